This design comes from an exercise in tuning for small area, a short achievable clock period and few clock cycles per item on the open sky130 flow, not from production work.
At most, simulation tests tie the RTL to the original design; equivalence was not proved.
The runs stand in the order in which they began. Some may have run side by side, so a run need not build on the results above it, and the first need not be the original design.
Not every run is shown, and edits may drop behaviour that the tests do not exercise.
Function not checked in run 2: the RTL went through the layout flow alone.

$ cat config.mk
export PLATFORM = sky130hd
export DESIGN_NAME = fastpfor_pack
export DESIGN_NICKNAME = fastpfor_pack
export VERILOG_FILES = /design/flow/design.v
export SDC_FILE = /design/flow/constraint.sdc
export NUM_CORES = 4
export LEC_CHECK = 0
export CAP_MARGIN = 20
export CORE_MARGIN = 2
export CORE_UTILIZATION = 40
export SLEW_MARGIN = 20
$ cat constraint.sdc
create_clock -name core_clock -period 8.0 [get_ports {clk}]
set_input_delay 1.6000 -clock core_clock [delete_from_list [all_inputs] [get_ports {clk}]]
set_output_delay 1.6000 -clock core_clock [all_outputs]
set_load 0.01 [all_outputs]
$ cat run.sh
#!/bin/bash
# synth_recipe.tcl (not shown) runs the flow's synth.tcl, then flattens the netlist and writes it again
# the make line also repeats each setting of config.mk as NAME=value (left out here)
make -C /OpenROAD-flow-scripts/flow DESIGN_CONFIG=/design/flow/config.mk WORK_HOME=/design/flow/orfs CLKGATE_MAP_FILE= SYNTH_SCRIPT=/design/flow/synth_recipe.tcl finish
$ cat design.v
module fastpfor_pack (
    input  wire         clk,
    input  wire         rst,
    input  wire         in_valid,
    output wire         in_ready,
    input  wire [127:0] in_data,
    input  wire [5:0]   in_width,
    output reg          out_valid,
    input  wire         out_ready,
    output reg  [31:0]  out_word
);
    reg [127:0] hold;
    reg [5:0]   hold_w;
    reg         hold_valid;
    reg [1:0]   lane;
    reg [2:0]   beat;        
    reg [5:0]   chunk_w;     
    reg [63:0]  acc;
    reg [5:0]   fill;
    wire out_free = !out_valid || out_ready;
    wire step     = hold_valid && out_free;           
    wire consume  = step && (lane == 2'd3);            
    assign in_ready = !hold_valid || consume;
    wire accept   = in_valid && in_ready;
    wire [5:0]  beat_w = (beat == 3'd0) ? in_width : chunk_w;
    wire [31:0] v     = hold[32*lane +: 32];
    wire [31:0] mask  = (hold_w >= 6'd32) ? 32'hFFFF_FFFF : ((32'd1 << hold_w) - 32'd1);
    wire [63:0] field = {32'd0, v & mask} << fill;
    wire [63:0] nacc  = acc | field;
    wire [6:0]  nfill = {1'b0, fill} + {1'b0, hold_w};
    always @(posedge clk) begin
        if (rst) begin
            hold       <= 128'd0;
            hold_w     <= 6'd0;
            hold_valid <= 1'b0;
            lane       <= 2'd0;
            beat       <= 3'd0;
            chunk_w    <= 6'd0;
            acc        <= 64'd0;
            fill       <= 6'd0;
            out_valid  <= 1'b0;
            out_word   <= 32'd0;
        end else begin
            if (out_valid && out_ready)
                out_valid <= 1'b0;
            if (step) begin
                lane <= lane + 2'd1;
                if (nfill >= 7'd32) begin
                    out_word  <= nacc[31:0];
                    out_valid <= 1'b1;
                    acc       <= nacc >> 32;
                    fill      <= nfill[5:0] - 6'd32;
                end else begin
                    acc  <= nacc;
                    fill <= nfill[5:0];
                end
            end
            if (accept) begin
                hold       <= in_data;
                hold_w     <= beat_w;
                hold_valid <= 1'b1;
                beat       <= beat + 3'd1;
                if (beat == 3'd0)
                    chunk_w <= in_width;
            end else if (consume) begin
                hold_valid <= 1'b0;
            end
        end
    end
endmodule
==> impl_metrics.prom, run 1 <==
# TYPE chip_impl_metric gauge
chip_impl_info{name="run_status",value="finished clean"} 1
chip_impl_metric{name="nNetsFinal",unit=""} 2005
chip_impl_metric{name="grt_pass1_vias",unit=""} 13479
chip_impl_metric{name="postCtsHoldBufs",unit=""} 0
chip_impl_metric{name="summed_area_of_non_filler_cells_in_the_final_layout",unit="µm²"} 16800
chip_impl_metric{name="syn_area",unit="µm²"} 14100
chip_impl_info{name="worstSetupEndpoint",value="acc[24]$_SDFFE_PP0P_"} 1
chip_impl_info{name="min-delay-path-class",value="reg -> reg"} 1
chip_impl_metric{name="tritoncts_num_sinks",unit=""} 243
chip_impl_metric{name="worst_slew_margin_rel",unit="%"} 30.6
chip_impl_metric{name="timing.critical_path.required",unit="ps"} 8470
chip_impl_metric{name="floorplan.die.height",unit="µm"} 192
chip_impl_metric{name="insertion_delay",unit="ps"} 570
chip_impl_metric{name="cts.htree.levels",unit=""} 1
chip_impl_metric{name="synth_enable_flop_cells",unit=""} 0
chip_impl_metric{name="yosys_warnings",unit=""} 1
chip_impl_metric{name="max_slew.worst_pin.slew",unit="ps"} 1030
chip_impl_metric{name="fp-row-count",unit=""} 68
chip_impl_metric{name="yosys_register_bits",unit=""} 243
chip_impl_info{name="start_kind",value="flip-flop"} 1
chip_impl_metric{name="n_fill_cell",unit=""} 3429
chip_impl_metric{name="routed_wirelength",unit="µm"} 52000
chip_impl_metric{name="clock_edge_transition_at_the_registers_on_the_reported_setup_and_hold_paths",unit="ps"} 60
chip_impl_metric{name="post_cts_setup_buffer_count",unit=""} 0
chip_impl_metric{name="synth_seq_area_share",unit="%"} 34.5
chip_impl_metric{name="fin_worst_skew",unit="ps"} 36.6
chip_impl_metric{name="setup-tns-final",unit="ps"} 0
chip_impl_metric{name="numPortBuffers",unit=""} 171
chip_impl_metric{name="antennaDiodeCount",unit=""} 0
chip_impl_metric{name="die-width",unit="µm"} 192
chip_impl_metric{name="buffer_depth_of_the_longest_clock_path",unit=""} 3
chip_impl_metric{name="fp.coreArea",unit="µm²"} 34600
chip_impl_metric{name="numCtsBuffers",unit=""} 26
chip_impl_metric{name="post_route_cells_drive_above_1_share",unit="%"} 8.38
chip_impl_info{name="worst_r2r_endpoint",value="acc[24]$_SDFFE_PP0P_"} 1
chip_impl_metric{name="post_synth_num_cell_types",unit=""} 85
chip_impl_metric{name="place.detailed.hpwl",unit="µm"} 36800
chip_impl_info{name="grt_setup_unrepaired",value="no"} 1
chip_impl_info{name="worst_setup_path_end_kind",value="flip-flop"} 1
chip_impl_metric{name="async_flop_share",unit="%"} 0
chip_impl_metric{name="antenna_violating_nets_post_route",unit=""} 0
chip_impl_info{name="critical_path_class",value="reg -> reg"} 1
chip_impl_metric{name="min_period",unit="ps"} 5010
chip_impl_metric{name="routabilityCongestion",unit=""} 0.968
chip_impl_metric{name="ff2ff_path_depth",unit=""} 12
chip_impl_info{name="setup.worst_path.start",value="hold_w[5]$_SDFFE_PP0P_"} 1
chip_impl_metric{name="cap_violations",unit=""} 0
chip_impl_metric{name="synthesis.nets",unit=""} 1933
chip_impl_metric{name="timing.fmax",unit="GHz"} 0.199
chip_impl_metric{name="drt_iter0_markers",unit=""} 1837
chip_impl_info{name="r2r_start",value="hold_w[5]$_SDFFE_PP0P_"} 1
chip_impl_metric{name="route.detailed.wl_per_inst",unit="µm"} 22.3
chip_impl_metric{name="setup_viol",unit=""} 0
chip_impl_metric{name="grt_start_max_net_pins",unit=""} 100
chip_impl_metric{name="grt-ovfl-total",unit=""} 0
chip_impl_metric{name="postCtsResizedCells",unit=""} 0
chip_impl_metric{name="grt_use_total",unit="%"} 27.8
chip_impl_info{name="tritoncts_clock_tree",value="built"} 1
chip_impl_metric{name="num_vias",unit=""} 14455
chip_impl_metric{name="initial_core_util",unit="%"} 40.7
chip_impl_info{name="clock-root-buffer",value="sky130_fd_sc_hd__clkbuf_16"} 1
chip_impl_metric{name="timing_max_transition_violations_final",unit=""} 0
chip_impl_info{name="most_instantiated_flip_flop_cell_in_the_synthesis_netlist",value="sky130_fd_sc_hd__dfxtp_1"} 1
chip_impl_metric{name="post_synth.cell_area_avg",unit="µm²"} 7.91
chip_impl_metric{name="pin_count",unit=""} 172
chip_impl_metric{name="regToRegSetupSlack",unit="ps"} 2990
chip_impl_metric{name="finalHoldViolCount",unit=""} 0
chip_impl_metric{name="antenna_violations_before_repair",unit=""} 0
chip_impl_metric{name="route.detailed.drc",unit=""} 0
chip_impl_metric{name="vias_per_cell",unit=""} 6.21
chip_impl_metric{name="fin_crit_sh",unit="%"} 62.7
chip_impl_metric{name="critPathArrivalTime",unit="ps"} 5490
chip_impl_metric{name="grt_first_pass_wirelength",unit="µm"} 79400
chip_impl_metric{name="flow.area_growth_from_synthesis",unit="%"} 19.2
chip_impl_metric{name="synth_cells",unit=""} 1783
chip_impl_metric{name="placed_area",unit="µm²"} 16000
chip_impl_metric{name="dr.pass1.iters",unit=""} 6
chip_impl_metric{name="die_area",unit="µm²"} 36800
chip_impl_metric{name="timing.critical_path.fanout_max",unit=""} 22
==> kinds of logic after synthesis <==
group           share of synthesized area (%)
buf+inv                                  5.11
fa+ha+maj                                1.12
xor+xnor                                0.435
compound gates                           29.1
mux                                      11.0
flops                                    34.5
simple gates                             18.8
==> final cells by class <==
class,count,area [µm²],share of cell area [%]
Inverter,28,105,0.625
Multi-Input combinational cell,1358,8540,50.8
Tap cell,455,569,3.39
Timing Repair Buffer,198,1920,11.4
Clock buffer,42,771,4.59
Clock inverter,4,33.8,0.201
Sequential cell,243,4870,29.0
==> synthesized netlist by cell type, types with 5 or more instances <==
library cell,instances,area (µm²)
sky130_fd_sc_hd__nand2_1,346,1300
sky130_fd_sc_hd__dfxtp_1,243,4860
sky130_fd_sc_hd__a21oi_1,213,1070
sky130_fd_sc_hd__nor2_1,143,537
sky130_fd_sc_hd__clkbuf_1,119,447
sky130_fd_sc_hd__o21ai_0,81,405
sky130_fd_sc_hd__nor3_1,56,280
sky130_fd_sc_hd__a211oi_1,47,353
sky130_fd_sc_hd__mux4_2,42,946
sky130_fd_sc_hd__mux2i_1,41,410
sky130_fd_sc_hd__inv_1,24,90.1
sky130_fd_sc_hd__nand3_1,22,110
sky130_fd_sc_hd__o31ai_1,21,158
sky130_fd_sc_hd__a31oi_1,19,119
sky130_fd_sc_hd__buf_2,18,90.1
sky130_fd_sc_hd__o211a_1,18,180
sky130_fd_sc_hd__o211ai_1,17,128
sky130_fd_sc_hd__o22ai_1,17,106
sky130_fd_sc_hd__a311oi_1,14,123
sky130_fd_sc_hd__buf_1,14,52.6
sky130_fd_sc_hd__mux2_2,14,158
sky130_fd_sc_hd__a221oi_1,13,114
sky130_fd_sc_hd__and2_1,13,81.3
sky130_fd_sc_hd__a21o_1,11,82.6
sky130_fd_sc_hd__ha_1,11,138
sky130_fd_sc_hd__a211o_1,10,87.6
sky130_fd_sc_hd__a221o_1,10,100
sky130_fd_sc_hd__o21a_1,10,75.1
sky130_fd_sc_hd__a22o_1,9,78.8
sky130_fd_sc_hd__a22oi_1,9,67.6
sky130_fd_sc_hd__o221ai_1,9,78.8
sky130_fd_sc_hd__o31a_1,8,70.1
sky130_fd_sc_hd__o32ai_1,8,70.1
sky130_fd_sc_hd__o2bb2ai_1,7,61.3
sky130_fd_sc_hd__and3_1,6,37.5
sky130_fd_sc_hd__nand2b_1,6,37.5
sky130_fd_sc_hd__nor4_1,6,37.5
sky130_fd_sc_hd__o311ai_0,6,52.6
sky130_fd_sc_hd__a311o_1,5,50.1
sky130_fd_sc_hd__a31o_2,5,43.8
sky130_fd_sc_hd__xnor2_1,5,43.8
==> sequential cells by signal, summed over array words and instances (netlist names) <==
signal / flops
hold_w: 6
fill: 6
hold_valid: 1
out_word: 32
acc: 64
beat: 3
out_valid: 1
lane: 2
hold: 128
==> worst min path at each step <==
stage	startpoint	to	cells after the start
floorplan	hold[102]$_SDFFE_PP0P_	hold[102]$_SDFFE_PP0P_	2
global placement	hold[22]$_SDFFE_PP0P_	hold[22]$_SDFFE_PP0P_	2
detailed placement	hold[35]$_SDFFE_PP0P_	hold[35]$_SDFFE_PP0P_	2
CTS	hold[35]$_SDFFE_PP0P_	hold[35]$_SDFFE_PP0P_	2
global route	hold[109]$_SDFFE_PP0P_	hold[109]$_SDFFE_PP0P_	2
finish	hold[36]$_SDFFE_PP0P_	hold[36]$_SDFFE_PP0P_	2
==> cells in the final DEF, fill, tap and decap left out, types with 26 or more instances in the layout <==
master,n
sky130_fd_sc_hd__a211oi_1,47
sky130_fd_sc_hd__a21oi_1,212
sky130_fd_sc_hd__buf_4,27
sky130_fd_sc_hd__clkbuf_16,26
sky130_fd_sc_hd__clkdlybuf4s50_1,170
sky130_fd_sc_hd__dfxtp_1,240
sky130_fd_sc_hd__mux2i_1,41
sky130_fd_sc_hd__mux4_2,42
sky130_fd_sc_hd__nand2_1,345
sky130_fd_sc_hd__nor2_1,143
sky130_fd_sc_hd__nor3_1,56
sky130_fd_sc_hd__o21ai_0,81
==> through the flow <==
| stage | setup WS (ps) | hold slack [ps] | utilization, % | std cells |
|---|---|---|---|---|
| floorplan | 4040 | 433 | - | 1783 |
| global placement | 3300 | 440 | 46.2 | 2282 |
| detailed placement | 3130 | 444 | 46.2 | 2282 |
| CTS | 3110 | 452 | 48.5 | 2328 |
| global route | 2710 | 470 | 48.5 | 2328 |
| finish | 2990 | 452 | 48.5 | 2328 |
==> critical path: stages, from the launching register on <==
cell and delay (ps):
sky130_fd_sc_hd__dfxtp_1 810, sky130_fd_sc_hd__inv_1 490, sky130_fd_sc_hd__nand3_1 230, sky130_fd_sc_hd__ha_1 630, sky130_fd_sc_hd__or3b_2 490, sky130_fd_sc_hd__a211oi_1 400
sky130_fd_sc_hd__o41ai_1 120, sky130_fd_sc_hd__o21bai_1 260, sky130_fd_sc_hd__a221oi_1 780, sky130_fd_sc_hd__a22oi_1 140, sky130_fd_sc_hd__nand2_1 210, sky130_fd_sc_hd__a221oi_1 130
sky130_fd_sc_hd__a211oi_1 260
==> metal layers <==
metal,vias to the layer above,routed length (µm),global-route usage [%]
met4,0,1750,9.20
met1,6916,22100,38.1
met5,-,0,0
li1,6708,-,-
met2,712,23000,43.0
met3,119,5150,6.56
Testbench counts, summed over its fixed seeds: cycles 40,976, chunks 1,280.
Power of run 1 is not shown: the default activity estimate is doubtful for this run.
==> inputs of run 2 (changes only) <==
==> design.v (replaced) <==
module fastpfor_pack (
    input  wire         clk,
    input  wire         rst,
    input  wire         in_valid,
    output wire         in_ready,
    input  wire [127:0] in_data,
    input  wire [5:0]   in_width,
    output reg          out_valid,
    input  wire         out_ready,
    output reg  [31:0]  out_word
);
    function [31:0] rotl;
        input [31:0] x;
        input [4:0]  r;
        reg   [31:0] t;
        begin
            t = x;
            if (r[0]) t = {t[30:0], t[31]};
            if (r[1]) t = {t[29:0], t[31:30]};
            if (r[2]) t = {t[27:0], t[31:28]};
            if (r[3]) t = {t[23:0], t[31:24]};
            if (r[4]) t = {t[15:0], t[31:16]};
            rotl = t;
        end
    endfunction
    reg [127:0] hold;
    reg [5:0]   hw;          
    reg         hv;          
    reg         half;        
    reg [2:0]   beat;        
    reg [5:0]   chunk_w;     
    reg [95:0]  acc;
    reg [6:0]   cnt;
    wire out_free = !out_valid || out_ready;
    wire mrg      = hv && (cnt[6:5] == 2'd0);         
    wire wz       = (hw == 6'd0);
    wire consume  = mrg && (half || wz);
    assign in_ready = !hv || consume;
    wire accept   = in_valid && in_ready;
    wire [31:0] mask = hw[5] ? 32'hFFFF_FFFF : ~(32'hFFFF_FFFF << hw[4:0]);
    wire [31:0] v0   = (half ? hold[95:64]  : hold[31:0])  & mask;
    wire [31:0] v1   = (half ? hold[127:96] : hold[63:32]) & mask;
    wire [4:0]  r0   = cnt[4:0];
    wire [5:0]  s1   = {1'b0, cnt[4:0]} + hw;
    wire [4:0]  r1   = s1[4:0];
    wire        q1   = s1[5];
    wire [31:0] rot0 = rotl(v0, r0);
    wire [31:0] rot1 = rotl(v1, r1);
    wire [31:0] th0  = 32'hFFFF_FFFF << r0;
    wire [31:0] th1  = 32'hFFFF_FFFF << r1;
    wire [31:0] m0 = ((rot0 & th0) | (acc[31:0] & ~th0)) | (q1 ? 32'd0 : (rot1 & th1));
    wire [31:0] m1 = (rot0 & ~th0) | (q1 ? (rot1 & th1) : (rot1 & ~th1));
    wire [31:0] m2 = q1 ? (rot1 & ~th1) : 32'd0;
    wire [95:0] mv    = mrg ? {m2, m1, m0} : acc;
    wire [7:0]  total = {1'b0, cnt} + (mrg ? {1'b0, hw, 1'b0} : 8'd0);
    wire        emit  = out_free && (total >= 8'd32);
    always @(posedge clk) begin
        if (emit) begin
            out_word <= mv[31:0];
            acc      <= {32'd0, mv[95:32]};
        end else begin
            acc      <= mv;
        end
        if (accept)
            hold <= in_data;
        if (rst) begin
            hv        <= 1'b0;
            half      <= 1'b0;
            beat      <= 3'd0;
            chunk_w   <= 6'd0;
            hw        <= 6'd0;
            cnt       <= 7'd0;
            out_valid <= 1'b0;
        end else begin
            if (emit)
                out_valid <= 1'b1;
            else if (out_ready)
                out_valid <= 1'b0;
            cnt <= emit ? total[6:0] - 7'd32 : total[6:0];
            if (mrg)
                half <= !half && !wz;
            if (accept) begin
                hv   <= 1'b1;
                hw   <= (beat == 3'd0) ? in_width : chunk_w;
                beat <= beat + 3'd1;
                if (beat == 3'd0)
                    chunk_w <= in_width;
            end else if (consume) begin
                hv <= 1'b0;
            end
        end
    end
endmodule
==> run 2 against run 1 <==
Against the previous run: cell count rose by 0.60%; worst hold slack improved by 7.3 ps; global-route usage rose by 0.061 points; synthesized cell count fell by 5.8%; fmax rose by 3.6%; count of clock-buffer cells in the layout rose by 6; wire length rose by 21%; non-clock buffer count rose by 15; largest cell class unchanged.
==> impl_metrics.prom, run 2 <==
# TYPE chip_impl_metric gauge
chip_impl_metric{name="antennaDiodeCount",unit=""} 0
chip_impl_info{name="start_kind",value="flip-flop"} 1
chip_impl_metric{name="timing_max_transition_violations_final",unit=""} 0
chip_impl_metric{name="finalHoldViolCount",unit=""} 0
chip_impl_metric{name="postCtsResizedCells",unit=""} 0
chip_impl_info{name="layout.cells.most_common",value="sky130_fd_sc_hd__clkdlybuf4s50_1"} 1
chip_impl_info{name="hold_path_startpoint",value="acc[64]$_SDFF_PP0_"} 1
chip_impl_metric{name="grt_pass1_vias",unit=""} 14625
chip_impl_metric{name="synth_cells",unit=""} 1679
chip_impl_metric{name="antenna_violating_nets_post_route",unit=""} 0
chip_impl_metric{name="max_reg_flops",unit=""} 128
chip_impl_metric{name="critPathArrivalTime",unit="ps"} 3240
chip_impl_info{name="critical_path.cell_chain",value="buf_4 > nor4_4 > and2_1 > o21ai_0 > nand2_1 > clkdlybuf4s50_1"} 1
chip_impl_metric{name="yosys_warnings",unit=""} 1
chip_impl_metric{name="min_period",unit="ps"} 4840
chip_impl_metric{name="clock_edge_transition_at_the_registers_on_the_reported_setup_and_hold_paths",unit="ps"} 60
chip_impl_info{name="critical_path_class",value="reg -> out"} 1
chip_impl_info{name="netlist_top_cells_count",value="166 x sky130_fd_sc_hd__nor2_1, 160 x sky130_fd_sc_hd__edfxtp_1, 114 x sky130_fd_sc_hd__dfxtp_1, 112 x sky130_fd_sc_hd__a21oi_1, 110 x sky130_fd_sc_hd__nand2_1"} 1
chip_impl_metric{name="timing.critical_path.required",unit="ps"} 6400
chip_impl_metric{name="routed_wirelength",unit="µm"} 62900
chip_impl_metric{name="post_route_cells_drive_above_1_share",unit="%"} 14.2
chip_impl_metric{name="routabilityCongestion",unit=""} 0.983
chip_impl_info{name="largest_registers_ranked_by_flip_flop_count",value="hold (128), acc (96), out_word (32)"} 1
chip_impl_metric{name="buffer_depth_of_the_longest_clock_path",unit=""} 3
chip_impl_info{name="tritoncts_clock_tree",value="built"} 1
chip_impl_metric{name="grt-ovfl-total",unit=""} 0
chip_impl_info{name="most_instantiated_flip_flop_cell_in_the_synthesis_netlist",value="sky130_fd_sc_hd__edfxtp_1"} 1
chip_impl_metric{name="fin_worst_skew",unit="ps"} 17.5
chip_impl_metric{name="tritoncts_num_sinks",unit=""} 274
chip_impl_metric{name="grt_start_max_net_pins",unit=""} 77
chip_impl_metric{name="insertion_delay",unit="ps"} 590
chip_impl_metric{name="yosys_register_bits",unit=""} 274
chip_impl_metric{name="worst_slew_margin_rel",unit="%"} 23.5
chip_impl_metric{name="route.detailed.drc",unit=""} 0
chip_impl_metric{name="pin_count",unit=""} 172
chip_impl_info{name="clock-root-buffer",value="sky130_fd_sc_hd__clkbuf_16"} 1
chip_impl_metric{name="drt_iter0_markers",unit=""} 2044
chip_impl_info{name="mostFrequentLayoutCells",value="171 x sky130_fd_sc_hd__clkdlybuf4s50_1, 165 x sky130_fd_sc_hd__nor2_1, 160 x sky130_fd_sc_hd__edfxtp_1"} 1
chip_impl_metric{name="flow.area_growth_from_synthesis",unit="%"} 18.4
chip_impl_metric{name="max_slew.worst_pin.slew",unit="ps"} 1140
chip_impl_metric{name="nNetsFinal",unit=""} 1931
chip_impl_metric{name="numPortBuffers",unit=""} 171
chip_impl_metric{name="num_vias",unit=""} 15192
chip_impl_info{name="synth.most_common_cell",value="sky130_fd_sc_hd__nor2_1"} 1
chip_impl_metric{name="grt_first_pass_wirelength",unit="µm"} 93900
chip_impl_info{name="worst_setup_path_end_kind",value="output pin"} 1
chip_impl_metric{name="post_synth.cell_area_avg",unit="µm²"} 10.2
chip_impl_metric{name="setup-tns-final",unit="ps"} 0
chip_impl_info{name="top_register",value="hold"} 1
chip_impl_info{name="run_status",value="finished clean"} 1
chip_impl_metric{name="synth_seq_area_share",unit="%"} 41.3
chip_impl_metric{name="cap_violations",unit=""} 0
chip_impl_metric{name="numCtsBuffers",unit=""} 30
chip_impl_metric{name="setup_viol",unit=""} 0
chip_impl_info{name="min-delay-path-class",value="reg -> reg"} 1
chip_impl_metric{name="dr.pass1.iters",unit=""} 7
chip_impl_metric{name="yosysTopAreaCellShare",unit="%"} 28.0
chip_impl_metric{name="place.detailed.hpwl",unit="µm"} 46100
chip_impl_metric{name="syn_area",unit="µm²"} 17100
chip_impl_metric{name="vias_per_cell",unit=""} 6.49
chip_impl_metric{name="fin_crit_sh",unit="%"} 60.5
chip_impl_metric{name="timing.fmax",unit="GHz"} 0.207
chip_impl_metric{name="synth_enable_flop_cells",unit=""} 160
chip_impl_metric{name="cts.htree.levels",unit=""} 1
chip_impl_metric{name="timing.critical_path.fanout_max",unit=""} 36
chip_impl_info{name="r2r_start",value="hw[1]$_SDFFE_PP0P_"} 1
chip_impl_metric{name="floorplan.die.height",unit="µm"} 211
chip_impl_metric{name="postCtsHoldBufs",unit=""} 0
chip_impl_metric{name="die-width",unit="µm"} 211
chip_impl_metric{name="initial_core_util",unit="%"} 40.7
chip_impl_info{name="synthTopCellsByArea",value="sky130_fd_sc_hd__edfxtp_1 28%, sky130_fd_sc_hd__dfxtp_1 13%, sky130_fd_sc_hd__mux4_2 8.8%"} 1
chip_impl_metric{name="post_cts_setup_buffer_count",unit=""} 0
chip_impl_metric{name="fp-row-count",unit=""} 75
chip_impl_info{name="grt_setup_unrepaired",value="no"} 1
chip_impl_metric{name="synthesis.nets",unit=""} 1831
chip_impl_info{name="setup.worst_path.start",value="hw[5]$_SDFFE_PP0P_"} 1
chip_impl_metric{name="fp.coreArea",unit="µm²"} 42100
chip_impl_metric{name="cp_slowest_stage_delay",unit="ps"} 710
chip_impl_metric{name="route.detailed.wl_per_inst",unit="µm"} 26.8
chip_impl_metric{name="grt_use_total",unit="%"} 27.9
chip_impl_metric{name="antenna_violations_before_repair",unit=""} 1
chip_impl_metric{name="die_area",unit="µm²"} 44500
chip_impl_info{name="cpMaxStageDelayCell",value="sky130_fd_sc_hd__nor4_4"} 1
chip_impl_info{name="netlist.top_cell.by_area",value="sky130_fd_sc_hd__edfxtp_1"} 1
chip_impl_metric{name="async_flop_share",unit="%"} 0
chip_impl_metric{name="post_synth_num_cell_types",unit=""} 93
-- run 2: changes by cell type after synthesis, moves of 18 or more --
cell and delta:
sky130_fd_sc_hd__a211oi_1 -23, sky130_fd_sc_hd__nand2_1 -236, sky130_fd_sc_hd__clkbuf_1 -36, sky130_fd_sc_hd__mux4_2 +25, sky130_fd_sc_hd__nor2_1 +23, sky130_fd_sc_hd__dfxtp_1 -129, sky130_fd_sc_hd__a21oi_1 -101, sky130_fd_sc_hd__o22ai_1 +18
sky130_fd_sc_hd__edfxtp_1 +160, sky130_fd_sc_hd__mux2i_1 +60, sky130_fd_sc_hd__mux2_2 +36
-- run 2: routing by layer --
| layer | track usage, % | vias to the layer above | wire, µm |
|---|---|---|---|
| li1 | - | 6759 | - |
| met1 | 37.6 | 7410 | 25900 |
| met2 | 42.5 | 841 | 27700 |
| met3 | 5.74 | 182 | 5810 |
| met4 | 14.2 | 0 | 3420 |
| met5 | 0 | - | 0 |
-- run 2: layout make-up --
| type | instances | area (µm²) |
|---|---|---|
| clock buffer | 48 | 900 |
| clock inverter | 8 | 146 |
| fill | 3866 | 21800 |
| inverter | 29 | 111 |
| multi-input combinational | 1231 | 9350 |
| sequential | 274 | 7090 |
| tap | 539 | 674 |
| timing repair buffer | 213 | 2030 |
-- run 2: final timing paths --
check | end | slack (ps) | depth (start not counted)
setup reg to reg | acc[19]$_DFF_P_ | 3270 | 13
hold / removal | acc[64]$_SDFF_PP0_ | 460 | 2
hold reg to reg | acc[64]$_SDFF_PP0_ | 460 | 2
setup / recovery | in_ready | 3160 | 6
-- run 2: critical path, delay by kind of cell, from the launching register on --
family          cells  cell delay, ps
buf+inv             2             830
simple gates        3            1250
flops               1             320
compound gates      1             220
-- run 2: kinds of logic after synthesis --
| group | after synthesis | share of synthesized area, % |
|---|---|---|
| and+or+nand+nor | 443 | 11.9 |
| muxes | 222 | 18.3 |
| AOI/OAI and AO/OA | 538 | 22.0 |
| DFF | 274 | 41.3 |
| xor gates and xnor gates | 14 | 0.715 |
| adders and majority gates | 14 | 1.11 |
| buffers and inverters | 174 | 4.63 |
-- run 2: metrics by stage --
stage,utilization [%],cell area [µm²],worst slack (ps),instances,hold slack [ps]
6_report,48.2,20300,3160,2342,459
5_1_grt,48.2,20300,2990,2342,482
4_1_cts,48.2,20300,3190,2342,456
3_5_place_dp,45.7,19300,3320,2286,447
3_3_place_gp,45.7,19300,3430,2286,445
2_1_floorplan,-,17200,1330,1679,434
Power of run 2 is not shown: the default activity estimate is doubtful for this run.
==> inputs of run 3 (changes only) <==
==> design.v (replaced) <==
module fastpfor_pack (
    input  wire         clk,
    input  wire         rst,
    input  wire         in_valid,
    output wire         in_ready,
    input  wire [127:0] in_data,
    input  wire [5:0]   in_width,
    output reg          out_valid,
    input  wire         out_ready,
    output reg  [31:0]  out_word
);
    function [31:0] rotl;
        input [31:0] x;
        input [4:0]  r;
        reg   [31:0] t;
        begin
            t = x;
            if (r[0]) t = {t[30:0], t[31]};
            if (r[1]) t = {t[29:0], t[31:30]};
            if (r[2]) t = {t[27:0], t[31:28]};
            if (r[3]) t = {t[23:0], t[31:24]};
            if (r[4]) t = {t[15:0], t[31:16]};
            rotl = t;
        end
    endfunction
    reg [127:0] hold;
    reg [5:0]   hw;          
    reg         hv;          
    reg         half;        
    reg         quad;        
    reg [2:0]   beat;        
    reg [5:0]   chunk_w;     
    reg         rdy;         
    reg [95:0]  acc;
    reg [6:0]   cnt;
    reg         mrg;         
    reg [6:0]   s1, s2, s4;
    reg [5:0]   s3;
    reg [31:0]  cmask;       
    wire out_free = !out_valid || out_ready;
    wire consume  = mrg && (half || quad);
    assign in_ready = rdy;
    wire accept   = in_valid && rdy;
    wire [9:0]  lc   = quad ? hold[73:64]  : 10'd0;
    wire [9:0]  ld   = quad ? hold[105:96] : 10'd0;
    wire [31:0] la   = rotl(hold[31:0], {cnt[4:1], 1'b0})
                     | rotl({22'd0, lc}, {s2[4:1], 1'b0});
    wire [31:0] lb   = rotl(hold[63:32], s1[4:0])
                     | rotl({22'd0, ld}, s3[4:0]);
    wire [31:0] th0  = 32'hFFFF_FFFF << {cnt[4:1], 1'b0};
    wire [31:0] th1  = 32'hFFFF_FFFF << s1[4:0];
    wire        q1   = s1[5];
    wire [31:0] m0   = (acc[31:0] & ~th0) | (la & th0) | (q1 ? 32'd0 : (lb & th1));
    wire [31:0] m1   = (la & ~th0) | (q1 ? (lb & th1) : (lb & ~th1));
    wire [31:0] m2   = q1 ? (lb & ~th1) : 32'd0;
    wire [95:0] mv   = mrg ? {m2, m1, m0} : acc;
    wire [6:0]  total = !mrg ? cnt : quad ? s4 : s2;
    wire        emit  = out_free && (total[6:5] != 2'd0);
    wire        hv_n   = accept || (hv && !consume);
    wire        half_n = mrg ? (!half && !quad) : half;
    wire        first  = rdy && (beat == 3'd0);         
    wire [5:0]  w_n    = rdy ? chunk_w : hw;
    wire [5:0]  hw_n   = first ? in_width : w_n;
    wire        quad_n = (hw_n[5:4] == 2'd0) && (hw_n[3] == 1'b0 || hw_n[2:1] == 2'd0);
    wire [6:0]  cnt_n  = emit ? total - 7'd32 : total;
    wire        mrg_n  = hv_n && (cnt_n[6:5] == 2'd0);
    wire        rdy_n  = !hv_n || (cnt_n[6:5] == 2'd0 && (half_n || quad_n));
    wire [5:0]  in_w3  = {in_width[4:0], 1'b0} + in_width[4:0];
    wire [5:0]  w3_n   = {w_n[4:0], 1'b0} + w_n[4:0];
    wire [31:0] in_m   = in_width[5] ? 32'hFFFF_FFFF : ~(32'hFFFF_FFFF << in_width[4:0]);
    wire [31:0] mload  = (beat == 3'd0) ? in_m : cmask;
    wire [6:0]  s1_n   = first ? {1'b0, in_width} : {2'b0, total[4:0]} + {1'b0, w_n};
    wire [6:0]  s2_n   = first ? {in_width, 1'b0} : {2'b0, total[4:0]} + {w_n, 1'b0};
    wire [5:0]  s3_n   = first ? in_w3 : {1'b0, total[4:0]} + w3_n;
    wire [6:0]  s4_n   = first ? {1'b0, in_width[3:0], 2'b0} : {2'b0, total[4:0]} + {1'b0, w_n[3:0], 2'b0};
    always @(posedge clk) begin
        if (emit) begin
            out_word <= mv[31:0];
            acc      <= {mv[95:64], mv[95:32]};
        end else begin
            acc      <= mv;
        end
        if (rdy)
            hold <= in_data & {4{mload}};
        else if (mrg && !half)
            hold[63:0] <= hold[127:64];
        hw   <= hw_n;
        quad <= quad_n;
        s1   <= s1_n;
        s2   <= s2_n;
        s3   <= s3_n;
        s4   <= s4_n;
        if (rst) begin
            hv        <= 1'b0;
            half      <= 1'b0;
            beat      <= 3'd0;
            chunk_w   <= 6'd0;
            cnt       <= 7'd0;
            mrg       <= 1'b0;
            out_valid <= 1'b0;
            rdy       <= 1'b1;
        end else begin
            if (emit)
                out_valid <= 1'b1;
            else if (out_ready)
                out_valid <= 1'b0;
            cnt  <= cnt_n;
            mrg  <= mrg_n;
            hv   <= hv_n;
            half <= half_n;
            rdy  <= rdy_n;
            if (accept) begin
                beat <= beat + 3'd1;
                if (beat == 3'd0) begin
                    chunk_w <= in_width;
                    cmask   <= in_m;
                end
            end
        end
    end
endmodule
--- a/config.mk
+++ b/config.mk
@@ -8,4 +8,5 @@
 export CAP_MARGIN = 20
 export CORE_MARGIN = 2
 export CORE_UTILIZATION = 40
+export SETUP_SLACK_MARGIN = 5
 export SLEW_MARGIN = 20
==> run 3 against run 2 <==
Against the previous run: worst hold slack lost 1.2 ps; sequential cell count grew 65; critical endpoint is now acc[16]$_DFF_P_; global-route usage shrank 0.23 points; core utilization is 1.3 points higher; first-iteration DRC count grew 5.0%; count of clock-buffer cells in the layout decreased by 2; design area is 31% higher.
==> impl_metrics.prom, run 3 <==
# TYPE chip_impl_metric gauge
chip_impl_metric{name="grt_use_total",unit="%"} 27.7
chip_impl_metric{name="cp_slowest_stage_delay",unit="ps"} 600
chip_impl_metric{name="grt-ovfl-total",unit=""} 0
chip_impl_info{name="netlist_top_cells_count",value="241 x sky130_fd_sc_hd__nand2_1, 192 x sky130_fd_sc_hd__edfxtp_1, 157 x sky130_fd_sc_hd__nor2_1, 147 x sky130_fd_sc_hd__dfxtp_1, 147 x sky130_fd_sc_hd__o21ai_0"} 1
chip_impl_metric{name="num_vias",unit=""} 19240
chip_impl_info{name="mostFrequentLayoutCells",value="237 x sky130_fd_sc_hd__nand2_1, 192 x sky130_fd_sc_hd__edfxtp_1, 150 x sky130_fd_sc_hd__nor2_1"} 1
chip_impl_metric{name="setup-tns-final",unit="ps"} 0
chip_impl_metric{name="nNetsFinal",unit=""} 2546
chip_impl_info{name="largest_registers_ranked_by_flip_flop_count",value="hold (128), acc (96)"} 1
chip_impl_metric{name="placement.setup.worst_slack",unit="ps"} 3780
chip_impl_metric{name="max_reg_flops",unit=""} 128
chip_impl_metric{name="fp.coreArea",unit="µm²"} 53700
chip_impl_metric{name="die-width",unit="µm"} 237
chip_impl_info{name="critical-path-top-delay-family",value="multiplexers"} 1
chip_impl_metric{name="fin_worst_skew",unit="ps"} 22.0
chip_impl_metric{name="yosys_register_bits",unit=""} 339
chip_impl_metric{name="post_synth.cell_area_avg",unit="µm²"} 9.72
chip_impl_metric{name="antennaDiodeCount",unit=""} 0
chip_impl_info{name="netlist.top_cell.by_area",value="sky130_fd_sc_hd__edfxtp_1"} 1
chip_impl_metric{name="clock_edge_transition_at_the_registers_on_the_reported_setup_and_hold_paths",unit="ps"} 70
chip_impl_info{name="cpMaxStageDelayCell",value="sky130_fd_sc_hd__mux4_2"} 1
chip_impl_metric{name="cap_violations",unit=""} 0
chip_impl_metric{name="timing.final.ws_setup",unit="ps"} 4970
chip_impl_metric{name="grt_pass1_vias",unit=""} 17900
chip_impl_metric{name="route.detailed.drc",unit=""} 0
chip_impl_info{name="start_kind",value="flip-flop"} 1
chip_impl_metric{name="cts.htree.levels",unit=""} 2
chip_impl_metric{name="grt_first_pass_wirelength",unit="µm"} 117000
chip_impl_metric{name="synth_seq_area_share",unit="%"} 40.1
chip_impl_info{name="clock-root-buffer",value="sky130_fd_sc_hd__clkbuf_16"} 1
chip_impl_info{name="critical_path_class",value="reg -> reg"} 1
chip_impl_info{name="layout.cells.most_common",value="sky130_fd_sc_hd__nand2_1"} 1
chip_impl_metric{name="numPortBuffers",unit=""} 171
chip_impl_metric{name="post_synth_num_cell_types",unit=""} 74
chip_impl_metric{name="post_route_cells_drive_above_1_share",unit="%"} 18.7
chip_impl_info{name="tritoncts_clock_tree",value="built"} 1
chip_impl_metric{name="min_period",unit="ps"} 3030
chip_impl_metric{name="routabilityCongestion",unit=""} 0.944
chip_impl_metric{name="numCtsBuffers",unit=""} 39
chip_impl_metric{name="grt_start_max_net_pins",unit=""} 98
chip_impl_info{name="run_status",value="finished clean"} 1
chip_impl_metric{name="antenna_violating_nets_post_route",unit=""} 0
chip_impl_metric{name="yosys_warnings",unit=""} 1
chip_impl_metric{name="drt_iter0_markers",unit=""} 2146
chip_impl_metric{name="yosysTopAreaCellShare",unit="%"} 26.5
chip_impl_metric{name="place.detailed.hpwl",unit="µm"} 56200
chip_impl_metric{name="floorplan.die.height",unit="µm"} 237
chip_impl_metric{name="flow.area_growth_from_synthesis",unit="%"} 22.3
chip_impl_info{name="synthTopCellsByArea",value="sky130_fd_sc_hd__edfxtp_1 27%, sky130_fd_sc_hd__dfxtp_1 14%, sky130_fd_sc_hd__mux4_2 11%"} 1
chip_impl_metric{name="routed_wirelength",unit="µm"} 80600
chip_impl_metric{name="async_flop_share",unit="%"} 0
chip_impl_metric{name="vias_per_cell",unit=""} 6.21
chip_impl_metric{name="timing.fmax",unit="GHz"} 0.330
chip_impl_metric{name="insertion_delay",unit="ps"} 570
chip_impl_metric{name="setup_viol",unit=""} 0
chip_impl_metric{name="critPathArrivalTime",unit="ps"} 3500
chip_impl_metric{name="synth_enable_flop_cells",unit=""} 192
chip_impl_info{name="synth.most_common_cell",value="sky130_fd_sc_hd__nand2_1"} 1
chip_impl_metric{name="route.detailed.wl_per_inst",unit="µm"} 26.0
chip_impl_metric{name="crit_buf_inv",unit=""} 2
chip_impl_metric{name="fp-row-count",unit=""} 85
chip_impl_info{name="most_instantiated_flip_flop_cell_in_the_synthesis_netlist",value="sky130_fd_sc_hd__edfxtp_1"} 1
chip_impl_info{name="grt_setup_unrepaired",value="yes"} 1
chip_impl_metric{name="synthesis.nets",unit=""} 2411
chip_impl_metric{name="timing_max_transition_violations_final",unit=""} 0
chip_impl_metric{name="tritoncts_num_sinks",unit=""} 339
chip_impl_info{name="top_register",value="hold"} 1
chip_impl_metric{name="finalHoldViolCount",unit=""} 0
chip_impl_metric{name="buffer_depth_of_the_longest_clock_path",unit=""} 3
chip_impl_metric{name="antenna_violations_before_repair",unit=""} 0
chip_impl_metric{name="initial_core_util",unit="%"} 40.5
chip_impl_metric{name="max_slew.worst_pin.slew",unit="ps"} 1080
chip_impl_metric{name="pin_count",unit=""} 172
chip_impl_metric{name="worst_slew_margin_rel",unit="%"} 27.9
chip_impl_metric{name="dr.pass1.iters",unit=""} 7
chip_impl_info{name="critical_path.cell_chain",value="buf_6 > buf_16 > mux4_2 > mux4_2 > mux2_2 > a211o_1 > nand3_2 > o221ai_2 > mux2_2"} 1
chip_impl_metric{name="timing.critical_path.fanout_max",unit=""} 5
chip_impl_metric{name="timing.critical_path.required",unit="ps"} 8460
chip_impl_metric{name="synth_cells",unit=""} 2236
chip_impl_metric{name="syn_area",unit="µm²"} 21700
chip_impl_metric{name="postCtsHoldBufs",unit=""} 0
chip_impl_info{name="worst_setup_path_end_kind",value="flip-flop"} 1
chip_impl_metric{name="die_area",unit="µm²"} 56200
chip_impl_metric{name="fin_crit_sh",unit="%"} 37.9
chip_impl_info{name="min-delay-path-class",value="reg -> reg"} 1
-- run 3: cell count changes in the layout (fill, tap and decap cells not counted), sizes merged, moves of 41 or more --
cell and delta:
and2 +52, nand3 +58, o21ai +57, mux4 +41, nand2 +131, inv +107
-- run 3: logic make-up (layout without fill, tap and decap cells) --
logic type | Yosys count | in the layout | share of synthesized area (%)
DFF | 339 | 339 | 40.1
muxes | 256 | 256 | 18.3
adders and majority gates | 37 | 37 | 2.41
and+or+nand+nor | 673 | 676 | 14.2
AOI/OAI and AO/OA | 585 | 585 | 17.6
xor gates and xnor gates | 49 | 49 | 1.98
buffers and inverters | 297 | 460 | 5.34
-- run 3: layer usage --
metal  share of wire [%]  wire length (µm)  GRT usage, %
met2                  45             36600          43.9
met3                 9.4              7570          5.02
met1                  41             32900          37.8
met4                 4.4              3570          10.1
met5                   0                 0             0
-- run 3: repair_timing --
| action | CTS | global route |
|---|---|---|
| endpoints found under the setup margin | 391 | 97 |
| setup buffers | 31 | 12 |
| cloned | 10 | 7 |
| gates resized for setup | 142 | 66 |
| pin swaps | 7 | 10 |
-- run 3: path summary, 6_finish.rpt --
| check | cells past startpoint | endpoint | startpoint | slack (ps) |
|---|---|---|---|---|
| worst max-delay path | 9 | acc[16]$_DFF_P_ | s1[1]$_DFF_P_ | 4970 |
| worst min-delay path | 2 | acc[83]$_DFF_P_ | acc[83]$_DFF_P_ | 460 |
| worst max register to register | 9 | acc[16]$_DFF_P_ | s1[1]$_DFF_P_ | 4970 |
| worst min register to register | 2 | acc[83]$_DFF_P_ | acc[83]$_DFF_P_ | 460 |
-- run 3: layout make-up --
| type | instances | area [µm²] |
|---|---|---|
| Timing Repair inverter | 2 | 10.0 |
| Inverter | 133 | 527 |
| Timing Repair Buffer | 253 | 2680 |
| Tap cell | 696 | 871 |
| Sequential cell | 339 | 8750 |
| Clock buffer | 46 | 1050 |
| Multi-Input combinational cell | 1603 | 12400 |
| Clock inverter | 26 | 280 |
| Fill cell | 4868 | 27100 |
-- run 3: worst register-to-register path: cells and delay by family, from the launching register on --
| family | cells | cell delay [ps] |
|---|---|---|
| AO/OA/AOI/OAI | 2 | 390 |
| multiplexers | 4 | 1740 |
| buffers and inverters | 2 | 260 |
| flip-flops | 1 | 440 |
| AND/OR/NAND/NOR | 1 | 100 |
-- run 3: stage by stage --
| step | cell area, µm² | util, % | cells | hold slack (ps) |
|---|---|---|---|---|
| after floorplan | 21800 | - | 2236 | 423 |
| after global placement | 23900 | 44.5 | 2966 | 438 |
| after detailed placement | 23900 | 44.5 | 2966 | 445 |
| after CTS | 26100 | 48.6 | 3079 | 457 |
| after global routing | 26600 | 49.5 | 3098 | 469 |
| final | 26600 | 49.5 | 3098 | 458 |
Testbench counts for the RTL of run 3, summed over its fixed seeds: cycles 18,035, chunks 1,280.
Power of run 3 is not shown: the default activity estimate is doubtful for this run.
==> inputs of run 4 (changes only) <==
--- a/design.v
+++ b/design.v
@@ -9,19 +9,20 @@
     input  wire         out_ready,
     output reg  [31:0]  out_word
 );
-    function [31:0] rotl;
+    function [31:0] rot4;
         input [31:0] x;
-        input [4:0]  r;
-        reg   [31:0] t;
+        input [3:0]  oh;
+        input [4:0]  k;
         begin
-            t = x;
-            if (r[0]) t = {t[30:0], t[31]};
-            if (r[1]) t = {t[29:0], t[31:30]};
-            if (r[2]) t = {t[27:0], t[31:28]};
-            if (r[3]) t = {t[23:0], t[31:24]};
-            if (r[4]) t = {t[15:0], t[31:16]};
-            rotl = t;
+            rot4 = ({32{oh[0]}} & x)
+                 | ({32{oh[1]}} & ((x << k)      | (x >> (6'd32 - k))))
+                 | ({32{oh[2]}} & ((x << 2 * k)  | (x >> (6'd32 - 2 * k))))
+                 | ({32{oh[3]}} & ((x << 3 * k)  | (x >> (6'd32 - 3 * k))));
         end
+    endfunction
+    function [3:0] onehot;
+        input [1:0] v;
+        onehot = 4'b0001 << v;
     endfunction
     reg [127:0] hold;
     reg [5:0]   hw;          
@@ -34,19 +35,23 @@
     reg [95:0]  acc;
     reg [6:0]   cnt;
     reg         mrg;         
-    reg [6:0]   s1, s2, s4;
-    reg [5:0]   s3;
-    reg [31:0]  cmask;       
+    reg [6:0]   s1, send;
+    reg [3:0]   ra1, ra2, rb1, rb2, rc1, rc2, rd1, rd2;
+    reg         rb3, rd3;
     wire out_free = !out_valid || out_ready;
     wire consume  = mrg && (half || quad);
     assign in_ready = rdy;
     wire accept   = in_valid && rdy;
     wire [9:0]  lc   = quad ? hold[73:64]  : 10'd0;
     wire [9:0]  ld   = quad ? hold[105:96] : 10'd0;
-    wire [31:0] la   = rotl(hold[31:0], {cnt[4:1], 1'b0})
-                     | rotl({22'd0, lc}, {s2[4:1], 1'b0});
-    wire [31:0] lb   = rotl(hold[63:32], s1[4:0])
-                     | rotl({22'd0, ld}, s3[4:0]);
+    wire [31:0] ra   = rot4(rot4(hold[31:0], ra1, 5'd2), ra2, 5'd8);
+    wire [31:0] rc   = rot4(rot4({22'd0, lc}, rc1, 5'd2), rc2, 5'd8);
+    wire [31:0] rb0  = rot4(rot4(hold[63:32], rb1, 5'd1), rb2, 5'd4);
+    wire [31:0] rd0  = rot4(rot4({22'd0, ld}, rd1, 5'd1), rd2, 5'd4);
+    wire [31:0] rb   = rb3 ? {rb0[15:0], rb0[31:16]} : rb0;
+    wire [31:0] rd   = rd3 ? {rd0[15:0], rd0[31:16]} : rd0;
+    wire [31:0] la   = ra | rc;
+    wire [31:0] lb   = rb | rd;
     wire [31:0] th0  = 32'hFFFF_FFFF << {cnt[4:1], 1'b0};
     wire [31:0] th1  = 32'hFFFF_FFFF << s1[4:0];
     wire        q1   = s1[5];
@@ -54,21 +59,21 @@
     wire [31:0] m1   = (la & ~th0) | (q1 ? (lb & th1) : (lb & ~th1));
     wire [31:0] m2   = q1 ? (lb & ~th1) : 32'd0;
     wire [95:0] mv   = mrg ? {m2, m1, m0} : acc;
-    wire [6:0]  total = !mrg ? cnt : quad ? s4 : s2;
+    wire [6:0]  total = mrg ? send : cnt;
     wire        emit  = out_free && (total[6:5] != 2'd0);
     wire        hv_n   = accept || (hv && !consume);
     wire        half_n = mrg ? (!half && !quad) : half;
     wire        first  = rdy && (beat == 3'd0);         
     wire [5:0]  w_n    = rdy ? chunk_w : hw;
     wire [5:0]  hw_n   = first ? in_width : w_n;
-    wire        quad_n = (hw_n[5:4] == 2'd0) && (hw_n[3] == 1'b0 || hw_n[2:1] == 2'd0);
+    wire        quad_n = (hw_n <= 6'd10);
     wire [6:0]  cnt_n  = emit ? total - 7'd32 : total;
     wire        mrg_n  = hv_n && (cnt_n[6:5] == 2'd0);
     wire        rdy_n  = !hv_n || (cnt_n[6:5] == 2'd0 && (half_n || quad_n));
     wire [5:0]  in_w3  = {in_width[4:0], 1'b0} + in_width[4:0];
     wire [5:0]  w3_n   = {w_n[4:0], 1'b0} + w_n[4:0];
-    wire [31:0] in_m   = in_width[5] ? 32'hFFFF_FFFF : ~(32'hFFFF_FFFF << in_width[4:0]);
-    wire [31:0] mload  = (beat == 3'd0) ? in_m : cmask;
+    wire [5:0]  wload  = (beat == 3'd0) ? in_width : chunk_w;
+    wire [31:0] mload  = wload[5] ? 32'hFFFF_FFFF : ~(32'hFFFF_FFFF << wload[4:0]);
     wire [6:0]  s1_n   = first ? {1'b0, in_width} : {2'b0, total[4:0]} + {1'b0, w_n};
     wire [6:0]  s2_n   = first ? {in_width, 1'b0} : {2'b0, total[4:0]} + {w_n, 1'b0};
     wire [5:0]  s3_n   = first ? in_w3 : {1'b0, total[4:0]} + w3_n;
@@ -87,9 +92,17 @@
         hw   <= hw_n;
         quad <= quad_n;
         s1   <= s1_n;
-        s2   <= s2_n;
-        s3   <= s3_n;
-        s4   <= s4_n;
+        ra1  <= onehot(total[2:1]);
+        ra2  <= onehot(total[4:3]);
+        rb1  <= onehot(s1_n[1:0]);
+        rb2  <= onehot(s1_n[3:2]);
+        rb3  <= s1_n[4];
+        rc1  <= onehot(s2_n[2:1]);
+        rc2  <= onehot(s2_n[4:3]);
+        rd1  <= onehot(s3_n[1:0]);
+        rd2  <= onehot(s3_n[3:2]);
+        rd3  <= s3_n[4];
+        send <= quad_n ? s4_n : s2_n;
         if (rst) begin
             hv        <= 1'b0;
             half      <= 1'b0;
@@ -111,10 +124,8 @@
             rdy  <= rdy_n;
             if (accept) begin
                 beat <= beat + 3'd1;
-                if (beat == 3'd0) begin
+                if (beat == 3'd0)
                     chunk_w <= in_width;
-                    cmask   <= in_m;
-                end
             end
         end
     end
==> flow/run.sh (new file) <==
#!/bin/bash
set -o pipefail
export SETUP_SLACK_MARGIN=5.35
export BUFFER_PORTS_ARGS="-buffer_cell sky130_fd_sc_hd__buf_2"
bash standard.sh 2>&1 | tee standard.log
==> standard.sh (new file) <==
#!/bin/bash
# synth_recipe.tcl (not shown) runs the flow's synth.tcl, then flattens the netlist and writes it again
# the make line also repeats each setting of config.mk as NAME=value (left out here)
make -C /OpenROAD-flow-scripts/flow DESIGN_CONFIG=/design/flow/config.mk WORK_HOME=/design/flow/orfs CLKGATE_MAP_FILE= SYNTH_SCRIPT=/design/flow/synth_recipe.tcl "${@:-finish}"
--- a/config.mk
+++ b/config.mk
@@ -8,5 +8,6 @@
 export CAP_MARGIN = 20
 export CORE_MARGIN = 2
 export CORE_UTILIZATION = 40
-export SETUP_SLACK_MARGIN = 5
+export CTS_CLUSTER_DIAMETER = 80
+export CTS_CLUSTER_SIZE = 30
 export SLEW_MARGIN = 20
removed: run.sh
==> run 4 against run 3 <==
Against the previous run: still clean on timing, DRC and antenna; first-iteration DRC count rose by 16%; register-to-register slack better by 350 ps; synthesized area shrank 7.8%; non-clock buffer count up 30; via count grew 2.3%; count of clock-buffer cells in the layout decreased by 19; wire length is 0.74% lower; worst setup slack improved by 240 ps; clock skew is 14 ps higher; largest cell class unchanged.
==> impl_metrics.prom, run 4 <==
# TYPE chip_impl_metric gauge
chip_impl_metric{name="vias_per_cell",unit=""} 6.28
chip_impl_metric{name="pin_count",unit=""} 172
chip_impl_metric{name="grt_use_total",unit="%"} 29.5
chip_impl_metric{name="min_period",unit="ps"} 2790
chip_impl_metric{name="buffer_depth_of_the_longest_clock_path",unit=""} 3
chip_impl_info{name="top_register",value="hold"} 1
chip_impl_metric{name="routabilityCongestion",unit=""} 0.970
chip_impl_metric{name="regToRegSetupSlack",unit="ps"} 5320
chip_impl_metric{name="ff2ff_path_depth",unit=""} 8
chip_impl_metric{name="numCtsBuffers",unit=""} 24
chip_impl_metric{name="antenna_violations_before_repair",unit=""} 0
chip_impl_metric{name="fin_worst_skew",unit="ps"} 35.7
chip_impl_info{name="r2r_start",value="hold[47]$_DFFE_PP_"} 1
chip_impl_metric{name="dr.pass1.iters",unit=""} 8
chip_impl_info{name="mostFrequentLayoutCells",value="216 x sky130_fd_sc_hd__nand2_1, 182 x sky130_fd_sc_hd__o21ai_0, 170 x sky130_fd_sc_hd__buf_2"} 1
chip_impl_metric{name="synth_cells",unit=""} 2294
chip_impl_metric{name="fp.coreArea",unit="µm²"} 49800
chip_impl_metric{name="grt-ovfl-total",unit=""} 0
chip_impl_metric{name="postCtsHoldBufs",unit=""} 0
chip_impl_metric{name="num_vias",unit=""} 19690
chip_impl_info{name="worst_setup_path_end_kind",value="output pin"} 1
chip_impl_metric{name="setup_viol",unit=""} 0
chip_impl_info{name="run_status",value="finished clean"} 1
chip_impl_metric{name="routed_wirelength",unit="µm"} 80000
chip_impl_metric{name="grt_start_max_net_pins",unit=""} 110
chip_impl_metric{name="synth_enable_flop_cells",unit=""} 160
chip_impl_info{name="maxUsedRoutingLayer",value="met4"} 1
chip_impl_info{name="critical_path.cell_chain",value="buf_16 > buf_6"} 1
chip_impl_metric{name="yosys_warnings",unit=""} 1
chip_impl_info{name="synth.most_common_cell",value="sky130_fd_sc_hd__nand2_1"} 1
chip_impl_info{name="critical_path_class",value="reg -> out"} 1
chip_impl_metric{name="finalHoldViolCount",unit=""} 0
chip_impl_metric{name="drt-met1-wl",unit="µm"} 33100
chip_impl_metric{name="synth_seq_area_share",unit="%"} 41.0
chip_impl_metric{name="cap_violations",unit=""} 0
chip_impl_metric{name="post_synth.cell_area_avg",unit="µm²"} 8.73
chip_impl_metric{name="worst_slew_margin_rel",unit="%"} 39.4
chip_impl_metric{name="post_synth_num_cell_types",unit=""} 78
chip_impl_metric{name="timing.critical_path.fanout_max",unit=""} 3
chip_impl_info{name="worst_r2r_endpoint",value="acc[27]$_DFF_P_"} 1
chip_impl_metric{name="cp_slowest_stage_delay",unit="ps"} 380
chip_impl_metric{name="floorplan.die.height",unit="µm"} 228
chip_impl_metric{name="place.detailed.hpwl",unit="µm"} 56500
chip_impl_metric{name="route.detailed.drc",unit=""} 0
chip_impl_info{name="tritoncts_clock_tree",value="built"} 1
chip_impl_metric{name="timing_max_transition_violations_final",unit=""} 0
chip_impl_metric{name="critPathArrivalTime",unit="ps"} 1190
chip_impl_metric{name="setup-tns-final",unit="ps"} 0
chip_impl_metric{name="route.met3.wl",unit="µm"} 6890
chip_impl_metric{name="route.detailed.wl_per_inst",unit="µm"} 25.5
chip_impl_metric{name="numPortBuffers",unit=""} 171
chip_impl_metric{name="yosysTopAreaCellShare",unit="%"} 24.0
chip_impl_metric{name="fin_crit_sh",unit="%"} 34.9
chip_impl_metric{name="wl_met2",unit="µm"} 35600
chip_impl_metric{name="min_delay_path_depth",unit=""} 2
chip_impl_metric{name="drt_iter0_markers",unit=""} 2498
chip_impl_info{name="most_instantiated_flip_flop_cell_in_the_synthesis_netlist",value="sky130_fd_sc_hd__dfxtp_1"} 1
chip_impl_info{name="whs_endpoint",value="acc[68]$_DFF_P_"} 1
chip_impl_info{name="layout.cells.most_common",value="sky130_fd_sc_hd__nand2_1"} 1
chip_impl_metric{name="initial_core_util",unit="%"} 40.3
chip_impl_metric{name="max_slew.worst_pin.slew",unit="ps"} 908
chip_impl_metric{name="max_reg_flops",unit=""} 128
chip_impl_metric{name="grt_first_pass_wirelength",unit="µm"} 118000
chip_impl_metric{name="cts.htree.levels",unit=""} 1
chip_impl_metric{name="antennaDiodeCount",unit=""} 0
chip_impl_metric{name="die_area",unit="µm²"} 51900
chip_impl_info{name="start_kind",value="flip-flop"} 1
chip_impl_metric{name="grt_pass1_vias",unit=""} 18564
chip_impl_info{name="grt_setup_unrepaired",value="yes"} 1
chip_impl_metric{name="timing.fmax",unit="GHz"} 0.358
chip_impl_metric{name="insertion_delay",unit="ps"} 580
chip_impl_metric{name="die-width",unit="µm"} 228
chip_impl_info{name="largest_registers_ranked_by_flip_flop_count",value="hold (128), acc (96), out_word (32)"} 1
chip_impl_metric{name="antenna_violating_nets_post_route",unit=""} 0
chip_impl_metric{name="yosys_register_bits",unit=""} 330
chip_impl_metric{name="fp-row-count",unit=""} 82
chip_impl_info{name="synthTopCellsByArea",value="sky130_fd_sc_hd__edfxtp_1 24%, sky130_fd_sc_hd__dfxtp_1 17%, sky130_fd_sc_hd__o21ai_0 5.0%"} 1
chip_impl_info{name="netlist_top_cells_count",value="224 x sky130_fd_sc_hd__nand2_1, 200 x sky130_fd_sc_hd__o21ai_0, 178 x sky130_fd_sc_hd__nor2_1, 170 x sky130_fd_sc_hd__dfxtp_1, 160 x sky130_fd_sc_hd__edfxtp_1"} 1
chip_impl_metric{name="nNetsFinal",unit=""} 2611
chip_impl_metric{name="clock_edge_transition_at_the_registers_on_the_reported_setup_and_hold_paths",unit="ps"} 90
chip_impl_info{name="netlist.top_cell.by_area",value="sky130_fd_sc_hd__edfxtp_1"} 1
chip_impl_metric{name="tritoncts_num_sinks",unit=""} 330
chip_impl_metric{name="flow.area_growth_from_synthesis",unit="%"} 21.7
chip_impl_info{name="cpMaxStageDelayCell",value="sky130_fd_sc_hd__dfxtp_4"} 1
chip_impl_metric{name="synthesis.nets",unit=""} 2462
chip_impl_metric{name="post_route_cells_drive_above_1_share",unit="%"} 22.5
chip_impl_metric{name="async_flop_share",unit="%"} 0
chip_impl_metric{name="timing.critical_path.required",unit="ps"} 6400
chip_impl_info{name="clock-root-buffer",value="sky130_fd_sc_hd__clkbuf_16"} 1
chip_impl_info{name="min-delay-path-class",value="reg -> reg"} 1
chip_impl_info{name="hold_path_startpoint",value="acc[68]$_DFF_P_"} 1
chip_impl_metric{name="syn_area",unit="µm²"} 20000
[run 4: cells by family after synthesis]
family / after synthesis / share of synthesized area (%)
compound gates: 885 / 30.6
simple gates: 651 / 14.9
flops: 330 / 41.0
buf+inv: 278 / 5.28
mux: 73 / 4.00
xor+xnor: 47 / 2.05
fa+ha+maj: 30 / 2.17
[run 4: cell type report]
class | count | area, µm²
multi-input cells | 1686 | 11800
clock buffers | 27 | 633
clock inverters | 17 | 337
fillers | 4687 | 25400
repair inverters | 2 | 16.3
inverters | 116 | 477
well taps | 672 | 841
repair buffers | 283 | 2070
flip-flops and latches | 330 | 8230
[run 4: layer usage]
metal | track usage [%] | up-vias
li1 | - | 8945
met3 | 4.86 | 167
met1 | 39.7 | 9502
met5 | 0 | -
met2 | 46.1 | 1076
met4 | 14.8 | 0
[run 4: timing repair]
| item | CTS | global route |
|---|---|---|
| gates cloned | 8 | 1 |
| pin swaps | 13 | 26 |
| setup buffers | 36 | 30 |
| setup endpoints to repair | 331 | 132 |
| gates resized for setup | 84 | 85 |
[run 4: worst max-delay path: cells and delay by family (launching register included)]
kind	cells	cell delay, ps
buffers and inverters	2	240
DFF	1	380
[run 4: worst max-delay path by stage]
stage,from,endpoint,cells after the start
after floorplan,in_width[0],send[6]$_DFF_P_,5
after global placement,out_ready,acc[6]$_DFF_P_,9
after detailed placement,out_ready,acc[6]$_DFF_P_,9
after CTS,out_word[21]$_DFFE_PP_,out_word[21],1
after global routing,rdy$_SDFF_PP1_,in_ready,2
final,rdy$_SDFF_PP1_,in_ready,2
[run 4: per-stage QoR]
step	std cells	utilization, %	worst slack (ps)	hold WS (ps)	instance area, µm²
global route	3133	49.0	5180	475	24400
global placement	3013	44.0	3960	426	21900
floorplan	2294	-	5080	415	20700
detailed placement	3014	44.0	3970	435	21900
CTS	3102	47.8	5180	453	23800
finish	3133	49.0	5210	451	24400
Testbench counts for the RTL of run 4, summed over its fixed seeds: cycles 17,555, chunks 1,280.
Power of run 4 is not shown: the default activity estimate is doubtful for this run.
==> inputs of run 5 (changes only) <==
==> run.sh (new file) <==
#!/bin/bash
# synth_recipe.tcl (not shown) runs the flow's synth.tcl, then flattens the netlist and writes it again
# the make line also repeats each setting of config.mk as NAME=value (left out here)
make -C /OpenROAD-flow-scripts/flow DESIGN_CONFIG=/design/flow/config.mk WORK_HOME=/design/flow/orfs CLKGATE_MAP_FILE= SYNTH_SCRIPT=/design/flow/synth_recipe.tcl finish
--- a/config.mk
+++ b/config.mk
@@ -10,4 +10,5 @@
 export CORE_UTILIZATION = 40
 export CTS_CLUSTER_DIAMETER = 80
 export CTS_CLUSTER_SIZE = 30
+export SETUP_SLACK_MARGIN = 5
 export SLEW_MARGIN = 20
removed: flow/run.sh
removed: standard.sh
==> run 5 against run 4 <==
Against the previous run: count of clock-buffer cells in the layout down 3; fmax down 5.5%; critical path type is now reg -> reg; register-to-register slack worse by 280 ps; first-iteration DRC count down 1.6%; still clean on timing, DRC and antenna; critical path depth up 6; worst hold slack better by 10 ps.
==> impl_metrics.prom, run 5 <==
# TYPE chip_impl_metric gauge
chip_impl_info{name="run_status",value="finished clean"} 1
chip_impl_info{name="clock-root-buffer",value="sky130_fd_sc_hd__clkbuf_16"} 1
chip_impl_info{name="mostFrequentLayoutCells",value="220 x sky130_fd_sc_hd__nand2_1, 198 x sky130_fd_sc_hd__o21ai_0, 167 x sky130_fd_sc_hd__nor2_1"} 1
chip_impl_metric{name="post_synth.cell_area_avg",unit="µm²"} 8.73
chip_impl_metric{name="synth_seq_area_share",unit="%"} 41.0
chip_impl_metric{name="synth_enable_flop_cells",unit=""} 160
chip_impl_metric{name="max_reg_flops",unit=""} 128
chip_impl_metric{name="grt_start_max_net_pins",unit=""} 98
chip_impl_metric{name="nNetsFinal",unit=""} 2561
chip_impl_metric{name="cap_violations",unit=""} 0
chip_impl_info{name="layout.cells.most_common",value="sky130_fd_sc_hd__nand2_1"} 1
chip_impl_info{name="synthTopCellsByArea",value="sky130_fd_sc_hd__edfxtp_1 24%, sky130_fd_sc_hd__dfxtp_1 17%, sky130_fd_sc_hd__o21ai_0 5.0%"} 1
chip_impl_info{name="netlist.top_cell.by_area",value="sky130_fd_sc_hd__edfxtp_1"} 1
chip_impl_metric{name="flow.area_growth_from_synthesis",unit="%"} 19.6
chip_impl_metric{name="route.detailed.wl_per_inst",unit="µm"} 26.2
chip_impl_metric{name="fin_crit_sh",unit="%"} 37.0
chip_impl_metric{name="syn_area",unit="µm²"} 20000
chip_impl_metric{name="register_area",unit="µm²"} 8230
chip_impl_metric{name="max_slew.worst_pin.slew",unit="ps"} 1110
chip_impl_info{name="tritoncts_clock_tree",value="built"} 1
chip_impl_metric{name="n_fill_cell",unit=""} 4734
chip_impl_metric{name="grt_pass1_vias",unit=""} 18261
chip_impl_metric{name="cts.htree.levels",unit=""} 1
chip_impl_info{name="netlist_top_cells_count",value="224 x sky130_fd_sc_hd__nand2_1, 200 x sky130_fd_sc_hd__o21ai_0, 178 x sky130_fd_sc_hd__nor2_1, 170 x sky130_fd_sc_hd__dfxtp_1, 160 x sky130_fd_sc_hd__edfxtp_1"} 1
chip_impl_metric{name="setup_viol",unit=""} 0
chip_impl_info{name="worst_setup_path_end_kind",value="flip-flop"} 1
chip_impl_metric{name="timing_max_transition_violations_final",unit=""} 0
chip_impl_metric{name="pin_count",unit=""} 172
chip_impl_metric{name="worst_slew_margin_rel",unit="%"} 25.1
chip_impl_info{name="min-delay-path-class",value="reg -> reg"} 1
chip_impl_metric{name="synth_cells",unit=""} 2294
chip_impl_metric{name="route.detailed.drc",unit=""} 0
chip_impl_metric{name="place.detailed.hpwl",unit="µm"} 59200
chip_impl_info{name="grt_setup_unrepaired",value="yes"} 1
chip_impl_metric{name="fp-row-count",unit=""} 82
chip_impl_metric{name="synthesis.nets",unit=""} 2462
chip_impl_info{name="top_register",value="hold"} 1
chip_impl_metric{name="fp.coreArea",unit="µm²"} 49800
chip_impl_metric{name="die-width",unit="µm"} 228
chip_impl_metric{name="fin_worst_skew",unit="ps"} 36.3
chip_impl_info{name="critical_path_class",value="reg -> reg"} 1
chip_impl_metric{name="dr.pass1.iters",unit=""} 10
chip_impl_info{name="start_kind",value="flip-flop"} 1
chip_impl_metric{name="die_area",unit="µm²"} 51900
chip_impl_metric{name="setup-tns-final",unit="ps"} 0
chip_impl_info{name="synth.most_common_cell",value="sky130_fd_sc_hd__nand2_1"} 1
chip_impl_metric{name="timing.fmax",unit="GHz"} 0.338
chip_impl_metric{name="finalHoldViolCount",unit=""} 0
chip_impl_metric{name="antennaDiodeCount",unit=""} 0
chip_impl_metric{name="num_vias",unit=""} 19424
chip_impl_metric{name="buffer_depth_of_the_longest_clock_path",unit=""} 3
chip_impl_metric{name="clock_edge_transition_at_the_registers_on_the_reported_setup_and_hold_paths",unit="ps"} 110
chip_impl_metric{name="antenna_violating_nets_post_route",unit=""} 0
chip_impl_metric{name="yosysTopAreaCellShare",unit="%"} 24.0
chip_impl_metric{name="floorplan.die.height",unit="µm"} 228
chip_impl_metric{name="multi_input_area",unit="µm²"} 11200
chip_impl_metric{name="post_route_cells_drive_above_1_share",unit="%"} 10.3
chip_impl_metric{name="tritoncts_num_sinks",unit=""} 330
chip_impl_metric{name="grt_use_total",unit="%"} 30.0
chip_impl_metric{name="min_period",unit="ps"} 2960
chip_impl_metric{name="async_flop_share",unit="%"} 0
chip_impl_metric{name="timing.critical_path.required",unit="ps"} 8530
chip_impl_metric{name="numPortBuffers",unit=""} 171
chip_impl_metric{name="yosys_register_bits",unit=""} 330
chip_impl_metric{name="grt-ovfl-total",unit=""} 0
chip_impl_metric{name="routed_wirelength",unit="µm"} 80900
chip_impl_metric{name="insertion_delay",unit="ps"} 600
chip_impl_info{name="most_instantiated_flip_flop_cell_in_the_synthesis_netlist",value="sky130_fd_sc_hd__dfxtp_1"} 1
chip_impl_metric{name="vias_per_cell",unit=""} 6.30
chip_impl_metric{name="timing.critical_path.fanout_max",unit=""} 33
chip_impl_metric{name="numCtsBuffers",unit=""} 24
chip_impl_metric{name="antenna_violations_before_repair",unit=""} 0
chip_impl_info{name="largest_registers_ranked_by_flip_flop_count",value="hold (128), acc (96), out_word (32)"} 1
chip_impl_metric{name="yosys_warnings",unit=""} 1
chip_impl_metric{name="grt_first_pass_wirelength",unit="µm"} 119000
chip_impl_metric{name="initial_core_util",unit="%"} 40.3
chip_impl_metric{name="post_synth_num_cell_types",unit=""} 78
chip_impl_metric{name="routabilityCongestion",unit=""} 0.965
chip_impl_metric{name="critPathArrivalTime",unit="ps"} 3490
chip_impl_metric{name="drt_iter0_markers",unit=""} 2458
==> run 5: cells by family after synthesis <==
| kind of cell | Yosys count | share of synthesized area [%] |
|---|---|---|
| buffers and inverters | 278 | 5.28 |
| AND/OR/NAND/NOR | 651 | 14.9 |
| XOR/XNOR | 47 | 2.05 |
| flip-flops | 330 | 41.0 |
| adder cells (fa/ha/maj) | 30 | 2.17 |
| multiplexers | 73 | 4.00 |
| AO/OA/AOI/OAI | 885 | 30.6 |
==> run 5: metrics by stage <==
stage	cells	area (µm²)	util, %	setup slack [ps]	hold WS (ps)
after floorplan	2294	20100	-	5000	415
after global placement	3009	22300	44.8	3370	426
after global routing	3083	24000	48.1	4910	482
final	3083	24000	48.1	5040	462
after detailed placement	3009	22300	44.8	3360	434
after CTS	3078	23800	47.8	4990	457
==> run 5: path summary, 6_finish.rpt <==
kind	endpoint	start	cells after the start	slack, ps
hold reg to reg	acc[68]$_DFF_P_	acc[68]$_DFF_P_	2	460
hold / removal	acc[68]$_DFF_P_	acc[68]$_DFF_P_	2	460
setup / recovery	acc[12]$_DFF_P_	s1[5]$_DFF_P_	8	5040
setup reg to reg	acc[12]$_DFF_P_	s1[5]$_DFF_P_	8	5040
==> run 5: routing by layer <==
layer / part of all wire, % / up-vias / routed length (µm) / global-route usage (%)
li1: - / 8853 / - / -
met1: 42 / 9385 / 34000 / 40.9
met2: 45 / 1013 / 36100 / 46.6
met3: 7.8 / 173 / 6350 / 4.34
met4: 5.6 / 0 / 4520 / 14.9
met5: 0 / - / 0 / 0
==> run 5: what timing repair did <==
| item | CTS | global route |
|---|---|---|
| endpoints found under the setup margin | 274 | 48 |
| hold buffers | 0 | 0 |
| pin swaps | 3 | 0 |
| setup buffers | 22 | 3 |
| gates cloned | 3 | 1 |
| hold endpoints to repair | 0 | 0 |
| resized for setup | 111 | 30 |
==> run 5: cell type report <==
cell class | count | share of cell area [%]
Clock buffer | 24 | 2.51
Clock inverter | 20 | 1.42
Inverter | 116 | 1.86
Multi-Input combinational cell | 1686 | 46.7
Sequential cell | 330 | 34.3
Tap cell | 672 | 3.51
Timing Repair Buffer | 235 | 9.68
==> run 5: critical path: stages (launching register included) <==
cell and delay [ps]:
sky130_fd_sc_hd__dfxtp_1 310, sky130_fd_sc_hd__buf_4 280, sky130_fd_sc_hd__inv_2 650, sky130_fd_sc_hd__nand2_1 150, sky130_fd_sc_hd__nor2_1 690, sky130_fd_sc_hd__o221ai_1 320
sky130_fd_sc_hd__o211ai_1 240, sky130_fd_sc_hd__nor2_1 70, sky130_fd_sc_hd__a31oi_1 140
Power of run 5 is not shown: the default activity estimate is doubtful for this run.
==> inputs of run 6 (changes only) <==
--- a/design.v
+++ b/design.v
@@ -32,14 +32,17 @@
     reg [2:0]   beat;        
     reg [5:0]   chunk_w;     
     reg         rdy;         
-    reg [95:0]  acc;
+    reg [63:0]  acc;
     reg [6:0]   cnt;
     reg         mrg;         
+    reg         big;         
     reg [6:0]   s1, send;
     reg [3:0]   ra1, ra2, rb1, rb2, rc1, rc2, rd1, rd2;
     reg         rb3, rd3;
     wire out_free = !out_valid || out_ready;
-    wire consume  = mrg && (half || quad);
+    wire blocked  = mrg && big && !out_free;           
+    wire go       = mrg && !blocked;                   
+    wire consume  = go && (half || quad);
     assign in_ready = rdy;
     wire accept   = in_valid && rdy;
     wire [9:0]  lc   = quad ? hold[73:64]  : 10'd0;
@@ -58,7 +61,7 @@
     wire [31:0] m0   = (acc[31:0] & ~th0) | (la & th0) | (q1 ? 32'd0 : (lb & th1));
     wire [31:0] m1   = (la & ~th0) | (q1 ? (lb & th1) : (lb & ~th1));
     wire [31:0] m2   = q1 ? (lb & ~th1) : 32'd0;
-    wire [95:0] mv   = mrg ? {m2, m1, m0} : acc;
+    wire [63:0] mv   = go ? {m1, m0} : acc;
     wire [6:0]  total = mrg ? send : cnt;
     wire        emit  = out_free && (total[6:5] != 2'd0);
     wire        hv_n   = accept || (hv && !consume);
@@ -69,7 +72,8 @@
     wire        quad_n = (hw_n <= 6'd10);
     wire [6:0]  cnt_n  = emit ? total - 7'd32 : total;
     wire        mrg_n  = hv_n && (cnt_n[6:5] == 2'd0);
-    wire        rdy_n  = !hv_n || (cnt_n[6:5] == 2'd0 && (half_n || quad_n));
+    wire        ov_n   = emit || (out_valid && !out_ready);
+    wire        rdy_n  = !hv_n || (!blocked && cnt_n[6:5] == 2'd0 && (half_n || quad_n) && !(ov_n && big_n));
     wire [5:0]  in_w3  = {in_width[4:0], 1'b0} + in_width[4:0];
     wire [5:0]  w3_n   = {w_n[4:0], 1'b0} + w_n[4:0];
     wire [5:0]  wload  = (beat == 3'd0) ? in_width : chunk_w;
@@ -78,31 +82,36 @@
     wire [6:0]  s2_n   = first ? {in_width, 1'b0} : {2'b0, total[4:0]} + {w_n, 1'b0};
     wire [5:0]  s3_n   = first ? in_w3 : {1'b0, total[4:0]} + w3_n;
     wire [6:0]  s4_n   = first ? {1'b0, in_width[3:0], 2'b0} : {2'b0, total[4:0]} + {1'b0, w_n[3:0], 2'b0};
+    wire [6:0]  send_n = quad_n ? s4_n : s2_n;
+    wire        big_n  = (send_n > 7'd64);
     always @(posedge clk) begin
         if (emit) begin
             out_word <= mv[31:0];
-            acc      <= {mv[95:64], mv[95:32]};
+            acc      <= {m2, mv[63:32]};
         end else begin
             acc      <= mv;
         end
         if (rdy)
             hold <= in_data & {4{mload}};
-        else if (mrg && !half)
+        else if (go && !half)
             hold[63:0] <= hold[127:64];
         hw   <= hw_n;
         quad <= quad_n;
-        s1   <= s1_n;
-        ra1  <= onehot(total[2:1]);
-        ra2  <= onehot(total[4:3]);
-        rb1  <= onehot(s1_n[1:0]);
-        rb2  <= onehot(s1_n[3:2]);
-        rb3  <= s1_n[4];
-        rc1  <= onehot(s2_n[2:1]);
-        rc2  <= onehot(s2_n[4:3]);
-        rd1  <= onehot(s3_n[1:0]);
-        rd2  <= onehot(s3_n[3:2]);
-        rd3  <= s3_n[4];
-        send <= quad_n ? s4_n : s2_n;
+        if (!blocked) begin
+            s1   <= s1_n;
+            ra1  <= onehot(total[2:1]);
+            ra2  <= onehot(total[4:3]);
+            rb1  <= onehot(s1_n[1:0]);
+            rb2  <= onehot(s1_n[3:2]);
+            rb3  <= s1_n[4];
+            rc1  <= onehot(s2_n[2:1]);
+            rc2  <= onehot(s2_n[4:3]);
+            rd1  <= onehot(s3_n[1:0]);
+            rd2  <= onehot(s3_n[3:2]);
+            rd3  <= s3_n[4];
+            send <= send_n;
+            big  <= big_n;
+        end
         if (rst) begin
             hv        <= 1'b0;
             half      <= 1'b0;
@@ -113,14 +122,13 @@
             out_valid <= 1'b0;
             rdy       <= 1'b1;
         end else begin
-            if (emit)
-                out_valid <= 1'b1;
-            else if (out_ready)
-                out_valid <= 1'b0;
-            cnt  <= cnt_n;
-            mrg  <= mrg_n;
+            out_valid <= ov_n;
+            if (!blocked) begin
+                cnt  <= cnt_n;
+                mrg  <= mrg_n;
+                half <= half_n;
+            end
             hv   <= hv_n;
-            half <= half_n;
             rdy  <= rdy_n;
             if (accept) begin
                 beat <= beat + 3'd1;
==> flow/run.sh (new file) <==
#!/bin/bash
set -o pipefail
export SETUP_SLACK_MARGIN=5.35
export BUFFER_PORTS_ARGS="-buffer_cell sky130_fd_sc_hd__buf_2"
bash standard.sh 2>&1 | tee standard.log
==> standard.sh (new file) <==
#!/bin/bash
# synth_recipe.tcl (not shown) runs the flow's synth.tcl, then flattens the netlist and writes it again
# the make line also repeats each setting of config.mk as NAME=value (left out here)
make -C /OpenROAD-flow-scripts/flow DESIGN_CONFIG=/design/flow/config.mk WORK_HOME=/design/flow/orfs CLKGATE_MAP_FILE= SYNTH_SCRIPT=/design/flow/synth_recipe.tcl "${@:-finish}"
--- a/config.mk
+++ b/config.mk
@@ -10,5 +10,4 @@
 export CORE_UTILIZATION = 40
 export CTS_CLUSTER_DIAMETER = 80
 export CTS_CLUSTER_SIZE = 30
-export SETUP_SLACK_MARGIN = 5
 export SLEW_MARGIN = 20
removed: run.sh
==> run 6 against run 5 <==
Against the previous run: non-clock buffer count up 142; cell count up 2.4%; global-route usage up 1.1 points; critical path depth down 7; fmax up 4.2%; worst setup slack better by 120 ps; synthesized cell count down 2.6%; core utilization up 4.2 points; die area down 1.6%; register-to-register slack better by 150 ps; critical path type is now reg -> out.
==> impl_metrics.prom, run 6 <==
# TYPE chip_impl_metric gauge
chip_impl_metric{name="dr.pass1.iters",unit=""} 9
chip_impl_metric{name="synth_enable_flop_cells",unit=""} 207
chip_impl_info{name="netlist_top_cells_count",value="245 x sky130_fd_sc_hd__o21ai_0, 207 x sky130_fd_sc_hd__edfxtp_1, 200 x sky130_fd_sc_hd__nand2_1, 179 x sky130_fd_sc_hd__nor2_1, 115 x sky130_fd_sc_hd__clkbuf_1"} 1
chip_impl_info{name="synth.most_common_cell",value="sky130_fd_sc_hd__o21ai_0"} 1
chip_impl_metric{name="yosysTopAreaCellShare",unit="%"} 31.5
chip_impl_metric{name="setup-tns-final",unit="ps"} 0
chip_impl_metric{name="num_vias",unit=""} 20412
chip_impl_info{name="critical_path.cell_chain",value="buf_2"} 1
chip_impl_metric{name="critPathArrivalTime",unit="ps"} 1240
chip_impl_info{name="synthTopCellsByArea",value="sky130_fd_sc_hd__edfxtp_1 32%, sky130_fd_sc_hd__dfxtp_1 9.3%, sky130_fd_sc_hd__o21ai_0 6.2%"} 1
chip_impl_metric{name="floorplan.die.height",unit="µm"} 226
chip_impl_metric{name="post_route_cells_drive_above_1_share",unit="%"} 29.1
chip_impl_metric{name="numPortBuffers",unit=""} 171
chip_impl_metric{name="drt_iter0_markers",unit=""} 2848
chip_impl_info{name="worst_setup_path_end_kind",value="output pin"} 1
chip_impl_info{name="critical_path_class",value="reg -> out"} 1
chip_impl_info{name="netlist.top_cell.by_area",value="sky130_fd_sc_hd__edfxtp_1"} 1
chip_impl_metric{name="setup_viol",unit=""} 0
chip_impl_metric{name="grt-ovfl-total",unit=""} 0
chip_impl_metric{name="grt_start_max_net_pins",unit=""} 103
chip_impl_metric{name="buffer_depth_of_the_longest_clock_path",unit=""} 3
chip_impl_info{name="run_status",value="finished clean"} 1
chip_impl_info{name="top_register",value="hold"} 1
chip_impl_metric{name="vias_per_cell",unit=""} 6.46
chip_impl_metric{name="timing.critical_path.fanout_max",unit=""} 1
chip_impl_info{name="critical-path-top-delay-family",value="flip-flops"} 1
chip_impl_metric{name="grt_first_pass_wirelength",unit="µm"} 120000
chip_impl_info{name="min-delay-path-class",value="reg -> reg"} 1
chip_impl_info{name="clock-root-buffer",value="sky130_fd_sc_hd__clkbuf_16"} 1
chip_impl_metric{name="post_synth_num_cell_types",unit=""} 88
chip_impl_metric{name="timing.fmax",unit="GHz"} 0.352
chip_impl_metric{name="yosys_register_bits",unit=""} 299
chip_impl_metric{name="antenna_violating_nets_post_route",unit=""} 0
chip_impl_info{name="start_kind",value="flip-flop"} 1
chip_impl_metric{name="grt_pass1_vias",unit=""} 19044
chip_impl_metric{name="synth_seq_area_share",unit="%"} 40.9
chip_impl_metric{name="crit_buf_inv",unit=""} 1
chip_impl_metric{name="insertion_delay",unit="ps"} 610
chip_impl_info{name="cpMaxStageDelayCell",value="sky130_fd_sc_hd__edfxtp_1"} 1
chip_impl_metric{name="cts.htree.levels",unit=""} 1
chip_impl_metric{name="antenna_violations_before_repair",unit=""} 5
chip_impl_metric{name="max_slew.worst_pin.slew",unit="ps"} 1170
chip_impl_info{name="mostFrequentLayoutCells",value="207 x sky130_fd_sc_hd__edfxtp_1, 182 x sky130_fd_sc_hd__o21ai_0, 176 x sky130_fd_sc_hd__nand2_1"} 1
chip_impl_metric{name="finalHoldViolCount",unit=""} 0
chip_impl_metric{name="routabilityCongestion",unit=""} 1.00
chip_impl_metric{name="timing_max_transition_violations_final",unit=""} 0
chip_impl_metric{name="post-place-cells",unit=""} 2922
chip_impl_metric{name="route.detailed.wl_per_inst",unit="µm"} 26.4
chip_impl_metric{name="place.detailed.hpwl",unit="µm"} 54600
chip_impl_metric{name="die_area",unit="µm²"} 51100
chip_impl_metric{name="grt_use_total",unit="%"} 31.1
chip_impl_metric{name="tritoncts_num_sinks",unit=""} 299
chip_impl_metric{name="timing.critical_path.required",unit="ps"} 6400
chip_impl_metric{name="fp-row-count",unit=""} 81
chip_impl_metric{name="flow.area_growth_from_synthesis",unit="%"} 29.5
chip_impl_metric{name="fin_worst_skew",unit="ps"} 63.4
chip_impl_metric{name="fin_crit_sh",unit="%"} 35.5
chip_impl_info{name="layout.cells.most_common",value="sky130_fd_sc_hd__edfxtp_1"} 1
chip_impl_metric{name="fp.coreArea",unit="µm²"} 48700
chip_impl_metric{name="routed_wirelength",unit="µm"} 83300
chip_impl_metric{name="cp_slowest_stage_delay",unit="ps"} 490
chip_impl_metric{name="max_reg_flops",unit=""} 128
chip_impl_metric{name="final.hold.worst_slack",unit="ps"} 504
chip_impl_metric{name="async_flop_share",unit="%"} 0
chip_impl_metric{name="synthesis.nets",unit=""} 2403
chip_impl_metric{name="post_synth.cell_area_avg",unit="µm²"} 8.82
chip_impl_metric{name="die-width",unit="µm"} 226
chip_impl_info{name="grt_setup_unrepaired",value="yes"} 1
chip_impl_metric{name="nNetsFinal",unit=""} 2643
chip_impl_metric{name="worst_slew_margin_rel",unit="%"} 21.9
chip_impl_info{name="most_instantiated_flip_flop_cell_in_the_synthesis_netlist",value="sky130_fd_sc_hd__edfxtp_1"} 1
chip_impl_metric{name="yosys_warnings",unit=""} 1
chip_impl_metric{name="clock_edge_transition_at_the_registers_on_the_reported_setup_and_hold_paths",unit="ps"} 90
chip_impl_metric{name="pin_count",unit=""} 172
chip_impl_metric{name="min_period",unit="ps"} 2840
chip_impl_metric{name="numCtsBuffers",unit=""} 24
chip_impl_metric{name="initial_core_util",unit="%"} 40.4
chip_impl_metric{name="cap_violations",unit=""} 0
chip_impl_metric{name="number_of_non_filler_instances_in_the_completed_layout",unit=""} 3158
chip_impl_metric{name="route.detailed.drc",unit=""} 0
chip_impl_info{name="largest_registers_ranked_by_flip_flop_count",value="hold (128), acc (64), out_word (32)"} 1
chip_impl_metric{name="syn_area",unit="µm²"} 19700
chip_impl_metric{name="final_core_utilization",unit="%"} 52.4
chip_impl_metric{name="synth_cells",unit=""} 2235
chip_impl_info{name="tritoncts_clock_tree",value="built"} 1
## run 6: changes by cell type in the layout (fill, tap and decap cells not counted), sizes merged, moves of 21 or more
| cell | before | now |
|---|---|---|
| buf | 60 | 367 |
| clkdlybuf4s50 | 131 | 0 |
| dfxtp | 170 | 92 |
| o21ai | 202 | 263 |
| a21oi | 140 | 89 |
| edfxtp | 160 | 207 |
| dlygate4sd2 | 37 | 0 |
| nand2 | 224 | 200 |
| a22o | 75 | 97 |
| nand4 | 9 | 30 |
## run 6: logic make-up (layout without fill, tap and decap cells)
kind of cell / count (synthesis) / in the layout / synth area share (%)
adder cells (fa/ha/maj): 30 / 30 / 2.21
other: 0 / 1 / 0
AO/OA/AOI/OAI: 864 / 864 / 30.3
AND/OR/NAND/NOR: 674 / 680 / 16.2
buffers and inverters: 271 / 523 / 5.56
multiplexers: 55 / 55 / 2.98
flip-flops: 299 / 299 / 40.9
XOR/XNOR: 42 / 42 / 1.87
## run 6: timing repair
item / 4_1_cts / 5_1_grt
cloned: 16 / 6
endpoints found under the setup margin: 393 / 211
gates resized for setup: 123 / 166
setup buffers: 104 / 65
pin swaps: 18 / 50
hold buffers: 0 / 0
## run 6: layout make-up
class,count,area [µm²]
multi-input cells,1671,12200
repair buffers,377,3080
clock inverters,18,251
flip-flops and latches,299,8080
well taps,664,831
clock buffers,26,639
fillers,4360,23200
diodes,1,2.50
inverters,101,410
repair inverters,1,5.00
## run 6: final timing paths
path                     startpoint              endpoint  slack (ps)  cells past startpoint
max          out_word[10]$_DFFE_PP_          out_word[10]        5160                      1
min             cnt[6]$_SDFFE_PP0N_   cnt[6]$_SDFFE_PP0N_         500                      2
max reg2reg          rdy$_SDFF_PP1_  rd2[3]$_SDFFCE_PN0N_        5190                     10
min reg2reg     cnt[6]$_SDFFE_PP0N_   cnt[6]$_SDFFE_PP0N_         500                      2
## run 6: stage by stage
stage,cell area [µm²],setup slack (ps)
floorplan,20600,4210
global placement,21500,3300
detailed placement,21500,3280
CTS,24200,5170
global route,25500,5150
finish,25500,5160
## run 6: routing by layer
layer,up-vias,part of all wire (%),GRT usage [%]
met3,257,9.8,6.61
met2,1211,45,49.4
met1,9919,40,40.6
met5,-,0.079,0
li1,9017,-,-
met4,8,5.4,14.4
Testbench counts for the RTL of run 6, summed over its fixed seeds: cycles 17,555, chunks 1,280.
Power of run 6 is not shown: the default activity estimate is doubtful for this run.
==> inputs of run 7 (changes only) <==
==> design.v: back to that of run 4 <==
--- a/config.mk
+++ b/config.mk
@@ -7,7 +7,5 @@
 export LEC_CHECK = 0
 export CAP_MARGIN = 20
 export CORE_MARGIN = 2
-export CORE_UTILIZATION = 40
-export CTS_CLUSTER_DIAMETER = 80
-export CTS_CLUSTER_SIZE = 30
+export CORE_UTILIZATION = 55
 export SLEW_MARGIN = 20
==> run 7 against run 6 <==
Against the previous run: still clean; cell count decreased by 6.9%; wire length decreased by 7.5%; sequential cell count increased by 31; largest cell class unchanged.
==> impl_metrics.prom, run 7 <==
# TYPE chip_impl_metric gauge
chip_impl_info{name="run_status",value="finished clean"} 1
chip_impl_info{name="most_instantiated_flip_flop_cell_in_the_synthesis_netlist",value="sky130_fd_sc_hd__dfxtp_1"} 1
chip_impl_info{name="critical_path_class",value="reg -> out"} 1
chip_impl_metric{name="synth_seq_area_share",unit="%"} 41.0
chip_impl_metric{name="post_synth_num_cell_types",unit=""} 78
chip_impl_metric{name="cap_violations",unit=""} 0
chip_impl_metric{name="global_route.usage.met3",unit="%"} 8.71
chip_impl_info{name="top_register",value="hold"} 1
chip_impl_metric{name="max_reg_flops",unit=""} 128
chip_impl_metric{name="post_synth.cell_area_avg",unit="µm²"} 8.73
chip_impl_info{name="cpMaxStageDelayCell",value="sky130_fd_sc_hd__edfxtp_1"} 1
chip_impl_info{name="start_kind",value="flip-flop"} 1
chip_impl_metric{name="fin_worst_skew",unit="ps"} 25.2
chip_impl_metric{name="crit_buf_inv",unit=""} 1
chip_impl_metric{name="place.detailed.hpwl",unit="µm"} 53900
chip_impl_metric{name="flow.area_growth_from_synthesis",unit="%"} 20.9
chip_impl_metric{name="drt_iter0_markers",unit=""} 2741
chip_impl_metric{name="routabilityCongestion",unit=""} 1.01
chip_impl_metric{name="synth-adder-area-share",unit="%"} 2.17
chip_impl_info{name="min-delay-path-class",value="reg -> reg"} 1
chip_impl_metric{name="timing.fmax",unit="GHz"} 0.362
chip_impl_metric{name="regToRegSetupSlack",unit="ps"} 5330
chip_impl_metric{name="antenna_violating_nets_post_route",unit=""} 0
chip_impl_info{name="global_route_hottest_layer",value="met2"} 1
chip_impl_metric{name="grt_pass1_vias",unit=""} 18829
chip_impl_metric{name="postCtsHoldBufs",unit=""} 0
chip_impl_metric{name="n_fill_cell",unit=""} 2889
chip_impl_info{name="combinational_family_with_the_most_area_after_synthesis",value="compound AO/OA/AOI/OAI gates"} 1
chip_impl_metric{name="yosys_warnings",unit=""} 1
chip_impl_info{name="synth.most_common_cell",value="sky130_fd_sc_hd__nand2_1"} 1
chip_impl_metric{name="clock_edge_transition_at_the_registers_on_the_reported_setup_and_hold_paths",unit="ps"} 60
chip_impl_metric{name="yosysTopAreaCellShare",unit="%"} 24.0
chip_impl_metric{name="timing_max_transition_violations_final",unit=""} 0
chip_impl_metric{name="timing.critical_path.required",unit="ps"} 6400
chip_impl_metric{name="antenna_violations_before_repair",unit=""} 2
chip_impl_metric{name="synth-compound-area-share",unit="%"} 30.6
chip_impl_metric{name="syn_area",unit="µm²"} 20000
chip_impl_metric{name="min_period",unit="ps"} 2760
chip_impl_metric{name="synth-simple-area-share",unit="%"} 14.9
chip_impl_metric{name="cp_slowest_stage_delay",unit="ps"} 430
chip_impl_metric{name="die_area",unit="µm²"} 38000
chip_impl_metric{name="timing.critical_path.fanout_max",unit=""} 1
chip_impl_info{name="critical_path.cell_chain",value="buf_2"} 1
chip_impl_metric{name="async_flop_share",unit="%"} 0
chip_impl_info{name="tritoncts_clock_tree",value="built"} 1
chip_impl_metric{name="initial_core_util",unit="%"} 56.1
chip_impl_info{name="worst_setup_path_end_kind",value="output pin"} 1
chip_impl_metric{name="synth_enable_flop_cells",unit=""} 160
chip_impl_metric{name="die-width",unit="µm"} 195
chip_impl_metric{name="fin_crit_sh",unit="%"} 34.5
chip_impl_metric{name="nNetsFinal",unit=""} 2617
chip_impl_metric{name="gr_met1_demand_resource",unit="%"} 51.3
chip_impl_metric{name="insertion_delay",unit="ps"} 570
chip_impl_metric{name="num_vias",unit=""} 20326
chip_impl_info{name="layout.cells.most_common",value="sky130_fd_sc_hd__nand2_1"} 1
chip_impl_metric{name="synth.area.mux_share",unit="%"} 4.00
chip_impl_metric{name="synthXorXnorAreaFrac",unit="%"} 2.05
chip_impl_metric{name="tritoncts_num_sinks",unit=""} 330
chip_impl_metric{name="grt-ovfl-total",unit=""} 0
chip_impl_metric{name="buffer_depth_of_the_longest_clock_path",unit=""} 3
chip_impl_metric{name="vias_per_cell",unit=""} 6.91
chip_impl_metric{name="pin_count",unit=""} 172
chip_impl_metric{name="critPathArrivalTime",unit="ps"} 1160
chip_impl_info{name="netlist_top_cells_count",value="224 x sky130_fd_sc_hd__nand2_1, 200 x sky130_fd_sc_hd__o21ai_0, 178 x sky130_fd_sc_hd__nor2_1, 170 x sky130_fd_sc_hd__dfxtp_1, 160 x sky130_fd_sc_hd__edfxtp_1"} 1
chip_impl_metric{name="setup-tns-final",unit="ps"} 0
chip_impl_metric{name="numPortBuffers",unit=""} 171
chip_impl_info{name="synthTopCellsByArea",value="sky130_fd_sc_hd__edfxtp_1 24%, sky130_fd_sc_hd__dfxtp_1 17%, sky130_fd_sc_hd__o21ai_0 5.0%"} 1
chip_impl_metric{name="grt_use_total",unit="%"} 39.0
chip_impl_metric{name="yosys_register_bits",unit=""} 330
chip_impl_metric{name="setup_viol",unit=""} 0
chip_impl_metric{name="grt_first_pass_wirelength",unit="µm"} 114000
chip_impl_metric{name="fp-row-count",unit=""} 69
chip_impl_metric{name="routed_wirelength",unit="µm"} 77100
chip_impl_info{name="grt_setup_unrepaired",value="yes"} 1
chip_impl_metric{name="post_route_cells_drive_above_1_share",unit="%"} 22.1
chip_impl_metric{name="dr.pass1.iters",unit=""} 11
chip_impl_info{name="mostFrequentLayoutCells",value="217 x sky130_fd_sc_hd__nand2_1, 186 x sky130_fd_sc_hd__o21ai_0, 168 x sky130_fd_sc_hd__buf_2"} 1
chip_impl_metric{name="finalHoldViolCount",unit=""} 0
chip_impl_info{name="netlist.top_cell.by_area",value="sky130_fd_sc_hd__edfxtp_1"} 1
chip_impl_metric{name="worst_slew_margin_rel",unit="%"} 22.3
chip_impl_metric{name="route.detailed.drc",unit=""} 0
chip_impl_metric{name="numCtsBuffers",unit=""} 38
chip_impl_metric{name="floorplan.die.height",unit="µm"} 195
chip_impl_metric{name="synthesis.nets",unit=""} 2462
chip_impl_info{name="critical-path-top-delay-family",value="flip-flops"} 1
chip_impl_metric{name="cts.htree.levels",unit=""} 2
chip_impl_info{name="largest_registers_ranked_by_flip_flop_count",value="hold (128), acc (96), out_word (32)"} 1
chip_impl_metric{name="globalRouteMet2Util",unit="%"} 59.0
chip_impl_metric{name="synth_cells",unit=""} 2294
chip_impl_metric{name="route.detailed.wl_per_inst",unit="µm"} 26.2
chip_impl_metric{name="fp.coreArea",unit="µm²"} 35700
chip_impl_info{name="clock-root-buffer",value="sky130_fd_sc_hd__clkbuf_16"} 1
chip_impl_metric{name="grt_start_max_net_pins",unit=""} 101
chip_impl_metric{name="max_slew.worst_pin.slew",unit="ps"} 1160
run 7: cells by family (layout without fill, tap and decap cells):
| kind of cell | after synthesis | in the layout |
|---|---|---|
| adder cells (fa/ha/maj) | 30 | 30 |
| AO/OA/AOI/OAI | 885 | 885 |
| XOR/XNOR | 47 | 47 |
| AND/OR/NAND/NOR | 651 | 651 |
| other | 0 | 2 |
| multiplexers | 73 | 73 |
| buffers and inverters | 278 | 462 |
| flip-flops | 330 | 330 |
run 7: layer usage:
metal | share of wire [%] | vias to the layer above | wire length [µm]
met5 | 0 | - | 0
met2 | 43 | 1386 | 33200
met1 | 38 | 9684 | 29600
met3 | 11 | 268 | 8790
met4 | 7.1 | 0 | 5500
li1 | - | 8988 | -
run 7: worst paths after layout:
kind	startpoint	end	cells past startpoint
setup / recovery	out_word[20]$_DFFE_PP_	out_word[20]	1
hold / removal	acc[68]$_DFF_P_	acc[68]$_DFF_P_	2
setup reg to reg	hold[49]$_DFFE_PP_	acc[27]$_DFF_P_	7
hold reg to reg	acc[68]$_DFF_P_	acc[68]$_DFF_P_	2
run 7: repair_timing:
| item | in CTS | in global routing |
|---|---|---|
| setup endpoints to repair | 303 | 129 |
| setup buffers | 28 | 43 |
| resized for setup | 61 | 73 |
| pin swaps | 8 | 21 |
| gates cloned | 3 | 3 |
run 7: metrics by stage:
stage	cells	worst slack, ps	util [%]	hold slack [ps]	instance area [µm²]
2_1_floorplan	2294	5080	-	415	20700
3_3_place_gp	2793	4370	60.3	432	21600
3_5_place_dp	2793	4300	60.3	435	21600
4_1_cts	2893	5210	65.8	447	23500
5_1_grt	2941	5240	67.8	473	24200
6_report	2941	5240	67.8	446	24200
run 7: layout make-up:
| type | instances | area, µm² | share of cell area (%) |
|---|---|---|---|
| inverters | 116 | 474 | 1.96 |
| multi-input cells | 1686 | 11700 | 48.1 |
| repair inverters | 1 | 7.51 | 0.0310 |
| well taps | 461 | 577 | 2.38 |
| repair buffers | 276 | 1930 | 7.98 |
| clock buffers | 44 | 1010 | 4.19 |
| clock inverters | 25 | 323 | 1.33 |
| diodes | 2 | 5.00 | 0.0207 |
| flip-flops and latches | 330 | 8230 | 34.0 |
run 7: tightest hold or removal path, stage by stage, from the launching register on:
cell and delay [ps]:
sky130_fd_sc_hd__dfxtp_1 300, sky130_fd_sc_hd__nand2_1 60, sky130_fd_sc_hd__nand2_1 60
Testbench counts for the RTL of run 7, summed over its fixed seeds: cycles 17,555, chunks 1,280.
Power of run 7 is not shown: the default activity estimate is doubtful for this run.
==> inputs of run 8 (changes only) <==
--- a/design.v
+++ b/design.v
@@ -56,8 +56,8 @@
     wire [31:0] th1  = 32'hFFFF_FFFF << s1[4:0];
     wire        q1   = s1[5];
     wire [31:0] m0   = (acc[31:0] & ~th0) | (la & th0) | (q1 ? 32'd0 : (lb & th1));
-    wire [31:0] m1   = (la & ~th0) | (q1 ? (lb & th1) : (lb & ~th1));
-    wire [31:0] m2   = q1 ? (lb & ~th1) : 32'd0;
+    wire [31:0] m1   = (la & ~th0) | (q1 ? (lb & th1) : lb);
+    wire [31:0] m2   = lb;
     wire [95:0] mv   = mrg ? {m2, m1, m0} : acc;
     wire [6:0]  total = mrg ? send : cnt;
     wire        emit  = out_free && (total[6:5] != 2'd0);
@@ -86,7 +86,7 @@
             acc      <= mv;
         end
         if (rdy)
-            hold <= in_data & {4{mload}};
+            hold <= {in_data[127:96], in_data[95:0] & {3{mload}}};
         else if (mrg && !half)
             hold[63:0] <= hold[127:64];
         hw   <= hw_n;
==> run 8 against run 7 <==
Against the previous run: critical path depth stayed put; design area is 6.1% lower; worst setup slack better by 71 ps; sequential cell count stayed put; wire length is 6.8% lower; core utilization is 3.4 points lower; critical endpoint is now out_word[11]; synthesized area is 2.4% lower; die area is 2.4% lower; still clean.
==> impl_metrics.prom, run 8 <==
# TYPE chip_impl_metric gauge
chip_impl_metric{name="timing.fmax",unit="GHz"} 0.372
chip_impl_metric{name="floorplan.die.height",unit="µm"} 193
chip_impl_metric{name="cap_violations",unit=""} 0
chip_impl_metric{name="yosys_register_bits",unit=""} 330
chip_impl_info{name="netlist.top_cell.by_area",value="sky130_fd_sc_hd__edfxtp_1"} 1
chip_impl_metric{name="clock_edge_transition_at_the_registers_on_the_reported_setup_and_hold_paths",unit="ps"} 60
chip_impl_metric{name="synthXorXnorAreaFrac",unit="%"} 0.851
chip_impl_metric{name="number_of_non_filler_instances_in_the_completed_layout",unit=""} 2839
chip_impl_metric{name="fp.coreArea",unit="µm²"} 35300
chip_impl_metric{name="antenna_violations_before_repair",unit=""} 3
chip_impl_metric{name="num_vias",unit=""} 19346
chip_impl_metric{name="globalRouteMet2Util",unit="%"} 59.1
chip_impl_metric{name="post_route_cells_drive_above_1_share",unit="%"} 18.5
chip_impl_metric{name="critPathArrivalTime",unit="ps"} 1090
chip_impl_metric{name="grt_start_max_net_pins",unit=""} 100
chip_impl_metric{name="die-width",unit="µm"} 193
chip_impl_info{name="synth.most_common_cell",value="sky130_fd_sc_hd__o21ai_0"} 1
chip_impl_metric{name="grt_first_pass_wirelength",unit="µm"} 107000
chip_impl_info{name="largest_registers_ranked_by_flip_flop_count",value="hold (128), acc (96), out_word (32)"} 1
chip_impl_metric{name="grt-ovfl-total",unit=""} 0
chip_impl_metric{name="max_slew.worst_pin.slew",unit="ps"} 984
chip_impl_metric{name="setup_viol",unit=""} 0
chip_impl_info{name="min-delay-path-class",value="reg -> reg"} 1
chip_impl_metric{name="synth_seq_area_share",unit="%"} 42.0
chip_impl_metric{name="crit_buf_inv",unit=""} 1
chip_impl_metric{name="buffer_depth_of_the_longest_clock_path",unit=""} 3
chip_impl_metric{name="timing.critical_path.required",unit="ps"} 6400
chip_impl_metric{name="synth_enable_flop_cells",unit=""} 160
chip_impl_metric{name="post_synth_num_cell_types",unit=""} 82
chip_impl_metric{name="post-place-cells",unit=""} 2731
chip_impl_metric{name="worst_slew_margin_rel",unit="%"} 33.7
chip_impl_info{name="clock-root-buffer",value="sky130_fd_sc_hd__clkbuf_16"} 1
chip_impl_metric{name="yosys_warnings",unit=""} 1
chip_impl_info{name="critical_path_class",value="reg -> out"} 1
chip_impl_metric{name="global_route.usage.met3",unit="%"} 7.98
chip_impl_metric{name="fin_crit_sh",unit="%"} 33.6
chip_impl_info{name="mostFrequentLayoutCells",value="236 x sky130_fd_sc_hd__o21ai_0, 204 x sky130_fd_sc_hd__nor2_1, 193 x sky130_fd_sc_hd__nand2_1"} 1
chip_impl_metric{name="cts.htree.levels",unit=""} 2
chip_impl_info{name="run_status",value="finished clean"} 1
chip_impl_metric{name="initial_core_util",unit="%"} 55.4
chip_impl_metric{name="yosysTopAreaCellShare",unit="%"} 24.6
chip_impl_metric{name="final_core_utilization",unit="%"} 64.4
chip_impl_metric{name="synth-adder-area-share",unit="%"} 2.23
chip_impl_info{name="global_route_hottest_layer",value="met2"} 1
chip_impl_metric{name="flow.area_growth_from_synthesis",unit="%"} 16.4
chip_impl_metric{name="tritoncts_num_sinks",unit=""} 330
chip_impl_metric{name="synth_cells",unit=""} 2239
chip_impl_metric{name="routabilityCongestion",unit=""} 0.984
chip_impl_info{name="cpMaxStageDelayCell",value="sky130_fd_sc_hd__edfxtp_1"} 1
chip_impl_metric{name="syn_area",unit="µm²"} 19500
chip_impl_info{name="layout.cells.most_common",value="sky130_fd_sc_hd__o21ai_0"} 1
chip_impl_metric{name="placement.setup.worst_slack",unit="ps"} 4090
chip_impl_metric{name="synthesis.nets",unit=""} 2407
chip_impl_metric{name="synth-compound-area-share",unit="%"} 30.8
chip_impl_metric{name="routed_wirelength",unit="µm"} 71800
chip_impl_info{name="tritoncts_clock_tree",value="built"} 1
chip_impl_metric{name="grt_pass1_vias",unit=""} 17655
chip_impl_metric{name="pin_count",unit=""} 172
chip_impl_metric{name="nNetsFinal",unit=""} 2518
chip_impl_metric{name="dr.pass1.iters",unit=""} 9
chip_impl_metric{name="max_reg_flops",unit=""} 128
chip_impl_metric{name="antennaDiodeCount",unit=""} 0
chip_impl_metric{name="min_period",unit="ps"} 2690
chip_impl_metric{name="timing_max_transition_violations_final",unit=""} 0
chip_impl_metric{name="numCtsBuffers",unit=""} 37
chip_impl_metric{name="insertion_delay",unit="ps"} 580
chip_impl_metric{name="grt_use_total",unit="%"} 38.3
chip_impl_info{name="grt_setup_unrepaired",value="yes"} 1
chip_impl_info{name="critical-path-top-delay-family",value="flip-flops"} 1
chip_impl_metric{name="numPortBuffers",unit=""} 171
chip_impl_info{name="critical_path.cell_chain",value="buf_2"} 1
chip_impl_metric{name="timing.critical_path.fanout_max",unit=""} 1
chip_impl_metric{name="timing.final.ws_setup",unit="ps"} 5310
chip_impl_metric{name="die_area",unit="µm²"} 37100
chip_impl_metric{name="fin_worst_skew",unit="ps"} 23.0
chip_impl_metric{name="n_fill_cell",unit=""} 2997
chip_impl_metric{name="finalHoldViolCount",unit=""} 0
chip_impl_metric{name="route.detailed.wl_per_inst",unit="µm"} 25.3
chip_impl_info{name="netlist_top_cells_count",value="253 x sky130_fd_sc_hd__o21ai_0, 211 x sky130_fd_sc_hd__nor2_1, 195 x sky130_fd_sc_hd__nand2_1, 170 x sky130_fd_sc_hd__dfxtp_1, 160 x sky130_fd_sc_hd__edfxtp_1"} 1
chip_impl_metric{name="vias_per_cell",unit=""} 6.81
chip_impl_metric{name="async_flop_share",unit="%"} 0
chip_impl_info{name="worst_setup_path_end_kind",value="output pin"} 1
chip_impl_metric{name="route.detailed.drc",unit=""} 0
chip_impl_info{name="most_instantiated_flip_flop_cell_in_the_synthesis_netlist",value="sky130_fd_sc_hd__dfxtp_1"} 1
chip_impl_metric{name="fp-row-count",unit=""} 69
chip_impl_metric{name="postCtsHoldBufs",unit=""} 0
chip_impl_metric{name="cp_slowest_stage_delay",unit="ps"} 380
chip_impl_metric{name="gr_met1_demand_resource",unit="%"} 50.3
chip_impl_metric{name="synth.area.mux_share",unit="%"} 4.03
chip_impl_info{name="start_kind",value="flip-flop"} 1
chip_impl_metric{name="synth-simple-area-share",unit="%"} 14.6
chip_impl_metric{name="place.detailed.hpwl",unit="µm"} 51500
chip_impl_metric{name="antenna_violating_nets_post_route",unit=""} 0
chip_impl_info{name="combinational_family_with_the_most_area_after_synthesis",value="compound AO/OA/AOI/OAI gates"} 1
chip_impl_info{name="synthTopCellsByArea",value="sky130_fd_sc_hd__edfxtp_1 25%, sky130_fd_sc_hd__dfxtp_1 17%, sky130_fd_sc_hd__o21ai_0 6.5%"} 1
chip_impl_metric{name="drt_iter0_markers",unit=""} 2805
chip_impl_info{name="top_register",value="hold"} 1
chip_impl_metric{name="setup-tns-final",unit="ps"} 0
chip_impl_metric{name="post_synth.cell_area_avg",unit="µm²"} 8.73
## run 8: final cells by class
cell class                 count  area [µm²]  share of cell area (%)
multi-input combinational   1631       10800                    47.4
sequential                   330        8250                    36.2
timing repair buffer         230        1560                    6.87
clock buffer                  45         966                    4.25
tap                          461         577                    2.54
inverter                     120         455                    2.00
clock inverter                22         169                   0.742
## run 8: logic make-up (layout without fill, tap and decap cells)
| family | after synthesis | in the layout |
|---|---|---|
| AO/OA/AOI/OAI | 881 | 881 |
| XOR/XNOR | 19 | 19 |
| adder cells (fa/ha/maj) | 30 | 30 |
| buffers and inverters | 279 | 417 |
| flip-flops | 330 | 330 |
| multiplexers | 71 | 72 |
| AND/OR/NAND/NOR | 629 | 629 |
## run 8: tightest hold or removal path: cells and delay by family, from the launching register on
kind                   cells  cell delay, ps
AO/OA/AOI/OAI              1              80
buffers and inverters      1              50
flip-flops                 1             300
## run 8: repair_timing
action | in CTS | in global routing
pin swaps | 4 | 6
gates resized for setup | 62 | 62
endpoints found under the setup margin | 321 | 142
setup buffers | 20 | 14
gates cloned | 5 | 2
## run 8: through the flow
stage | area [µm²] | hold WS, ps
2_1_floorplan | 19700 | 418
3_3_place_gp | 20600 | 434
3_5_place_dp | 20600 | 435
4_1_cts | 22400 | 453
5_1_grt | 22800 | 469
6_report | 22800 | 455
## run 8: metal layers
layer  up-vias  share of wire, %
met5         -             0.045
met1      9185                39
met3       237                10
met2      1239                45
li1       8681                 -
met4         4               5.6
## run 8: final timing paths
path                            endpoint  cells after the start                   start  slack, ps
setup / recovery            out_word[11]                      1  out_word[11]$_DFFE_PP_       5310
hold / removal           acc[81]$_DFF_P_                      2         acc[81]$_DFF_P_        450
setup reg to reg  out_word[28]$_DFFE_PP_                      7      hold[42]$_DFFE_PP_       5390
hold reg to reg          acc[81]$_DFF_P_                      2         acc[81]$_DFF_P_        450
Testbench counts for the RTL of run 8, summed over its fixed seeds: cycles 17,555, chunks 1,280.
Power of run 8 is not shown: the default activity estimate is doubtful for this run.
==> inputs of run 9 (changes only) <==
--- a/design.v
+++ b/design.v
@@ -42,8 +42,8 @@
     wire consume  = mrg && (half || quad);
     assign in_ready = rdy;
     wire accept   = in_valid && rdy;
-    wire [9:0]  lc   = quad ? hold[73:64]  : 10'd0;
-    wire [9:0]  ld   = quad ? hold[105:96] : 10'd0;
+    wire [9:0]  lc   = hold[73:64];
+    wire [9:0]  ld   = hold[105:96];
     wire [31:0] ra   = rot4(rot4(hold[31:0], ra1, 5'd2), ra2, 5'd8);
     wire [31:0] rc   = rot4(rot4({22'd0, lc}, rc1, 5'd2), rc2, 5'd8);
     wire [31:0] rb0  = rot4(rot4(hold[63:32], rb1, 5'd1), rb2, 5'd4);
@@ -97,9 +97,9 @@
         rb1  <= onehot(s1_n[1:0]);
         rb2  <= onehot(s1_n[3:2]);
         rb3  <= s1_n[4];
-        rc1  <= onehot(s2_n[2:1]);
+        rc1  <= quad_n ? onehot(s2_n[2:1]) : 4'd0;
         rc2  <= onehot(s2_n[4:3]);
-        rd1  <= onehot(s3_n[1:0]);
+        rd1  <= quad_n ? onehot(s3_n[1:0]) : 4'd0;
         rd2  <= onehot(s3_n[3:2]);
         rd3  <= s3_n[4];
         send <= quad_n ? s4_n : s2_n;
==> run 9 against run 8 <==
Against the previous run: still clean; fmax fell by 0.43%; design area rose by 0.96%; first-iteration DRC count rose by 1.5%; count of clock-buffer cells in the layout rose by 6; critical path type unchanged; highest routed layer is now met4.
==> impl_metrics.prom, run 9 <==
# TYPE chip_impl_metric gauge
chip_impl_metric{name="grt-ovfl-total",unit=""} 0
chip_impl_info{name="worstSetupEndpoint",value="in_ready"} 1
chip_impl_info{name="min-delay-path-class",value="reg -> reg"} 1
chip_impl_metric{name="async_flop_share",unit="%"} 0
chip_impl_metric{name="post_synth_num_cell_types",unit=""} 76
chip_impl_info{name="layout.cells.most_common",value="sky130_fd_sc_hd__o21ai_0"} 1
chip_impl_metric{name="timing.critical_path.required",unit="ps"} 6400
chip_impl_info{name="netlist_top_cells_count",value="291 x sky130_fd_sc_hd__o21ai_0, 183 x sky130_fd_sc_hd__nor2_1, 182 x sky130_fd_sc_hd__nand2_1, 170 x sky130_fd_sc_hd__dfxtp_1, 160 x sky130_fd_sc_hd__edfxtp_1"} 1
chip_impl_info{name="worst_r2r_endpoint",value="out_word[26]$_DFFE_PP_"} 1
chip_impl_info{name="critical-path-top-delay-family",value="flip-flops"} 1
chip_impl_metric{name="max_slew.worst_pin.slew",unit="ps"} 1120
chip_impl_metric{name="yosysTopAreaCellShare",unit="%"} 24.7
chip_impl_metric{name="route.detailed.wl_per_inst",unit="µm"} 25.4
chip_impl_info{name="most_instantiated_flip_flop_cell_in_the_synthesis_netlist",value="sky130_fd_sc_hd__dfxtp_1"} 1
chip_impl_metric{name="routed_wirelength",unit="µm"} 71900
chip_impl_metric{name="synth_cells",unit=""} 2225
chip_impl_metric{name="clock_edge_transition_at_the_registers_on_the_reported_setup_and_hold_paths",unit="ps"} 60
chip_impl_metric{name="syn_area",unit="µm²"} 19500
chip_impl_metric{name="antenna_violating_nets_post_route",unit=""} 0
chip_impl_metric{name="fin_crit_sh",unit="%"} 33.8
chip_impl_metric{name="crit_buf_inv",unit=""} 1
chip_impl_info{name="clock-root-buffer",value="sky130_fd_sc_hd__clkbuf_16"} 1
chip_impl_metric{name="critical_path_depth",unit=""} 1
chip_impl_metric{name="antenna_violations_before_repair",unit=""} 4
chip_impl_metric{name="worst_slew_margin_rel",unit="%"} 24.8
chip_impl_metric{name="fp.coreArea",unit="µm²"} 34700
chip_impl_metric{name="synth_enable_flop_cells",unit=""} 160
chip_impl_metric{name="postCtsHoldBufs",unit=""} 0
chip_impl_info{name="mostFrequentLayoutCells",value="276 x sky130_fd_sc_hd__o21ai_0, 178 x sky130_fd_sc_hd__nand2_1, 170 x sky130_fd_sc_hd__nor2_1"} 1
chip_impl_metric{name="initial_core_util",unit="%"} 56.0
chip_impl_metric{name="min_period",unit="ps"} 2700
chip_impl_info{name="worst_setup_path_end_kind",value="output pin"} 1
chip_impl_metric{name="synth_seq_area_share",unit="%"} 42.2
chip_impl_metric{name="post_synth.cell_area_avg",unit="µm²"} 8.74
chip_impl_metric{name="grt_use_total",unit="%"} 37.7
chip_impl_metric{name="synthesis.nets",unit=""} 2393
chip_impl_metric{name="timing.fmax",unit="GHz"} 0.370
chip_impl_info{name="cpMaxStageDelayCell",value="sky130_fd_sc_hd__dfxtp_4"} 1
chip_impl_info{name="largest_registers_ranked_by_flip_flop_count",value="hold (128), acc (96), out_word (32)"} 1
chip_impl_info{name="synthTopCellsByArea",value="sky130_fd_sc_hd__edfxtp_1 25%, sky130_fd_sc_hd__dfxtp_1 17%, sky130_fd_sc_hd__o21ai_0 7.5%"} 1
chip_impl_info{name="run_status",value="finished clean"} 1
chip_impl_metric{name="setup_viol",unit=""} 0
chip_impl_info{name="synth.most_common_cell",value="sky130_fd_sc_hd__o21ai_0"} 1
chip_impl_info{name="critical_path.cell_chain",value="buf_6"} 1
chip_impl_metric{name="nNetsFinal",unit=""} 2512
chip_impl_metric{name="dr.pass1.iters",unit=""} 8
chip_impl_metric{name="fin_worst_skew",unit="ps"} 17.8
chip_impl_metric{name="vias_per_cell",unit=""} 6.84
chip_impl_metric{name="grt_pass1_vias",unit=""} 17609
chip_impl_metric{name="num_vias",unit=""} 19380
chip_impl_metric{name="tritoncts_num_sinks",unit=""} 330
chip_impl_metric{name="regToRegSetupSlack",unit="ps"} 5360
chip_impl_info{name="critical_path_class",value="reg -> out"} 1
chip_impl_info{name="start_kind",value="flip-flop"} 1
chip_impl_metric{name="floorplan.die.height",unit="µm"} 192
chip_impl_info{name="setup.worst_path.start",value="rdy$_SDFF_PP1_"} 1
chip_impl_info{name="grt_setup_unrepaired",value="yes"} 1
chip_impl_metric{name="pin_count",unit=""} 172
chip_impl_metric{name="die-width",unit="µm"} 192
chip_impl_metric{name="route.detailed.drc",unit=""} 0
chip_impl_metric{name="post_route_cells_drive_above_1_share",unit="%"} 19.6
chip_impl_info{name="top_register",value="hold"} 1
chip_impl_metric{name="fp-row-count",unit=""} 68
chip_impl_info{name="tritoncts_clock_tree",value="built"} 1
chip_impl_metric{name="ff2ff_path_depth",unit=""} 7
chip_impl_info{name="netlist.top_cell.by_area",value="sky130_fd_sc_hd__edfxtp_1"} 1
chip_impl_metric{name="drt_iter0_markers",unit=""} 2847
chip_impl_metric{name="critPathArrivalTime",unit="ps"} 1100
chip_impl_metric{name="numPortBuffers",unit=""} 171
chip_impl_metric{name="routabilityCongestion",unit=""} 0.989
chip_impl_metric{name="yosys_warnings",unit=""} 1
chip_impl_metric{name="timing_max_transition_violations_final",unit=""} 0
chip_impl_metric{name="setup-tns-final",unit="ps"} 0
chip_impl_metric{name="place.detailed.hpwl",unit="µm"} 50200
chip_impl_metric{name="insertion_delay",unit="ps"} 560
chip_impl_metric{name="yosys_register_bits",unit=""} 330
chip_impl_metric{name="cts.htree.levels",unit=""} 2
chip_impl_metric{name="numCtsBuffers",unit=""} 38
chip_impl_metric{name="grt_start_max_net_pins",unit=""} 114
chip_impl_metric{name="grt_first_pass_wirelength",unit="µm"} 105000
chip_impl_metric{name="buffer_depth_of_the_longest_clock_path",unit=""} 3
chip_impl_metric{name="flow.area_growth_from_synthesis",unit="%"} 18.1
chip_impl_metric{name="die_area",unit="µm²"} 36900
chip_impl_info{name="r2r_start",value="hold[105]$_DFFE_PP_"} 1
chip_impl_metric{name="finalHoldViolCount",unit=""} 0
chip_impl_metric{name="cp_slowest_stage_delay",unit="ps"} 420
chip_impl_metric{name="max_reg_flops",unit=""} 128
chip_impl_metric{name="timing.critical_path.fanout_max",unit=""} 5
chip_impl_metric{name="cap_violations",unit=""} 0
-- run 9: changes by cell type after synthesis, sizes merged, moves of 16 or more --
cell	before	now
o21a	12	28
a222oi	27	6
nor2	211	183
o21ai	256	316
a31oi	18	36
a22o	112	130
-- run 9: worst min path at each step --
stage	from	end	slack, ps	cells after the start
floorplan	acc[70]$_DFF_P_	acc[70]$_DFF_P_	420	2
global placement	acc[70]$_DFF_P_	acc[70]$_DFF_P_	430	2
detailed placement	acc[70]$_DFF_P_	acc[70]$_DFF_P_	440	2
CTS	acc[70]$_DFF_P_	acc[70]$_DFF_P_	450	2
global route	acc[70]$_DFF_P_	acc[70]$_DFF_P_	480	2
finish	acc[70]$_DFF_P_	acc[70]$_DFF_P_	450	2
-- run 9: cells by family after synthesis --
family                   share of synthesized area [%]
AND/OR/NAND/NOR                                   13.5
buffers and inverters                             5.59
AO/OA/AOI/OAI                                     31.9
adder cells (fa/ha/maj)                           2.29
flip-flops                                        42.2
XOR/XNOR                                         0.810
multiplexers                                      3.73
-- run 9: layer usage --
| metal | part of all wire, % | global-route usage [%] | up-vias |
|---|---|---|---|
| li1 | - | - | 8655 |
| met1 | 39 | 50.5 | 9300 |
| met2 | 45 | 58.8 | 1214 |
| met3 | 9.9 | 6.34 | 211 |
| met4 | 5.4 | 19.2 | 0 |
| met5 | 0 | 0 | - |
-- run 9: what timing repair did --
item | 4_1_cts | 5_1_grt
pin swaps | 7 | 22
cloned | 1 | 4
gates resized for setup | 57 | 74
setup buffers | 19 | 29
endpoints found under the setup margin | 288 | 146
-- run 9: stage by stage --
step           setup slack, ps  instance area (µm²)  instances  hold WS [ps]  util [%]
2_1_floorplan             4990                19700       2225           420         -
5_1_grt                   5270                23000       2832           476      66.2
3_5_place_dp              3900                20500       2706           438      59.2
6_report                  5300                23000       2832           450      66.2
3_3_place_gp              3960                20500       2706           433      59.2
4_1_cts                   5240                22300       2795           449      64.2
-- run 9: cell type report --
type,instances,area [µm²]
inverters,111,437
multi-input cells,1619,10800
clock buffers,51,1050
diodes,4,10.0
flip-flops and latches,330,8240
repair buffers,244,1700
clock inverters,18,189
well taps,455,569
fillers,2812,11700
Testbench counts for the RTL of run 9, summed over its fixed seeds: cycles 17,555, chunks 1,280.
Power of run 9 is not shown: the default activity estimate is doubtful for this run.
==> inputs of run 10 (changes only) <==
--- a/config.mk
+++ b/config.mk
@@ -7,5 +7,5 @@
 export LEC_CHECK = 0
 export CAP_MARGIN = 20
 export CORE_MARGIN = 2
-export CORE_UTILIZATION = 55
+export CORE_UTILIZATION = 65
 export SLEW_MARGIN = 20
==> run 10 against run 9 <==
Against the previous run: synthesized cell count did not move; worst hold slack improved by 5.5 ps; first-iteration DRC count rose by 24%; core utilization rose by 10 points; sequential cell count did not move; highest routed layer unchanged.
==> impl_metrics.prom, run 10 <==
# TYPE chip_impl_metric gauge
chip_impl_metric{name="floorplan.die.height",unit="µm"} 177
chip_impl_metric{name="cap_violations",unit=""} 0
chip_impl_metric{name="grt_use_total",unit="%"} 43.6
chip_impl_info{name="top_register",value="hold"} 1
chip_impl_metric{name="pin_count",unit=""} 172
chip_impl_metric{name="timing.critical_path.fanout_max",unit=""} 7
chip_impl_metric{name="cts.htree.levels",unit=""} 2
chip_impl_metric{name="routabilityCongestion",unit=""} 0.999
chip_impl_info{name="tritoncts_clock_tree",value="built"} 1
chip_impl_metric{name="buffer_depth_of_the_longest_clock_path",unit=""} 3
chip_impl_metric{name="timing.fmax",unit="GHz"} 0.362
chip_impl_info{name="layout.cells.most_common",value="sky130_fd_sc_hd__o21ai_0"} 1
chip_impl_metric{name="insertion_delay",unit="ps"} 540
chip_impl_metric{name="fin_worst_skew",unit="ps"} 13.8
chip_impl_metric{name="tritoncts_num_sinks",unit=""} 330
chip_impl_metric{name="finalHoldViolCount",unit=""} 0
chip_impl_info{name="synth.most_common_cell",value="sky130_fd_sc_hd__o21ai_0"} 1
chip_impl_metric{name="routed_wirelength",unit="µm"} 71500
chip_impl_info{name="worst_setup_path_end_kind",value="output pin"} 1
chip_impl_info{name="critical_path.cell_chain",value="buf_16 > buf_6"} 1
chip_impl_info{name="critical_path_class",value="reg -> out"} 1
chip_impl_metric{name="post_route_cells_drive_above_1_share",unit="%"} 19.1
chip_impl_metric{name="grt_first_pass_wirelength",unit="µm"} 105000
chip_impl_info{name="largest_registers_ranked_by_flip_flop_count",value="hold (128), acc (96), out_word (32)"} 1
chip_impl_info{name="netlist.top_cell.by_area",value="sky130_fd_sc_hd__edfxtp_1"} 1
chip_impl_metric{name="antennaDiodeCount",unit=""} 0
chip_impl_metric{name="final.hold.worst_slack",unit="ps"} 456
chip_impl_metric{name="grt-ovfl-total",unit=""} 0
chip_impl_metric{name="post_synth_num_cell_types",unit=""} 76
chip_impl_metric{name="timing.critical_path.required",unit="ps"} 6400
chip_impl_metric{name="async_flop_share",unit="%"} 0
chip_impl_metric{name="fp.coreArea",unit="µm²"} 29600
chip_impl_metric{name="initial_core_util",unit="%"} 65.8
chip_impl_info{name="netlist_top_cells_count",value="291 x sky130_fd_sc_hd__o21ai_0, 183 x sky130_fd_sc_hd__nor2_1, 182 x sky130_fd_sc_hd__nand2_1, 170 x sky130_fd_sc_hd__dfxtp_1, 160 x sky130_fd_sc_hd__edfxtp_1"} 1
chip_impl_metric{name="antenna_violations_before_repair",unit=""} 1
chip_impl_metric{name="numCtsBuffers",unit=""} 37
chip_impl_metric{name="drt_iter0_markers",unit=""} 3541
chip_impl_metric{name="num_vias",unit=""} 19864
chip_impl_metric{name="die-width",unit="µm"} 177
chip_impl_info{name="worst_r2r_endpoint",value="out_word[23]$_DFFE_PP_"} 1
chip_impl_metric{name="post_synth.cell_area_avg",unit="µm²"} 8.74
chip_impl_metric{name="fp-row-count",unit=""} 63
chip_impl_metric{name="setup-tns-final",unit="ps"} 0
chip_impl_metric{name="summed_area_of_non_filler_cells_in_the_final_layout",unit="µm²"} 22600
chip_impl_metric{name="clock_edge_transition_at_the_registers_on_the_reported_setup_and_hold_paths",unit="ps"} 60
chip_impl_info{name="mostFrequentLayoutCells",value="281 x sky130_fd_sc_hd__o21ai_0, 177 x sky130_fd_sc_hd__nand2_1, 173 x sky130_fd_sc_hd__nor2_1"} 1
chip_impl_metric{name="regToRegSetupSlack",unit="ps"} 5380
chip_impl_metric{name="min_period",unit="ps"} 2770
chip_impl_metric{name="cp_slowest_stage_delay",unit="ps"} 360
chip_impl_metric{name="numPortBuffers",unit=""} 171
chip_impl_metric{name="vias_per_cell",unit=""} 7.21
chip_impl_metric{name="max_slew.worst_pin.slew",unit="ps"} 1220
chip_impl_info{name="setup.worst_path.start",value="rdy$_SDFF_PP1_"} 1
chip_impl_info{name="clock-root-buffer",value="sky130_fd_sc_hd__clkbuf_16"} 1
chip_impl_metric{name="die_area",unit="µm²"} 31300
chip_impl_metric{name="synthesis.nets",unit=""} 2393
chip_impl_info{name="start_kind",value="flip-flop"} 1
chip_impl_metric{name="synth_enable_flop_cells",unit=""} 160
chip_impl_metric{name="nNetsFinal",unit=""} 2505
chip_impl_metric{name="fin_crit_sh",unit="%"} 34.6
chip_impl_metric{name="timing_max_transition_violations_final",unit=""} 0
chip_impl_metric{name="grt_start_max_net_pins",unit=""} 108
chip_impl_metric{name="syn_area",unit="µm²"} 19500
chip_impl_metric{name="dr.pass1.iters",unit=""} 9
chip_impl_info{name="synthTopCellsByArea",value="sky130_fd_sc_hd__edfxtp_1 25%, sky130_fd_sc_hd__dfxtp_1 17%, sky130_fd_sc_hd__o21ai_0 7.5%"} 1
chip_impl_info{name="grt_setup_unrepaired",value="yes"} 1
chip_impl_info{name="min-delay-path-class",value="reg -> reg"} 1
chip_impl_info{name="r2r_start",value="hold[59]$_DFFE_PP_"} 1
chip_impl_metric{name="ff2ff_path_depth",unit=""} 7
chip_impl_info{name="most_instantiated_flip_flop_cell_in_the_synthesis_netlist",value="sky130_fd_sc_hd__dfxtp_1"} 1
chip_impl_metric{name="route.detailed.drc",unit=""} 0
chip_impl_info{name="run_status",value="finished clean"} 1
chip_impl_metric{name="grt_pass1_vias",unit=""} 18127
chip_impl_metric{name="final_core_utilization",unit="%"} 76.6
chip_impl_info{name="cpMaxStageDelayCell",value="sky130_fd_sc_hd__dfxtp_4"} 1
chip_impl_metric{name="yosysTopAreaCellShare",unit="%"} 24.7
chip_impl_metric{name="antenna_violating_nets_post_route",unit=""} 0
chip_impl_metric{name="worst_slew_margin_rel",unit="%"} 18.8
chip_impl_metric{name="route.detailed.wl_per_inst",unit="µm"} 25.9
chip_impl_metric{name="synth_cells",unit=""} 2225
chip_impl_metric{name="yosys_register_bits",unit=""} 330
chip_impl_metric{name="place.detailed.hpwl",unit="µm"} 48300
chip_impl_metric{name="critPathArrivalTime",unit="ps"} 1170
chip_impl_metric{name="postCtsHoldBufs",unit=""} 0
chip_impl_metric{name="max_reg_flops",unit=""} 128
chip_impl_metric{name="setup_viol",unit=""} 0
chip_impl_metric{name="flow.area_growth_from_synthesis",unit="%"} 16.3
chip_impl_metric{name="placed_area",unit="µm²"} 20400
chip_impl_metric{name="synth_seq_area_share",unit="%"} 42.2
chip_impl_info{name="worstSetupEndpoint",value="in_ready"} 1
chip_impl_metric{name="yosys_warnings",unit=""} 1
-- run 10: worst max-delay path, delay by kind of cell (launching register included) --
kind | cells | cell delay (ps)
buffers and inverters | 2 | 270
DFF | 1 | 360
-- run 10: timing repair --
action                                 in CTS  in global routing
setup buffers                              22                 23
gates cloned                                4                  2
endpoints found under the hold margin       0                  0
setup endpoints to repair                 334                151
gates resized for setup                    52                 61
pin swaps                                   5                 11
-- run 10: cell type report --
class | count | area [µm²]
inverter | 111 | 429
sequential | 330 | 8250
multi-input combinational | 1619 | 10700
timing repair buffer | 238 | 1680
clock buffer | 57 | 1040
fill | 2059 | 6920
tap | 390 | 488
clock inverter | 11 | 85.1
-- run 10: metal layers --
layer / track usage, % / wire [µm] / vias to the layer above
met5: 0 / 0 / -
met3: 12.0 / 9290 / 379
met1: 54.0 / 25300 / 9252
met4: 27.4 / 5560 / 0
met2: 67.4 / 31400 / 1593
li1: - / - / 8640
-- run 10: worst min-delay path by stage --
stage	end	startpoint	depth (start not counted)
3_5_place_dp	acc[70]$_DFF_P_	acc[70]$_DFF_P_	2
6_report	acc[70]$_DFF_P_	acc[70]$_DFF_P_	2
5_1_grt	acc[70]$_DFF_P_	acc[70]$_DFF_P_	2
2_1_floorplan	acc[70]$_DFF_P_	acc[70]$_DFF_P_	2
3_3_place_gp	acc[81]$_DFF_P_	acc[81]$_DFF_P_	1
4_1_cts	acc[70]$_DFF_P_	acc[70]$_DFF_P_	2
-- run 10: through the flow --
stage / cells / worst slack (ps)
detailed placement: 2636 / 4090
global route: 2756 / 5230
floorplan: 2225 / 4990
global placement: 2636 / 4180
finish: 2756 / 5230
CTS: 2730 / 5140
-- run 10: cells by family after synthesis --
group	after synthesis	share of synthesized area (%)
buffers and inverters	276	5.59
flip-flops	330	42.2
AND/OR/NAND/NOR	574	13.5
AO/OA/AOI/OAI	931	31.9
adder cells (fa/ha/maj)	31	2.29
multiplexers	65	3.73
XOR/XNOR	18	0.810
Power of run 10 is not shown: the default activity estimate is doubtful for this run.
==> inputs of run 11 (changes only) <==
--- a/design.v
+++ b/design.v
@@ -25,7 +25,6 @@
         onehot = 4'b0001 << v;
     endfunction
     reg [127:0] hold;
-    reg [5:0]   hw;          
     reg         hv;          
     reg         half;        
     reg         quad;        
@@ -64,7 +63,7 @@
     wire        hv_n   = accept || (hv && !consume);
     wire        half_n = mrg ? (!half && !quad) : half;
     wire        first  = rdy && (beat == 3'd0);         
-    wire [5:0]  w_n    = rdy ? chunk_w : hw;
+    wire [5:0]  w_n    = chunk_w;
     wire [5:0]  hw_n   = first ? in_width : w_n;
     wire        quad_n = (hw_n <= 6'd10);
     wire [6:0]  cnt_n  = emit ? total - 7'd32 : total;
@@ -89,7 +88,6 @@
             hold <= {in_data[127:96], in_data[95:0] & {3{mload}}};
         else if (mrg && !half)
             hold[63:0] <= hold[127:64];
-        hw   <= hw_n;
         quad <= quad_n;
         s1   <= s1_n;
         ra1  <= onehot(total[2:1]);
--- a/config.mk
+++ b/config.mk
@@ -7,5 +7,5 @@
 export LEC_CHECK = 0
 export CAP_MARGIN = 20
 export CORE_MARGIN = 2
-export CORE_UTILIZATION = 65
+export CORE_UTILIZATION = 55
 export SLEW_MARGIN = 20
==> run 11 against run 10 <==
Against the previous run: synthesized cell count decreased by 1.6%; cell count rose by 1.2%; worst setup slack gained 99 ps.
==> impl_metrics.prom, run 11 <==
# TYPE chip_impl_metric gauge
chip_impl_metric{name="nNetsFinal",unit=""} 2473
chip_impl_metric{name="syn_area",unit="µm²"} 19100
chip_impl_metric{name="tritoncts_num_sinks",unit=""} 324
chip_impl_metric{name="num_vias",unit=""} 19046
chip_impl_metric{name="timing.critical_path.required",unit="ps"} 6400
chip_impl_metric{name="route.detailed.drc",unit=""} 0
chip_impl_info{name="synth.most_common_cell",value="sky130_fd_sc_hd__o21ai_0"} 1
chip_impl_metric{name="fp.coreArea",unit="µm²"} 34400
chip_impl_metric{name="fin_worst_skew",unit="ps"} 18.1
chip_impl_metric{name="fin_crit_sh",unit="%"} 33.3
chip_impl_metric{name="synth_seq_area_share",unit="%"} 42.3
chip_impl_metric{name="clock_edge_transition_at_the_registers_on_the_reported_setup_and_hold_paths",unit="ps"} 60
chip_impl_metric{name="routed_wirelength",unit="µm"} 72000
chip_impl_info{name="layout.cells.most_common",value="sky130_fd_sc_hd__o21ai_0"} 1
chip_impl_metric{name="initial_core_util",unit="%"} 55.7
chip_impl_metric{name="yosysTopAreaCellShare",unit="%"} 25.1
chip_impl_metric{name="multi_input_area",unit="µm²"} 10600
chip_impl_metric{name="cp_slowest_stage_delay",unit="ps"} 370
chip_impl_metric{name="n_fill_cell",unit=""} 2921
chip_impl_info{name="hold_path_startpoint",value="acc[86]$_DFF_P_"} 1
chip_impl_info{name="critical-path-top-delay-family",value="flip-flops"} 1
chip_impl_metric{name="synth_cells",unit=""} 2190
chip_impl_metric{name="min_delay_path_depth",unit=""} 2
chip_impl_info{name="mostFrequentLayoutCells",value="258 x sky130_fd_sc_hd__o21ai_0, 206 x sky130_fd_sc_hd__nand2_1, 173 x sky130_fd_sc_hd__nor2_1"} 1
chip_impl_metric{name="drt_iter0_markers",unit=""} 2729
chip_impl_metric{name="insertion_delay",unit="ps"} 540
chip_impl_metric{name="vias_per_cell",unit=""} 6.83
chip_impl_info{name="global_route_hottest_layer",value="met2"} 1
chip_impl_metric{name="flow.area_growth_from_synthesis",unit="%"} 16.5
chip_impl_metric{name="grt_use_total",unit="%"} 38.9
chip_impl_metric{name="async_flop_share",unit="%"} 0
chip_impl_info{name="grt_setup_unrepaired",value="yes"} 1
chip_impl_metric{name="synth.area.mux_share",unit="%"} 3.34
chip_impl_metric{name="max_reg_flops",unit=""} 128
chip_impl_info{name="most_instantiated_flip_flop_cell_in_the_synthesis_netlist",value="sky130_fd_sc_hd__dfxtp_1"} 1
chip_impl_metric{name="synthXorXnorAreaFrac",unit="%"} 0.961
chip_impl_metric{name="finalHoldViolCount",unit=""} 0
chip_impl_metric{name="timing.fmax",unit="GHz"} 0.375
chip_impl_metric{name="timing.critical_path.fanout_max",unit=""} 1
chip_impl_metric{name="yosys_register_bits",unit=""} 324
chip_impl_info{name="start_kind",value="flip-flop"} 1
chip_impl_metric{name="cts.htree.levels",unit=""} 2
chip_impl_info{name="clock-root-buffer",value="sky130_fd_sc_hd__clkbuf_16"} 1
chip_impl_info{name="worst_r2r_endpoint",value="out_word[4]$_DFFE_PP_"} 1
chip_impl_metric{name="critPathArrivalTime",unit="ps"} 1070
chip_impl_metric{name="post_synth_num_cell_types",unit=""} 81
chip_impl_metric{name="max_slew.worst_pin.slew",unit="ps"} 975
chip_impl_info{name="r2r_start",value="hold[40]$_DFFE_PP_"} 1
chip_impl_metric{name="grt_first_pass_wirelength",unit="µm"} 107000
chip_impl_metric{name="regToRegSetupSlack",unit="ps"} 5370
chip_impl_metric{name="antenna_violating_nets_post_route",unit=""} 0
chip_impl_metric{name="cap_violations",unit=""} 0
chip_impl_metric{name="synth-simple-area-share",unit="%"} 14.0
chip_impl_metric{name="buffer_depth_of_the_longest_clock_path",unit=""} 3
chip_impl_metric{name="grt_pass1_vias",unit=""} 17381
chip_impl_metric{name="worst_slew_margin_rel",unit="%"} 34.4
chip_impl_info{name="critical_path_class",value="reg -> out"} 1
chip_impl_metric{name="synthesis.nets",unit=""} 2357
chip_impl_metric{name="post_route_cells_drive_above_1_share",unit="%"} 18.6
chip_impl_metric{name="pin_count",unit=""} 172
chip_impl_metric{name="route.detailed.wl_per_inst",unit="µm"} 25.8
chip_impl_info{name="whs_endpoint",value="acc[86]$_DFF_P_"} 1
chip_impl_info{name="worst_setup_path_end_kind",value="output pin"} 1
chip_impl_info{name="min-delay-path-class",value="reg -> reg"} 1
chip_impl_metric{name="timing_max_transition_violations_final",unit=""} 0
chip_impl_metric{name="synth-adder-area-share",unit="%"} 2.21
chip_impl_metric{name="die_area",unit="µm²"} 36300
chip_impl_metric{name="post_synth.cell_area_avg",unit="µm²"} 8.74
chip_impl_info{name="combinational_family_with_the_most_area_after_synthesis",value="compound AO/OA/AOI/OAI gates"} 1
chip_impl_metric{name="grt_start_max_net_pins",unit=""} 100
chip_impl_metric{name="gr_met1_demand_resource",unit="%"} 51.7
chip_impl_info{name="netlist.top_cell.by_area",value="sky130_fd_sc_hd__edfxtp_1"} 1
chip_impl_metric{name="ff2ff_path_depth",unit=""} 5
chip_impl_metric{name="crit_buf_inv",unit=""} 1
chip_impl_info{name="synthTopCellsByArea",value="sky130_fd_sc_hd__edfxtp_1 25%, sky130_fd_sc_hd__dfxtp_1 17%, sky130_fd_sc_hd__o21ai_0 7.1%"} 1
chip_impl_metric{name="setup_viol",unit=""} 0
chip_impl_metric{name="floorplan.die.height",unit="µm"} 191
chip_impl_metric{name="place.detailed.hpwl",unit="µm"} 51600
chip_impl_metric{name="dr.pass1.iters",unit=""} 8
chip_impl_metric{name="die-width",unit="µm"} 191
chip_impl_metric{name="yosys_warnings",unit=""} 1
chip_impl_metric{name="numPortBuffers",unit=""} 171
chip_impl_metric{name="fp-row-count",unit=""} 68
chip_impl_info{name="netlist_top_cells_count",value="271 x sky130_fd_sc_hd__o21ai_0, 212 x sky130_fd_sc_hd__nand2_1, 187 x sky130_fd_sc_hd__nor2_1, 164 x sky130_fd_sc_hd__dfxtp_1, 160 x sky130_fd_sc_hd__edfxtp_1"} 1
chip_impl_info{name="largest_registers_ranked_by_flip_flop_count",value="hold (128), acc (96), out_word (32)"} 1
chip_impl_metric{name="routabilityCongestion",unit=""} 1.01
chip_impl_metric{name="synth-compound-area-share",unit="%"} 31.8
chip_impl_metric{name="global_route.usage.met3",unit="%"} 7.73
chip_impl_metric{name="globalRouteMet2Util",unit="%"} 60.3
chip_impl_info{name="critical_path.cell_chain",value="buf_2"} 1
chip_impl_metric{name="register_area",unit="µm²"} 8110
chip_impl_info{name="tritoncts_clock_tree",value="built"} 1
chip_impl_metric{name="numCtsBuffers",unit=""} 36
chip_impl_metric{name="synth_enable_flop_cells",unit=""} 160
chip_impl_info{name="top_register",value="hold"} 1
chip_impl_metric{name="setup-tns-final",unit="ps"} 0
chip_impl_metric{name="antenna_violations_before_repair",unit=""} 0
chip_impl_metric{name="antennaDiodeCount",unit=""} 0
chip_impl_info{name="cpMaxStageDelayCell",value="sky130_fd_sc_hd__edfxtp_1"} 1
chip_impl_metric{name="min_period",unit="ps"} 2670
chip_impl_info{name="run_status",value="finished clean"} 1
chip_impl_metric{name="grt-ovfl-total",unit=""} 0
run 11: changes by cell type after synthesis, moves of 14 or more:
cell / before / now
sky130_fd_sc_hd__a22oi_1: 79 / 106
sky130_fd_sc_hd__o21ai_0: 291 / 271
sky130_fd_sc_hd__o21ai_1: 25 / 11
sky130_fd_sc_hd__nand2_1: 182 / 212
sky130_fd_sc_hd__a22o_1: 130 / 113
sky130_fd_sc_hd__o21a_1: 28 / 12
run 11: worst max path at each step:
stage                           start            endpoint  slack, ps  cells after the start
2_1_floorplan             in_width[5]  hold[38]$_DFFE_PP_       5270                      5
3_3_place_gp                out_ready     acc[10]$_DFF_P_       4470                      6
3_5_place_dp           mrg$_SDFF_PP0_     acc[54]$_DFF_P_       4430                      8
4_1_cts            hold[97]$_DFFE_PP_     acc[22]$_DFF_P_       5280                      7
5_1_grt                mrg$_SDFF_PP0_     send[5]$_DFF_P_       5290                     12
6_report       out_word[23]$_DFFE_PP_        out_word[23]       5330                      1
run 11: logic make-up (layout without fill, tap and decap cells):
| kind of cell | after synthesis | in the layout |
|---|---|---|
| and+or+nand+nor | 593 | 593 |
| AOI/OAI and AO/OA | 897 | 897 |
| adders and majority gates | 29 | 29 |
| muxes | 59 | 59 |
| buffers and inverters | 267 | 410 |
| xor gates and xnor gates | 21 | 21 |
| DFF | 324 | 324 |
run 11: timing repair:
| item | 4_1_cts | 5_1_grt |
|---|---|---|
| pin swaps | 5 | 19 |
| gates resized for setup | 60 | 44 |
| hold buffers | 0 | 0 |
| cloned | 2 | 2 |
| setup buffers | 18 | 19 |
| hold endpoints to repair | 0 | 0 |
| endpoints found under the setup margin | 238 | 161 |
run 11: stage by stage:
step           util [%]  instance area, µm²  hold slack [ps]  std cells  setup WS (ps)
2_1_floorplan         -               19400              422       2190           5270
3_3_place_gp       59.1               20300              437       2682           4470
3_5_place_dp       59.1               20300              438       2682           4430
4_1_cts            63.8               21900              448       2767           5280
5_1_grt            64.9               22300              486       2788           5290
6_report           64.9               22300              459       2788           5330
run 11: metal layers:
| layer | up-vias | part of all wire [%] | wire length [µm] |
|---|---|---|---|
| li1 | 8532 | - | - |
| met1 | 8972 | 38 | 27600 |
| met2 | 1318 | 45 | 32100 |
| met3 | 224 | 11 | 8190 |
| met4 | 0 | 5.7 | 4100 |
| met5 | - | 0 | 0 |
run 11: area by class of cell:
cell class	instances	area share, %
Multi-Input combinational cell	1599	47.4
Sequential cell	324	36.4
Timing Repair Buffer	235	6.56
Clock buffer	46	4.34
Tap cell	455	2.55
Inverter	109	1.91
Clock inverter	19	0.847
Timing Repair inverter	1	0.0224
Testbench counts for the RTL of run 11, summed over its fixed seeds: cycles 17,555, chunks 1,280.
Power of run 11 is not shown: the default activity estimate is doubtful for this run.
==> inputs of run 12 (changes only) <==
--- a/config.mk
+++ b/config.mk
@@ -9,3 +9,4 @@
 export CORE_MARGIN = 2
 export CORE_UTILIZATION = 55
 export SLEW_MARGIN = 20
+export TNS_END_PERCENT = 30
==> run 12 against run 11 <==
Against the previous run: still clean on timing, DRC and antenna; fmax shrank 3.5%; first-iteration DRC count grew 4.5%; count of clock-buffer cells in the layout grew 3; critical path depth grew 4; design area shrank 1.2%; clock skew grew 1.1 ps; non-clock buffer count shrank 7; sequential share of layout area grew 0.46 points; cell count shrank 0.25%; register-to-register slack lost 30 ps; critical endpoint is now hold[62]$_DFFE_PP_.
==> impl_metrics.prom, run 12 <==
# TYPE chip_impl_metric gauge
chip_impl_metric{name="placement.setup.worst_slack",unit="ps"} 4170
chip_impl_info{name="worst_setup_path_end_kind",value="flip-flop"} 1
chip_impl_info{name="min-delay-path-class",value="reg -> reg"} 1
chip_impl_metric{name="drt_iter0_markers",unit=""} 2851
chip_impl_metric{name="yosysTopAreaCellShare",unit="%"} 25.1
chip_impl_metric{name="die-width",unit="µm"} 191
chip_impl_metric{name="fin_worst_skew",unit="ps"} 19.2
chip_impl_metric{name="timing_max_transition_violations_final",unit=""} 0
chip_impl_metric{name="cts.htree.levels",unit=""} 2
chip_impl_metric{name="grt_start_max_net_pins",unit=""} 100
chip_impl_info{name="start_kind",value="input pin"} 1
chip_impl_metric{name="routabilityCongestion",unit=""} 1.02
chip_impl_metric{name="max_reg_flops",unit=""} 128
chip_impl_metric{name="place.detailed.hpwl",unit="µm"} 51500
chip_impl_info{name="most_instantiated_flip_flop_cell_in_the_synthesis_netlist",value="sky130_fd_sc_hd__dfxtp_1"} 1
chip_impl_metric{name="floorplan.die.height",unit="µm"} 191
chip_impl_metric{name="min_period",unit="ps"} 2760
chip_impl_info{name="whs_endpoint",value="acc[62]$_DFF_P_"} 1
chip_impl_metric{name="syn_area",unit="µm²"} 19100
chip_impl_metric{name="yosys_register_bits",unit=""} 324
chip_impl_metric{name="setup_viol",unit=""} 0
chip_impl_metric{name="synthesis.nets",unit=""} 2357
chip_impl_metric{name="synth_seq_area_share",unit="%"} 42.3
chip_impl_info{name="synth.most_common_cell",value="sky130_fd_sc_hd__o21ai_0"} 1
chip_impl_metric{name="route.detailed.wl_per_inst",unit="µm"} 25.5
chip_impl_metric{name="initial_core_util",unit="%"} 55.7
chip_impl_metric{name="timing.critical_path.required",unit="ps"} 8250
chip_impl_metric{name="max_slew.worst_pin.slew",unit="ps"} 1110
chip_impl_metric{name="routed_wirelength",unit="µm"} 71000
chip_impl_info{name="r2r_start",value="mrg$_SDFF_PP0_"} 1
chip_impl_metric{name="pin_count",unit=""} 172
chip_impl_metric{name="fp.coreArea",unit="µm²"} 34400
chip_impl_metric{name="numCtsBuffers",unit=""} 35
chip_impl_metric{name="dr.pass1.iters",unit=""} 9
chip_impl_info{name="largest_registers_ranked_by_flip_flop_count",value="hold (128), acc (96), out_word (32)"} 1
chip_impl_metric{name="nNetsFinal",unit=""} 2465
chip_impl_info{name="synthTopCellsByArea",value="sky130_fd_sc_hd__edfxtp_1 25%, sky130_fd_sc_hd__dfxtp_1 17%, sky130_fd_sc_hd__o21ai_0 7.1%"} 1
chip_impl_metric{name="worst_slew_margin_rel",unit="%"} 25.3
chip_impl_metric{name="postCtsHoldBufs",unit=""} 0
chip_impl_info{name="tritoncts_clock_tree",value="built"} 1
chip_impl_info{name="grt_setup_unrepaired",value="yes"} 1
chip_impl_metric{name="post_synth.cell_area_avg",unit="µm²"} 8.74
chip_impl_metric{name="clock_edge_transition_at_the_registers_on_the_reported_setup_and_hold_paths",unit="ps"} 60
chip_impl_metric{name="timing.critical_path.fanout_max",unit=""} 9
chip_impl_info{name="mostFrequentLayoutCells",value="264 x sky130_fd_sc_hd__o21ai_0, 208 x sky130_fd_sc_hd__nand2_1, 178 x sky130_fd_sc_hd__nor2_1"} 1
chip_impl_metric{name="min_delay_path_depth",unit=""} 2
chip_impl_metric{name="num_vias",unit=""} 19031
chip_impl_metric{name="post_route_cells_drive_above_1_share",unit="%"} 17.7
chip_impl_metric{name="fp-row-count",unit=""} 68
chip_impl_metric{name="tritoncts_num_sinks",unit=""} 324
chip_impl_metric{name="insertion_delay",unit="ps"} 530
chip_impl_metric{name="critPathArrivalTime",unit="ps"} 3010
chip_impl_metric{name="synth_cells",unit=""} 2190
chip_impl_info{name="netlist.top_cell.by_area",value="sky130_fd_sc_hd__edfxtp_1"} 1
chip_impl_info{name="hold_path_startpoint",value="acc[94]$_DFF_P_"} 1
chip_impl_info{name="layout.cells.most_common",value="sky130_fd_sc_hd__o21ai_0"} 1
chip_impl_metric{name="antenna_violations_before_repair",unit=""} 2
chip_impl_metric{name="fin_crit_sh",unit="%"} 34.5
chip_impl_metric{name="cap_violations",unit=""} 0
chip_impl_metric{name="grt_first_pass_wirelength",unit="µm"} 104000
chip_impl_metric{name="vias_per_cell",unit=""} 6.84
chip_impl_info{name="top_register",value="hold"} 1
chip_impl_metric{name="grt-ovfl-total",unit=""} 0
chip_impl_metric{name="async_flop_share",unit="%"} 0
chip_impl_info{name="netlist_top_cells_count",value="271 x sky130_fd_sc_hd__o21ai_0, 212 x sky130_fd_sc_hd__nand2_1, 187 x sky130_fd_sc_hd__nor2_1, 164 x sky130_fd_sc_hd__dfxtp_1, 160 x sky130_fd_sc_hd__edfxtp_1"} 1
chip_impl_metric{name="antenna_violating_nets_post_route",unit=""} 0
chip_impl_metric{name="die_area",unit="µm²"} 36300
chip_impl_metric{name="timing.fmax",unit="GHz"} 0.362
chip_impl_info{name="run_status",value="finished clean"} 1
chip_impl_metric{name="finalHoldViolCount",unit=""} 0
chip_impl_metric{name="grt_use_total",unit="%"} 37.8
chip_impl_metric{name="flow.area_growth_from_synthesis",unit="%"} 15.1
chip_impl_metric{name="synth_enable_flop_cells",unit=""} 160
chip_impl_metric{name="timing.final.ws_setup",unit="ps"} 5240
chip_impl_metric{name="yosys_warnings",unit=""} 1
chip_impl_metric{name="regToRegSetupSlack",unit="ps"} 5340
chip_impl_info{name="worst_r2r_endpoint",value="acc[54]$_DFF_P_"} 1
chip_impl_metric{name="post_synth_num_cell_types",unit=""} 81
chip_impl_metric{name="route.detailed.drc",unit=""} 0
chip_impl_info{name="clock-root-buffer",value="sky130_fd_sc_hd__clkbuf_16"} 1
chip_impl_info{name="critical_path_class",value="in -> reg"} 1
chip_impl_metric{name="grt_pass1_vias",unit=""} 16951
chip_impl_metric{name="buffer_depth_of_the_longest_clock_path",unit=""} 3
chip_impl_metric{name="setup-tns-final",unit="ps"} 0
chip_impl_metric{name="ff2ff_path_depth",unit=""} 9
chip_impl_metric{name="numPortBuffers",unit=""} 171
-- run 12: cell counts after synthesis --
Identical to the previous run, type by type.
-- run 12: layout make-up --
class,count,area [µm²]
Sequential cell,324,8110
Tap cell,455,569
Timing Repair Buffer,228,1340
Inverter,109,429
Clock buffer,49,1020
Timing Repair inverter,1,5.00
Multi-Input combinational cell,1599,10400
Antenna cell,1,2.50
Fill cell,3008,12300
Clock inverter,15,150
-- run 12: timing repair --
action,4_1_cts,5_1_grt
hold endpoints to repair,0,0
resized for setup,35,75
gates cloned,0,2
pin swaps,2,11
setup buffers,2,32
setup endpoints to repair,250,192
-- run 12: worst max-delay path: stages --
cell and delay (ps):
sky130_fd_sc_hd__buf_2 170, sky130_fd_sc_hd__mux2i_4 350, sky130_fd_sc_hd__nor2_1 260, sky130_fd_sc_hd__a31oi_1 460, sky130_fd_sc_hd__o22ai_1 160
-- run 12: how the worst max path moves through the flow --
stage	from	end	slack, ps
after global placement	in_width[4]	hold[14]$_DFFE_PP_	4200
after global routing	in_width[2]	hold[30]$_DFFE_PP_	5230
final	in_width[2]	hold[62]$_DFFE_PP_	5240
after CTS	in_width[5]	hold[34]$_DFFE_PP_	5040
after floorplan	in_width[2]	hold[17]$_DFFE_PP_	5130
after detailed placement	in_width[4]	hold[14]$_DFFE_PP_	4170
-- run 12: cells by family after synthesis --
| group | synth area share [%] |
|---|---|
| adders and majority gates | 2.21 |
| DFF | 42.3 |
| xor gates and xnor gates | 0.961 |
| muxes | 3.34 |
| AOI/OAI and AO/OA | 31.8 |
| buffers and inverters | 5.47 |
| and+or+nand+nor | 14.0 |
-- run 12: layer usage --
layer | global-route usage [%] | vias up | share of wire, % | routed length (µm)
met5 | 0 | - | 0 | 0
met1 | 50.9 | 8982 | 39 | 27700
met2 | 58.6 | 1348 | 45 | 31600
li1 | - | 8481 | - | -
met3 | 6.64 | 220 | 11 | 7690
met4 | 19.4 | 0 | 5.6 | 3970
-- run 12: per-stage QoR --
step	util, %	area, µm²	instances	hold slack (ps)
after global placement	58.6	20100	2680	436
after floorplan	-	19200	2190	422
after global routing	64.1	22000	2780	497
after detailed placement	58.6	20100	2680	436
after CTS	62.4	21500	2746	472
final	64.1	22000	2781	467
Power of run 12 is not shown: the default activity estimate is doubtful for this run.

## re-timing with driven ports
In the flow no input, the clock included, has a driving cell. The finished layouts below were timed again as built, in two steps. Step 1 assumes that a clkbuf_16 drives the clock port and a buf_2 every other input. Step 2, shift: input delay + t, output delay - t, t = (earliest + latest rising clock arrival at the registers) / 2. This alone moves slack from input paths to output paths. Slacks: no drivers / after step 1 / after step 2; pairs: no drivers / after step 1.
run	shift t [ns]	slack for setup (ns)	hold WS [ns]	worst data-port slew with drivers (ns)	cell pins on the clock port's net
run 1	0.601	2.987 / 2.987 / 2.987	0.452 / 0.452 / 0.452	0.07	1
run 2	0.632	3.162 / 3.107 / 3.268	0.459 / 0.459 / 0.459	0.06	1
run 3	0.615	4.967 / 4.967 / 4.428	0.458 / 0.458 / 0.458	0.07	1
run 4	0.625	5.206 / 5.148 / 4.786	0.451 / 0.451 / 0.451	0.07	1
run 5	0.642	5.043 / 5.002 / 4.503	0.462 / 0.462 / 0.462	0.07	1
run 6	0.639	5.162 / 5.101 / 4.622	0.504 / 0.504 / 0.504	0.07	1
run 7	0.617	5.238 / 5.181 / 4.754	0.446 / 0.446 / 0.446	0.07	1
run 8	0.623	5.309 / 5.252 / 4.757	0.455 / 0.455 / 0.455	0.05	1
run 9	0.614	5.297 / 5.239 / 4.760	0.450 / 0.450 / 0.450	0.09	1
run 10	0.590	5.234 / 5.178 / 4.744	0.456 / 0.456 / 0.456	0.05	1
run 11	0.588	5.334 / 5.276 / 4.820	0.459 / 0.459 / 0.459	0.06	1
run 12	0.582	5.237 / 5.263 / 4.693	0.467 / 0.467 / 0.467	0.05	1
After both steps setup and hold are still met in every run listed. The setup slack of run 8, which loses most, moves by -0.057 ns with the drivers and by -0.552 ns with both steps.
